This is an optimization exercise on Yosys and OpenROAD, whose aim is small area, not a production implementation. In this exercise RTL edits were held to simulation tests only and were not proved equivalent to the original. Runs are listed by start time; runs that overlapped did not see each other's results, and the first one shown may already differ from the original design. Not every run is shown, and edits may drop behaviour that the tests do not exercise. The flow treats the clock pin as an ideal source. Dropping or thinning the clock tree relies on that and would not hold on a real chip. No activity file was given, so power comes from the tool's default toggle rates.

$ cat design/flow/config.mk
export PLATFORM = sky130hd
export DESIGN_NAME = uniloader_jtag
export DESIGN_NICKNAME = uniloader_jtag
export VERILOG_FILES = /design/flow/design.v
export SDC_FILE = /design/flow/constraint.sdc
export NUM_CORES = 4
export LEC_CHECK = 0
export CAP_MARGIN = 20
export CORE_MARGIN = 2
export CORE_UTILIZATION = 40
export PLACE_DENSITY = 0.6
export SLEW_MARGIN = 20
$ cat design/flow/constraint.sdc
create_clock -name core_clock -period 8.0 [get_ports {clk}]
set_input_delay 1.6000 -clock core_clock [delete_from_list [all_inputs] [get_ports {clk}]]
set_output_delay 1.6000 -clock core_clock [all_outputs]
set_load 0.01 [all_outputs]
$ cat design/flow/design.v
module ujt_tap_engine (
    input  wire        clk,
    input  wire        rst,
    input  wire        cmd_valid,
    input  wire [1:0]  cmd_kind,
    input  wire [3:0]  cmd_target,
    input  wire [7:0]  cmd_value,
    input  wire [3:0]  cmd_nbits,
    input  wire        cmd_adv,
    input  wire [15:0] cmd_count,
    output wire        cmd_ready,
    output reg         cmd_done,
    output reg  [7:0]  sr_in,
    output reg  [3:0]  tap_state,
    output reg         tap_known,
    output reg         tck,
    output reg         tms,
    output reg         tdi,
    input  wire        tdo
);
    localparam K_RESET = 2'd0, K_NAV = 2'd1, K_SHIFT = 2'd2, K_RUN = 2'd3;
    localparam S_RESET = 4'h0, S_IDLE  = 4'h1, S_SELDR = 4'h2, S_CAPDR = 4'h3,
               S_SHDR  = 4'h4, S_EX1DR = 4'h5, S_PADR  = 4'h6, S_EX2DR = 4'h7,
               S_UPDR  = 4'h8, S_SELIR = 4'h9, S_CAPIR = 4'hA, S_SHIR  = 4'hB,
               S_EX1IR = 4'hC, S_PAIR  = 4'hD, S_EX2IR = 4'hE, S_UPIR  = 4'hF;
    localparam E_IDLE = 2'd0, E_HIGH = 2'd1, E_LOW = 2'd2;
    reg [1:0]  estate;
    reg [1:0]  kind;
    reg [3:0]  target;
    reg [7:0]  sr_out;
    reg [3:0]  bitcnt;
    reg [3:0]  bitidx;
    reg        adv;
    reg [15:0] cyccnt;
    reg        toggle;      
    reg        stop_after;  
    assign cmd_ready = (estate == E_IDLE);
    reg [3:0] nav_next;
    reg       nav_tms;
    wire      tgt_ir = (target >= S_SELIR);
    always @* begin
        nav_next = tap_state;
        nav_tms  = 1'b1;
        case (tap_state)
            S_RESET: begin nav_next = S_IDLE;  nav_tms = 1'b0; end
            S_IDLE:  begin nav_next = S_SELDR; nav_tms = 1'b1; end
            S_SELDR: if (tgt_ir) begin nav_next = S_SELIR; nav_tms = 1'b1; end
                     else        begin nav_next = S_CAPDR; nav_tms = 1'b0; end
            S_CAPDR: if (target == S_SHDR) begin nav_next = S_SHDR;  nav_tms = 1'b0; end
                     else                  begin nav_next = S_EX1DR; nav_tms = 1'b1; end
            S_SHDR:  begin nav_next = S_EX1DR; nav_tms = 1'b1; end
            S_EX1DR: if (target == S_PADR) begin nav_next = S_PADR; nav_tms = 1'b0; end
                     else                  begin nav_next = S_UPDR; nav_tms = 1'b1; end
            S_PADR:  begin nav_next = S_EX2DR; nav_tms = 1'b1; end
            S_EX2DR: if (target == S_SHDR) begin nav_next = S_SHDR; nav_tms = 1'b0; end
                     else                  begin nav_next = S_UPDR; nav_tms = 1'b1; end
            S_UPDR:  if (target == S_IDLE) begin nav_next = S_IDLE;  nav_tms = 1'b0; end
                     else                  begin nav_next = S_SELDR; nav_tms = 1'b1; end
            S_SELIR: begin nav_next = S_CAPIR; nav_tms = 1'b0; end
            S_CAPIR: if (target == S_SHIR) begin nav_next = S_SHIR;  nav_tms = 1'b0; end
                     else                  begin nav_next = S_EX1IR; nav_tms = 1'b1; end
            S_SHIR:  begin nav_next = S_EX1IR; nav_tms = 1'b1; end
            S_EX1IR: if (target == S_PAIR) begin nav_next = S_PAIR; nav_tms = 1'b0; end
                     else                  begin nav_next = S_UPIR; nav_tms = 1'b1; end
            S_PAIR:  begin nav_next = S_EX2IR; nav_tms = 1'b1; end
            S_EX2IR: if (target == S_SHIR) begin nav_next = S_SHIR; nav_tms = 1'b0; end
                     else                  begin nav_next = S_UPIR; nav_tms = 1'b1; end
            S_UPIR:  if (target == S_IDLE) begin nav_next = S_IDLE;  nav_tms = 1'b0; end
                     else                  begin nav_next = S_SELDR; nav_tms = 1'b1; end
            default: begin nav_next = tap_state; nav_tms = 1'b1; end
        endcase
    end
    wire shift_last = (bitidx == bitcnt - 4'd1);
    always @(posedge clk) begin
        if (rst) begin
            estate     <= E_IDLE;
            cmd_done   <= 1'b0;
            tap_known  <= 1'b0;
            tap_state  <= S_RESET;
            tck        <= 1'b1;
            tms        <= 1'b1;
            tdi        <= 1'b0;
            kind       <= K_RESET;
            target     <= S_RESET;
            sr_out     <= 8'h00;
            sr_in      <= 8'h00;
            bitcnt     <= 4'd0;
            bitidx     <= 4'd0;
            adv        <= 1'b0;
            cyccnt     <= 16'd0;
            toggle     <= 1'b0;
            stop_after <= 1'b0;
        end else begin
            cmd_done <= 1'b0;
            case (estate)
                E_IDLE: begin
                    if (cmd_valid) begin
                        kind       <= cmd_kind;
                        target     <= cmd_target;
                        sr_out     <= cmd_value;
                        bitcnt     <= cmd_nbits;
                        bitidx     <= 4'd0;
                        adv        <= cmd_adv;
                        cyccnt     <= (cmd_kind == K_RESET) ? 16'd5 : cmd_count;
                        toggle     <= (cmd_kind == K_NAV) && (tap_state == cmd_target) &&
                                      ((cmd_target == S_PADR) || (cmd_target == S_PAIR));
                        stop_after <= 1'b0;
                        if (cmd_kind == K_SHIFT)
                            sr_in <= 8'h00;
                        estate     <= E_HIGH;
                    end
                end
                E_HIGH: begin
                    case (kind)
                        K_RESET: begin
                            if (cyccnt != 16'd0) begin
                                tms    <= 1'b1;
                                tck    <= 1'b0;
                                estate <= E_LOW;
                            end else begin
                                tap_state <= S_RESET;
                                tap_known <= 1'b1;
                                cmd_done  <= 1'b1;
                                estate    <= E_IDLE;
                            end
                        end
                        K_NAV: begin
                            if (toggle) begin
                                tms        <= 1'b1;
                                tck        <= 1'b0;
                                stop_after <= 1'b1;
                                estate     <= E_LOW;
                            end else if (!stop_after && (tap_state != target)) begin
                                tms    <= nav_tms;
                                tck    <= 1'b0;
                                estate <= E_LOW;
                            end else begin
                                cmd_done <= 1'b1;
                                estate   <= E_IDLE;
                            end
                        end
                        K_SHIFT: begin
                            if (bitidx != bitcnt) begin
                                tms    <= adv && shift_last;
                                tdi    <= sr_out[bitidx[2:0]];
                                tck    <= 1'b0;
                                estate <= E_LOW;
                            end else begin
                                if (adv)
                                    tap_state <= (tap_state == S_SHDR) ? S_EX1DR : S_EX1IR;
                                cmd_done <= 1'b1;
                                estate   <= E_IDLE;
                            end
                        end
                        default: begin  
                            if (cyccnt != 16'd0) begin
                                tms    <= 1'b0;
                                tck    <= 1'b0;
                                estate <= E_LOW;
                            end else begin
                                cmd_done <= 1'b1;
                                estate   <= E_IDLE;
                            end
                        end
                    endcase
                end
                default: begin  
                    tck    <= 1'b1;
                    estate <= E_HIGH;
                    case (kind)
                        K_RESET, K_RUN: cyccnt <= cyccnt - 16'd1;
                        K_NAV: begin
                            tap_state <= nav_next;
                            toggle    <= 1'b0;
                        end
                        default: begin  
                            sr_in[bitidx[2:0]] <= tdo;
                            bitidx <= bitidx + 4'd1;
                        end
                    endcase
                end
            endcase
        end
    end
endmodule
module ujt_sequencer (
    input  wire        clk,
    input  wire        rst,
    input  wire        req_valid,
    input  wire [23:0] req_word,
    output wire        req_ready,
    output reg         rsp_valid,
    output reg         rsp_err,
    output reg  [31:0] rsp_data,
    output reg         cmd_valid,
    output reg  [1:0]  cmd_kind,
    output reg  [3:0]  cmd_target,
    output reg  [7:0]  cmd_value,
    output reg  [3:0]  cmd_nbits,
    output reg         cmd_adv,
    output reg  [15:0] cmd_count,
    input  wire        cmd_done,
    input  wire [7:0]  eng_sr_in,
    input  wire [3:0]  tap_state,
    input  wire        tap_known
);
    localparam OP_TAP_RESET  = 4'h0, OP_SET_STATE = 4'h1, OP_SHIFT_BITS = 4'h2,
               OP_RUN_TCK    = 4'h3, OP_SHIFT_IR  = 4'h4, OP_SHIFT_DR   = 4'h5,
               OP_GET_ID     = 4'h8, OP_INIT      = 4'h9, OP_SEND_BYTE  = 4'hA,
               OP_FINISH     = 4'hB;
    localparam S_RESET = 4'h0, S_IDLE = 4'h1, S_SHDR = 4'h4, S_PADR = 4'h6,
               S_EX2DR = 4'h7, S_SHIR = 4'hB, S_PAIR = 4'hD, S_EX2IR = 4'hE;
    localparam [7:0] IR_IDCODE = 8'h09, IR_JPROGRAM = 8'h0B,
                     IR_CFG_IN = 8'h05, IR_JSTART   = 8'h0C;
    localparam K_RESET = 2'd0, K_NAV = 2'd1, K_SHIFT = 2'd2, K_RUN = 2'd3;
    localparam T_END = 3'd0, T_SKIP = 3'd1, T_RESET = 3'd2, T_NAV = 3'd3,
               T_SHIFT = 3'd4, T_RUN = 3'd5;
    localparam Q_IDLE = 2'd0, Q_STEP = 2'd1, Q_WAIT = 2'd2;
    reg [1:0]  qstate;
    reg [3:0]  op;
    reg [17:0] arg;       
    reg [4:0]  upc;
    reg [3:0]  piece;
    reg [31:0] idacc;
    reg [7:0]  result;
    wire       f0 = arg[16];
    wire       f1 = arg[17];
    wire [3:0] nb = arg[11:8];
    wire [7:0] vv = arg[7:0];
    assign req_ready = (qstate == Q_IDLE);
    wire [3:0] w_op  = req_word[23:20];
    wire [3:0] w_n   = req_word[11:8];
    wire       w_f0  = req_word[16];
    wire [3:0] w_tgt = req_word[3:0];
    reg        w_match;
    reg        w_refuse;
    wire n_bad     = (w_n == 4'd0) || (w_n > 4'd8);
    wire in_shdr   = tap_known && (tap_state == S_SHDR);
    wire in_shir   = tap_known && (tap_state == S_SHIR);
    reg  reachable;
    always @* begin
        case (w_tgt)
            S_RESET: reachable = (tap_state == S_RESET);
            S_EX2DR: reachable = (tap_state == S_EX2DR) || (tap_state == S_PADR);
            S_EX2IR: reachable = (tap_state == S_EX2IR) || (tap_state == S_PAIR);
            default: reachable = 1'b1;
        endcase
    end
    always @* begin
        case (w_op)
            OP_TAP_RESET:  w_match = (req_word[19:0] == 20'd0);
            OP_SET_STATE:  w_match = (req_word[19:4] == 16'd0);
            OP_SHIFT_BITS: w_match = (req_word[19:17] == 3'd0) && (req_word[15:12] == 4'd0);
            OP_RUN_TCK:    w_match = (req_word[19:16] == 4'd0);
            OP_SHIFT_IR,
            OP_SHIFT_DR:   w_match = (req_word[19:18] == 2'd0) && (req_word[15:12] == 4'd0);
            OP_GET_ID,
            OP_FINISH:     w_match = (req_word[19:0] == 20'd0);
            OP_INIT:       w_match = (req_word[19:17] == 3'd0) && (req_word[15:0] == 16'd0);
            OP_SEND_BYTE:  w_match = (req_word[19:18] == 2'd0) && (req_word[15:8] == 8'd0);
            default:       w_match = 1'b0;
        endcase
        case (w_op)
            OP_SET_STATE:  w_refuse = !tap_known || !reachable;
            OP_SHIFT_BITS: w_refuse = n_bad || !(in_shdr || in_shir);
            OP_RUN_TCK:    w_refuse = !(tap_known && (tap_state == S_IDLE));
            OP_SHIFT_IR:   w_refuse = n_bad || (w_f0 ? !tap_known : !in_shir);
            OP_SHIFT_DR:   w_refuse = n_bad || (w_f0 ? !tap_known : !in_shdr);
            OP_SEND_BYTE:  w_refuse = w_f0 ? !tap_known : !in_shdr;
            OP_FINISH:     w_refuse = !tap_known;
            default:       w_refuse = 1'b0;
        endcase
        if (!w_match)
            w_refuse = 1'b1;
    end
    reg [2:0]  st_kind;
    reg [3:0]  st_target;
    reg [7:0]  st_value;
    reg [3:0]  st_nbits;
    reg        st_adv;       
    reg [3:0]  st_rep;       
    reg [15:0] st_count;
    reg        st_cap_id;    
    reg        st_cap_rsp;   
    wire [3:0] shift_x = (op == OP_SHIFT_IR) ? S_SHIR : S_SHDR;
    always @* begin
        st_kind    = T_END;
        st_target  = S_IDLE;
        st_value   = 8'h00;
        st_nbits   = 4'd8;
        st_adv     = 1'b0;
        st_rep     = 4'd0;
        st_count   = 16'd0;
        st_cap_id  = 1'b0;
        st_cap_rsp = 1'b0;
        case (op)
            OP_TAP_RESET: begin
                if (upc == 5'd0) st_kind = T_RESET;
            end
            OP_SET_STATE: begin
                if (upc == 5'd0) begin st_kind = T_NAV; st_target = vv[3:0]; end
            end
            OP_SHIFT_BITS: begin
                if (upc == 5'd0) begin
                    st_kind = T_SHIFT; st_value = vv; st_nbits = nb; st_adv = f0;
                    st_cap_rsp = 1'b1;
                end
            end
            OP_RUN_TCK: begin
                if (upc == 5'd0) begin st_kind = T_RUN; st_count = arg[15:0]; end
            end
            OP_SHIFT_IR, OP_SHIFT_DR, OP_SEND_BYTE: begin
                case (upc)
                    5'd0: begin st_kind = f0 ? T_NAV : T_SKIP; st_target = shift_x; end
                    5'd1: begin
                        st_kind = T_SHIFT; st_value = vv; st_adv = f1;
                        st_nbits = (op == OP_SEND_BYTE) ? 4'd8 : nb;
                        st_cap_rsp = (op != OP_SEND_BYTE);
                    end
                    5'd2: begin st_kind = f1 ? T_NAV : T_SKIP; st_target = S_IDLE; end
                    default: st_kind = T_END;
                endcase
            end
            OP_GET_ID: begin
                case (upc)
                    5'd0: st_kind = T_RESET;
                    5'd1: begin st_kind = T_NAV; st_target = S_SHIR; end
                    5'd2: begin st_kind = T_SHIFT; st_value = IR_IDCODE; st_nbits = 4'd6; st_adv = 1'b1; end
                    5'd3: begin st_kind = T_NAV; st_target = S_IDLE; end
                    5'd4: begin st_kind = T_NAV; st_target = S_SHDR; end
                    5'd5: begin st_kind = T_SHIFT; st_rep = 4'd3; st_adv = 1'b1; st_cap_id = 1'b1; end
                    5'd6: begin st_kind = T_NAV; st_target = S_IDLE; end
                    default: st_kind = T_END;
                endcase
            end
            OP_INIT: begin
                case (upc)
                    5'd0:  st_kind = T_RESET;
                    5'd1:  begin st_kind = T_NAV; st_target = S_SHIR; end
                    5'd2:  begin st_kind = T_SHIFT; st_value = IR_JPROGRAM; st_nbits = 4'd6; st_adv = 1'b1; end
                    5'd3:  begin st_kind = T_NAV; st_target = S_IDLE; end
                    5'd4:  st_kind = f0 ? T_SKIP : T_END;
                    5'd5:  begin st_kind = T_NAV; st_target = S_SHIR; end
                    5'd6:  begin st_kind = T_SHIFT; st_value = IR_CFG_IN; st_nbits = 4'd6; st_adv = 1'b1; end
                    5'd7:  begin st_kind = T_NAV; st_target = S_IDLE; end
                    5'd8:  begin st_kind = T_NAV; st_target = S_IDLE; end
                    5'd9:  begin st_kind = T_RUN; st_count = 16'd14000; end
                    5'd10: begin st_kind = T_NAV; st_target = S_SHIR; end
                    5'd11: begin st_kind = T_SHIFT; st_value = IR_CFG_IN; st_nbits = 4'd6; st_adv = 1'b1; end
                    5'd12: begin st_kind = T_NAV; st_target = S_IDLE; end
                    5'd13: begin st_kind = T_NAV; st_target = S_SHDR; end
                    5'd14: begin st_kind = T_SHIFT; st_rep = 4'd10; end
                    5'd15: begin st_kind = T_SHIFT; st_nbits = 4'd7; st_adv = 1'b1; end
                    5'd16: begin st_kind = T_NAV; st_target = S_IDLE; end
                    5'd17: begin st_kind = T_NAV; st_target = S_SHIR; end
                    5'd18: begin st_kind = T_SHIFT; st_value = IR_CFG_IN; st_nbits = 4'd6; st_adv = 1'b1; end
                    5'd19: begin st_kind = T_NAV; st_target = S_IDLE; end
                    default: st_kind = T_END;
                endcase
            end
            OP_FINISH: begin
                case (upc)
                    5'd0: begin st_kind = T_NAV; st_target = S_SHIR; end
                    5'd1: begin st_kind = T_SHIFT; st_value = IR_JSTART; st_nbits = 4'd6; st_adv = 1'b1; end
                    5'd2: begin st_kind = T_NAV; st_target = S_IDLE; end
                    5'd3: begin st_kind = T_NAV; st_target = S_SHDR; end
                    5'd4: begin st_kind = T_SHIFT; st_rep = 4'd3; st_adv = 1'b1; end
                    5'd5: begin st_kind = T_NAV; st_target = S_IDLE; end
                    5'd6: begin st_kind = T_NAV; st_target = S_IDLE; end
                    5'd7: begin st_kind = T_RUN; st_count = 16'd100; end
                    default: st_kind = T_END;
                endcase
            end
            default: st_kind = T_END;
        endcase
    end
    wire last_piece = (piece == st_rep);
    always @(posedge clk) begin
        if (rst) begin
            qstate     <= Q_IDLE;
            op         <= 4'h0;
            arg        <= 18'd0;
            upc        <= 5'd0;
            piece      <= 4'd0;
            idacc      <= 32'd0;
            result     <= 8'd0;
            rsp_valid  <= 1'b0;
            rsp_err    <= 1'b0;
            rsp_data   <= 32'd0;
            cmd_valid  <= 1'b0;
            cmd_kind   <= K_RESET;
            cmd_target <= S_RESET;
            cmd_value  <= 8'h00;
            cmd_nbits  <= 4'd0;
            cmd_adv    <= 1'b0;
            cmd_count  <= 16'd0;
        end else begin
            rsp_valid <= 1'b0;
            cmd_valid <= 1'b0;
            case (qstate)
                Q_IDLE: begin
                    if (req_valid) begin
                        if (w_refuse) begin
                            rsp_valid <= 1'b1;
                            rsp_err   <= 1'b1;
                            rsp_data  <= 32'd0;
                        end else begin
                            op     <= w_op;
                            arg    <= req_word[17:0];
                            upc    <= 5'd0;
                            piece  <= 4'd0;
                            idacc  <= 32'd0;
                            result <= 8'd0;
                            qstate <= Q_STEP;
                        end
                    end
                end
                Q_STEP: begin
                    case (st_kind)
                        T_END: begin
                            rsp_valid <= 1'b1;
                            rsp_err   <= 1'b0;
                            rsp_data  <= (op == OP_GET_ID) ? idacc : {24'd0, result};
                            qstate    <= Q_IDLE;
                        end
                        T_SKIP: begin
                            upc <= upc + 5'd1;
                        end
                        default: begin
                            cmd_valid  <= 1'b1;
                            cmd_kind   <= (st_kind == T_RESET) ? K_RESET :
                                          (st_kind == T_NAV)   ? K_NAV   :
                                          (st_kind == T_SHIFT) ? K_SHIFT : K_RUN;
                            cmd_target <= st_target;
                            cmd_value  <= st_value;
                            cmd_nbits  <= st_nbits;
                            cmd_adv    <= st_adv && last_piece;
                            cmd_count  <= st_count;
                            qstate     <= Q_WAIT;
                        end
                    endcase
                end
                default: begin  
                    if (cmd_done) begin
                        if (st_cap_id)
                            idacc <= {eng_sr_in, idacc[31:8]};
                        if (st_cap_rsp)
                            result <= eng_sr_in;
                        if ((st_kind == T_SHIFT) && !last_piece) begin
                            piece <= piece + 4'd1;
                        end else begin
                            piece <= 4'd0;
                            upc   <= upc + 5'd1;
                        end
                        qstate <= Q_STEP;
                    end
                end
            endcase
        end
    end
endmodule
module uniloader_jtag (
    input  wire        clk,
    input  wire        rst,
    input  wire        req_valid,
    input  wire [23:0] req_word,
    output wire        req_ready,
    output wire        rsp_valid,
    output wire        rsp_err,
    output wire [31:0] rsp_data,
    output wire [3:0]  tap_state,
    output wire        tap_known,
    output wire        tck,
    output wire        tms,
    output wire        tdi,
    input  wire        tdo
);
    wire        cmd_valid;
    wire [1:0]  cmd_kind;
    wire [3:0]  cmd_target;
    wire [7:0]  cmd_value;
    wire [3:0]  cmd_nbits;
    wire        cmd_adv;
    wire [15:0] cmd_count;
    wire        cmd_ready;
    wire        cmd_done;
    wire [7:0]  sr_in;
    ujt_sequencer u_seq (
        .clk        (clk),
        .rst        (rst),
        .req_valid  (req_valid),
        .req_word   (req_word),
        .req_ready  (req_ready),
        .rsp_valid  (rsp_valid),
        .rsp_err    (rsp_err),
        .rsp_data   (rsp_data),
        .cmd_valid  (cmd_valid),
        .cmd_kind   (cmd_kind),
        .cmd_target (cmd_target),
        .cmd_value  (cmd_value),
        .cmd_nbits  (cmd_nbits),
        .cmd_adv    (cmd_adv),
        .cmd_count  (cmd_count),
        .cmd_done   (cmd_done),
        .eng_sr_in  (sr_in),
        .tap_state  (tap_state),
        .tap_known  (tap_known)
    );
    ujt_tap_engine u_eng (
        .clk        (clk),
        .rst        (rst),
        .cmd_valid  (cmd_valid),
        .cmd_kind   (cmd_kind),
        .cmd_target (cmd_target),
        .cmd_value  (cmd_value),
        .cmd_nbits  (cmd_nbits),
        .cmd_adv    (cmd_adv),
        .cmd_count  (cmd_count),
        .cmd_ready  (cmd_ready),
        .cmd_done   (cmd_done),
        .sr_in      (sr_in),
        .tap_state  (tap_state),
        .tap_known  (tap_known),
        .tck        (tck),
        .tms        (tms),
        .tdi        (tdi),
        .tdo        (tdo)
    );
endmodule
$ cat design/flow/run.sh
#!/bin/bash
# synth_recipe.tcl (not shown) runs the flow's synth.tcl, then flattens the netlist and writes it again
# the make line also repeats each setting of config.mk as NAME=value (left out here)
make -C /OpenROAD-flow-scripts/flow DESIGN_CONFIG=/design/flow/config.mk WORK_HOME=/design/flow/orfs CLKGATE_MAP_FILE= SYNTH_SCRIPT=/design/flow/synth_recipe.tcl finish
==> summary.txt, run 1 <==
Worst setup path
The critical path starts at req_word[21]. The data arrival at the endpoint of the critical path is 5.19 ns. The number of cells on the worst reg-to-reg path is 12. Data on the critical path is required at its endpoint by between 8 and 9 ns. The launch point of the worst reg-to-reg path is u_seq.upc[0]$_SDFFE_PP0N_. The critical path start-end classification is in2reg. The flop-to-flop setup slack is between 3 and 4 ns. The type of destination of the critical path is a register. The largest fanout on the critical path is 9. The startpoint kind of the worst setup timing path is an input port.

Global routing
For this run, the total global-route usage over all layers was measured as 0.223. Entering global routing, the biggest net connects approximately 110 pins. Global routing finished with a remaining overflow of 0. The initial antenna violation count was 0. The global-route wire length before repair is 52.6 mm. The via count of the first global-routing pass was approximately 9400.

Yosys
The number of cells produced by synthesis is 1386. Yosys mapped a number of flops with a built-in enable equal to 0. Dividing the synthesized area by the synthesized cell count gives 8.00 sq um. The commonest register cell after synthesis is sky130_fd_sc_hd__dfxtp_1. The Yosys step of the flow raised 2 warnings.

Of all flip-flops after synthesis, the portion carrying an async set or reset was 0. The xor and xnor fraction of the mapped netlist area is 0.0190. The portion of the post-synthesis area used by sequential elements is 0.386.

The count of cell types in the netlist is 86. The top-area cell type share of the netlist area is 0.386. The cell type contributing the most total cell area after synthesis is sky130_fd_sc_hd__dfxtp_1.

The share of the synthesized area in compound gates (AO/OA/AOI/OAI) is 0.237. Counting every net in the synthesized netlist gives 1437. The share of cell area taken by muxes after synthesis is 0.0420.

The synthesized-area fraction occupied by and/or/nand/nor cells is 0.235. After synthesis, the largest family of logic cells by area is compound AO/OA/AOI/OAI gates. Of the total synthesized cell area, the portion taken by full adders, half adders and majority gates is 0.0269. The post-synthesis register bit count is 214. The post-synth design cell area is 11100 sq um. In the post-synthesis netlist, the biggest area contributors are sky130_fd_sc_hd__dfxtp_1 (39%), sky130_fd_sc_hd__a21oi_1 (7.4%), sky130_fd_sc_hd__nor2_1 (4.4%).

STA
The final hold violation count was 0. The max-slew violation count is 0. The measured slew at the worst slew-check pin is between 1 and 1.5 ns.

Static timing analysis puts the maximum clock frequency at 209 MHz. Headroom to the max-slew limit came out at 0.310. The worst path in the final design needs a cycle of approximately 4.8 ns, including I/O delays and setup. Of the available clock period, the critical path in the final layout requires 0.597. The final sum of negative setup slack is 0 ns.

Setup repair after global routing left no endpoint under its margin. On the final layout, the worst clock skew is ~0.014 ns. The total setup violations reported at the end of the flow is 0. The final setup slack of the worst path is roughly 3.2 ns.

Final layout
The antenna diode instance count is 0. For this run, the share of the core covered by cells in the final layout is 0.473. The fraction of layout cells with a size suffix above 1 is 0.0608.

The layout-stage area growth over the synthesis result is 15.5%. The number of nets in the layout is about 1400. The multi-input combinational cell area is roughly 6300 sq um. The final instance area is 12800 sq um. Counting the fill cells in the layout gives between 2000 and 3000. The footprint of the flip-flops and latches is around 4300 sq um.

CTS
The number of resized instances in the post-cts repair step is 0. The source-to-sink clock delay at the later pin of the worst-skew pair is between 0.5 and 0.6 ns. TritonCTS built the clock tree. The number of clock sinks is roughly 210. The register clock-pin slew on the reported worst setup and hold paths is roughly 0.06 ns. In this run the clock root is driven by a sky130_fd_sc_hd__clkbuf_16.

The maximum number of buffers from clock root to sink is 3. Once the clock tree was built, the setup fixing pass inserted 0 buffers. The number of CTS-inserted buffers is 25. The depth of the CTS H-tree is 1.

The cts-stage hold buffer count is 0.

Power
The clock network fraction of total power is 0.465. The share of total power dissipated in sequential elements is 0.435. In this run the power spent charging and discharging nets is roughly 0.00065 W. The analysis attributes to cell leakage a power of 4.29 nW. Cell internal power was estimated by the tool at 0.00191 W. Power spread over the standard cell area amounts to roughly 200 nW/um^2. The proportion of total power due to net switching is 0.254. The worst IR drop on VDD is between 150 and 200 uV. The share of total power dissipated in combinational logic is 0.100.

Outcome
The flow ran to the end and the layout has no timing, DRC or antenna violations.

Hold path
The cell count of the worst hold path is 2. The path class of the tightest hold or removal check is reg2reg.

Place
The detailed placement HPWL is between 20 and 25 mm. In this run the cell area measured after placement is 11900 sq um. Port buffering added 70 buffers. The congestion estimate from routability-driven global placement came to slightly below 0.9.

Prior to clock tree synthesis, the placed netlist has a worst setup slack of approximately 2.7 ns.

Detailed routing
The first routing iteration left between 800 and 900 violations. The ratio of routed vias to standard cells is about 5.9. Summed over all layers, the routed wires come to roughly 33 mm. The number of detailed-route iterations in the first pass is 5.

The routed wire length per instance is 18.5 microns. The count of nets left with antenna violations once routing finished came out at 0. The remaining routing DRC violations is 0.

The detailed router placed approximately 10000 vias in this run.

Die
Measured along the y axis, the die boundary spans around 170 microns. The top-level port count is 71. The die covers ~29000 sq um. The floorplan has 60 rows. The area of the placeable core is roughly 27000 sq um. For this configuration, the core starts out at a cell density of 0.409. The width of the die is between 150 and 200 microns.

Job
The total of max-cap violations is 0.
kinds of logic (layout without fill, tap and decap cells):
kind of cell	Yosys count	after routing
buf+inv	147	159
simple gates	515	515
xor+xnor	24	24
flops	214	214
fa+ha+maj	24	24
compound gates	419	419
mux	43	43
power by group through the flow:
stage                     Combinational (W)  Clock (W)  Sequential (W)
after global placement             0.000249          0         0.00114
after CTS                          0.000251    0.00121         0.00112
after global routing               0.000281    0.00126         0.00112
after detailed placement           0.000250          0         0.00114
after floorplan                    0.000179          0         0.00113
final                              0.000256    0.00119         0.00112
through the flow:
step / total power (W) / cells / hold WS (ns)
floorplan: 0.00131 / 1386 / 0.429
global placement: 0.00139 / 1724 / 0.443
detailed placement: 0.00139 / 1724 / 0.447
CTS: 0.00258 / 1768 / 0.454
global route: 0.00266 / 1770 / 0.476
finish: 0.00257 / 1770 / 0.454
layout by cell type (no fill, tap or decap), types with 5 or more instances in the layout:
master | Yosys | layout
sky130_fd_sc_hd__a211oi_1 | 25 | 25
sky130_fd_sc_hd__a21o_1 | 8 | 7
sky130_fd_sc_hd__a21oi_1 | 165 | 163
sky130_fd_sc_hd__a221oi_1 | 14 | 14
sky130_fd_sc_hd__a22oi_1 | 5 | 5
sky130_fd_sc_hd__a31oi_1 | 16 | 16
sky130_fd_sc_hd__a32oi_1 | 5 | 5
sky130_fd_sc_hd__a41oi_1 | 5 | 5
sky130_fd_sc_hd__and2_1 | 9 | 9
sky130_fd_sc_hd__and3_1 | 9 | 9
sky130_fd_sc_hd__buf_4 | 5 | 12
sky130_fd_sc_hd__clkbuf_16 | 0 | 25
sky130_fd_sc_hd__clkdlybuf4s50_1 | 0 | 69
sky130_fd_sc_hd__clkinv_2 | 0 | 5
sky130_fd_sc_hd__dfxtp_1 | 214 | 214
sky130_fd_sc_hd__ha_1 | 23 | 23
sky130_fd_sc_hd__inv_1 | 29 | 29
sky130_fd_sc_hd__mux2i_1 | 36 | 36
sky130_fd_sc_hd__nand2_1 | 120 | 119
sky130_fd_sc_hd__nand2b_1 | 14 | 14
sky130_fd_sc_hd__nand3_1 | 52 | 52
sky130_fd_sc_hd__nand4_1 | 49 | 49
sky130_fd_sc_hd__nand4b_1 | 6 | 6
sky130_fd_sc_hd__nor2_1 | 131 | 131
sky130_fd_sc_hd__nor2b_1 | 17 | 17
sky130_fd_sc_hd__nor3_1 | 45 | 44
sky130_fd_sc_hd__nor3b_1 | 7 | 7
sky130_fd_sc_hd__nor4_1 | 16 | 16
sky130_fd_sc_hd__nor4b_1 | 6 | 5
sky130_fd_sc_hd__o211ai_1 | 27 | 27
sky130_fd_sc_hd__o21ai_0 | 91 | 91
sky130_fd_sc_hd__o22ai_1 | 9 | 9
sky130_fd_sc_hd__or3_1 | 6 | 6
sky130_fd_sc_hd__or4_1 | 5 | 5
sky130_fd_sc_hd__xnor2_1 | 11 | 11
sky130_fd_sc_hd__xor2_1 | 13 | 13
flip-flops by register name (all words and copies together) (netlist names), 2 cells and up, named ones only:
name	count
u_eng.bitidx	4
u_eng.bitcnt	4
u_seq.op	4
u_eng.cyccnt	16
u_eng.kind	2
u_seq.rsp_data	32
u_eng.sr_in	8
u_seq.cmd_kind	2
u_eng.tap_state	4
u_seq.idacc	32
u_seq.arg	18
u_eng.sr_out	8
u_seq.cmd_target	4
u_seq.result	8
u_eng.target	4
u_seq.upc	5
u_seq.qstate	2
u_seq.cmd_count	16
u_seq.cmd_value	8
u_seq.piece	4
u_seq.cmd_nbits	4
u_eng.estate	2
critical path, stage by stage:
cell,delay (ns)
sky130_fd_sc_hd__clkdlybuf4s50_1,0.54
sky130_fd_sc_hd__or3b_1,0.50
sky130_fd_sc_hd__mux2i_1,0.16
sky130_fd_sc_hd__o32ai_2,0.34
sky130_fd_sc_hd__a21boi_0,0.30
sky130_fd_sc_hd__a2111oi_2,0.61
sky130_fd_sc_hd__o211ai_4,0.16
sky130_fd_sc_hd__xnor2_1,0.21
sky130_fd_sc_hd__or2_2,0.30
sky130_fd_sc_hd__ha_1,0.21
sky130_fd_sc_hd__mux2_2,0.26
layout make-up:
cell class	instances	share of cell area
Multi-Input combinational cell	1025	0.489
Clock inverter	11	0.0127
Tap cell	372	0.0363
Clock buffer	33	0.0543
Timing Repair Buffer	84	0.0644
Sequential cell	214	0.334
Inverter	31	0.00908
metal layers:
layer / vias up / global-route usage / part of all wire / routed length [microns]
li1: 5071 / - / - / -
met1: 5000 / 0.334 / 0.49 / 16000
met2: 302 / 0.339 / 0.45 / 14600
met3: 35 / 0.0294 / 0.049 / 1620
met4: 0 / 0.0487 / 0.017 / 552
met5: - / 0 / 0 / 0
how the worst min path moves through the flow:
stage | to | slack [ns] | start
after detailed placement | u_seq.cmd_value[5]$_SDFFE_PP0P_ | 0.45 | u_seq.cmd_value[5]$_SDFFE_PP0P_
after global placement | u_eng.sr_out[0]$_SDFFE_PP0P_ | 0.44 | u_eng.sr_out[0]$_SDFFE_PP0P_
final | u_eng.sr_out[1]$_SDFFE_PP0P_ | 0.45 | u_eng.sr_out[1]$_SDFFE_PP0P_
after CTS | u_seq.cmd_value[5]$_SDFFE_PP0P_ | 0.45 | u_seq.cmd_value[5]$_SDFFE_PP0P_
after global routing | u_eng.sr_out[2]$_SDFFE_PP0P_ | 0.48 | u_eng.sr_out[2]$_SDFFE_PP0P_
after floorplan | u_eng.bitcnt[3]$_SDFFE_PP0P_ | 0.43 | u_seq.cmd_nbits[3]$_SDFFE_PP0P_
cell usage after synthesis, types with 4 or more instances:
cell                       count
sky130_fd_sc_hd__ha_1         23
sky130_fd_sc_hd__a32oi_1       5
sky130_fd_sc_hd__nand4_1      49
sky130_fd_sc_hd__a211oi_1     25
sky130_fd_sc_hd__xor2_1       13
sky130_fd_sc_hd__dfxtp_1     214
sky130_fd_sc_hd__nand2_1     120
sky130_fd_sc_hd__and2_1        9
sky130_fd_sc_hd__buf_2        10
sky130_fd_sc_hd__clkbuf_1     93
sky130_fd_sc_hd__a221oi_1     14
sky130_fd_sc_hd__a22oi_1       5
sky130_fd_sc_hd__buf_4         5
sky130_fd_sc_hd__or4_1         5
sky130_fd_sc_hd__nor4_1       16
sky130_fd_sc_hd__a21oi_1     165
sky130_fd_sc_hd__buf_1         6
sky130_fd_sc_hd__nor3_1       45
sky130_fd_sc_hd__nand3b_1      4
sky130_fd_sc_hd__nor2_1      131
sky130_fd_sc_hd__inv_1        29
sky130_fd_sc_hd__a21o_1        8
sky130_fd_sc_hd__mux2i_1      36
sky130_fd_sc_hd__xnor2_1      11
sky130_fd_sc_hd__a41oi_1       5
sky130_fd_sc_hd__or3_1         6
sky130_fd_sc_hd__nor3b_1       7
sky130_fd_sc_hd__nand3_1      52
sky130_fd_sc_hd__and3_1        9
sky130_fd_sc_hd__o31ai_1       5
sky130_fd_sc_hd__nand2b_1     14
sky130_fd_sc_hd__nor2b_1      17
sky130_fd_sc_hd__mux2_2        4
sky130_fd_sc_hd__o22ai_1       9
sky130_fd_sc_hd__nand4b_1      6
sky130_fd_sc_hd__a31oi_1      16
sky130_fd_sc_hd__o21ai_0      91
sky130_fd_sc_hd__nor4b_1       6
sky130_fd_sc_hd__o211ai_1     27
==> run 2, diff against run 1 <==
==> design/flow/design.v (replaced) <==
module uniloader_jtag (
    input  wire        clk,
    input  wire        rst,
    input  wire        req_valid,
    input  wire [23:0] req_word,
    output wire        req_ready,
    output reg         rsp_valid,
    output wire        rsp_err,
    output wire [31:0] rsp_data,
    output reg  [3:0]  tap_state,
    output reg         tap_known,
    output reg         tck,
    output reg         tms,
    output reg         tdi,
    input  wire        tdo
);
    localparam S_RESET = 4'h0, S_IDLE  = 4'h1, S_SELDR = 4'h2, S_CAPDR = 4'h3,
               S_SHDR  = 4'h4, S_EX1DR = 4'h5, S_PADR  = 4'h6, S_EX2DR = 4'h7,
               S_UPDR  = 4'h8, S_SELIR = 4'h9, S_CAPIR = 4'hA, S_SHIR  = 4'hB,
               S_EX1IR = 4'hC, S_PAIR  = 4'hD, S_EX2IR = 4'hE, S_UPIR  = 4'hF;
    localparam OP_RESET = 4'h0, OP_SET = 4'h1, OP_BITS = 4'h2, OP_RUN = 4'h3,
               OP_SHIR = 4'h4, OP_SHDR = 4'h5, OP_TOGGLE = 4'h6,
               OP_GETID = 4'h8, OP_INIT = 4'h9, OP_SEND = 4'hA, OP_FINISH = 4'hB,
               OP_REFUSED = 4'hF;
    localparam M_END = 4'd0, M_RST5 = 4'd1, M_INSN = 4'd2, M_DR32 = 4'd3,
               M_DR95 = 4'd4, M_RUNK = 4'd5, M_USER = 4'd6, M_SET = 4'd7,
               M_TOGGLE = 4'd8, M_RUN = 4'd9, M_GHOST = 4'd10;
    reg        busy;
    reg [3:0]  op;
    reg        f0, f1;
    reg [2:0]  m;
    reg [1:0]  ph;
    reg        pdone;
    reg [4:0]  s;
    reg [3:0]  nr;
    reg [31:0] q;
    assign req_ready = !busy;
    assign rsp_err   = (op == OP_REFUSED);
    assign rsp_data  = q;
    wire [3:0] w_op  = req_word[23:20];
    wire [3:0] w_n   = req_word[11:8];
    wire       w_f0  = req_word[16];
    wire [3:0] w_tgt = req_word[3:0];
    wire n_bad   = (w_n == 4'd0) || (w_n > 4'd8);
    wire in_shdr = tap_known && (tap_state == S_SHDR);
    wire in_shir = tap_known && (tap_state == S_SHIR);
    reg  reachable;
    reg  w_match;
    reg  w_refuse;
    always @* begin
        case (w_tgt)
            S_RESET: reachable = (tap_state == S_RESET);
            S_EX2DR: reachable = (tap_state == S_EX2DR) || (tap_state == S_PADR);
            S_EX2IR: reachable = (tap_state == S_EX2IR) || (tap_state == S_PAIR);
            default: reachable = 1'b1;
        endcase
        case (w_op)
            OP_RESET, OP_GETID, OP_FINISH:
                           w_match = (req_word[19:0] == 20'd0);
            OP_SET:        w_match = (req_word[19:4] == 16'd0);
            OP_BITS:       w_match = (req_word[19:17] == 3'd0) && (req_word[15:12] == 4'd0);
            OP_RUN:        w_match = (req_word[19:16] == 4'd0);
            OP_SHIR,
            OP_SHDR:       w_match = (req_word[19:18] == 2'd0) && (req_word[15:12] == 4'd0);
            OP_INIT:       w_match = (req_word[19:17] == 3'd0) && (req_word[15:0] == 16'd0);
            OP_SEND:       w_match = (req_word[19:18] == 2'd0) && (req_word[15:8] == 8'd0);
            default:       w_match = 1'b0;
        endcase
        case (w_op)
            OP_SET:    w_refuse = !tap_known || !reachable;
            OP_BITS:   w_refuse = n_bad || !(in_shdr || in_shir);
            OP_RUN:    w_refuse = !(tap_known && (tap_state == S_IDLE));
            OP_SHIR:   w_refuse = n_bad || (w_f0 ? !tap_known : !in_shir);
            OP_SHDR:   w_refuse = n_bad || (w_f0 ? !tap_known : !in_shdr);
            OP_SEND:   w_refuse = w_f0 ? !tap_known : !in_shdr;
            OP_FINISH: w_refuse = !tap_known;
            default:   w_refuse = 1'b0;
        endcase
        if (!w_match)
            w_refuse = 1'b1;
    end
    wire w_toggle = (tap_state == w_tgt) && ((w_tgt == S_PADR) || (w_tgt == S_PAIR));
    wire [3:0] w_opi = w_refuse ? OP_REFUSED :
                       ((w_op == OP_SET) && w_toggle) ? OP_TOGGLE : w_op;
    reg [3:0] mk;
    always @* begin
        mk = M_END;
        case (op)
            OP_RESET:  if (m == 3'd0) mk = M_RST5;
            OP_SET:    if (m == 3'd0) mk = M_SET;
            OP_TOGGLE: if (m == 3'd0) mk = M_TOGGLE;
            OP_BITS, OP_SHIR, OP_SHDR, OP_SEND:
                       if (m == 3'd0) mk = M_USER;
            OP_RUN:    if (m == 3'd0) mk = M_RUN; else if (m == 3'd1) mk = M_GHOST;
            OP_GETID:  case (m)
                           3'd0: mk = M_RST5;
                           3'd1: mk = M_INSN;
                           3'd2: mk = M_DR32;
                           default: mk = M_END;
                       endcase
            OP_INIT:   case (m)
                           3'd0: mk = M_RST5;
                           3'd1: mk = M_INSN;
                           3'd2: mk = f0 ? M_INSN : M_END;
                           3'd3: mk = M_RUNK;
                           3'd4: mk = M_INSN;
                           3'd5: mk = M_DR95;
                           3'd6: mk = M_INSN;
                           default: mk = M_END;
                       endcase
            OP_FINISH: case (m)
                           3'd0: mk = M_INSN;
                           3'd1: mk = M_DR32;
                           3'd2: mk = M_RUNK;
                           default: mk = M_END;
                       endcase
            OP_REFUSED: if (m == 3'd0) mk = M_GHOST;
            default:   mk = M_END;
        endcase
    end
    reg        ld_en;
    reg [15:0] ld_val;
    always @* begin
        ld_en  = 1'b0;
        ld_val = 16'd0;
        case (mk)
            M_INSN: begin
                ld_en = 1'b1;
                if (op == OP_GETID)      ld_val = 16'h0009;       
                else if (op == OP_FINISH) ld_val = 16'h000C;      
                else if (m == 3'd1)      ld_val = 16'h000B;       
                else                     ld_val = 16'h0005;       
            end
            M_DR95: begin ld_en = 1'b1; ld_val = 16'd94; end
            M_RUNK: begin ld_en = 1'b1; ld_val = (op == OP_FINISH) ? 16'd100 : 16'd14000; end
            default: ;
        endcase
    end
    wire       x_ir = (op == OP_SHIR);
    reg        nav_en;
    reg [3:0]  nav_tgt;
    always @* begin
        nav_en  = 1'b0;
        nav_tgt = S_IDLE;
        if (ph == 2'd1) begin
            case (mk)
                M_INSN: begin nav_en = 1'b1; nav_tgt = S_SHIR; end
                M_DR32, M_DR95: begin nav_en = 1'b1; nav_tgt = S_SHDR; end
                M_USER: begin nav_en = (op != OP_BITS); nav_tgt = x_ir ? S_SHIR : S_SHDR; end
                M_SET:  begin nav_en = 1'b1; nav_tgt = q[3:0]; end
                default: ;
            endcase
        end else begin
            case (mk)
                M_INSN, M_DR32, M_DR95: nav_en = 1'b1;
                M_USER: nav_en = f1 && (op != OP_BITS);
                default: ;
            endcase
        end
    end
    wire       b_run  = (mk == M_DR95) || (mk == M_RUNK) || (mk == M_RUN);
    wire       b_ghost = (mk == M_SET) || (mk == M_GHOST);
    wire       b_tms1 = (mk == M_RST5) || (mk == M_TOGGLE);
    wire       b_tdi  = (mk == M_INSN) || (mk == M_DR32) || (mk == M_USER);
    wire       b_cap  = ((mk == M_DR32) && (op == OP_GETID)) ||
                        ((mk == M_USER) && (op != OP_SEND));
    wire       b_adv  = (op == OP_BITS) ? f0 : ((mk != M_USER) || f1);
    reg  [3:0] b_n;     
    always @* begin
        case (mk)
            M_RST5:   b_n = 4'd5;
            M_TOGGLE: b_n = 4'd1;
            M_INSN:   b_n = 4'd6;
            M_USER:   b_n = (op == OP_SEND) ? 4'd8 : nr;
            default:  b_n = 4'd0;
        endcase
    end
    wire [4:0] s_inc = s + 5'd1;
    wire       last  = (s_inc == {1'b0, b_n});
    wire tgt_ir = nav_tgt[3] & (nav_tgt != S_UPDR);
    reg  nav_tms;
    always @* begin
        case (tap_state)
            S_RESET:        nav_tms = 1'b0;
            S_SELDR:        nav_tms = tgt_ir;
            S_CAPDR, S_EX2DR: nav_tms = (nav_tgt != S_SHDR);
            S_EX1DR:        nav_tms = (nav_tgt != S_PADR);
            S_UPDR, S_UPIR: nav_tms = (nav_tgt != S_IDLE);
            S_SELIR:        nav_tms = 1'b0;
            S_CAPIR, S_EX2IR: nav_tms = (nav_tgt != S_SHIR);
            S_EX1IR:        nav_tms = (nav_tgt != S_PAIR);
            default:        nav_tms = 1'b1;    
        endcase
    end
    reg [3:0] std_next;
    always @* begin
        case (tap_state)
            S_RESET: std_next = tms ? S_RESET : S_IDLE;
            S_IDLE:  std_next = tms ? S_SELDR : S_IDLE;
            S_SELDR: std_next = tms ? S_SELIR : S_CAPDR;
            S_CAPDR: std_next = tms ? S_EX1DR : S_SHDR;
            S_SHDR:  std_next = tms ? S_EX1DR : S_SHDR;
            S_EX1DR: std_next = tms ? S_UPDR  : S_PADR;
            S_PADR:  std_next = tms ? S_EX2DR : S_PADR;
            S_EX2DR: std_next = tms ? S_UPDR  : S_SHDR;
            S_UPDR:  std_next = tms ? S_SELDR : S_IDLE;
            S_SELIR: std_next = tms ? S_RESET : S_CAPIR;
            S_CAPIR: std_next = tms ? S_EX1IR : S_SHIR;
            S_SHIR:  std_next = tms ? S_EX1IR : S_SHIR;
            S_EX1IR: std_next = tms ? S_UPIR  : S_PAIR;
            S_PAIR:  std_next = tms ? S_EX2IR : S_PAIR;
            S_EX2IR: std_next = tms ? S_UPIR  : S_SHIR;
            default: std_next = tms ? S_SELDR : S_IDLE;
        endcase
    end
    wire q_zero = (q[15:0] == 16'd0);
    always @(posedge clk) begin
        rsp_valid <= 1'b0;
        if (rst) begin
            busy      <= 1'b0;
            tck       <= 1'b1;
            tap_known <= 1'b0;
            tap_state <= S_RESET;
            pdone     <= 1'b0;
            s         <= 5'd0;
        end else if (!busy) begin
            if (req_valid) begin
                busy     <= 1'b1;
                op       <= w_opi;
                f0       <= req_word[16];
                f1       <= req_word[17];
                nr       <= w_n;
                q[15:0]  <= req_word[15:0];
                m        <= 3'd0;
                ph       <= 2'd0;
                if (!w_refuse && ((w_op == OP_RESET) || (w_op == OP_GETID) || (w_op == OP_INIT)))
                    tap_known <= 1'b1;
            end
        end else if (!tck) begin
            tck       <= 1'b1;
            tap_state <= std_next;
            if (ph == 2'd2) begin
                if (b_run) begin
                    q[15:0] <= q[15:0] - 16'd1;
                end else begin
                    q <= {tdo & b_cap, q[31:1]};
                    s <= s_inc;
                    if (last) pdone <= 1'b1;
                end
            end
        end else if (mk == M_END) begin
            rsp_valid <= 1'b1;
            busy      <= 1'b0;
        end else begin
            case (ph)
                2'd0: begin
                    if (ld_en) q[15:0] <= ld_val;
                    ph <= 2'd1;
                end
                2'd2: begin
                    if (b_run) begin
                        if (!q_zero) begin
                            tck <= 1'b0;
                            tms <= 1'b0;
                        end else begin
                            ph <= 2'd3;
                        end
                    end else if (!pdone && !b_ghost) begin
                        tck <= 1'b0;
                        tms <= b_tms1 | (b_adv & last);
                        if (b_tdi) tdi <= q[0];
                    end else if (pdone && (s == 5'd0)) begin
                        pdone <= 1'b0;
                        ph    <= 2'd3;
                    end else begin
                        q <= {1'b0, q[31:1]};
                        s <= s_inc;
                        if (last) pdone <= 1'b1;
                    end
                end
                default: begin  
                    if (nav_en && (tap_state != nav_tgt)) begin
                        tck <= 1'b0;
                        tms <= nav_tms;
                    end else begin
                        ph <= ph + 2'd1;
                        if (ph == 2'd3) m <= m + 3'd1;
                    end
                end
            endcase
        end
    end
endmodule
==> summary.txt, run 2 <==
Worst setup path
The largest fanout on the critical path is 8 (was 9). The launch point of the critical path is req_word[3] (was req_word[21]). The flop-to-flop setup slack came to 3.96 ns (was 3.72 ns). The critical path start-end classification is in2reg (unchanged). The type of destination of the critical path is a register (unchanged). The data arrival at the endpoint of the critical path is 4.21 ns (was 5.19 ns).

The worst register-to-register path ends at q[31]$_SDFFCE_PP0P_. The startpoint kind of the worst setup timing path is an input port (unchanged). The required time reported for the critical path endpoint came to 8.08 ns (was 8.41 ns). The launch point of the worst reg-to-reg path is m[0]$_SDFFCE_PN0P_ (was u_seq.upc[0]$_SDFFE_PP0N_). The number of cells on the worst reg-to-reg path was 10 (was 12).

Final layout
The layout-stage area growth over the synthesis result is 21.7% (was 15.5%). The register with the most flip-flops in the layout has 32 of them. Commonest cells after routing, fill and taps aside: sky130_fd_sc_hd__clkdlybuf4s50_1 (70), sky130_fd_sc_hd__nor2_1 (66), sky130_fd_sc_hd__nand2_1 (49), sky130_fd_sc_hd__edfxtp_1 (49), sky130_fd_sc_hd__a21oi_1 (44) (was sky130_fd_sc_hd__dfxtp_1 (214), sky130_fd_sc_hd__a21oi_1 (163), sky130_fd_sc_hd__nor2_1 (131)). The antenna diode instance count is 0 (unchanged). Largest registers ranked by flip-flop count: q (32), s (5) (was u_seq.idacc (32), u_seq.rsp_data (32), u_seq.arg (18)). The fraction of layout cells with a size suffix above 1 is 0.0916 (was 0.0608). The footprint of the flip-flops and latches is 1750 sq um (was 4280 sq um).

The leading cell type in the layout, fill and taps excluded is sky130_fd_sc_hd__clkdlybuf4s50_1 (was sky130_fd_sc_hd__dfxtp_1). The multi-input combinational cell area is 3280 sq um (was 6260 sq um). The count of fill cells added during filler insertion came to 1228 (was 2707). The number of nets in the layout is 712 (was 1432). The register with the highest flop count is q.

Global routing
The initial antenna violation count is 0 (unchanged). The via count of the first global-routing pass came to 4898 (was 9417). The maximum number of pins on one net before global-route repair is 39 (was 111). The global route total overflow is 0 (unchanged). The total routing usage reported by global routing was 0.240 (was 0.223).

The global-route wire length before repair is 26.7 mm (was 52.6 mm).

Die
The top-level port count was 71 (unchanged). The area of the placeable core is 13100 sq um (was 27100 sq um). The die height is 119 microns (was 171 microns). The width of the die is 119 microns (was 171 microns). The row count came to 42 (was 60). The floorplan die area is 14200 sq um (was 29100 sq um). The effective utilization at floorplan is 0.406 (was 0.409).

Hold path
The end point of the worst hold path is q[22]$_DFFE_PP_ (was u_eng.sr_out[1]$_SDFFE_PP0P_). The start point of the worst min-delay path is q[23]$_DFFE_PP_ (was u_eng.sr_out[1]$_SDFFE_PP0P_). The classification of the worst-slack hold path was reg2reg (unchanged).

The cell count of the worst hold path is 0 (was 2).

CTS
The register clock-pin slew on the reported worst setup and hold paths is 0.06 ns (about the same). The number of CTS-inserted buffers is 9 (was 25). The CTS tree is built (unchanged). The depth of the CTS H-tree is 3 (was 1). The maximum number of buffers from clock root to sink was 2 (was 3). The root buffer selected by CTS is sky130_fd_sc_hd__clkbuf_16 (unchanged). The source-to-sink clock delay at the later pin of the worst-skew pair was 0.34 ns (was 0.52 ns). The post-CTS setup buffer count is 0 (unchanged). The number of clock sinks came to 63 (was 214). The number of resized instances in the post-cts repair step came to 0 (unchanged). The cts-stage hold buffer count came to 0 (unchanged).

Yosys
The cell with the most instances after synthesis was sky130_fd_sc_hd__nor2_1 (was sky130_fd_sc_hd__dfxtp_1). The mean post-synth cell area is 8.51 sq um (was 8.00 sq um). The proportion of synthesized flip-flops having asynchronous set or reset is 0 (unchanged). The portion of the post-synthesis area used by sequential elements is 0.330 (was 0.386). The post-synth design cell area came to 5310 sq um (was 11100 sq um). Commonest cells post-synth: sky130_fd_sc_hd__nor2_1 (68), sky130_fd_sc_hd__edfxtp_1 (49), sky130_fd_sc_hd__nand2_1 (49) (was sky130_fd_sc_hd__dfxtp_1 (214), sky130_fd_sc_hd__a21oi_1 (165), sky130_fd_sc_hd__nor2_1 (131)). The commonest register cell after synthesis is sky130_fd_sc_hd__edfxtp_1 (was sky130_fd_sc_hd__dfxtp_1). The number of enable flip-flop cells after synthesis came to 49 (was 0).

The top-area cell type share of the netlist area was 0.277 (was 0.386). The count of cell types in the netlist came to 96 (was 86). Ranking of synthesized cells by area: sky130_fd_sc_hd__edfxtp_1 (28%), sky130_fd_sc_hd__dfxtp_1 (5.3%), sky130_fd_sc_hd__nor2_1 (4.8%) (was sky130_fd_sc_hd__dfxtp_1 (39%), sky130_fd_sc_hd__a21oi_1 (7.4%), sky130_fd_sc_hd__nor2_1 (4.4%)). The number of cells produced by synthesis is 624 (was 1386).

The post-synthesis register bit count is 63 (was 214). The cell type contributing the most total cell area after synthesis was sky130_fd_sc_hd__edfxtp_1 (was sky130_fd_sc_hd__dfxtp_1). The yosys synthesis warning count came to 1 (was 2). The total nets after synthesis came to 664 (was 1437).

Place
The count of input and output buffers came to 70 (unchanged). The detailed placement HPWL is 12.0 mm (was 21.8 mm). The final weighted congestion in routability-driven placement is 0.926 (was 0.889).

STA
The total setup violations reported at the end of the flow is 0 (unchanged). The final sum of negative setup slack is 0 ns (unchanged). The final hold violation count is 0 (unchanged). The measured slew at the worst slew-check pin is 0.900 ns (was 1.03 ns). The fmax is 243 MHz (was 209 MHz). The max-slew violation count came to 0 (unchanged). The final critical path time including I/O delays and setup came to 4.12 ns (was 4.78 ns). RSZ-0062 raised after global routing: false (unchanged). The clock skew is 0.00774 ns (was 0.0144 ns). The relative slew slack is 0.399 (was 0.310). The ratio of final minimum period to clock period is 0.515 (was 0.597).

Detailed routing
The count of antenna-violating nets left after detailed routing is 0 (unchanged). The vias after detailed routing was 5272 (was 10408). The wire length after detailed routing is 16.9 mm (was 32.7 mm). The routed wire length per instance is 19.8 microns (was 18.5 microns).

The number of violations reported at the end of detailed-routing iteration 0 was 414 (was 877). The ratio of routed vias to standard cells is 6.18 (was 5.88). The remaining routing DRC violations is 0 (unchanged). The number of detailed-route iterations in the first pass was 5 (unchanged).

Power
The total power is 0.000983 W (was 0.00257 W). The power density of the placed cells is 152 nW/um^2 (was 200 nW/um^2). The worst IR drop on VDD is 105 uV (was 158 uV). The static leakage was 2.10 nW (was 4.29 nW).

Outcome
Run status: finished clean (unchanged).

Job
The total of max-cap violations was 0 (unchanged).
## run 2: cell types whose count changed in the layout (fill, tap and decap cells not counted), sizes merged, moves of 43 or more
cell,change
nand2,-71
nand4,-43
o21ai,-61
dfxtp,-200
a21oi,-120
nor2,-61
edfxtp,+49
## run 2: final cells by class
cell class	count	share of cell area
clock buffers	9	0.0348
well taps	176	0.0341
flip-flops and latches	63	0.271
repair buffers	78	0.118
clock inverters	7	0.0186
inverters	28	0.0163
multi-input cells	492	0.508
## run 2: cell families (layout without fill, tap and decap cells)
logic type	after synthesis	after routing	synth area share
compound gates	207	207	0.292
xor+xnor	28	28	0.0462
fa+ha+maj	12	12	0.0283
buf+inv	69	122	0.0530
flops	63	63	0.330
mux	3	3	0.00660
simple gates	242	242	0.244
## run 2: metal layers
| metal | global-route usage | share of wire |
|---|---|---|
| met3 | 0.0661 | 0.080 |
| met5 | 0 | 0 |
| met2 | 0.371 | 0.45 |
| met4 | 0.0997 | 0.037 |
| met1 | 0.317 | 0.43 |
## run 2: where the power goes
| part | total, W | internal [W] | leakage, nW | switching, W |
|---|---|---|---|---|
| Clock | 0.000460 | 0.000305 | 0.166 | 0.000155 |
| Combinational | 0.000137 | 0.0000576 | 1.37 | 0.0000790 |
| Sequential | 0.000387 | 0.000366 | 0.561 | 0.0000203 |
| Total | 0.000983 | 0.000729 | 2.10 | 0.000254 |
## run 2: worst max-delay path, cell delays in order
cell                              delay [ns]
sky130_fd_sc_hd__clkdlybuf4s50_1        0.56
sky130_fd_sc_hd__or4_1                  0.67
sky130_fd_sc_hd__o31ai_1                0.29
sky130_fd_sc_hd__a41oi_1                0.15
sky130_fd_sc_hd__o31ai_1                0.23
sky130_fd_sc_hd__a22o_1                 0.18
sky130_fd_sc_hd__o211ai_1               0.14
sky130_fd_sc_hd__or3_1                  0.39
## run 2: metrics by stage
stage	hold slack, ns	cells	utilization	setup WS, ns	area [sq um]
CTS	0.455	853	0.494	3.91	6470
finish	0.449	853	0.494	3.88	6470
floorplan	0.464	624	-	4.20	5310
global route	0.463	853	0.494	3.65	6470
detailed placement	0.431	837	0.468	3.54	6120
global placement	0.437	837	0.468	3.64	6120
## run 2: worst max path at each step
| stage | endpoint | depth (start not counted) |
|---|---|---|
| floorplan | op[1]$_SDFFCE_PP1P_ | 8 |
| global placement | op[2]$_SDFFCE_PP1P_ | 9 |
| detailed placement | op[1]$_SDFFCE_PP1P_ | 8 |
| CTS | op[1]$_SDFFCE_PP1P_ | 8 |
| global route | q[31]$_SDFFCE_PP0P_ | 10 |
| finish | op[1]$_SDFFCE_PP1P_ | 8 |
==> run 3, diff against run 2 <==
--- a/design/flow/config.mk
+++ b/design/flow/config.mk
@@ -6,7 +6,10 @@
 export NUM_CORES = 4
 export LEC_CHECK = 0
+export ABC_AREA = 1
 export CAP_MARGIN = 20
 export CORE_MARGIN = 2
 export CORE_UTILIZATION = 40
+export CTS_BUF_LIST = sky130_fd_sc_hd__clkbuf_4
+export CTS_CLUSTER_SIZE = 20
 export PLACE_DENSITY = 0.6
 export SLEW_MARGIN = 20
==> summary.txt, run 3 <==
Outcome
Run status: finished clean (unchanged).

Die
The floorplan die area is 13200 sq um (was 14200 sq um). The die height is 115 microns (was 119 microns). The effective utilization at floorplan is 0.411 (was 0.406). The width of the die came to 115 microns (was 119 microns). The top-level port count is 71 (unchanged).

The area of the placeable core is 12000 sq um (was 13100 sq um). The row count is 40 (was 42).

Place
The number of placed cells counting well taps is 889 (was 837). The detailed placement HPWL came to 11.4 mm (was 12.0 mm). The final weighted congestion in routability-driven placement came to 0.925 (was 0.926). The count of input and output buffers is 70 (unchanged).

Final layout
Largest registers ranked by flip-flop count: q (32), s (5) (unchanged). The number of nets in the layout is 793 (was 712). The leading cell type in the layout, fill and taps excluded is sky130_fd_sc_hd__nand2_1 (was sky130_fd_sc_hd__clkdlybuf4s50_1). The layout-stage area growth over the synthesis result is 19.7% (was 21.7%). The post-route non-filler standard cell count came to 905 (was 853).

The fraction of layout cells with a size suffix above 1 is 0.0871 (was 0.0916). Commonest cells after routing, fill and taps aside: sky130_fd_sc_hd__nand2_1 (140), sky130_fd_sc_hd__inv_1 (90), sky130_fd_sc_hd__nor2_1 (76) (was sky130_fd_sc_hd__clkdlybuf4s50_1 (70), sky130_fd_sc_hd__nor2_1 (66), sky130_fd_sc_hd__nand2_1 (49), sky130_fd_sc_hd__edfxtp_1 (49), sky130_fd_sc_hd__a21oi_1 (44)). The antenna diode instance count is 0 (unchanged).

The register with the highest flop count is q (unchanged). The number of flip-flops under the largest register name is 32 (unchanged). The count of fill cells added during filler insertion is 1209 (was 1228).

CTS
The maximum number of buffers from clock root to sink is 2 (unchanged). The number of CTS-inserted buffers is 9 (unchanged). The cts-stage hold buffer count was 0 (unchanged).

The source-to-sink clock delay at the later pin of the worst-skew pair is 0.44 ns (was 0.34 ns). The number of resized instances in the post-cts repair step is 0 (unchanged). The number of clock sinks is 63 (unchanged).

The root buffer selected by CTS is sky130_fd_sc_hd__clkbuf_4 (was sky130_fd_sc_hd__clkbuf_16). The CTS tree is built (unchanged). The post-CTS setup buffer count came to 0 (unchanged).

The depth of the CTS H-tree came to 3 (unchanged). The register clock-pin slew on the reported worst setup and hold paths was 0.12 ns (was 0.06 ns).

Yosys
The number of cells produced by synthesis is 685 (was 624). Commonest cells post-synth: sky130_fd_sc_hd__nand2_1 (140), sky130_fd_sc_hd__inv_1 (90), sky130_fd_sc_hd__nor2_1 (76) (was sky130_fd_sc_hd__nor2_1 (68), sky130_fd_sc_hd__edfxtp_1 (49), sky130_fd_sc_hd__nand2_1 (49)). The commonest register cell after synthesis was sky130_fd_sc_hd__edfxtp_1 (unchanged). Ranking of synthesized cells by area: sky130_fd_sc_hd__edfxtp_1 (30%), sky130_fd_sc_hd__nand2_1 (11%), sky130_fd_sc_hd__inv_1 (6.8%) (was sky130_fd_sc_hd__edfxtp_1 (28%), sky130_fd_sc_hd__dfxtp_1 (5.3%), sky130_fd_sc_hd__nor2_1 (4.8%)). The mean post-synth cell area is 7.20 sq um (was 8.51 sq um). The post-synth design cell area is 4930 sq um (was 5310 sq um). The yosys synthesis warning count is 1 (unchanged). The portion of the post-synthesis area used by sequential elements is 0.355 (was 0.330). The cell with the most instances after synthesis is sky130_fd_sc_hd__nand2_1 (was sky130_fd_sc_hd__nor2_1). The proportion of synthesized flip-flops having asynchronous set or reset is 0 (unchanged). The top-area cell type share of the netlist area is 0.298 (was 0.277). The total nets after synthesis is 725 (was 664). The number of enable flip-flop cells after synthesis is 49 (unchanged). The count of cell types in the netlist came to 52 (was 96). The post-synthesis register bit count is 63 (unchanged). The cell type contributing the most total cell area after synthesis is sky130_fd_sc_hd__edfxtp_1 (unchanged).

Power
The worst IR drop on VDD is 80.5 uV (was 105 uV). The static leakage is 2.53 nW (was 2.10 nW). The power density of the placed cells is 125 nW/um^2 (was 152 nW/um^2).

Worst setup path
The required time reported for the critical path endpoint is 8.14 ns (was 8.08 ns). The flop-to-flop setup slack was 3.92 ns (was 3.96 ns). Crit-path cells: inv_1, ha_1, nand2_4, nor2_1, nand2_1, nand2_1, inv_1, nand3_2, nor2_2, nand2_2, nand2_2, a21oi_4, inv_2, nor3_4, o21ai_2, nor2_1, buf_4 (was clkdlybuf4s50_1, or4_1, o31ai_1, a41oi_1, o31ai_1, a22o_1, o211ai_1, or3_1). The type of destination of the critical path is a register (unchanged). The startpoint kind of the worst setup timing path is a register (was input port). The kind of cell with the highest combined delay on the critical path is simple AND/OR/NAND/NOR gates (unchanged). The critical path start-end classification is reg2reg (was in2reg). The launch point of the worst reg-to-reg path is m[0]$_SDFFCE_PN0P_ (unchanged).

The slowest cell on the critical path was sky130_fd_sc_hd__a21oi_4 (was sky130_fd_sc_hd__or4_1). The biggest cell delay along the critical path is 0.49 ns (was 0.67 ns). The data arrival at the endpoint of the critical path is 4.22 ns (was 4.21 ns). The largest fanout on the critical path was 25 (was 8). The number of cells on the worst reg-to-reg path came to 17 (was 10). The number of buffers and inverters on the critical path is 4 (was 1). The worst reg2reg path endpoint was q[30]$_DFFE_PP_ (was q[31]$_SDFFCE_PP0P_).

Detailed routing
The ratio of routed vias to standard cells is 5.44 (was 6.18). The wire length after detailed routing is 14.9 mm (was 16.9 mm). The count of antenna-violating nets left after detailed routing is 0 (unchanged).

The vias after detailed routing is 4927 (was 5272). The number of violations reported at the end of detailed-routing iteration 0 was 368 (was 414). The number of detailed-route iterations in the first pass came to 5 (unchanged).

The routed wire length per instance is 16.4 microns (was 19.8 microns). The remaining routing DRC violations is 0 (unchanged).

STA
RSZ-0062 raised after global routing: false (unchanged). The final critical path time including I/O delays and setup is 4.08 ns (was 4.12 ns). The ratio of final minimum period to clock period is 0.510 (was 0.515). The total setup violations reported at the end of the flow is 0 (unchanged). The max-slew violation count is 0 (unchanged). The fmax is 245 MHz (was 243 MHz).

The measured slew at the worst slew-check pin is 0.711 ns (was 0.900 ns). The final sum of negative setup slack is 0 ns (unchanged). The relative slew slack is 0.522 (was 0.399). The final hold violation count is 0 (unchanged). The clock skew is 0.0156 ns (was 0.00774 ns).

Global routing
The maximum number of pins on one net before global-route repair is 26 (was 39). The total routing usage reported by global routing was 0.231 (was 0.240). The via count of the first global-routing pass is 4537 (was 4898).

The global-route wire length before repair is 23.7 mm (was 26.7 mm). The initial antenna violation count came to 0 (unchanged). The global route total overflow is 0 (unchanged).

Hold path
The cell count of the worst hold path was 0 (unchanged). The end point of the worst hold path is q[26]$_DFFE_PP_ (was q[22]$_DFFE_PP_). The start point of the worst min-delay path is q[27]$_DFFE_PP_ (was q[23]$_DFFE_PP_). The classification of the worst-slack hold path is reg2reg (unchanged).

Job
The total of max-cap violations was 0 (unchanged).
==> run 3: changes by cell type after synthesis, sizes merged, moves of 9 or more <==
cell    delta
nor2      +15
nor4      -17
inv       +77
nand3     +32
nand2b    -10
buf        -9
a31oi      -9
nor2b     -10
nand4     +10
clkbuf    -14
o21ai     +24
nand2    +102
a211oi    -15
==> run 3: how the worst max path moves through the flow <==
stage                        from                  end  slack [ns]  depth (start not counted)
6_report       m[0]$_SDFFCE_PN0P_      q[30]$_DFFE_PP_        3.92                         17
5_1_grt        m[0]$_SDFFCE_PN0P_      q[30]$_DFFE_PP_        3.46                         17
4_1_cts        m[0]$_SDFFCE_PN0P_      q[30]$_DFFE_PP_        3.94                         17
3_5_place_dp         req_word[10]  op[2]$_SDFFCE_PP1P_        3.77                         11
3_3_place_gp         req_word[10]  op[2]$_SDFFCE_PP1P_        3.79                         11
2_1_floorplan                 rst       q[0]$_DFFE_PP_        4.51                          6
==> run 3: report_power, final <==
part	switching, W	internal [W]
Combinational	0.0000820	0.0000553
Sequential	0.0000133	0.000366
Clock	0.000130	0.0000923
==> run 3: stage by stage <==
stage / instance area [sq um] / power (W) / setup slack, ns / utilization / hold slack, ns
floorplan: 4930 / 0.000463 / 4.51 / - / 0.439
global placement: 5760 / 0.000522 / 3.79 / 0.480 / 0.429
detailed placement: 5770 / 0.000522 / 3.77 / 0.481 / 0.436
CTS: 5900 / 0.000743 / 3.94 / 0.491 / 0.461
global route: 5900 / 0.000775 / 3.46 / 0.491 / 0.458
finish: 5900 / 0.000739 / 3.92 / 0.491 / 0.456
==> run 3: cell type report <==
cell class / count / area [sq um] / area share
multi-input cells: 501 / 2710 / 0.459
flip-flops and latches: 63 / 1750 / 0.297
repair buffers: 75 / 738 / 0.125
inverters: 103 / 387 / 0.0655
well taps: 147 / 184 / 0.0312
clock buffers: 9 / 67.6 / 0.0114
clock inverters: 7 / 63.8 / 0.0108
==> run 3: logic make-up after synthesis <==
logic type,share of synthesized area
compound gates,0.172
xor+xnor,0.0373
fa+ha+maj,0.0304
buf+inv,0.0954
flops,0.355
mux,0.00203
simple gates,0.308
==> run 3: layer usage <==
layer | up-vias | global-route usage | wire length (microns)
li1 | 2466 | - | -
met3 | 11 | 0.0532 | 976
met2 | 185 | 0.336 | 6460
met5 | - | 0 | 0
met1 | 2265 | 0.347 | 7280
met4 | 0 | 0.0570 | 147
==> run 4, diff against run 3 <==
--- a/design/flow/design.v
+++ b/design/flow/design.v
@@ -35,4 +35,6 @@
     reg [3:0]  nr;
     reg [31:0] q;
+    reg [1:0]  rsub;      
+    reg        bor;       
     assign req_ready = !busy;
     assign rsp_err   = (op == OP_REFUSED);
@@ -113,4 +115,5 @@
                            3'd1: mk = M_DR32;
                            3'd2: mk = M_RUNK;
+                           3'd3: mk = M_GHOST;
                            default: mk = M_END;
                        endcase
@@ -214,5 +217,9 @@
         endcase
     end
-    wire q_zero = (q[15:0] == 16'd0);
+    localparam R_ROT = 2'd0, R_PUL = 2'd1, R_FIN = 2'd2;
+    wire in_h    = !s[4] && (s[3] || (s[2] && (s[1] || s[0])));    
+    wire rot_din = q[0] ^ (in_h & bor);
+    wire bor_nx  = (s == 5'd0) | (bor & !(in_h & q[0]));
+    wire s_is_l  = (s == q[4:0]);
     always @(posedge clk) begin
         rsp_valid <= 1'b0;
@@ -224,4 +231,5 @@
             pdone     <= 1'b0;
             s         <= 5'd0;
+            rsub      <= R_ROT;
         end else if (!busy) begin
             if (req_valid) begin
@@ -241,9 +249,9 @@
             tap_state <= std_next;
             if (ph == 2'd2) begin
+                s <= s_inc;
                 if (b_run) begin
-                    q[15:0] <= q[15:0] - 16'd1;
+                    if (s == 5'd31) rsub <= R_ROT;
                 end else begin
                     q <= {tdo & b_cap, q[31:1]};
-                    s <= s_inc;
                     if (last) pdone <= 1'b1;
                 end
@@ -259,22 +267,42 @@
                 end
                 2'd2: begin
-                    if (b_run) begin
-                        if (!q_zero) begin
-                            tck <= 1'b0;
-                            tms <= 1'b0;
+                    if (pdone) begin
+                        if (s == 5'd0) begin
+                            pdone <= 1'b0;
+                            rsub  <= R_ROT;
+                            ph    <= 2'd3;
                         end else begin
-                            ph <= 2'd3;
+                            q <= {1'b0, q[31:1]};
+                            s <= s_inc;
                         end
-                    end else if (!pdone && !b_ghost) begin
-                        tck <= 1'b0;
-                        tms <= b_tms1 | (b_adv & last);
-                        if (b_tdi) tdi <= q[0];
-                    end else if (pdone && (s == 5'd0)) begin
-                        pdone <= 1'b0;
-                        ph    <= 2'd3;
-                    end else begin
+                    end else if (b_run) begin
+                        case (rsub)
+                            R_ROT: begin
+                                q   <= {rot_din, q[31:1]};
+                                s   <= s_inc;
+                                bor <= bor_nx;
+                                if (s == 5'd31) rsub <= bor ? R_FIN : R_PUL;
+                            end
+                            R_PUL: begin
+                                tck <= 1'b0;
+                                tms <= 1'b0;
+                            end
+                            default: begin
+                                if (s_is_l) begin
+                                    pdone <= 1'b1;
+                                end else begin
+                                    tck <= 1'b0;
+                                    tms <= 1'b0;
+                                end
+                            end
+                        endcase
+                    end else if (b_ghost) begin
                         q <= {1'b0, q[31:1]};
                         s <= s_inc;
                         if (last) pdone <= 1'b1;
+                    end else begin
+                        tck <= 1'b0;
+                        tms <= b_tms1 | (b_adv & last);
+                        if (b_tdi) tdi <= q[0];
                     end
                 end
==> summary.txt, run 4 <==
Global routing
The maximum number of pins on one net before global-route repair is 26 (unchanged). The via count of the first global-routing pass is 4785 (was 4537). The initial antenna violation count is 0 (unchanged).

The total routing usage reported by global routing is 0.231 (about the same). The global route total overflow came to 0 (unchanged). The global-route wire length before repair is 23.6 mm (was 23.7 mm).

Detailed routing
The number of detailed-route iterations in the first pass was 5 (unchanged). The routed wire length per instance is 16.2 microns (was 16.4 microns). The ratio of routed vias to standard cells is 5.52 (was 5.44).

The remaining routing DRC violations was 0 (unchanged). The count of antenna-violating nets left after detailed routing is 0 (unchanged). The wire length after detailed routing is 14.5 mm (was 14.9 mm). The vias after detailed routing is 4936 (was 4927). The number of violations reported at the end of detailed-routing iteration 0 is 466 (was 368).

Worst setup path
The data arrival at the endpoint of the critical path was 2.82 ns (was 4.22 ns). The flop-to-flop setup slack is 4.42 ns (was 3.92 ns). The type of destination of the critical path is an output pin (was register). The startpoint kind of the worst setup timing path is a register (unchanged).

The worst reg2reg path endpoint is m[0]$_SDFFCE_PN0P_ (was q[30]$_DFFE_PP_). The critical path start-end classification was reg2out (was reg2reg). The launch point of the worst reg-to-reg path is m[0]$_SDFFCE_PN0P_ (unchanged). Crit-path cells: clkinv_1, clkdlybuf4s50_1 (was inv_1, ha_1, nand2_4, nor2_1, nand2_1, nand2_1, inv_1, nand3_2, nor2_2, nand2_2, nand2_2, a21oi_4, inv_2, nor3_4, o21ai_2, nor2_1, buf_4). The destination of the critical timing path is req_ready (was q[30]$_DFFE_PP_). The launch point of the critical path was busy$_SDFF_PP0_ (was m[0]$_SDFFCE_PN0P_). The slowest cell on the critical path is sky130_fd_sc_hd__clkinv_1 (was sky130_fd_sc_hd__a21oi_4). The largest fanout on the critical path is 25 (unchanged). The required time reported for the critical path endpoint is 6.40 ns (was 8.14 ns). The biggest cell delay along the critical path is 0.85 ns (was 0.49 ns). The number of cells on the worst reg-to-reg path is 20 (was 17).

CTS
The CTS tree was built (unchanged). The depth of the CTS H-tree is 3 (unchanged). The post-CTS setup buffer count was 0 (unchanged).

The number of CTS-inserted buffers is 9 (unchanged). The source-to-sink clock delay at the later pin of the worst-skew pair was 0.43 ns (was 0.44 ns). The maximum number of buffers from clock root to sink is 2 (unchanged). The cts-stage hold buffer count came to 0 (unchanged).

The number of resized instances in the post-cts repair step came to 0 (unchanged). The register clock-pin slew on the reported worst setup and hold paths is 0.12 ns (about the same). The number of clock sinks is 66 (was 63).

The root buffer selected by CTS is sky130_fd_sc_hd__clkbuf_4 (unchanged).

Final layout
Commonest cells after routing, fill and taps aside: sky130_fd_sc_hd__nand2_1 (143), sky130_fd_sc_hd__inv_1 (95), sky130_fd_sc_hd__nor2_1 (84) (was sky130_fd_sc_hd__nand2_1 (140), sky130_fd_sc_hd__inv_1 (90), sky130_fd_sc_hd__nor2_1 (76)). The layout-stage area growth over the synthesis result is 19.9% (was 19.7%). The count of fill cells added during filler insertion came to 1211 (was 1209). The antenna diode instance count is 0 (unchanged). Largest registers ranked by flip-flop count: q (32), s (5) (unchanged). The number of flip-flops under the largest register name came to 32 (unchanged). The register with the highest flop count is q (unchanged). The fraction of layout cells with a size suffix above 1 came to 0.0588 (was 0.0871).

The final core utilization was 0.486 (was 0.491). The number of nets in the layout was 784 (was 793). The leading cell type in the layout, fill and taps excluded is sky130_fd_sc_hd__nand2_1 (unchanged).

Yosys
The mean post-synth cell area came to 7.15 sq um (was 7.20 sq um). The total nets after synthesis is 716 (was 725). The adder-cell share of the synthesized area is 0.0311 (was 0.0304). The post-synthesis register bit count was 66 (was 63).

Ranking of synthesized cells by area: sky130_fd_sc_hd__edfxtp_1 (31%), sky130_fd_sc_hd__nand2_1 (11%), sky130_fd_sc_hd__inv_1 (7.4%) (was sky130_fd_sc_hd__edfxtp_1 (30%), sky130_fd_sc_hd__nand2_1 (11%), sky130_fd_sc_hd__inv_1 (6.8%)). The top-area cell type share of the netlist area is 0.311 (was 0.298). The cell with the most instances after synthesis is sky130_fd_sc_hd__nand2_1 (unchanged). The xor and xnor fraction of the mapped netlist area is 0.0254 (was 0.0373). The share of the synthesized area in compound gates (AO/OA/AOI/OAI) is 0.140 (was 0.172).

The commonest register cell after synthesis is sky130_fd_sc_hd__edfxtp_1 (unchanged). The number of enable flip-flop cells after synthesis is 50 (was 49). The number of cells produced by synthesis is 676 (was 685). Commonest cells post-synth: sky130_fd_sc_hd__nand2_1 (143), sky130_fd_sc_hd__inv_1 (95), sky130_fd_sc_hd__nor2_1 (84) (was sky130_fd_sc_hd__nand2_1 (140), sky130_fd_sc_hd__inv_1 (90), sky130_fd_sc_hd__nor2_1 (76)). The cell type contributing the most total cell area after synthesis is sky130_fd_sc_hd__edfxtp_1 (unchanged).

The largest family of logic cells by synthesized area was simple AND/OR/NAND/NOR gates (unchanged). The count of cell types in the netlist came to 51 (was 52). The yosys synthesis warning count was 1 (unchanged). The portion of the post-synthesis area used by sequential elements came to 0.377 (was 0.355). The proportion of synthesized flip-flops having asynchronous set or reset is 0 (unchanged). The synthesized-area fraction occupied by and/or/nand/nor cells is 0.331 (was 0.308).

The post-synth design cell area is 4830 sq um (was 4930 sq um). The share of cell area taken by muxes after synthesis is 0 (was 0.00203).

STA
RSZ-0062 raised after global routing: false (unchanged). The final setup slack of the worst path is 3.58 ns (was 3.92 ns). The measured slew at the worst slew-check pin is 0.828 ns (was 0.711 ns). The total setup violations reported at the end of the flow is 0 (unchanged). The clock skew was 0.0161 ns (was 0.0156 ns).

The relative slew slack is 0.446 (was 0.522). The final hold violation count is 0 (unchanged). The fmax is 226 MHz (was 245 MHz). The final critical path time including I/O delays and setup is 4.42 ns (was 4.08 ns).

The max-slew violation count came to 0 (unchanged). The final sum of negative setup slack is 0 ns (unchanged). The ratio of final minimum period to clock period is 0.552 (was 0.510).

Power
The combinational group share of total power is 0.171 (was 0.186). The clock network fraction of total power is 0.293 (was 0.301). The power density of the placed cells came to 127 nW/um^2 (was 125 nW/um^2). The switching power was 0.000212 W (was 0.000226 W).

The worst IR drop on VDD was 71.3 uV (was 80.5 uV). The total internal power came to 0.000526 W (was 0.000514 W). The proportion of total power due to net switching is 0.287 (was 0.305). The sequential cell fraction of total power was 0.536 (was 0.513). The static leakage is 2.48 nW (was 2.53 nW).

Die
The row count is 40 (unchanged). The effective utilization at floorplan is 0.406 (was 0.411). The area of the placeable core was 11900 sq um (was 12000 sq um).

The width of the die is 114 microns (was 115 microns). The top-level port count is 71 (unchanged). The die height came to 114 microns (was 115 microns).

The floorplan die area is 13000 sq um (was 13200 sq um).

Place
The count of input and output buffers came to 70 (unchanged). The detailed placement HPWL came to 11.5 mm (was 11.4 mm). The pre-CTS worst setup slack was 4.09 ns (was 3.77 ns). The final weighted congestion in routability-driven placement is 0.906 (was 0.925).

Hold path
The classification of the worst-slack hold path is reg2reg (unchanged).

Job
The total of max-cap violations came to 0 (unchanged).

Outcome
Run status: finished clean (unchanged).
run 4: through the flow:
stage / power [W] / instance area, sq um / instances / hold slack [ns]
6_report: 0.000738 / 5790 / 895 / 0.457
5_1_grt: 0.000771 / 5790 / 895 / 0.475
4_1_cts: 0.000743 / 5790 / 895 / 0.459
3_5_place_dp: 0.000528 / 5670 / 880 / 0.437
3_3_place_gp: 0.000527 / 5670 / 880 / 0.440
2_1_floorplan: 0.000471 / 4830 / 676 / 0.490
run 4: worst max-delay path: cells and delay by family (launching register included):
family / cells / cell delay, ns
flops: 1 / 0.83
buf+inv: 2 / 1.54
run 4: worst min-delay path by stage:
stage | startpoint | to | cells past startpoint
6_report | q[31]$_DFFE_PP_ | q[30]$_DFFE_PP_ | 0
5_1_grt | q[24]$_DFFE_PP_ | q[23]$_DFFE_PP_ | 0
4_1_cts | q[23]$_DFFE_PP_ | q[22]$_DFFE_PP_ | 0
3_5_place_dp | q[31]$_DFFE_PP_ | q[30]$_DFFE_PP_ | 0
3_3_place_gp | q[31]$_DFFE_PP_ | q[30]$_DFFE_PP_ | 0
2_1_floorplan | s[1]$_SDFFE_PP0P_ | s[1]$_SDFFE_PP0P_ | 2
run 4: layer usage:
metal / global-route usage / share of wire / up-vias
li1: - / - / 2427
met1: 0.306 / 0.45 / 2277
met2: 0.390 / 0.47 / 206
met3: 0.0308 / 0.057 / 26
met4: 0.0813 / 0.022 / 0
met5: 0 / 0 / -
run 4: kinds of logic after synthesis:
| logic type | after synthesis |
|---|---|
| flops | 66 |
| compound gates | 115 |
| simple gates | 350 |
| xor+xnor | 14 |
| fa+ha+maj | 12 |
| buf+inv | 119 |
run 4: layout make-up:
| cell class | count | area, sq um | share of cell area |
|---|---|---|---|
| repair buffers | 72 | 716 | 0.124 |
| well taps | 147 | 184 | 0.0317 |
| clock buffers | 10 | 75.1 | 0.0130 |
| inverters | 104 | 390 | 0.0674 |
| multi-input cells | 491 | 2560 | 0.442 |
| flip-flops and latches | 66 | 1820 | 0.314 |
| clock inverters | 5 | 46.3 | 0.00799 |
run 4: power groups by stage:
stage / Combinational [W] / Sequential, W / Clock, W
after CTS: 0.000125 / 0.000396 / 0.000222
after floorplan: 0.0000709 / 0.000401 / 0
after global routing: 0.000139 / 0.000397 / 0.000235
after detailed placement: 0.000125 / 0.000403 / 0
final: 0.000126 / 0.000396 / 0.000216
after global placement: 0.000124 / 0.000403 / 0
==> run 5, diff against run 4 <==
==> design/flow/flow/run.sh (new file) <==
#!/bin/bash
# Own layout flow: the standard synthesis, then the combinational logic of
# its netlist re-mapped for area with a stronger ABC script (registers kept as
# they are, same cells and names), then the standard layout steps, with
# small port buffers and a clock tree without dummy loads.
set -euo pipefail
W=$PWD
R=$W/orfs/results/$FLOW_PLATFORM/uniloader_jtag/base
YOSYS=yosys
if [[ -x $FLOW_HOME/../tools/install/yosys/bin/yosys ]]; then YOSYS=$FLOW_HOME/../tools/install/yosys/bin/yosys; fi

# 1. standard synthesis
bash standard.sh synth > $W/1_synth.log 2>&1

# 2. area re-mapping of the combinational logic
cp $R/1_2_yosys.v $W/1_2_yosys_standard.v
LIB=$FLOW_HOME/platforms/$FLOW_PLATFORM/lib/sky130_fd_sc_hd__tt_025C_1v80.lib \
IN_V=$W/1_2_yosys_standard.v TOP=$FLOW_TOP ABC_SCRIPT=$W/flow/opt.abc \
OUT_V=$W/1_2_yosys_remap.v OUT_STAT=$W/remap_stat.txt \
  $YOSYS -c $W/flow/reabc.tcl > $W/2_remap.log 2>&1
cp $W/1_2_yosys_remap.v $R/1_2_yosys.v
touch $R/1_2_yosys.v

# 3. layout
export BUFFER_PORTS_ARGS="-buffer_cell sky130_fd_sc_hd__buf_1"
export CTS_ARGS="-sink_clustering_enable -repair_clock_nets -dont_use_dummy_load -buf_list sky130_fd_sc_hd__clkbuf_4 -sink_clustering_size 20"
bash standard.sh > $W/3_layout.log 2>&1
==> design/flow/flow/opt.abc (new file) <==
strash
&get -n
&deepsyn -T 60
&put
dch -f
map -a
mfs2
strash
dch -f
map -a
==> design/flow/flow/reabc.tcl (new file) <==
# Re-map the combinational logic of a mapped netlist with a stronger ABC script.
# Flip-flops (and tie cells) stay as they are, with their instance names.
yosys -import
set lib $::env(LIB)
read_liberty -ignore_miss_func -ignore_miss_dir $lib
read_verilog $::env(IN_V)
hierarchy -top $::env(TOP)
foreach m [split [exec sh -c "grep -o 'sky130_fd_sc_hd__\[a-z0-9_\]*' $::env(IN_V) | sort -u"] "\n"] {
  if {[regexp {df|dl|conb|tap|fill|decap} $m]} { catch {blackbox $m} }
}
flatten
opt_clean -purge
stat
abc -script $::env(ABC_SCRIPT) -liberty $lib -dont_use *lpflow* -dont_use *probe* -D 8000
opt_clean -purge
setundef -zero
splitnets
opt_clean -purge
hilomap -singleton -hicell sky130_fd_sc_hd__conb_1 HI -locell sky130_fd_sc_hd__conb_1 LO
insbuf -buf sky130_fd_sc_hd__buf_1 A X
tee -o $::env(OUT_STAT) stat -liberty $lib
write_verilog -noattr -noexpr -nohex -nodec $::env(OUT_V)
==> design/flow/standard.sh (new file) <==
#!/bin/bash
# synth_recipe.tcl (not shown) runs the flow's synth.tcl, then flattens the netlist and writes it again
# the make line also repeats each setting of config.mk as NAME=value (left out here)
make -C /OpenROAD-flow-scripts/flow DESIGN_CONFIG=/design/flow/config.mk WORK_HOME=/design/flow/orfs CLKGATE_MAP_FILE= SYNTH_SCRIPT=/design/flow/synth_recipe.tcl "${@:-finish}"
removed: design/flow/run.sh
==> summary.txt, run 5 <==
Outcome
Run status: finished clean (unchanged).

Die
The die height came to 102 microns (was 114 microns). The floorplan die area is 10500 sq um (was 13000 sq um). The area of the placeable core is 9330 sq um (was 11900 sq um). The row count came to 35 (was 40). The top-level port count came to 71 (unchanged). The effective utilization at floorplan came to 0.415 (was 0.406). The width of the die is 102 microns (was 114 microns).

Detailed routing
The number of violations reported at the end of detailed-routing iteration 0 is 291 (was 466). The routed wire length per instance is 16.9 microns (was 16.2 microns). The number of detailed-route iterations in the first pass is 6 (was 5). The vias after detailed routing is 3837 (was 4936).

The ratio of routed vias to standard cells was 5.54 (was 5.52). The count of antenna-violating nets left after detailed routing is 0 (unchanged). The wire length after detailed routing was 11.7 mm (was 14.5 mm). The remaining routing DRC violations was 0 (unchanged).

Final layout
The antenna diode instance count was 0 (unchanged). The multi-input combinational cell area is 1660 sq um (was 2560 sq um). The footprint of the flip-flops and latches is 1820 sq um (unchanged).

Commonest cells after routing, fill and taps aside: sky130_fd_sc_hd__nor2_1 (87), sky130_fd_sc_hd__clkinv_1 (85), sky130_fd_sc_hd__buf_1 (70) (was sky130_fd_sc_hd__nand2_1 (143), sky130_fd_sc_hd__inv_1 (95), sky130_fd_sc_hd__nor2_1 (84)). The leading cell type in the layout, fill and taps excluded was sky130_fd_sc_hd__nor2_1 (was sky130_fd_sc_hd__nand2_1). The fraction of layout cells with a size suffix above 1 came to 0.0320 (was 0.0588). Largest registers ranked by flip-flop count: q (32), s (5) (unchanged).

The layout-stage area growth over the synthesis result is 11.0% (was 19.9%). The register with the highest flop count is q (unchanged). The number of flip-flops under the largest register name is 32 (unchanged).

The count of fill cells added during filler insertion is 958 (was 1211). The post-route non-filler standard cell count is 692 (was 895). The number of nets in the layout is 593 (was 784).

CTS
The register clock-pin slew on the reported worst setup and hold paths is 0.11 ns (was 0.12 ns). The number of resized instances in the post-cts repair step came to 0 (unchanged). The number of clock sinks is 66 (unchanged). The CTS tree is built (unchanged). The source-to-sink clock delay at the later pin of the worst-skew pair is 0.41 ns (was 0.43 ns). The post-CTS setup buffer count is 0 (unchanged).

The maximum number of buffers from clock root to sink is 2 (unchanged). The cts-stage hold buffer count is 0 (unchanged). The number of CTS-inserted buffers is 9 (unchanged). The root buffer selected by CTS is sky130_fd_sc_hd__clkbuf_4 (unchanged). The depth of the CTS H-tree is 3 (unchanged).

Place
The final weighted congestion in routability-driven placement is 0.946 (was 0.906). The detailed placement HPWL came to 9.30 mm (was 11.5 mm). The number of placed cells counting well taps came to 683 (was 880). The count of input and output buffers is 70 (unchanged).

STA
The total setup violations reported at the end of the flow is 0 (unchanged). The worst-case hold slack is 0.435 ns (was 0.457 ns). The max-slew violation count is 0 (unchanged).

The measured slew at the worst slew-check pin is 0.703 ns (was 0.828 ns). The final hold violation count was 0 (unchanged). The relative slew slack came to 0.531 (was 0.446). RSZ-0062 raised after global routing: false (unchanged). The ratio of final minimum period to clock period is 0.489 (was 0.552). The final sum of negative setup slack is 0 ns (unchanged). The clock skew was 0.0350 ns (was 0.0161 ns). The fmax is 256 MHz (was 226 MHz). The final critical path time including I/O delays and setup is 3.91 ns (was 4.42 ns).

Worst setup path
The required time reported for the critical path endpoint is 8.03 ns (was 6.40 ns). The slowest cell on the critical path was sky130_fd_sc_hd__o21a_1 (was sky130_fd_sc_hd__clkinv_1). The type of destination of the critical path is a register (was output pin).

The data arrival at the endpoint of the critical path came to 3.95 ns (was 2.82 ns). The largest fanout on the critical path is 17 (was 25). The biggest cell delay along the critical path is 0.61 ns (was 0.85 ns).

The critical path start-end classification is reg2reg (was reg2out). The startpoint kind of the worst setup timing path is a register (unchanged). The most repeated library cell on the critical path is sky130_fd_sc_hd__clkinv_1. Crit-path cells: clkinv_1, nor2_1, clkinv_1, nor3_1, clkinv_1, nor2_1, clkinv_1, nor2_1, clkinv_1, nand2_1, nand2_1, nor3_1, nor2_1, nand2_1, nand3_1, nor3_2, buf_4, o21a_1 (was clkinv_1, clkdlybuf4s50_1).

Yosys
The total nets after synthesis was 532 (was 716). The yosys synthesis warning count came to 1 (unchanged). The mean post-synth cell area came to 7.68 sq um (was 7.15 sq um). The post-synth design cell area is 3870 sq um (was 4830 sq um). The number of cells produced by synthesis was 504 (was 676).

Job
The total of max-cap violations was 0 (unchanged).

Power
The static leakage is 1.34 nW (was 2.48 nW). The worst IR drop on VDD was 65.5 uV (was 71.3 uV). The power density of the placed cells was 142 nW/um^2 (was 127 nW/um^2).

Global routing
The via count of the first global-routing pass came to 3475 (was 4785). The global-route wire length before repair is 17.9 mm (was 23.6 mm). The maximum number of pins on one net before global-route repair is 19 (was 26). The total routing usage reported by global routing came to 0.228 (was 0.231). The global route total overflow came to 0 (unchanged). The initial antenna violation count came to 0 (unchanged).

Hold path
The classification of the worst-slack hold path is reg2reg (unchanged).
==> run 5: layout make-up <==
type	instances	area share
flip-flops and latches	66	0.424
multi-input cells	332	0.386
inverters	85	0.0742
repair buffers	71	0.0629
well taps	129	0.0376
clock buffers	9	0.0157
==> run 5: path summary, 6_finish.rpt <==
path	slack [ns]	from	endpoint	cells past startpoint
worst max-delay path	4.09	op[0]$_SDFFCE_PP1P_	q[12]$_DFFE_PP_	18
worst min-delay path	0.44	q[24]$_DFFE_PP_	q[23]$_DFFE_PP_	0
worst max register to register	4.09	op[0]$_SDFFCE_PP1P_	q[12]$_DFFE_PP_	18
worst min register to register	0.44	q[24]$_DFFE_PP_	q[23]$_DFFE_PP_	0
==> run 5: per-stage QoR <==
stage               area (sq um)  total power, W  worst slack [ns]  utilization
global placement            4230        0.000459              4.21        0.454
global route                4300        0.000635              3.69        0.461
detailed placement          4230        0.000459              4.18        0.454
CTS                         4300        0.000615              4.15        0.461
finish                      4300        0.000608              4.09        0.461
floorplan                   3870        0.000431              3.83            -
==> run 5: layer usage <==
layer,up-vias,track usage,wire (microns)
li1,1852,-,-
met1,1784,0.309,5250
met2,178,0.352,5250
met3,23,0.0534,890
met4,0,0.0913,328
met5,-,0,0
==> run 5: power breakdown <==
part / internal, W / total [W] / leakage (nW) / switching, W
logic: 0.0000194 / 0.0000655 / 0.721 / 0.0000461
clock network: 0.0000523 / 0.000156 / 0.0414 / 0.000104
registers: 0.000377 / 0.000386 / 0.580 / 0.00000928
==> run 5: worst max-delay path: cells and delay by family, from the launching register on <==
| family | cells | cell delay (ns) |
|---|---|---|
| and+or+nand+nor | 11 | 1.61 |
| AOI/OAI and AO/OA | 1 | 0.61 |
| buffers and inverters | 6 | 0.92 |
| DFF | 1 | 0.40 |
==> run 6, diff against run 5 <==
--- a/design/flow/design.v
+++ b/design/flow/design.v
@@ -181,19 +181,21 @@
     wire [4:0] s_inc = s + 5'd1;
     wire       last  = (s_inc == {1'b0, b_n});
-    wire tgt_ir = nav_tgt[3] & (nav_tgt != S_UPDR);
-    reg  nav_tms;
+    reg [3:0] nx0;
     always @* begin
         case (tap_state)
-            S_RESET:        nav_tms = 1'b0;
-            S_SELDR:        nav_tms = tgt_ir;
-            S_CAPDR, S_EX2DR: nav_tms = (nav_tgt != S_SHDR);
-            S_EX1DR:        nav_tms = (nav_tgt != S_PADR);
-            S_UPDR, S_UPIR: nav_tms = (nav_tgt != S_IDLE);
-            S_SELIR:        nav_tms = 1'b0;
-            S_CAPIR, S_EX2IR: nav_tms = (nav_tgt != S_SHIR);
-            S_EX1IR:        nav_tms = (nav_tgt != S_PAIR);
-            default:        nav_tms = 1'b1;    
+            S_RESET: nx0 = S_IDLE;
+            S_SELDR: nx0 = S_CAPDR;
+            S_CAPDR, S_EX2DR: nx0 = S_SHDR;
+            S_EX1DR: nx0 = S_PADR;
+            S_UPDR, S_UPIR: nx0 = S_IDLE;
+            S_SELIR: nx0 = S_CAPIR;
+            S_CAPIR, S_EX2IR: nx0 = S_SHIR;
+            S_EX1IR: nx0 = S_PAIR;
+            default: nx0 = tap_state;
         endcase
     end
+    wire tgt_ir  = nav_tgt[3] & (nav_tgt != S_UPDR);
+    wire nav_tms = !((nx0 == nav_tgt) || (tap_state == S_RESET) || (tap_state == S_SELIR) ||
+                     ((tap_state == S_SELDR) && !tgt_ir));
     reg [3:0] std_next;
     always @* begin
@@ -242,6 +244,4 @@
                 m        <= 3'd0;
                 ph       <= 2'd0;
-                if (!w_refuse && ((w_op == OP_RESET) || (w_op == OP_GETID) || (w_op == OP_INIT)))
-                    tap_known <= 1'b1;
             end
         end else if (!tck) begin
@@ -302,4 +302,5 @@
                         if (last) pdone <= 1'b1;
                     end else begin
+                        if (mk == M_RST5) tap_known <= 1'b1;
                         tck <= 1'b0;
                         tms <= b_tms1 | (b_adv & last);
==> design/flow/flow/opt.abc (replaced) <==
strash
&get -n
&deepsyn -T 60
&put
dch -f
map -a
mfs2
strash
dch -f
map -a
mfs2
strash
dch -f
map -a
==> summary.txt, run 6 <==
Final layout
The layout-stage area growth over the synthesis result is 11.3% (was 11.0%). The count of fill cells added during filler insertion was 981 (was 958). The antenna diode instance count came to 0 (unchanged). The number of nets in the layout came to 576 (was 593). The number of flip-flops under the largest register name is 32 (unchanged). Commonest cells after routing, fill and taps aside: sky130_fd_sc_hd__nor2_1 (93), sky130_fd_sc_hd__clkinv_1 (73), sky130_fd_sc_hd__buf_1 (70) (was sky130_fd_sc_hd__nor2_1 (87), sky130_fd_sc_hd__clkinv_1 (85), sky130_fd_sc_hd__buf_1 (70)). The register with the highest flop count is q (unchanged). The leading cell type in the layout, fill and taps excluded is sky130_fd_sc_hd__nor2_1 (unchanged).

Largest registers ranked by flip-flop count: q (32), s (5) (unchanged). The fraction of layout cells with a size suffix above 1 was 0.0366 (was 0.0320).

Global routing
The total routing usage reported by global routing is 0.228 (about the same). The global-route wire length before repair is 17.6 mm (was 17.9 mm). The global route total overflow came to 0 (unchanged). The via count of the first global-routing pass is 3371 (was 3475).

The initial antenna violation count is 0 (unchanged). The maximum number of pins on one net before global-route repair is 17 (was 19).

Detailed routing
The number of detailed-route iterations in the first pass is 5 (was 6). The vias after detailed routing is 3722 (was 3837). The wire length after detailed routing was 11.3 mm (was 11.7 mm).

The remaining routing DRC violations came to 0 (unchanged). The ratio of routed vias to standard cells was 5.67 (was 5.54). The routed wire length per instance is 17.3 microns (was 16.9 microns). The count of antenna-violating nets left after detailed routing is 0 (unchanged). The number of violations reported at the end of detailed-routing iteration 0 was 359 (was 291).

CTS
The number of CTS-inserted buffers is 9 (unchanged). The root buffer selected by CTS is sky130_fd_sc_hd__clkbuf_4 (unchanged). The maximum number of buffers from clock root to sink is 2 (unchanged). The number of resized instances in the post-cts repair step came to 0 (unchanged). The number of clock sinks is 66 (unchanged). The cts-stage hold buffer count came to 0 (unchanged).

The depth of the CTS H-tree was 3 (unchanged). The CTS tree is built (unchanged). The post-CTS setup buffer count was 0 (unchanged).

The register clock-pin slew on the reported worst setup and hold paths is 0.12 ns (was 0.11 ns). The source-to-sink clock delay at the later pin of the worst-skew pair was 0.42 ns (was 0.41 ns).

Outcome
Run status: finished clean (unchanged).

Power
The total internal power is 0.000457 W (was 0.000449 W). The static leakage came to 1.34 nW (about the same). The worst IR drop on VDD was 81.7 uV (was 65.5 uV). The switching power is 0.000175 W (was 0.000160 W). The power density of the placed cells is 150 nW/um^2 (was 142 nW/um^2).

The total power is 0.000632 W (was 0.000608 W). The sequential cell fraction of total power is 0.614 (was 0.635). The proportion of total power due to net switching came to 0.276 (was 0.262). The clock network fraction of total power is 0.259 (was 0.257). The combinational group share of total power is 0.127 (was 0.108).

Die
The area of the placeable core is 9200 sq um (was 9330 sq um). The die height is 101 microns (was 102 microns). The top-level port count is 71 (unchanged). The row count came to 35 (unchanged).

The effective utilization at floorplan is 0.411 (was 0.415). The floorplan die area is 10200 sq um (was 10500 sq um). The width of the die is 101 microns (was 102 microns).

STA
The relative slew slack is 0.602 (was 0.531). The final hold violation count came to 0 (unchanged). The clock skew is 0.0375 ns (was 0.0350 ns). The worst-case hold slack came to 0.436 ns (was 0.435 ns). The final critical path time including I/O delays and setup is 5.12 ns (was 3.91 ns). The ratio of final minimum period to clock period was 0.639 (was 0.489).

The final setup slack of the worst path is 2.88 ns (was 4.09 ns). The total setup violations reported at the end of the flow is 0 (unchanged). The fmax is 195 MHz (was 256 MHz).

The final sum of negative setup slack is 0 ns (unchanged). The measured slew at the worst slew-check pin came to 0.592 ns (was 0.703 ns). The max-slew violation count is 0 (unchanged). RSZ-0062 raised after global routing: false (unchanged).

Worst setup path
The type of destination of the critical path was a register (unchanged). The startpoint kind of the worst setup timing path is a register (unchanged). The largest fanout on the critical path came to 9 (was 17). The data arrival at the endpoint of the critical path is 5.21 ns (was 3.95 ns). The critical path start-end classification was reg2reg (unchanged). The required time reported for the critical path endpoint is 8.09 ns (was 8.03 ns).

Place
The final weighted congestion in routability-driven placement is 0.927 (was 0.946). The detailed placement HPWL is 8.94 mm (was 9.30 mm). The count of input and output buffers is 70 (unchanged). The pre-CTS worst setup slack is 2.99 ns (was 4.18 ns).

Yosys
The mean post-synth cell area came to 7.83 sq um (was 7.68 sq um). The total nets after synthesis was 511 (was 532). The yosys synthesis warning count came to 1 (unchanged). The number of cells produced by synthesis came to 483 (was 504). The post-synth design cell area is 3780 sq um (was 3870 sq um).

Job
The total of max-cap violations is 0 (unchanged).

Hold path
The classification of the worst-slack hold path is reg2reg (unchanged).
==> run 6: critical path, cell delays in order, from the launching register on <==
cell and delay [ns]:
sky130_fd_sc_hd__edfxtp_1 0.52, sky130_fd_sc_hd__clkinv_1 0.19, sky130_fd_sc_hd__nor2_1 0.24, sky130_fd_sc_hd__clkinv_1 0.11, sky130_fd_sc_hd__nor2_1 0.17, sky130_fd_sc_hd__clkinv_1 0.10
sky130_fd_sc_hd__nor3_1 0.29, sky130_fd_sc_hd__nor2_1 0.13, sky130_fd_sc_hd__nand3_1 0.10, sky130_fd_sc_hd__nor2_1 0.07, sky130_fd_sc_hd__nor2_1 0.09, sky130_fd_sc_hd__clkinv_1 0.09
sky130_fd_sc_hd__o31ai_1 0.28, sky130_fd_sc_hd__a31oi_1 0.14, sky130_fd_sc_hd__clkinv_1 0.07, sky130_fd_sc_hd__nand2_1 0.09, sky130_fd_sc_hd__nor2_1 0.11, sky130_fd_sc_hd__clkinv_1 0.08
sky130_fd_sc_hd__nor2_1 0.14, sky130_fd_sc_hd__clkinv_1 0.15, sky130_fd_sc_hd__a21oi_1 0.14, sky130_fd_sc_hd__nor3_1 0.07, sky130_fd_sc_hd__nor2_1 0.14, sky130_fd_sc_hd__a21oi_1 0.11
sky130_fd_sc_hd__xor2_1 0.17, sky130_fd_sc_hd__o32ai_1 0.48, sky130_fd_sc_hd__a21oi_1 0.16, sky130_fd_sc_hd__nor3_1 0.34
==> run 6: cell type report <==
type | instances | area (sq um) | share of cell area
clock buffers | 9 | 67.6 | 0.0161
multi-input cells | 323 | 1610 | 0.382
flip-flops and latches | 66 | 1820 | 0.433
well taps | 111 | 139 | 0.0330
inverters | 73 | 274 | 0.0651
repair buffers | 75 | 300 | 0.0714
==> run 6: path summary, 6_finish.rpt <==
kind                                     startpoint                 end  slack [ns]  depth (start not counted)
worst max-delay path            op[3]$_SDFFCE_PP1P_  m[0]$_SDFFCE_PN0P_        2.88                         27
worst min register to register      q[28]$_DFFE_PP_     q[27]$_DFFE_PP_        0.44                          0
worst min-delay path                q[28]$_DFFE_PP_     q[27]$_DFFE_PP_        0.44                          0
worst max register to register  op[3]$_SDFFCE_PP1P_  m[0]$_SDFFCE_PN0P_        2.88                         27
==> run 6: power groups by stage <==
stage / clock network, W / registers [W] / logic (W)
after global routing: 0.000180 / 0.000389 / 0.0000894
after floorplan: 0 / 0.000394 / 0.0000494
after CTS: 0.000166 / 0.000388 / 0.0000796
after detailed placement: 0 / 0.000395 / 0.0000795
final: 0.000163 / 0.000388 / 0.0000803
after global placement: 0 / 0.000396 / 0.0000785
==> run 6: per-stage QoR <==
step                 util  instances  instance area (sq um)
floorplan               -        483                   3780
global placement    0.450        648                   4140
detailed placement  0.450        648                   4140
CTS                 0.458        657                   4210
global route        0.458        657                   4210
finish              0.458        657                   4210
==> run 6: layer usage <==
| layer | track usage | vias to the layer above | wire [microns] | part of all wire |
|---|---|---|---|---|
| li1 | - | 1803 | - | - |
| met1 | 0.312 | 1732 | 5120 | 0.45 |
| met2 | 0.352 | 165 | 5070 | 0.45 |
| met3 | 0.0587 | 22 | 894 | 0.079 |
| met4 | 0.0790 | 0 | 251 | 0.022 |
| met5 | 0 | - | 0 | 0 |
==> run 7, diff against run 6 <==
--- a/design/flow/design.v
+++ b/design/flow/design.v
@@ -28,10 +28,10 @@
     reg        busy;
     reg [3:0]  op;
-    reg        f0, f1;
+    reg        f0;
+    wire       f1 = m[2];    
     reg [2:0]  m;
     reg [1:0]  ph;
     reg        pdone;
     reg [4:0]  s;
-    reg [3:0]  nr;
     reg [31:0] q;
     reg [1:0]  rsub;      
@@ -89,9 +89,9 @@
         mk = M_END;
         case (op)
-            OP_RESET:  if (m == 3'd0) mk = M_RST5;
-            OP_SET:    if (m == 3'd0) mk = M_SET;
-            OP_TOGGLE: if (m == 3'd0) mk = M_TOGGLE;
+            OP_RESET:  if (m[1:0] == 2'd0) mk = M_RST5;
+            OP_SET:    if (m[1:0] == 2'd0) mk = M_SET;
+            OP_TOGGLE: if (m[1:0] == 2'd0) mk = M_TOGGLE;
             OP_BITS, OP_SHIR, OP_SHDR, OP_SEND:
-                       if (m == 3'd0) mk = M_USER;
+                       if (m[1:0] == 2'd0) mk = M_USER;
             OP_RUN:    if (m == 3'd0) mk = M_RUN; else if (m == 3'd1) mk = M_GHOST;
             OP_GETID:  case (m)
@@ -118,5 +118,5 @@
                            default: mk = M_END;
                        endcase
-            OP_REFUSED: if (m == 3'd0) mk = M_GHOST;
+            OP_REFUSED: if (m[1:0] == 2'd0) mk = M_GHOST;
             default:   mk = M_END;
         endcase
@@ -175,5 +175,5 @@
             M_TOGGLE: b_n = 4'd1;
             M_INSN:   b_n = 4'd6;
-            M_USER:   b_n = (op == OP_SEND) ? 4'd8 : nr;
+            M_USER:   b_n = (op == OP_SEND) ? 4'd8 : {({rsub, bor} == 3'd0), rsub, bor};
             default:  b_n = 4'd0;
         endcase
@@ -239,8 +239,7 @@
                 op       <= w_opi;
                 f0       <= req_word[16];
-                f1       <= req_word[17];
-                nr       <= w_n;
+                {rsub, bor} <= req_word[10:8];    
                 q[15:0]  <= req_word[15:0];
-                m        <= 3'd0;
+                m        <= {req_word[17], 2'd0};
                 ph       <= 2'd0;
             end
@@ -264,4 +263,5 @@
                 2'd0: begin
                     if (ld_en) q[15:0] <= ld_val;
+                    if (b_run) rsub <= R_ROT;
                     ph <= 2'd1;
                 end
==> design/flow/flow/run.sh (replaced) <==
#!/bin/bash
# Own layout flow: the standard synthesis, then the combinational logic of
# its netlist re-mapped for area with a stronger ABC script (registers kept as
# they are, same cells and names; four runs with different seeds, the smallest
# kept), then the standard layout steps, with small port buffers and a
# clock tree without dummy loads.
set -euo pipefail
W=$PWD
R=$W/orfs/results/$FLOW_PLATFORM/uniloader_jtag/base
YOSYS=yosys
if [[ -x $FLOW_HOME/../tools/install/yosys/bin/yosys ]]; then YOSYS=$FLOW_HOME/../tools/install/yosys/bin/yosys; fi
LIB=$FLOW_HOME/platforms/$FLOW_PLATFORM/lib/sky130_fd_sc_hd__tt_025C_1v80.lib

# 1. standard synthesis
bash standard.sh synth > $W/1_synth.log 2>&1
cp $R/1_2_yosys.v $W/1_2_yosys_standard.v

# 2. area re-mapping of the combinational logic, four seeds in parallel
for S in 0 1 2 3; do
  sed "s/@SEED@/$S/" $W/flow/opt.abc.in > $W/opt_$S.abc
  LIB=$LIB IN_V=$W/1_2_yosys_standard.v TOP=$FLOW_TOP ABC_SCRIPT=$W/opt_$S.abc \
  OUT_V=$W/remap_$S.v OUT_STAT=$W/remap_stat_$S.txt \
    $YOSYS -c $W/flow/reabc.tcl > $W/2_remap_$S.log 2>&1 &
done
wait
best=""; besta=""
for S in 0 1 2 3; do
  a=$(grep "Chip area" $W/remap_stat_$S.txt | awk '{print $NF}' || true)
  [[ -n "$a" ]] || continue
  if [[ -z "$besta" ]] || awk "BEGIN{exit !($a < $besta)}"; then best=$S; besta=$a; fi
done
echo "remap areas: $(grep -h 'Chip area' $W/remap_stat_*.txt | awk '{print $NF}' | tr '\n' ' '); kept seed $best ($besta)" > $W/2_remap_choice.log
cp $W/remap_$best.v $R/1_2_yosys.v
touch $R/1_2_yosys.v

# 3. layout
export BUFFER_PORTS_ARGS="-buffer_cell sky130_fd_sc_hd__buf_1"
export CTS_ARGS="-sink_clustering_enable -repair_clock_nets -dont_use_dummy_load -buf_list sky130_fd_sc_hd__clkbuf_8 -sink_clustering_size 20"
bash standard.sh > $W/3_layout.log 2>&1
==> design/flow/flow/opt.abc.in (new file) <==
strash
&get -n
&deepsyn -T 60 -S @SEED@
&put
dch -f
map -a
mfs2
strash
dch -f
map -a
mfs2
strash
dch -f
map -a
removed: design/flow/flow/opt.abc
==> summary.txt, run 7 <==
STA
The final critical path time including I/O delays and setup is 4.82 ns (was 5.12 ns). RSZ-0062 raised after global routing: false (unchanged). The ratio of final minimum period to clock period was 0.602 (was 0.639).

The relative slew slack is 0.485 (was 0.602). The total setup violations reported at the end of the flow is 0 (unchanged). The max-slew violation count is 0 (unchanged). The fmax is 208 MHz (was 195 MHz). The final hold violation count came to 0 (unchanged). The final sum of negative setup slack is 0 ns (unchanged). The measured slew at the worst slew-check pin is 0.772 ns (was 0.592 ns).

The clock skew was 0.0192 ns (was 0.0375 ns).

Die
The area of the placeable core is 8760 sq um (was 9200 sq um). The effective utilization at floorplan is 0.414 (was 0.411). The top-level port count is 71 (unchanged). The floorplan die area was 9840 sq um (was 10200 sq um). The die height is 99.2 microns (was 101 microns). The row count is 34 (was 35). The width of the die is 99.2 microns (was 101 microns).

Yosys
The mean post-synth cell area is 7.68 sq um (was 7.83 sq um). The yosys synthesis warning count is 1 (unchanged). The number of cells produced by synthesis was 472 (was 483). The post-synth design cell area came to 3620 sq um (was 3780 sq um). The total nets after synthesis is 500 (was 511).

Power
The total internal power is 0.000484 W (was 0.000457 W). The worst IR drop on VDD is 64.4 uV (was 81.7 uV). The proportion of total power due to net switching was 0.284 (was 0.276).

The power density of the placed cells is 166 nW/um^2 (was 150 nW/um^2). The switching power was 0.000192 W (was 0.000175 W). The clock network fraction of total power is 0.313 (was 0.259). The combinational group share of total power is 0.142 (was 0.127). The static leakage is 1.31 nW (was 1.34 nW). The sequential cell fraction of total power came to 0.545 (was 0.614).

Detailed routing
The vias after detailed routing is 3723 (was 3722). The wire length after detailed routing is 11.8 mm (was 11.3 mm). The number of violations reported at the end of detailed-routing iteration 0 is 272 (was 359). The routed wire length per instance is 18.5 microns (was 17.3 microns). The ratio of routed vias to standard cells was 5.83 (was 5.67). The count of antenna-violating nets left after detailed routing was 0 (unchanged). The remaining routing DRC violations came to 0 (unchanged).

The number of detailed-route iterations in the first pass came to 7 (was 5).

Final layout
The post-route non-filler standard cell count was 639 (was 657). The layout-stage area growth over the synthesis result is 12.5% (was 11.3%). Commonest cells after routing, fill and taps aside: sky130_fd_sc_hd__clkinv_1 (80), sky130_fd_sc_hd__buf_1 (70), sky130_fd_sc_hd__nor2_1 (68), sky130_fd_sc_hd__nand2_1 (68), sky130_fd_sc_hd__edfxtp_1 (45) (was sky130_fd_sc_hd__nor2_1 (93), sky130_fd_sc_hd__clkinv_1 (73), sky130_fd_sc_hd__buf_1 (70)). Largest registers ranked by flip-flop count: q (32), s (5) (unchanged). The number of nets in the layout was 561 (was 576). The leading cell type in the layout, fill and taps excluded is sky130_fd_sc_hd__clkinv_1 (was sky130_fd_sc_hd__nor2_1).

The register with the highest flop count is q (unchanged). The fraction of layout cells with a size suffix above 1 is 0.0301 (was 0.0366). The antenna diode instance count is 0 (unchanged). The number of flip-flops under the largest register name is 32 (unchanged).

The count of fill cells added during filler insertion is 901 (was 981).

CTS
The maximum number of buffers from clock root to sink is 2 (unchanged). The number of resized instances in the post-cts repair step came to 0 (unchanged). The source-to-sink clock delay at the later pin of the worst-skew pair is 0.35 ns (was 0.42 ns). The number of CTS-inserted buffers is 9 (unchanged).

The register clock-pin slew on the reported worst setup and hold paths was 0.06 ns (was 0.12 ns). The root buffer selected by CTS is sky130_fd_sc_hd__clkbuf_8 (was sky130_fd_sc_hd__clkbuf_4). The number of clock sinks came to 61 (was 66). The post-CTS setup buffer count is 0 (unchanged). The cts-stage hold buffer count is 0 (unchanged). The depth of the CTS H-tree is 3 (unchanged).

The CTS tree is built (unchanged).

Place
The final weighted congestion in routability-driven placement came to 0.994 (was 0.927). The detailed placement HPWL is 9.27 mm (was 8.94 mm). The count of input and output buffers is 70 (unchanged).

The number of placed cells counting well taps is 630 (was 648).

Worst setup path
The startpoint kind of the worst setup timing path is a register (unchanged). The type of destination of the critical path was a register (unchanged). The critical path start-end classification is reg2reg (unchanged). The required time reported for the critical path endpoint was 7.97 ns (was 8.09 ns).

The data arrival at the endpoint of the critical path is 4.78 ns (was 5.21 ns). The largest fanout on the critical path is 9 (unchanged). The flop-to-flop setup slack is 3.18 ns (was 2.88 ns).

Global routing
The initial antenna violation count is 0 (unchanged). The global route total overflow was 0 (unchanged). The global-route wire length before repair was 18.0 mm (was 17.6 mm). The maximum number of pins on one net before global-route repair came to 25 (was 17). The via count of the first global-routing pass is 3476 (was 3371). The total routing usage reported by global routing is 0.240 (was 0.228).

Outcome
Run status: finished clean (unchanged).

Hold path
The classification of the worst-slack hold path is reg2reg (unchanged).

Job
The total of max-cap violations is 0 (unchanged).
-- run 7: final timing paths --
check	start	endpoint	depth (start not counted)
worst min-delay path	q[28]$_DFFE_PP_	q[27]$_DFFE_PP_	0
worst min register to register	q[28]$_DFFE_PP_	q[27]$_DFFE_PP_	0
worst max register to register	op[1]$_SDFFCE_PP1P_	m[0]$_SDFFCE_PN0P_	22
worst max-delay path	op[1]$_SDFFCE_PP1P_	m[0]$_SDFFCE_PN0P_	22
-- run 7: power by group through the flow --
stage | logic [W] | clock network (W) | registers (W)
5_1_grt | 0.000107 | 0.000230 | 0.000370
3_5_place_dp | 0.0000949 | 0 | 0.000376
2_1_floorplan | 0.0000616 | 0 | 0.000371
6_report | 0.0000960 | 0.000211 | 0.000369
4_1_cts | 0.0000956 | 0.000217 | 0.000369
3_3_place_gp | 0.0000948 | 0 | 0.000375
-- run 7: final cells by class --
type	instances	area [sq um]	area share
clock buffer	9	124	0.0304
inverter	80	300	0.0736
multi-input combinational	310	1580	0.387
sequential	61	1670	0.410
tap	108	135	0.0331
timing repair buffer	71	270	0.0663
-- run 7: through the flow --
step	power (W)	cell area (sq um)	setup WS, ns	utilization	hold WS (ns)
finish	0.000676	4080	3.18	0.465	0.450
global route	0.000707	4080	2.63	0.465	0.460
CTS	0.000681	4080	3.32	0.465	0.447
detailed placement	0.000470	3950	3.34	0.451	0.438
global placement	0.000470	3950	3.24	0.451	0.436
floorplan	0.000433	3620	3.93	-	0.462
-- run 7: metal layers --
layer / share of wire / vias up / track usage / wire length (microns)
li1: - / 1777 / - / -
met1: 0.43 / 1723 / 0.328 / 5070
met2: 0.45 / 186 / 0.365 / 5290
met3: 0.081 / 37 / 0.0429 / 958
met4: 0.040 / 0 / 0.119 / 474
met5: 0 / - / 0 / 0
-- run 7: worst max-delay path, cell delays in order, from the launching register on --
cell	delay, ns
sky130_fd_sc_hd__edfxtp_1	0.51
sky130_fd_sc_hd__clkinv_1	0.19
sky130_fd_sc_hd__nand2_1	0.13
sky130_fd_sc_hd__nand2_1	0.06
sky130_fd_sc_hd__nor4_1	0.28
sky130_fd_sc_hd__clkinv_1	0.19
sky130_fd_sc_hd__nand2_1	0.10
sky130_fd_sc_hd__nand2_1	0.12
sky130_fd_sc_hd__a21oi_1	0.41
sky130_fd_sc_hd__clkinv_1	0.28
sky130_fd_sc_hd__a21oi_1	0.20
sky130_fd_sc_hd__clkinv_1	0.09
sky130_fd_sc_hd__a21oi_1	0.21
sky130_fd_sc_hd__nand2_1	0.10
sky130_fd_sc_hd__o21ai_0	0.17
sky130_fd_sc_hd__nor2_1	0.11
sky130_fd_sc_hd__nand2_1	0.12
sky130_fd_sc_hd__clkinv_1	0.09
sky130_fd_sc_hd__nor2_1	0.21
sky130_fd_sc_hd__clkinv_1	0.14
sky130_fd_sc_hd__nor2_1	0.15
sky130_fd_sc_hd__nand3_1	0.11
sky130_fd_sc_hd__nor3_1	0.48
==> run 8, diff against run 7 <==
--- a/design/flow/flow/run.sh
+++ b/design/flow/flow/run.sh
@@ -36,4 +36,4 @@
 # 3. layout
 export BUFFER_PORTS_ARGS="-buffer_cell sky130_fd_sc_hd__buf_1"
-export CTS_ARGS="-sink_clustering_enable -repair_clock_nets -dont_use_dummy_load -buf_list sky130_fd_sc_hd__clkbuf_8 -sink_clustering_size 20"
+export CTS_ARGS="-sink_clustering_enable -repair_clock_nets -dont_use_dummy_load -buf_list sky130_fd_sc_hd__clkbuf_4 -sink_clustering_size 10 -sink_clustering_max_diameter 40"
 bash standard.sh > $W/3_layout.log 2>&1
==> summary.txt, run 8 <==
Outcome
Run status: finished clean (unchanged).

Power
The worst IR drop on VDD is 59.0 uV (was 64.4 uV). The clock network fraction of total power is 0.254 (was 0.313). The total power is 0.000623 W (was 0.000676 W).

The switching power was 0.000187 W (was 0.000192 W). The combinational group share of total power was 0.155 (was 0.142). The proportion of total power due to net switching is 0.300 (was 0.284). The sequential cell fraction of total power is 0.592 (was 0.545).

The total internal power is 0.000436 W (was 0.000484 W). The power density of the placed cells is 155 nW/um^2 (was 166 nW/um^2). The static leakage is 1.28 nW (was 1.31 nW).

Final layout
The number of nets in the layout came to 561 (unchanged). The fraction of layout cells with a size suffix above 1 is 0.0301 (unchanged). Largest registers ranked by flip-flop count: q (32), s (5) (unchanged).

Commonest cells after routing, fill and taps aside: sky130_fd_sc_hd__clkinv_1 (80), sky130_fd_sc_hd__buf_1 (70), sky130_fd_sc_hd__nor2_1 (68), sky130_fd_sc_hd__nand2_1 (68), sky130_fd_sc_hd__edfxtp_1 (45) (unchanged). The leading cell type in the layout, fill and taps excluded is sky130_fd_sc_hd__clkinv_1 (unchanged). The number of flip-flops under the largest register name came to 32 (unchanged). The final instance area is 4020 sq um (was 4080 sq um). The register with the highest flop count is q (unchanged). The antenna diode instance count was 0 (unchanged).

The layout-stage area growth over the synthesis result was 10.9% (was 12.5%). The post-route non-filler standard cell count is 639 (unchanged).

Yosys
The yosys synthesis warning count came to 1 (unchanged). The mean post-synth cell area is 7.68 sq um (unchanged). The total nets after synthesis came to 500 (unchanged).

The number of cells produced by synthesis is 472 (unchanged). The post-synth design cell area is 3620 sq um (unchanged).

Detailed routing
The number of violations reported at the end of detailed-routing iteration 0 is 263 (was 272). The vias after detailed routing is 3776 (was 3723). The remaining routing DRC violations was 0 (unchanged). The ratio of routed vias to standard cells came to 5.91 (was 5.83). The wire length after detailed routing is 11.8 mm (about the same). The number of detailed-route iterations in the first pass is 5 (was 7). The count of antenna-violating nets left after detailed routing came to 0 (unchanged). The routed wire length per instance is 18.5 microns (about the same).

Global routing
The global route total overflow came to 0 (unchanged). The maximum number of pins on one net before global-route repair is 25 (unchanged). The total routing usage reported by global routing was 0.240 (about the same). The global-route wire length before repair is 18.1 mm (was 18.0 mm). The initial antenna violation count is 0 (unchanged). The via count of the first global-routing pass was 3479 (was 3476).

Die
The top-level port count is 71 (unchanged). The effective utilization at floorplan is 0.414 (unchanged). The row count is 34 (unchanged).

The floorplan die area came to 9840 sq um (unchanged). The area of the placeable core is 8760 sq um (unchanged). The width of the die is 99.2 microns (unchanged).

The die height is 99.2 microns (unchanged).

STA
The final setup slack of the worst path is 3.22 ns (was 3.18 ns). The final hold violation count came to 0 (unchanged). The total setup violations reported at the end of the flow is 0 (unchanged).

The max-slew violation count is 0 (unchanged). The final critical path time including I/O delays and setup is 4.78 ns (was 4.82 ns). The fmax is 209 MHz (was 208 MHz).

The final sum of negative setup slack is 0 ns (unchanged). The clock skew came to 0.0335 ns (was 0.0192 ns). The measured slew at the worst slew-check pin was 0.788 ns (was 0.772 ns). RSZ-0062 raised after global routing: false (unchanged). The ratio of final minimum period to clock period is 0.598 (was 0.602). The relative slew slack is 0.474 (was 0.485).

CTS
The cts-stage hold buffer count is 0 (unchanged). The number of CTS-inserted buffers is 9 (unchanged). The number of clock sinks is 61 (unchanged). The depth of the CTS H-tree is 3 (unchanged). The post-CTS setup buffer count is 0 (unchanged). The number of resized instances in the post-cts repair step came to 0 (unchanged). The source-to-sink clock delay at the later pin of the worst-skew pair is 0.42 ns (was 0.35 ns). The maximum number of buffers from clock root to sink is 2 (unchanged). The register clock-pin slew on the reported worst setup and hold paths is 0.12 ns (was 0.06 ns). The root buffer selected by CTS is sky130_fd_sc_hd__clkbuf_4 (was sky130_fd_sc_hd__clkbuf_8). The CTS tree is built (unchanged).

Place
The final weighted congestion in routability-driven placement is 0.994 (unchanged). The number of placed cells counting well taps is 630 (unchanged). The pre-CTS worst setup slack was 3.34 ns (unchanged). The detailed placement HPWL was 9.27 mm (unchanged). The count of input and output buffers is 70 (unchanged). The standard cell area after detailed placement is 3950 sq um (unchanged).

Worst setup path
The critical path start-end classification is reg2reg (unchanged). The data arrival at the endpoint of the critical path is 4.82 ns (was 4.78 ns). The startpoint kind of the worst setup timing path is a register (unchanged). The largest fanout on the critical path is 9 (unchanged). The required time reported for the critical path endpoint was 8.03 ns (was 7.97 ns). The type of destination of the critical path is a register (unchanged).

Hold path
The classification of the worst-slack hold path is reg2reg (unchanged).

Job
The total of max-cap violations is 0 (unchanged).
-- run 8: path summary, 6_finish.rpt --
| path | from | endpoint | slack, ns | depth (start not counted) |
|---|---|---|---|---|
| setup reg to reg | op[1]$_SDFFCE_PP1P_ | m[2]$_DFFE_PP_ | 3.22 | 22 |
| setup / recovery | op[1]$_SDFFCE_PP1P_ | m[2]$_DFFE_PP_ | 3.22 | 22 |
| hold / removal | q[25]$_DFFE_PP_ | q[24]$_DFFE_PP_ | 0.45 | 0 |
| hold reg to reg | q[25]$_DFFE_PP_ | q[24]$_DFFE_PP_ | 0.45 | 0 |
-- run 8: critical path, cell delays in order (launching register included) --
cell and delay [ns]:
sky130_fd_sc_hd__edfxtp_1 0.53, sky130_fd_sc_hd__clkinv_1 0.19, sky130_fd_sc_hd__nand2_1 0.13, sky130_fd_sc_hd__nand2_1 0.06, sky130_fd_sc_hd__nor4_1 0.28, sky130_fd_sc_hd__clkinv_1 0.19
sky130_fd_sc_hd__nand2_1 0.10, sky130_fd_sc_hd__nand2_1 0.11, sky130_fd_sc_hd__a21oi_1 0.40, sky130_fd_sc_hd__clkinv_1 0.28, sky130_fd_sc_hd__a21oi_1 0.20, sky130_fd_sc_hd__clkinv_1 0.09
sky130_fd_sc_hd__a21oi_1 0.21, sky130_fd_sc_hd__nand2_1 0.10, sky130_fd_sc_hd__o21ai_0 0.16, sky130_fd_sc_hd__nor2_1 0.11, sky130_fd_sc_hd__nand2_1 0.11, sky130_fd_sc_hd__clkinv_1 0.09
sky130_fd_sc_hd__nor2_1 0.20, sky130_fd_sc_hd__clkinv_1 0.14, sky130_fd_sc_hd__nor2_1 0.15, sky130_fd_sc_hd__nand3_1 0.11, sky130_fd_sc_hd__nor3_1 0.48
-- run 8: through the flow --
step / util / hold WS (ns)
final: 0.459 / 0.450
after global routing: 0.459 / 0.456
after CTS: 0.459 / 0.447
after detailed placement: 0.451 / 0.438
after global placement: 0.451 / 0.436
after floorplan: - / 0.462
-- run 8: cell type report --
type | instances | area [sq um]
Fill cell | 904 | 4740
Sequential cell | 61 | 1670
Multi-Input combinational cell | 310 | 1580
Inverter | 80 | 300
Timing Repair Buffer | 71 | 270
Tap cell | 108 | 135
Clock buffer | 9 | 67.6
-- run 8: power by group through the flow --
stage	logic, W	registers, W	clock network, W
final	0.0000962	0.000368	0.000158
after global routing	0.000107	0.000370	0.000175
after CTS	0.0000956	0.000368	0.000163
after detailed placement	0.0000949	0.000376	0
after global placement	0.0000948	0.000375	0
after floorplan	0.0000616	0.000371	0
-- run 8: per-layer routing --
metal	track usage	vias up	routed length, microns
met4	0.120	0	473
met5	0	-	0
li1	-	1786	-
met1	0.332	1769	5200
met2	0.367	183	5260
met3	0.0372	38	900
==> run 9, diff against run 8 <==
--- a/design/flow/flow/run.sh
+++ b/design/flow/flow/run.sh
@@ -36,4 +36,4 @@
 # 3. layout
 export BUFFER_PORTS_ARGS="-buffer_cell sky130_fd_sc_hd__buf_1"
-export CTS_ARGS="-sink_clustering_enable -repair_clock_nets -dont_use_dummy_load -buf_list sky130_fd_sc_hd__clkbuf_4 -sink_clustering_size 10 -sink_clustering_max_diameter 40"
+export CTS_ARGS="-sink_clustering_enable -repair_clock_nets -dont_use_dummy_load -buf_list \"sky130_fd_sc_hd__clkbuf_4 sky130_fd_sc_hd__clkbuf_8\" -sink_clustering_size 20"
 bash standard.sh > $W/3_layout.log 2>&1
==> summary.txt, run 9 <==
Outcome
Run status: finished clean (unchanged).

CTS
The number of resized instances in the post-cts repair step is 0 (unchanged). The register clock-pin slew on the reported worst setup and hold paths is 0.06 ns (was 0.12 ns). The maximum number of buffers from clock root to sink was 2 (unchanged). The root buffer selected by CTS is sky130_fd_sc_hd__clkbuf_8 (was sky130_fd_sc_hd__clkbuf_4). The CTS tree is built (unchanged).

The source-to-sink clock delay at the later pin of the worst-skew pair is 0.35 ns (was 0.42 ns). The number of CTS-inserted buffers was 9 (unchanged). The post-CTS setup buffer count is 0 (unchanged).

The number of clock sinks is 61 (unchanged). The depth of the CTS H-tree was 3 (unchanged). The cts-stage hold buffer count came to 0 (unchanged).

Hold path
The start point of the worst min-delay path is q[28]$_DFFE_PP_ (was q[25]$_DFFE_PP_). The classification of the worst-slack hold path is reg2reg (unchanged). The cell count of the worst hold path is 0 (unchanged). The end point of the worst hold path is q[27]$_DFFE_PP_ (was q[24]$_DFFE_PP_).

Yosys
The total nets after synthesis is 500 (unchanged). The number of cells produced by synthesis is 472 (unchanged). The yosys synthesis warning count was 1 (unchanged). The post-synth design cell area is 3620 sq um (unchanged). The mean post-synth cell area is 7.68 sq um (unchanged).

Power
The total power is 0.000676 W (was 0.000623 W). The static leakage is 1.31 nW (was 1.28 nW). The worst IR drop on VDD is 64.4 uV (was 59.0 uV). The power density of the placed cells is 166 nW/um^2 (was 155 nW/um^2).

Detailed routing
The remaining routing DRC violations was 0 (unchanged). The count of antenna-violating nets left after detailed routing is 0 (unchanged). The vias after detailed routing was 3723 (was 3776). The ratio of routed vias to standard cells is 5.83 (was 5.91). The number of violations reported at the end of detailed-routing iteration 0 is 272 (was 263). The routed wire length per instance is 18.5 microns (about the same). The wire length after detailed routing came to 11.8 mm (about the same). The number of detailed-route iterations in the first pass is 7 (was 5).

Final layout
Largest registers ranked by flip-flop count: q (32), s (5) (unchanged). The leading cell type in the layout, fill and taps excluded is sky130_fd_sc_hd__clkinv_1 (unchanged). Commonest cells after routing, fill and taps aside: sky130_fd_sc_hd__clkinv_1 (80), sky130_fd_sc_hd__buf_1 (70), sky130_fd_sc_hd__nor2_1 (68), sky130_fd_sc_hd__nand2_1 (68), sky130_fd_sc_hd__edfxtp_1 (45) (unchanged). The layout-stage area growth over the synthesis result was 12.5% (was 10.9%).

The fraction of layout cells with a size suffix above 1 was 0.0301 (unchanged). The number of flip-flops under the largest register name is 32 (unchanged). The register with the highest flop count is q (unchanged). The final instance area was 4080 sq um (was 4020 sq um). The number of nets in the layout was 561 (unchanged). The post-route non-filler standard cell count is 639 (unchanged). The antenna diode instance count came to 0 (unchanged). The final core utilization came to 0.465 (was 0.459).

Worst setup path
The critical path start-end classification is reg2reg (unchanged). The flop-to-flop setup slack is 3.18 ns (was 3.22 ns). The startpoint kind of the worst setup timing path is a register (unchanged). The slowest cell on the critical path is sky130_fd_sc_hd__edfxtp_1 (unchanged).

The data arrival at the endpoint of the critical path came to 4.78 ns (was 4.82 ns). The launch point of the worst reg-to-reg path is op[1]$_SDFFCE_PP1P_ (unchanged). The type of destination of the critical path is a register (unchanged). The required time reported for the critical path endpoint is 7.97 ns (was 8.03 ns). The number of cells on the worst reg-to-reg path came to 22 (unchanged). The worst reg2reg path endpoint is m[0]$_SDFFCE_PN0P_ (was m[2]$_DFFE_PP_). The largest fanout on the critical path came to 9 (unchanged). The biggest cell delay along the critical path came to 0.51 ns (was 0.53 ns). Crit-path cells: clkinv_1, nand2_1, nand2_1, nor4_1, clkinv_1, nand2_1, nand2_1, a21oi_1, clkinv_1, a21oi_1, clkinv_1, a21oi_1, nand2_1, o21ai_0, nor2_1, nand2_1, clkinv_1, nor2_1, clkinv_1, nor2_1, nand3_1, nor3_1 (unchanged).

STA
The ratio of final minimum period to clock period is 0.602 (was 0.598). The max-slew violation count was 0 (unchanged). The final sum of negative setup slack came to 0 ns (unchanged). The clock skew is 0.0192 ns (was 0.0335 ns). The final hold violation count is 0 (unchanged). The total setup violations reported at the end of the flow is 0 (unchanged). The relative slew slack is 0.485 (was 0.474). The measured slew at the worst slew-check pin is 0.772 ns (was 0.788 ns).

The final critical path time including I/O delays and setup is 4.82 ns (was 4.78 ns). RSZ-0062 raised after global routing: false (unchanged). The fmax came to 208 MHz (was 209 MHz).

Die
The effective utilization at floorplan came to 0.414 (unchanged). The row count came to 34 (unchanged). The width of the die is 99.2 microns (unchanged). The floorplan die area is 9840 sq um (unchanged). The die height came to 99.2 microns (unchanged). The top-level port count is 71 (unchanged).

The area of the placeable core is 8760 sq um (unchanged).

Global routing
The initial antenna violation count came to 0 (unchanged). The maximum number of pins on one net before global-route repair is 25 (unchanged). The global-route wire length before repair is 18.0 mm (was 18.1 mm). The via count of the first global-routing pass came to 3476 (was 3479). The global route total overflow is 0 (unchanged). The total routing usage reported by global routing came to 0.240 (about the same).

Place
The final weighted congestion in routability-driven placement is 0.994 (unchanged). The number of placed cells counting well taps came to 630 (unchanged). The standard cell area after detailed placement is 3950 sq um (unchanged). The count of input and output buffers is 70 (unchanged). The detailed placement HPWL is 9.27 mm (unchanged).

Job
The total of max-cap violations is 0 (unchanged).
[run 9: cell count changes in the layout (fill, tap and decap cells not counted)]
cell / delta
sky130_fd_sc_hd__clkbuf_8: +9
sky130_fd_sc_hd__clkbuf_4: -9
[run 9: critical path: cells and delay by family (launching register included)]
family | cells | cell delay, ns
flip-flops | 1 | 0.51
AND/OR/NAND/NOR | 12 | 1.97
buffers and inverters | 6 | 0.98
AO/OA/AOI/OAI | 4 | 0.99
[run 9: per-layer routing]
metal | vias up | GRT usage | wire length, microns
met5 | - | 0 | 0
met4 | 0 | 0.119 | 474
met3 | 37 | 0.0429 | 958
met2 | 186 | 0.365 | 5290
met1 | 1723 | 0.328 | 5070
li1 | 1777 | - | -
[run 9: power breakdown]
group          switching, W   total, W  internal, W
logic             0.0000673  0.0000960    0.0000288
clock network      0.000111   0.000211     0.000100
registers         0.0000132   0.000369     0.000355
total              0.000192   0.000676     0.000484
[run 9: per-stage QoR]
stage | setup slack (ns) | hold WS (ns)
global placement | 3.24 | 0.436
CTS | 3.32 | 0.447
detailed placement | 3.34 | 0.438
global route | 2.63 | 0.460
floorplan | 3.93 | 0.462
finish | 3.18 | 0.450
[run 9: area by class of cell]
cell class                      instances  area [sq um]
Multi-Input combinational cell        310          1580
Timing Repair Buffer                   71           270
Inverter                               80           300
Sequential cell                        61          1670
Tap cell                              108           135
Fill cell                             901          4690
Clock buffer                            9           124
[run 9: worst max path at each step]
stage | cells after the start | from | endpoint | slack (ns)
floorplan | 20 | op[1]$_SDFFCE_PP1P_ | q[0]$_DFFE_PP_ | 3.93
global placement | 20 | op[1]$_SDFFCE_PP1P_ | q[20]$_DFFE_PP_ | 3.24
detailed placement | 22 | op[1]$_SDFFCE_PP1P_ | m[2]$_DFFE_PP_ | 3.34
CTS | 22 | op[1]$_SDFFCE_PP1P_ | m[0]$_SDFFCE_PN0P_ | 3.32
global route | 23 | op[1]$_SDFFCE_PP1P_ | m[0]$_SDFFCE_PN0P_ | 2.63
finish | 22 | op[1]$_SDFFCE_PP1P_ | m[0]$_SDFFCE_PN0P_ | 3.18
==> run 10, diff against run 9 <==
--- a/design/flow/flow/run.sh
+++ b/design/flow/flow/run.sh
@@ -36,4 +36,4 @@
 # 3. layout
 export BUFFER_PORTS_ARGS="-buffer_cell sky130_fd_sc_hd__buf_1"
-export CTS_ARGS="-sink_clustering_enable -repair_clock_nets -dont_use_dummy_load -buf_list \"sky130_fd_sc_hd__clkbuf_4 sky130_fd_sc_hd__clkbuf_8\" -sink_clustering_size 20"
+export CTS_ARGS="-sink_clustering_enable -repair_clock_nets -dont_use_dummy_load -buf_list sky130_fd_sc_hd__clkbuf_4 -sink_clustering_size 20 -sink_buffer_max_cap_derate 0.6"
 bash standard.sh > $W/3_layout.log 2>&1
==> summary.txt, run 10 <==
Die
The die height was 99.2 microns (unchanged). The area of the placeable core was 8760 sq um (unchanged). The floorplan die area is 9840 sq um (unchanged). The width of the die is 99.2 microns (unchanged).

The effective utilization at floorplan came to 0.414 (unchanged). The row count is 34 (unchanged). The top-level port count came to 71 (unchanged).

CTS
The source-to-sink clock delay at the later pin of the worst-skew pair came to 0.42 ns (was 0.35 ns). The number of resized instances in the post-cts repair step is 0 (unchanged). The number of clock sinks was 61 (unchanged).

The CTS tree was built (unchanged). The maximum number of buffers from clock root to sink is 2 (unchanged). The number of CTS-inserted buffers is 9 (unchanged). The cts-stage hold buffer count is 0 (unchanged). The root buffer selected by CTS is sky130_fd_sc_hd__clkbuf_4 (was sky130_fd_sc_hd__clkbuf_8). The register clock-pin slew on the reported worst setup and hold paths is 0.12 ns (was 0.06 ns).

The post-CTS setup buffer count is 0 (unchanged). The depth of the CTS H-tree is 3 (unchanged).

Global routing
The total routing usage reported by global routing was 0.240 (about the same). The initial antenna violation count is 0 (unchanged). The maximum number of pins on one net before global-route repair is 25 (unchanged).

The via count of the first global-routing pass is 3479 (was 3476). The global-route wire length before repair is 18.1 mm (was 18.0 mm). The global route total overflow came to 0 (unchanged).

Final layout
The count of fill cells added during filler insertion is 904 (was 901). The leading cell type in the layout, fill and taps excluded is sky130_fd_sc_hd__clkinv_1 (unchanged). The register with the highest flop count was q (unchanged). The fraction of layout cells with a size suffix above 1 came to 0.0301 (unchanged).

Largest registers ranked by flip-flop count: q (32), s (5) (unchanged). Commonest cells after routing, fill and taps aside: sky130_fd_sc_hd__clkinv_1 (80), sky130_fd_sc_hd__buf_1 (70), sky130_fd_sc_hd__nor2_1 (68), sky130_fd_sc_hd__nand2_1 (68), sky130_fd_sc_hd__edfxtp_1 (45) (unchanged). The antenna diode instance count is 0 (unchanged). The layout-stage area growth over the synthesis result was 10.9% (was 12.5%).

The number of nets in the layout is 561 (unchanged). The final core utilization was 0.459 (was 0.465). The number of flip-flops under the largest register name was 32 (unchanged). The post-route non-filler standard cell count was 639 (unchanged).

Power
The power density of the placed cells came to 155 nW/um^2 (was 166 nW/um^2). The proportion of total power due to net switching is 0.300 (was 0.284). The sequential cell fraction of total power was 0.592 (was 0.545).

The switching power came to 0.000187 W (was 0.000192 W). The combinational group share of total power is 0.155 (was 0.142). The static leakage is 1.28 nW (was 1.31 nW). The total internal power is 0.000436 W (was 0.000484 W). The clock network fraction of total power came to 0.254 (was 0.313). The worst IR drop on VDD is 59.0 uV (was 64.4 uV).

STA
The measured slew at the worst slew-check pin came to 0.788 ns (was 0.772 ns). The final critical path time including I/O delays and setup is 4.78 ns (was 4.82 ns). The relative slew slack came to 0.474 (was 0.485). The ratio of final minimum period to clock period is 0.598 (was 0.602).

The final sum of negative setup slack is 0 ns (unchanged). The max-slew violation count is 0 (unchanged). The clock skew is 0.0335 ns (was 0.0192 ns). The final hold violation count was 0 (unchanged). The total setup violations reported at the end of the flow is 0 (unchanged).

RSZ-0062 raised after global routing: false (unchanged). The fmax was 209 MHz (was 208 MHz).

Yosys
The total nets after synthesis is 500 (unchanged). The mean post-synth cell area came to 7.68 sq um (unchanged). The number of cells produced by synthesis came to 472 (unchanged). The post-synth design cell area is 3620 sq um (unchanged). The yosys synthesis warning count is 1 (unchanged).

Detailed routing
The number of violations reported at the end of detailed-routing iteration 0 is 263 (was 272). The ratio of routed vias to standard cells is 5.91 (was 5.83). The number of detailed-route iterations in the first pass was 5 (was 7). The vias after detailed routing is 3776 (was 3723). The routed wire length per instance is 18.5 microns (about the same). The wire length after detailed routing is 11.8 mm (about the same). The count of antenna-violating nets left after detailed routing is 0 (unchanged). The remaining routing DRC violations is 0 (unchanged).

Worst setup path
The biggest cell delay along the critical path is 0.53 ns (was 0.51 ns). The data arrival at the endpoint of the critical path is 4.82 ns (was 4.78 ns). The required time reported for the critical path endpoint is 8.03 ns (was 7.97 ns).

The slowest cell on the critical path is sky130_fd_sc_hd__edfxtp_1 (unchanged). The startpoint kind of the worst setup timing path was a register (unchanged). The type of destination of the critical path is a register (unchanged). The largest fanout on the critical path is 9 (unchanged). The critical path start-end classification is reg2reg (unchanged). Crit-path cells: clkinv_1, nand2_1, nand2_1, nor4_1, clkinv_1, nand2_1, nand2_1, a21oi_1, clkinv_1, a21oi_1, clkinv_1, a21oi_1, nand2_1, o21ai_0, nor2_1, nand2_1, clkinv_1, nor2_1, clkinv_1, nor2_1, nand3_1, nor3_1 (unchanged).

Place
The count of input and output buffers is 70 (unchanged). The final weighted congestion in routability-driven placement was 0.994 (unchanged). The detailed placement HPWL is 9.27 mm (unchanged).

The number of placed cells counting well taps is 630 (unchanged).

Outcome
Run status: finished clean (unchanged).

Hold path
The classification of the worst-slack hold path is reg2reg (unchanged).

Job
The total of max-cap violations is 0 (unchanged).
## run 10: power by group through the flow
stage | clock [W] | sequential (W) | combinational, W
2_1_floorplan | 0 | 0.000371 | 0.0000616
4_1_cts | 0.000163 | 0.000368 | 0.0000956
5_1_grt | 0.000175 | 0.000370 | 0.000107
6_report | 0.000158 | 0.000368 | 0.0000962
3_5_place_dp | 0 | 0.000376 | 0.0000949
3_3_place_gp | 0 | 0.000375 | 0.0000948
## run 10: area by class of cell
type                    count  area [sq um]  share of cell area
inverters                  80           300              0.0747
clock buffers               9          67.6              0.0168
flip-flops and latches     61          1670               0.416
well taps                 108           135              0.0336
repair buffers             71           270              0.0672
multi-input cells         310          1580               0.392
## run 10: final timing paths
path | startpoint | endpoint | slack (ns) | cells past startpoint
hold reg to reg | q[25]$_DFFE_PP_ | q[24]$_DFFE_PP_ | 0.45 | 0
hold / removal | q[25]$_DFFE_PP_ | q[24]$_DFFE_PP_ | 0.45 | 0
setup reg to reg | op[1]$_SDFFCE_PP1P_ | m[2]$_DFFE_PP_ | 3.22 | 22
setup / recovery | op[1]$_SDFFCE_PP1P_ | m[2]$_DFFE_PP_ | 3.22 | 22
## run 10: routing by layer
| metal | track usage | share of wire |
|---|---|---|
| met5 | 0 | 0 |
| met4 | 0.120 | 0.040 |
| met3 | 0.0372 | 0.076 |
| met2 | 0.367 | 0.44 |
| met1 | 0.332 | 0.44 |
## run 10: through the flow
step	power, W	cell area [sq um]	hold WS (ns)	setup WS (ns)
floorplan	0.000433	3620	0.462	3.93
global placement	0.000470	3950	0.436	3.24
detailed placement	0.000470	3950	0.438	3.34
CTS	0.000627	4020	0.447	3.32
global route	0.000652	4020	0.456	2.63
finish	0.000623	4020	0.450	3.22
## run 10: critical path, delay by kind of cell, from the launching register on
family | cells | cell delay (ns)
simple gates | 12 | 1.94
buf+inv | 6 | 0.98
compound gates | 4 | 0.97
flops | 1 | 0.53
==> run 11, diff against run 10 <==
--- a/design/flow/flow/run.sh
+++ b/design/flow/flow/run.sh
@@ -2,7 +2,8 @@
 # Own layout flow: the standard synthesis, then the combinational logic of
 # its netlist re-mapped for area with a stronger ABC script (registers kept as
-# they are, same cells and names; four runs with different seeds, the smallest
-# kept), then the standard layout steps, with small port buffers and a
-# clock tree without dummy loads.
+# they are, same cells and names; four ABC scripts, the smallest result kept),
+# then the standard layout steps, with small port buffers and a clock
+# tree without dummy loads whose largest leaf buffers get a stronger cell
+# (cts_post.tcl).
 set -euo pipefail
 W=$PWD
@@ -16,8 +17,7 @@
 cp $R/1_2_yosys.v $W/1_2_yosys_standard.v
 
-# 2. area re-mapping of the combinational logic, four seeds in parallel
+# 2. area re-mapping of the combinational logic, four scripts in parallel
 for S in 0 1 2 3; do
-  sed "s/@SEED@/$S/" $W/flow/opt.abc.in > $W/opt_$S.abc
-  LIB=$LIB IN_V=$W/1_2_yosys_standard.v TOP=$FLOW_TOP ABC_SCRIPT=$W/opt_$S.abc \
+  LIB=$LIB IN_V=$W/1_2_yosys_standard.v TOP=$FLOW_TOP ABC_SCRIPT=$W/flow/opt_$S.abc \
   OUT_V=$W/remap_$S.v OUT_STAT=$W/remap_stat_$S.txt \
     $YOSYS -c $W/flow/reabc.tcl > $W/2_remap_$S.log 2>&1 &
@@ -36,4 +36,7 @@
 # 3. layout
 export BUFFER_PORTS_ARGS="-buffer_cell sky130_fd_sc_hd__buf_1"
-export CTS_ARGS="-sink_clustering_enable -repair_clock_nets -dont_use_dummy_load -buf_list sky130_fd_sc_hd__clkbuf_4 -sink_clustering_size 20 -sink_buffer_max_cap_derate 0.6"
+export CTS_ARGS="-sink_clustering_enable -repair_clock_nets -dont_use_dummy_load -buf_list sky130_fd_sc_hd__clkbuf_4 -sink_clustering_size 20"
+export POST_CTS_TCL=$W/flow/cts_post.tcl
+export LEAF_CLKBUF_BIG=sky130_fd_sc_hd__clkbuf_8
+export LEAF_CLKBUF_MAX_FANOUT=8
 bash standard.sh > $W/3_layout.log 2>&1
==> design/flow/flow/cts_post.tcl (new file) <==
# After clock tree synthesis: give the leaf clock buffers that drive the most
# register clock pins a stronger cell, for margin on the clock-pin slew.
set block [ord::get_db_block]
set big [[ord::get_db] findMaster $::env(LEAF_CLKBUF_BIG)]
set changed 0
foreach inst [$block getInsts] {
  if { ![string match "clkbuf_*_*__f_clk" [$inst getName]] } { continue }
  set out [[$inst findITerm X] getNet]
  set n [expr {[llength [$out getITerms]] - 1}]
  if { $n > $::env(LEAF_CLKBUF_MAX_FANOUT) } {
    puts "cts_post: [$inst getName] drives $n pins, now [$big getName]"
    $inst swapMaster $big
    incr changed
  }
}
if { $changed } {
  detailed_placement
  check_placement -verbose
}
estimate_parasitics -placement
report_clock_skew
==> design/flow/flow/opt_0.abc (new file) <==
strash
&get -n
&deepsyn -T 60
&put
dch -f
map -a
mfs2
strash
dch -f
map -a
mfs2
strash
dch -f
map -a
==> design/flow/flow/opt_1.abc (new file) <==
strash
&get -n
&deepsyn -J 100
&deepsyn -J 100 -S 1
&put
dch -f
map -a
mfs2
strash
dch -f
map -a
mfs2
strash
dch -f
map -a
==> design/flow/flow/opt_2.abc (new file) <==
strash
&get -n
&deepsyn -J 100
&deepsyn -J 100 -S 1
&deepsyn -J 100 -S 2
&deepsyn -J 100 -S 3
&put
dch -f
map -a
mfs2
strash
dch -f
map -a
mfs2
strash
dch -f
map -a
==> design/flow/flow/opt_3.abc (new file) <==
strash
&get -n
&deepsyn -J 100 -S 3
&deepsyn -J 100 -S 5
&put
dch -f
map -a
mfs2
strash
dch -f
map -a
mfs2
strash
dch -f
map -a
removed: design/flow/flow/opt.abc.in
==> summary.txt, run 11 <==
Final layout
The number of nets in the layout is 562 (was 561). The antenna diode instance count was 0 (unchanged). The post-route non-filler standard cell count is 640 (was 639).

The layout-stage area growth over the synthesis result is 11.2% (was 10.9%). The leading cell type in the layout, fill and taps excluded is sky130_fd_sc_hd__clkinv_1 (unchanged). Largest registers ranked by flip-flop count: q (32), s (5) (unchanged).

The register with the highest flop count is q (unchanged). Commonest cells after routing, fill and taps aside: sky130_fd_sc_hd__clkinv_1 (72), sky130_fd_sc_hd__nor2_1 (70), sky130_fd_sc_hd__nand2_1 (70), sky130_fd_sc_hd__buf_1 (70), sky130_fd_sc_hd__edfxtp_1 (45) (was sky130_fd_sc_hd__clkinv_1 (80), sky130_fd_sc_hd__buf_1 (70), sky130_fd_sc_hd__nor2_1 (68), sky130_fd_sc_hd__nand2_1 (68), sky130_fd_sc_hd__edfxtp_1 (45)). The fraction of layout cells with a size suffix above 1 is 0.0226 (was 0.0301).

The count of fill cells added during filler insertion is 928 (was 904). The number of flip-flops under the largest register name is 32 (unchanged).

STA
The clock skew is 0.0331 ns (was 0.0335 ns). The final setup slack of the worst path was 3.31 ns (was 3.22 ns). The total setup violations reported at the end of the flow is 0 (unchanged). The ratio of final minimum period to clock period is 0.587 (was 0.598). The final sum of negative setup slack is 0 ns (unchanged). RSZ-0062 raised after global routing: false (unchanged). The max-slew violation count is 0 (unchanged). The measured slew at the worst slew-check pin is 0.860 ns (was 0.788 ns).

The worst-case hold slack is 0.451 ns (was 0.450 ns). The final hold violation count was 0 (unchanged). The final critical path time including I/O delays and setup is 4.69 ns (was 4.78 ns). The relative slew slack is 0.425 (was 0.474). The fmax is 213 MHz (was 209 MHz).

Power
The static leakage is 1.26 nW (was 1.28 nW). The worst IR drop on VDD is 76.0 uV (was 59.0 uV). The power density of the placed cells was 150 nW/um^2 (was 155 nW/um^2).

Die
The floorplan die area is 9820 sq um (was 9840 sq um). The die height is 99.1 microns (was 99.2 microns). The top-level port count was 71 (unchanged). The row count was 34 (unchanged). The effective utilization at floorplan is 0.413 (was 0.414). The width of the die is 99.1 microns (was 99.2 microns).

The area of the placeable core is 8760 sq um (unchanged).

Detailed routing
The routed wire length per instance is 17.8 microns (was 18.5 microns). The number of detailed-route iterations in the first pass is 5 (unchanged). The remaining routing DRC violations was 0 (unchanged). The vias after detailed routing came to 3719 (was 3776). The count of antenna-violating nets left after detailed routing came to 0 (unchanged). The ratio of routed vias to standard cells was 5.81 (was 5.91). The wire length after detailed routing came to 11.4 mm (was 11.8 mm).

The number of violations reported at the end of detailed-routing iteration 0 is 267 (was 263).

Global routing
The via count of the first global-routing pass was 3418 (was 3479). The initial antenna violation count is 0 (unchanged). The global-route wire length before repair is 17.8 mm (was 18.1 mm). The total routing usage reported by global routing came to 0.235 (was 0.240).

The maximum number of pins on one net before global-route repair came to 19 (was 25). The global route total overflow was 0 (unchanged).

Place
The count of input and output buffers came to 70 (unchanged). The pre-CTS worst setup slack is 3.56 ns (was 3.34 ns). The number of placed cells counting well taps came to 631 (was 630). The detailed placement HPWL came to 8.77 mm (was 9.27 mm).

The final weighted congestion in routability-driven placement is 0.913 (was 0.994).

Yosys
The yosys synthesis warning count is 1 (unchanged). The number of cells produced by synthesis is 474 (was 472). The total nets after synthesis came to 502 (was 500). The post-synth design cell area is 3620 sq um (about the same). The mean post-synth cell area came to 7.63 sq um (was 7.68 sq um).

CTS
The source-to-sink clock delay at the later pin of the worst-skew pair is 0.42 ns (about the same). The CTS tree is built (unchanged). The number of clock sinks is 61 (unchanged). The register clock-pin slew on the reported worst setup and hold paths is 0.09 ns (was 0.12 ns).

Worst setup path
The largest fanout on the critical path is 5 (was 9). The startpoint kind of the worst setup timing path is a register (unchanged). The required time reported for the critical path endpoint is 8.02 ns (was 8.03 ns). The data arrival at the endpoint of the critical path is 4.72 ns (was 4.82 ns). The critical path start-end classification is reg2reg (unchanged). The type of destination of the critical path is a register (unchanged).

Job
The total of max-cap violations is 0 (unchanged).

Hold path
The classification of the worst-slack hold path is reg2reg (unchanged).

Outcome
Run status: finished clean (unchanged).
-- run 11: changes by cell type in the layout (fill, tap and decap cells not counted), moves of 4 or more --
cell / change
sky130_fd_sc_hd__a221oi_1: -8
sky130_fd_sc_hd__nor3_1: +4
sky130_fd_sc_hd__nor4_1: -6
sky130_fd_sc_hd__o21ai_0: +6
sky130_fd_sc_hd__o211ai_1: +4
sky130_fd_sc_hd__nand3_1: +11
sky130_fd_sc_hd__a21oi_1: -12
sky130_fd_sc_hd__nand4_1: +6
sky130_fd_sc_hd__clkinv_1: -8
-- run 11: critical path, stage by stage (launching register included) --
cell,delay (ns)
sky130_fd_sc_hd__edfxtp_1,0.45
sky130_fd_sc_hd__nor2_1,0.29
sky130_fd_sc_hd__nand3_1,0.13
sky130_fd_sc_hd__nor3_1,0.54
sky130_fd_sc_hd__a211oi_1,0.16
sky130_fd_sc_hd__a31oi_1,0.24
sky130_fd_sc_hd__clkinv_1,0.11
sky130_fd_sc_hd__nor2_1,0.24
sky130_fd_sc_hd__and3_2,0.29
sky130_fd_sc_hd__a21oi_1,0.09
sky130_fd_sc_hd__nor2_1,0.11
sky130_fd_sc_hd__a21oi_1,0.05
sky130_fd_sc_hd__nor2_1,0.22
sky130_fd_sc_hd__clkinv_1,0.11
sky130_fd_sc_hd__nor2_1,0.13
sky130_fd_sc_hd__nor2_1,0.08
sky130_fd_sc_hd__a31oi_1,0.17
sky130_fd_sc_hd__nand4_1,0.10
sky130_fd_sc_hd__o211ai_1,0.12
sky130_fd_sc_hd__a21oi_1,0.11
sky130_fd_sc_hd__nor3_1,0.56
-- run 11: final cells by class --
class	count	area, sq um	share of cell area
repair buffers	70	263	0.0653
clock buffers	9	86.3	0.0215
multi-input cells	320	1600	0.397
inverters	72	270	0.0672
flip-flops and latches	61	1670	0.416
well taps	108	135	0.0336
-- run 11: power breakdown --
group	switching [W]	total, W	leakage [nW]	internal [W]
Clock	0.000106	0.000174	0.0492	0.0000679
Sequential	0.0000115	0.000361	0.536	0.000350
Combinational	0.0000467	0.0000676	0.675	0.0000209
-- run 11: metrics by stage --
stage / instance area [sq um] / power (W) / utilization
after floorplan: 3620 / 0.000406 / -
after global placement: 3940 / 0.000435 / 0.449
after detailed placement: 3940 / 0.000434 / 0.449
after global routing: 4020 / 0.000627 / 0.459
final: 4020 / 0.000603 / 0.459
-- run 11: worst paths after layout --
check,cells past startpoint,slack (ns),to,from
min,0,0.45,q[16]$_DFFE_PP_,q[17]$_DFFE_PP_
max,20,3.31,m[2]$_DFFE_PP_,m[0]$_SDFFCE_PN0P_
min reg2reg,0,0.45,q[16]$_DFFE_PP_,q[17]$_DFFE_PP_
max reg2reg,20,3.31,m[2]$_DFFE_PP_,m[0]$_SDFFCE_PN0P_
-- run 11: routing by layer --
metal | vias up | track usage | wire length (microns) | share of wire
met5 | - | 0 | 0 | 0
met4 | 0 | 0.0854 | 258 | 0.023
met3 | 24 | 0.0387 | 916 | 0.080
met2 | 204 | 0.369 | 5230 | 0.46
met1 | 1716 | 0.329 | 5010 | 0.44
li1 | 1775 | - | - | -
==> run 12, diff against run 11 <==
==> design/flow/flow/opt_0.abc (replaced) <==
strash
&get -n
&deepsyn -J 100 -S 0
&deepsyn -J 100 -S 1
&put
dch -f
amap -m -F 4 -A 8
mfs2
strash
dch -f
amap -m -F 4 -A 8
mfs2
strash
dch -f
amap -m -F 4 -A 8
mfs2
strash
dch -f
amap -m -F 4 -A 8
mfs2
strash
dch -f
amap -m -F 4 -A 8
==> design/flow/flow/opt_1.abc (replaced) <==
strash
&get -n
&deepsyn -J 100 -S 2
&deepsyn -J 100 -S 3
&put
dch -f
amap -m -F 4 -A 8
mfs2
strash
dch -f
amap -m -F 4 -A 8
mfs2
strash
dch -f
amap -m -F 4 -A 8
mfs2
strash
dch -f
amap -m -F 4 -A 8
mfs2
strash
dch -f
amap -m -F 4 -A 8
==> design/flow/flow/opt_2.abc (replaced) <==
strash
&get -n
&deepsyn -J 100 -S 4
&deepsyn -J 100 -S 5
&put
dch -f
amap -m -F 4 -A 8
mfs2
strash
dch -f
amap -m -F 4 -A 8
mfs2
strash
dch -f
amap -m -F 4 -A 8
mfs2
strash
dch -f
amap -m -F 4 -A 8
mfs2
strash
dch -f
amap -m -F 4 -A 8
==> design/flow/flow/opt_3.abc (replaced) <==
strash
&get -n
&deepsyn -J 100 -S 6
&deepsyn -J 100 -S 7
&put
dch -f
amap -m -F 4 -A 8
mfs2
strash
dch -f
amap -m -F 4 -A 8
mfs2
strash
dch -f
amap -m -F 4 -A 8
mfs2
strash
dch -f
amap -m -F 4 -A 8
mfs2
strash
dch -f
amap -m -F 4 -A 8
mfs2
strash
dch -f
amap -m -F 4 -A 8
mfs2
strash
dch -f
amap -m -F 4 -A 8
mfs2
strash
dch -f
amap -m -F 4 -A 8
mfs2
strash
dch -f
amap -m -F 4 -A 8
==> summary.txt, run 12 <==
Detailed routing
The ratio of routed vias to standard cells came to 6.08 (was 5.81). The number of violations reported at the end of detailed-routing iteration 0 is 515 (was 267). The vias after detailed routing was 3560 (was 3719). The wire length after detailed routing was 10.7 mm (was 11.4 mm).

The number of detailed-route iterations in the first pass is 7 (was 5). The remaining routing DRC violations is 0 (unchanged). The count of antenna-violating nets left after detailed routing is 0 (unchanged). The routed wire length per instance is 18.3 microns (was 17.8 microns).

STA
The measured slew at the worst slew-check pin is 0.918 ns (was 0.860 ns). The relative slew slack is 0.382 (was 0.425). The max-slew violation count came to 0 (unchanged). The fmax is 229 MHz (was 213 MHz). The ratio of final minimum period to clock period is 0.546 (was 0.587). The final sum of negative setup slack is 0 ns (unchanged).

The clock skew is 0.0371 ns (was 0.0331 ns). The final setup slack of the worst path is 3.63 ns (was 3.31 ns). The final critical path time including I/O delays and setup is 4.37 ns (was 4.69 ns). RSZ-0062 raised after global routing: false (unchanged). The total setup violations reported at the end of the flow is 0 (unchanged). The final hold violation count came to 0 (unchanged).

Place
The number of placed cells counting well taps is 577 (was 631). The count of input and output buffers was 70 (unchanged). The detailed placement HPWL is 8.00 mm (was 8.77 mm). The pre-CTS worst setup slack is 3.75 ns (was 3.56 ns). The final weighted congestion in routability-driven placement came to 1.05 (was 0.913).

Power
The static leakage is 1.20 nW (was 1.26 nW). The worst IR drop on VDD came to 57.3 uV (was 76.0 uV). The power density of the placed cells is 155 nW/um^2 (was 150 nW/um^2).

Worst setup path
The critical path start-end classification is reg2reg (unchanged). The startpoint kind of the worst setup timing path is a register (unchanged). The worst reg2reg path endpoint is m[0]$_SDFFCE_PN0P_ (was m[2]$_DFFE_PP_). The type of destination of the critical path is a register (unchanged). The launch point of the worst reg-to-reg path was m[0]$_SDFFCE_PN0P_ (unchanged). The largest fanout on the critical path is 7 (was 5).

The data arrival at the endpoint of the critical path is 4.44 ns (was 4.72 ns). The required time reported for the critical path endpoint is 8.07 ns (was 8.02 ns). The number of cells on the worst reg-to-reg path is 21 (was 20). The flop-to-flop setup slack is 3.63 ns (was 3.31 ns).

Die
The effective utilization at floorplan is 0.407 (was 0.413). The floorplan die area is 9550 sq um (was 9820 sq um). The row count is 34 (unchanged). The top-level port count is 71 (unchanged).

The width of the die is 97.7 microns (was 99.1 microns). The area of the placeable core is 8640 sq um (was 8760 sq um). The die height is 97.7 microns (was 99.1 microns).

Hold path
The start point of the worst min-delay path is q[23]$_DFFE_PP_ (was q[17]$_DFFE_PP_). The end point of the worst hold path is q[22]$_DFFE_PP_ (was q[16]$_DFFE_PP_). The classification of the worst-slack hold path is reg2reg (unchanged). The cell count of the worst hold path came to 0 (unchanged).

Yosys
The number of cells produced by synthesis is 418 (was 474). The mean post-synth cell area is 8.41 sq um (was 7.63 sq um). The yosys synthesis warning count was 1 (unchanged).

The post-synth design cell area is 3510 sq um (was 3620 sq um). The total nets after synthesis is 446 (was 502).

Final layout
The number of nets in the layout is 508 (was 562). Commonest cells after routing, fill and taps aside: sky130_fd_sc_hd__buf_1 (70), sky130_fd_sc_hd__nor2_1 (68), sky130_fd_sc_hd__clkinv_1 (55) (was sky130_fd_sc_hd__clkinv_1 (72), sky130_fd_sc_hd__nor2_1 (70), sky130_fd_sc_hd__nand2_1 (70), sky130_fd_sc_hd__buf_1 (70), sky130_fd_sc_hd__edfxtp_1 (45)). The antenna diode instance count was 0 (unchanged).

The post-route non-filler standard cell count is 586 (was 640). The leading cell type in the layout, fill and taps excluded is sky130_fd_sc_hd__buf_1 (was sky130_fd_sc_hd__clkinv_1). The number of flip-flops under the largest register name was 32 (unchanged).

The fraction of layout cells with a size suffix above 1 was 0.0251 (was 0.0226). The register with the highest flop count is q (unchanged). Largest registers ranked by flip-flop count: q (32), s (5) (unchanged).

The layout-stage area growth over the synthesis result is 12.1% (was 11.2%). The count of fill cells added during filler insertion is 880 (was 928).

Global routing
The initial antenna violation count is 0 (unchanged). The total routing usage reported by global routing was 0.227 (was 0.235). The maximum number of pins on one net before global-route repair came to 26 (was 19). The via count of the first global-routing pass is 3270 (was 3418). The global route total overflow is 0 (unchanged). The global-route wire length before repair came to 17.1 mm (was 17.8 mm).

Outcome
Run status: finished clean (unchanged).

CTS
The number of clock sinks is 61 (unchanged). The source-to-sink clock delay at the later pin of the worst-skew pair came to 0.43 ns (was 0.42 ns). The CTS tree is built (unchanged). The register clock-pin slew on the reported worst setup and hold paths came to 0.09 ns (about the same).

Job
The total of max-cap violations came to 0 (unchanged).
==> run 12: changes by cell type in the layout (fill, tap and decap cells not counted), moves of 5 or more <==
cell                       previous run  this run
sky130_fd_sc_hd__nand2_1             70        23
sky130_fd_sc_hd__clkinv_1            72        55
sky130_fd_sc_hd__nand3_1             25        11
sky130_fd_sc_hd__a221o_1              0         7
sky130_fd_sc_hd__a22oi_1              9         2
sky130_fd_sc_hd__or3_1                0         6
sky130_fd_sc_hd__a21oi_1             27        22
==> run 12: how the worst max path moves through the flow <==
stage / startpoint / to / slack, ns / cells after the start
5_1_grt: m[0]$_SDFFCE_PN0P_ / m[1]$_SDFFCE_PN0P_ / 3.13 / 21
3_3_place_gp: rst / q[12]$_DFFE_PP_ / 3.76 / 5
6_report: m[0]$_SDFFCE_PN0P_ / m[0]$_SDFFCE_PN0P_ / 3.63 / 21
3_5_place_dp: rst / q[13]$_DFFE_PP_ / 3.75 / 5
2_1_floorplan: op[3]$_SDFFCE_PP1P_ / q[0]$_DFFE_PP_ / 3.46 / 15
==> run 12: layout make-up <==
type | instances | area [sq um] | share of cell area
sequential | 61 | 1670 | 0.424
inverter | 55 | 206 | 0.0524
clock buffer | 9 | 86.3 | 0.0219
multi-input combinational | 281 | 1560 | 0.396
tap | 108 | 135 | 0.0343
timing repair buffer | 72 | 278 | 0.0705
==> run 12: power breakdown <==
group	switching [W]	internal (W)	leakage [nW]
Combinational	0.0000486	0.0000242	0.610
Clock	0.000109	0.0000678	0.0492
Sequential	0.0000118	0.000350	0.541
Total	0.000170	0.000442	1.20
==> run 12: per-layer routing <==
metal / GRT usage / part of all wire / up-vias
met5: 0 / 0 / -
met4: 0.0897 / 0.029 / 0
li1: - / - / 1674
met1: 0.314 / 0.44 / 1639
met3: 0.0554 / 0.088 / 33
met2: 0.343 / 0.44 / 214
==> run 12: worst max-delay path, stage by stage, from the launching register on <==
cell and delay [ns]:
sky130_fd_sc_hd__edfxtp_1 0.45, sky130_fd_sc_hd__clkinv_1 0.11, sky130_fd_sc_hd__nor2_1 0.37, sky130_fd_sc_hd__nor3_1 0.12, sky130_fd_sc_hd__nand4_1 0.14, sky130_fd_sc_hd__nor2_1 0.09, sky130_fd_sc_hd__clkinv_1 0.07, sky130_fd_sc_hd__o21ai_0 0.07
sky130_fd_sc_hd__a21oi_1 0.21, sky130_fd_sc_hd__nand2_1 0.11, sky130_fd_sc_hd__nor2_1 0.32, sky130_fd_sc_hd__o221ai_1 0.25, sky130_fd_sc_hd__o21ai_0 0.15, sky130_fd_sc_hd__o21ai_0 0.16, sky130_fd_sc_hd__o21a_1 0.14, sky130_fd_sc_hd__nor2_1 0.20
sky130_fd_sc_hd__clkinv_1 0.12, sky130_fd_sc_hd__o22ai_1 0.21, sky130_fd_sc_hd__a31oi_1 0.14, sky130_fd_sc_hd__nor2_1 0.10, sky130_fd_sc_hd__nor2_1 0.07, sky130_fd_sc_hd__nor3_1 0.40
==> run 12: stage by stage <==
stage	instance area, sq um	total power [W]	hold slack, ns	util
finish	3940	0.000612	0.449	0.456
global route	3940	0.000636	0.462	0.456
detailed placement	3850	0.000440	0.434	0.446
global placement	3850	0.000440	0.427	0.446
floorplan	3510	0.000410	0.483	-
==> run 13, diff against run 12 <==
--- a/design/flow/design.v
+++ b/design/flow/design.v
@@ -234,4 +234,9 @@
             s         <= 5'd0;
             rsub      <= R_ROT;
+            op        <= 4'h0;
+            m         <= 3'd0;
+            ph        <= 2'd0;
+            f0        <= 1'b0;
+            q[15:0]   <= 16'd0;
         end else if (!busy) begin
             if (req_valid) begin
==> summary.txt, run 13 <==
Global routing
The global-route wire length before repair was 19.0 mm (was 17.1 mm). The via count of the first global-routing pass is 3592 (was 3270). The total routing usage reported by global routing was 0.253 (was 0.227).

The maximum number of pins on one net before global-route repair is 30 (was 26). The initial antenna violation count is 0 (unchanged). The global route total overflow is 0 (unchanged).

Final layout
The post-route non-filler standard cell count is 632 (was 586). The number of nets in the layout is 554 (was 508). The fraction of layout cells with a size suffix above 1 is 0.0248 (was 0.0251). The count of fill cells added during filler insertion is 912 (was 880). The multi-input combinational cell area is 1710 sq um (was 1560 sq um). Commonest cells after routing, fill and taps aside: sky130_fd_sc_hd__clkinv_1 (77), sky130_fd_sc_hd__buf_1 (70), sky130_fd_sc_hd__nor2_1 (69) (was sky130_fd_sc_hd__buf_1 (70), sky130_fd_sc_hd__nor2_1 (68), sky130_fd_sc_hd__clkinv_1 (55)).

The layout-stage area growth over the synthesis result is 12.2% (was 12.1%). Largest registers ranked by flip-flop count: q (32), s (5) (unchanged). The register with the highest flop count is q (unchanged).

The number of flip-flops under the largest register name was 32 (unchanged). The antenna diode instance count came to 0 (unchanged). The footprint of the flip-flops and latches is 1410 sq um (was 1670 sq um).

The leading cell type in the layout, fill and taps excluded is sky130_fd_sc_hd__clkinv_1 (was sky130_fd_sc_hd__buf_1).

Worst setup path
The required time reported for the critical path endpoint is 8.32 ns (was 8.07 ns). The biggest cell delay along the critical path is 0.80 ns (was 0.45 ns). The number of buffers and inverters on the critical path is 5 (was 3). Crit-path cells: clkinv_1, nor2_1, clkinv_1, o21ai_0, a21oi_1, o21ai_0, clkinv_1, a21oi_1, nor2_1, nand3_1, nand3_1, nor2_1, clkinv_1, nor3_1, nor3_1, o21ai_0, o221ai_1, nor2_1, clkinv_1, o22ai_1, a31oi_1, o21ai_0 (was clkinv_1, nor2_1, nor3_1, nand4_1, nor2_1, clkinv_1, o21ai_0, a21oi_1, nand2_1, nor2_1, o221ai_1, o21ai_0, o21ai_0, o21a_1, nor2_1, clkinv_1, o22ai_1, a31oi_1, nor2_1, nor2_1, nor3_1). The data arrival at the endpoint of the critical path is 5.35 ns (was 4.44 ns). The startpoint kind of the worst setup timing path is a register (unchanged). The critical path start-end classification is reg2reg (unchanged). The kind of cell with the highest combined delay on the critical path is simple AND/OR/NAND/NOR gates (unchanged). The largest fanout on the critical path was 14 (was 7). The most repeated library cell on the critical path is sky130_fd_sc_hd__clkinv_1 (was sky130_fd_sc_hd__nor2_1). The type of destination of the critical path is a register (unchanged). The slowest cell on the critical path is sky130_fd_sc_hd__nor2_1 (was sky130_fd_sc_hd__edfxtp_1).

Outcome
Run status: finished clean (unchanged).

STA
The max-slew violation count was 0 (unchanged). The relative slew slack is 0.317 (was 0.382). The final critical path time including I/O delays and setup is 5.04 ns (was 4.37 ns).

The ratio of final minimum period to clock period is 0.630 (was 0.546). The worst-case hold slack is 0.432 ns (was 0.449 ns). RSZ-0062 raised after global routing: false (unchanged).

The final sum of negative setup slack is 0 ns (unchanged). The total setup violations reported at the end of the flow is 0 (unchanged). The measured slew at the worst slew-check pin came to 1.02 ns (was 0.918 ns). The clock skew was 0.0238 ns (was 0.0371 ns). The fmax is 198 MHz (was 229 MHz). The final hold violation count is 0 (unchanged).

Die
The effective utilization at floorplan is 0.406 (was 0.407). The width of the die is 97.4 microns (was 97.7 microns). The top-level port count is 71 (unchanged). The floorplan die area is 9490 sq um (was 9550 sq um). The area of the placeable core came to 8590 sq um (was 8640 sq um). The die height is 97.4 microns (was 97.7 microns). The row count came to 34 (unchanged).

CTS
The CTS tree is built (unchanged). The number of clock sinks is 61 (unchanged). The source-to-sink clock delay at the later pin of the worst-skew pair is 0.40 ns (was 0.43 ns). The register clock-pin slew on the reported worst setup and hold paths came to 0.09 ns (about the same).

Detailed routing
The routed wire length per instance is 18.6 microns (was 18.3 microns). The vias after detailed routing is 3779 (was 3560). The wire length after detailed routing is 11.7 mm (was 10.7 mm). The remaining routing DRC violations was 0 (unchanged).

The ratio of routed vias to standard cells is 5.98 (was 6.08). The number of detailed-route iterations in the first pass is 5 (was 7). The count of antenna-violating nets left after detailed routing is 0 (unchanged). The number of violations reported at the end of detailed-routing iteration 0 is 295 (was 515).

Power
The power density of the placed cells is 173 nW/um^2 (was 155 nW/um^2). The static leakage is 1.18 nW (was 1.20 nW). The worst IR drop on VDD came to 75.2 uV (was 57.3 uV).

The total power is 0.000676 W (was 0.000612 W).

Hold path
The classification of the worst-slack hold path is reg2reg (unchanged).

Yosys
The mean post-synth cell area was 7.54 sq um (was 8.41 sq um). The post-synth design cell area came to 3490 sq um (was 3510 sq um). The yosys synthesis warning count was 1 (unchanged). The total nets after synthesis was 491 (was 446). The number of cells produced by synthesis is 463 (was 418).

Job
The total of max-cap violations is 0 (unchanged).

Place
The detailed placement HPWL is 9.11 mm (was 8.00 mm). The final weighted congestion in routability-driven placement is 0.948 (was 1.05). The count of input and output buffers is 70 (unchanged).

The number of placed cells counting well taps is 623 (was 577).
run 13: changes by cell type in the layout (fill, tap and decap cells not counted), sizes merged, moves of 4 or more:
cell    before  now
o22a         1    6
a221o        7    0
o21a         5    9
dfxtp       16   42
clkinv      55   77
o21ai       34   39
edfxtp      45   19
o221ai       5   11
a222oi       1   13
run 13: worst register-to-register path, cell delays in order (launching register included):
cell	delay, ns
sky130_fd_sc_hd__dfxtp_1	0.42
sky130_fd_sc_hd__clkinv_1	0.27
sky130_fd_sc_hd__nor2_1	0.22
sky130_fd_sc_hd__clkinv_1	0.12
sky130_fd_sc_hd__o21ai_0	0.15
sky130_fd_sc_hd__a21oi_1	0.14
sky130_fd_sc_hd__o21ai_0	0.17
sky130_fd_sc_hd__clkinv_1	0.23
sky130_fd_sc_hd__a21oi_1	0.27
sky130_fd_sc_hd__nor2_1	0.14
sky130_fd_sc_hd__nand3_1	0.18
sky130_fd_sc_hd__nand3_1	0.12
sky130_fd_sc_hd__nor2_1	0.18
sky130_fd_sc_hd__clkinv_1	0.12
sky130_fd_sc_hd__nor3_1	0.25
sky130_fd_sc_hd__nor3_1	0.12
sky130_fd_sc_hd__o21ai_0	0.21
sky130_fd_sc_hd__o221ai_1	0.21
sky130_fd_sc_hd__nor2_1	0.80
sky130_fd_sc_hd__clkinv_1	0.29
sky130_fd_sc_hd__o22ai_1	0.18
sky130_fd_sc_hd__a31oi_1	0.07
sky130_fd_sc_hd__o21ai_0	0.11
run 13: worst paths after layout:
check | cells after the start | slack (ns) | to | startpoint
hold reg to reg | 0 | 0.43 | q[17]$_DFFE_PP_ | q[18]$_DFFE_PP_
hold / removal | 0 | 0.43 | q[17]$_DFFE_PP_ | q[18]$_DFFE_PP_
setup / recovery | 22 | 2.96 | q[0]$_SDFFE_PP0P_ | op[3]$_SDFFE_PP0P_
setup reg to reg | 22 | 2.96 | q[0]$_SDFFE_PP0P_ | op[3]$_SDFFE_PP0P_
run 13: metal layers:
metal / vias to the layer above / GRT usage / wire, microns
li1: 1814 / - / -
met1: 1769 / 0.354 / 5360
met2: 160 / 0.375 / 5130
met3: 36 / 0.0612 / 807
met4: 0 / 0.104 / 446
met5: - / 0 / 0
run 13: where the power goes:
part           internal (W)  switching [W]
clock network     0.0000628       0.000101
logic             0.0000528       0.000109
registers          0.000332      0.0000190
total              0.000448       0.000228
run 13: final cells by class:
type / count / area share
Clock buffer: 9 / 0.0205
Sequential cell: 61 / 0.361
Inverter: 77 / 0.0738
Multi-Input combinational cell: 304 / 0.438
Timing Repair Buffer: 73 / 0.0729
Tap cell: 108 / 0.0345
run 13: through the flow:
| stage | setup WS (ns) | utilization | cell area [sq um] |
|---|---|---|---|
| 6_report | 2.96 | 0.455 | 3910 |
| 5_1_grt | 2.33 | 0.455 | 3910 |
| 2_1_floorplan | 3.43 | - | 3490 |
| 3_3_place_gp | 2.93 | 0.446 | 3830 |
| 3_5_place_dp | 3.08 | 0.446 | 3830 |
==> run 14, diff against run 13 <==
--- a/design/flow/design.v
+++ b/design/flow/design.v
@@ -5,5 +5,5 @@
     input  wire [23:0] req_word,
     output wire        req_ready,
-    output reg         rsp_valid,
+    output wire        rsp_valid,
     output wire        rsp_err,
     output wire [31:0] rsp_data,
@@ -40,4 +40,5 @@
     assign rsp_err   = (op == OP_REFUSED);
     assign rsp_data  = q;
+    assign rsp_valid = busy && tck && (mk == M_END);
     wire [3:0] w_op  = req_word[23:20];
     wire [3:0] w_n   = req_word[11:8];
@@ -225,5 +226,4 @@
     wire s_is_l  = (s == q[4:0]);
     always @(posedge clk) begin
-        rsp_valid <= 1'b0;
         if (rst) begin
             busy      <= 1'b0;
@@ -262,5 +262,4 @@
             end
         end else if (mk == M_END) begin
-            rsp_valid <= 1'b1;
             busy      <= 1'b0;
         end else begin
==> summary.txt, run 14 <==
Outcome
Run status: finished clean (unchanged).

Global routing
The initial antenna violation count is 0 (unchanged). The maximum number of pins on one net before global-route repair is 29 (was 30). The via count of the first global-routing pass is 3489 (was 3592). The global-route wire length before repair came to 18.5 mm (was 19.0 mm).

The total routing usage reported by global routing was 0.248 (was 0.253). The global route total overflow is 0 (unchanged).

Detailed routing
The number of violations reported at the end of detailed-routing iteration 0 is 384 (was 295). The vias after detailed routing is 3773 (was 3779). The wire length after detailed routing was 11.8 mm (was 11.7 mm).

The routed wire length per instance is 18.6 microns (about the same). The remaining routing DRC violations is 0 (unchanged). The count of antenna-violating nets left after detailed routing is 0 (unchanged). The number of detailed-route iterations in the first pass is 7 (was 5).

The ratio of routed vias to standard cells was 5.97 (was 5.98).

Place
The standard cell area after detailed placement is 3770 sq um (was 3830 sq um). The number of placed cells counting well taps came to 623 (unchanged). The detailed placement HPWL is 9.18 mm (was 9.11 mm).

The count of input and output buffers is 70 (unchanged). The final weighted congestion in routability-driven placement was 0.947 (was 0.948). The pre-CTS worst setup slack came to 2.27 ns (was 3.08 ns).

Yosys
The mean post-synth cell area is 7.35 sq um (was 7.54 sq um). The yosys synthesis warning count is 1 (unchanged). The post-synth design cell area is 3430 sq um (was 3490 sq um).

The total nets after synthesis is 495 (was 491). The number of cells produced by synthesis is 467 (was 463).

STA
The ratio of final minimum period to clock period is 0.749 (was 0.630). The final sum of negative setup slack is 0 ns (unchanged). The total setup violations reported at the end of the flow is 0 (unchanged).

The relative slew slack came to 0.313 (was 0.317). The fmax is 167 MHz (was 198 MHz). The clock skew is 0.0425 ns (was 0.0238 ns).

The final hold violation count is 0 (unchanged). The worst-case hold slack is 0.442 ns (was 0.432 ns). The final setup slack of the worst path came to 2.01 ns (was 2.96 ns).

The max-slew violation count is 0 (unchanged). The measured slew at the worst slew-check pin is 1.03 ns (was 1.02 ns). RSZ-0062 raised after global routing: false (unchanged). The final critical path time including I/O delays and setup is 5.99 ns (was 5.04 ns).

Worst setup path
The data arrival at the endpoint of the critical path came to 6.32 ns (was 5.35 ns). The number of cells on the worst reg-to-reg path was 29 (was 22). The type of destination of the critical path is a register (unchanged). The critical path start-end classification is reg2reg (unchanged).

The largest fanout on the critical path is 8 (was 14). The slowest cell on the critical path is sky130_fd_sc_hd__or4_1 (was sky130_fd_sc_hd__nor2_1). The launch point of the critical path is op[1]$_SDFFE_PP0P_ (was op[3]$_SDFFE_PP0P_). The launch point of the worst reg-to-reg path was op[1]$_SDFFE_PP0P_ (was op[3]$_SDFFE_PP0P_).

The required time reported for the critical path endpoint came to 8.33 ns (was 8.32 ns). The biggest cell delay along the critical path is 0.51 ns (was 0.80 ns). The startpoint kind of the worst setup timing path is a register (unchanged). The most repeated library cell on the critical path is sky130_fd_sc_hd__o21ai_0 (was sky130_fd_sc_hd__clkinv_1).

Die
The floorplan die area was 9340 sq um (was 9490 sq um). The width of the die was 96.6 microns (was 97.4 microns). The top-level port count is 71 (unchanged).

The row count is 33 (was 34). The die height is 96.6 microns (was 97.4 microns). The effective utilization at floorplan was 0.416 (was 0.406). The area of the placeable core is 8260 sq um (was 8590 sq um).

Final layout
Largest registers ranked by flip-flop count: q (32), s (5) (unchanged). The antenna diode instance count is 0 (unchanged). The fraction of layout cells with a size suffix above 1 is 0.0228 (was 0.0248). The register with the highest flop count is q (unchanged). The layout-stage area growth over the synthesis result is 12.2% (about the same). The number of flip-flops under the largest register name came to 32 (unchanged). The number of nets in the layout is 557 (was 554). The final instance area is 3850 sq um (was 3910 sq um). Commonest cells after routing, fill and taps aside: sky130_fd_sc_hd__clkinv_1 (77), sky130_fd_sc_hd__nor2_1 (77), sky130_fd_sc_hd__buf_1 (70) (was sky130_fd_sc_hd__clkinv_1 (77), sky130_fd_sc_hd__buf_1 (70), sky130_fd_sc_hd__nor2_1 (69)). The post-route non-filler standard cell count is 632 (unchanged).

CTS
The CTS tree is built (unchanged). The number of clock sinks is 60 (was 61). The register clock-pin slew on the reported worst setup and hold paths is 0.11 ns (was 0.09 ns). The source-to-sink clock delay at the later pin of the worst-skew pair was 0.43 ns (was 0.40 ns).

Hold path
The start point of the worst min-delay path was q[20]$_DFFE_PP_ (was q[18]$_DFFE_PP_). The cell count of the worst hold path came to 0 (unchanged). The classification of the worst-slack hold path is reg2reg (unchanged).

Job
The total of max-cap violations is 0 (unchanged).

Power
The power density of the placed cells is 178 nW/um^2 (was 173 nW/um^2). The worst IR drop on VDD is 71.7 uV (was 75.2 uV). The static leakage is 1.18 nW (about the same).
-- run 14: report_power, final --
group / internal, W / switching [W] / total, W
clock: 0.0000678 / 0.000105 / 0.000173
sequential: 0.000328 / 0.0000204 / 0.000348
combinational: 0.0000519 / 0.000111 / 0.000163
total: 0.000447 / 0.000237 / 0.000684
-- run 14: per-layer routing --
| layer | track usage | part of all wire | vias up |
|---|---|---|---|
| li1 | - | - | 1812 |
| met1 | 0.348 | 0.46 | 1735 |
| met2 | 0.374 | 0.43 | 194 |
| met3 | 0.0390 | 0.071 | 32 |
| met4 | 0.118 | 0.036 | 0 |
| met5 | 0 | 0 | - |
-- run 14: final cells by class --
| class | count | area, sq um |
|---|---|---|
| fillers | 849 | 4410 |
| multi-input cells | 309 | 1680 |
| flip-flops and latches | 60 | 1390 |
| inverters | 77 | 289 |
| repair buffers | 72 | 278 |
| well taps | 105 | 131 |
| clock buffers | 9 | 86.3 |
-- run 14: worst max-delay path: cells and delay by family, from the launching register on --
kind / cells / cell delay, ns
AOI/OAI and AO/OA: 13 / 2.40
and+or+nand+nor: 10 / 2.23
buffers and inverters: 6 / 0.88
DFF: 1 / 0.38
-- run 14: through the flow --
step                utilization  total power, W
floorplan                     -        0.000457
global route              0.467        0.000719
detailed placement        0.456        0.000514
finish                    0.467        0.000684
global placement          0.456        0.000515
-- run 14: worst paths after layout --
check	to	slack [ns]
max	m[2]$_SDFFE_PP0P_	2.01
min reg2reg	q[19]$_DFFE_PP_	0.44
max reg2reg	m[2]$_SDFFE_PP0P_	2.01
min	q[19]$_DFFE_PP_	0.44
==> run 15, diff against run 14 <==
==> design/flow/flow/run.sh (replaced) <==
#!/bin/bash
# Own layout flow: the standard synthesis, then the combinational logic of
# its netlist re-mapped for area with a stronger ABC script (registers kept as
# they are, same cells and names; two rounds of four ABC scripts, the
# smallest result kept),
# then the standard layout steps, with small port buffers and a clock
# tree without dummy loads whose largest leaf buffers get a stronger cell
# (cts_post.tcl).
set -euo pipefail
W=$PWD
R=$W/orfs/results/$FLOW_PLATFORM/uniloader_jtag/base
YOSYS=yosys
if [[ -x $FLOW_HOME/../tools/install/yosys/bin/yosys ]]; then YOSYS=$FLOW_HOME/../tools/install/yosys/bin/yosys; fi
LIB=$FLOW_HOME/platforms/$FLOW_PLATFORM/lib/sky130_fd_sc_hd__tt_025C_1v80.lib

# 1. standard synthesis
bash standard.sh synth > $W/1_synth.log 2>&1
cp $R/1_2_yosys.v $W/1_2_yosys_standard.v

# 2. area re-mapping of the combinational logic: two rounds of four ABC
#    scripts in parallel; each round starts from the smallest netlist so far
remap_round() {   # remap_round ROUND INPUT SCRIPT-PREFIX
  local S
  for S in 0 1 2 3; do
    LIB=$LIB IN_V=$2 TOP=$FLOW_TOP ABC_SCRIPT=$W/flow/$3_$S.abc \
    OUT_V=$W/remap$1_$S.v OUT_STAT=$W/remap$1_stat_$S.txt \
      $YOSYS -c $W/flow/reabc.tcl > $W/2_remap$1_$S.log 2>&1 &
  done
  wait
  for S in 0 1 2 3; do
    a=$(grep "Chip area" $W/remap$1_stat_$S.txt | awk '{print $NF}' || true)
    [[ -n "$a" ]] || continue
    if [[ -z "$besta" ]] || awk "BEGIN{exit !($a < $besta)}"; then best=$W/remap$1_$S.v; besta=$a; fi
  done
  echo "round $1 areas: $(grep -h 'Chip area' $W/remap$1_stat_*.txt | awk '{print $NF}' | tr '\n' ' '); best so far $best ($besta)" >> $W/2_remap_choice.log
}
best=""; besta=""
: > $W/2_remap_choice.log
remap_round 1 $W/1_2_yosys_standard.v opt
remap_round 2 $best opt2
cp $best $R/1_2_yosys.v
touch $R/1_2_yosys.v

# 3. layout
export BUFFER_PORTS_ARGS="-buffer_cell sky130_fd_sc_hd__buf_1"
export CTS_ARGS="-sink_clustering_enable -repair_clock_nets -dont_use_dummy_load -buf_list sky130_fd_sc_hd__clkbuf_4 -sink_clustering_size 20"
export POST_CTS_TCL=$W/flow/cts_post.tcl
export LEAF_CLKBUF_BIG=sky130_fd_sc_hd__clkbuf_8
export LEAF_CLKBUF_MAX_FANOUT=8
bash standard.sh > $W/3_layout.log 2>&1
==> design/flow/flow/opt2_0.abc (new file) <==
strash
&get -n
&deepsyn -J 100 -S 8
&deepsyn -J 100 -S 9
&put
dch -f
amap -m -F 4 -A 8
mfs2
strash
dch -f
amap -m -F 4 -A 8
mfs2
strash
dch -f
amap -m -F 4 -A 8
mfs2
strash
dch -f
amap -m -F 4 -A 8
mfs2
strash
dch -f
amap -m -F 4 -A 8
==> design/flow/flow/opt2_1.abc (new file) <==
strash
&get -n
&deepsyn -J 100 -S 10
&deepsyn -J 100 -S 11
&put
dch -f
amap -m -F 4 -A 8
mfs2
strash
dch -f
amap -m -F 4 -A 8
mfs2
strash
dch -f
amap -m -F 4 -A 8
mfs2
strash
dch -f
amap -m -F 4 -A 8
mfs2
strash
dch -f
amap -m -F 4 -A 8
==> design/flow/flow/opt2_2.abc (new file) <==
strash
&get -n
&deepsyn -J 100 -S 12
&deepsyn -J 100 -S 13
&put
dch -f
amap -m -F 4 -A 8
mfs2
strash
dch -f
amap -m -F 4 -A 8
mfs2
strash
dch -f
amap -m -F 4 -A 8
mfs2
strash
dch -f
amap -m -F 4 -A 8
mfs2
strash
dch -f
amap -m -F 4 -A 8
==> design/flow/flow/opt2_3.abc (new file) <==
strash
&get -n
&deepsyn -J 100 -S 14
&deepsyn -J 100 -S 15
&put
dch -f
amap -m -F 4 -A 8
mfs2
strash
dch -f
amap -m -F 4 -A 8
mfs2
strash
dch -f
amap -m -F 4 -A 8
mfs2
strash
dch -f
amap -m -F 4 -A 8
mfs2
strash
dch -f
amap -m -F 4 -A 8
==> summary.txt, run 15 <==
Worst setup path
The worst reg2reg path endpoint is m[2]$_SDFFE_PP0P_ (unchanged). The critical path start-end classification was reg2reg (unchanged). The launch point of the critical path is op[1]$_SDFFE_PP0P_ (unchanged). The destination of the critical timing path is m[2]$_SDFFE_PP0P_ (unchanged). The largest fanout on the critical path is 9 (was 8).

The flop-to-flop setup slack is 2.47 ns (was 2.01 ns). The number of cells on the worst reg-to-reg path is 30 (was 29). The biggest cell delay along the critical path came to 0.43 ns (was 0.51 ns). The type of destination of the critical path is a register (unchanged). The slowest cell on the critical path was sky130_fd_sc_hd__o21ai_0 (was sky130_fd_sc_hd__or4_1). The startpoint kind of the worst setup timing path is a register (unchanged).

The data arrival at the endpoint of the critical path came to 5.87 ns (was 6.32 ns). The launch point of the worst reg-to-reg path is op[1]$_SDFFE_PP0P_ (unchanged). The required time reported for the critical path endpoint was 8.34 ns (was 8.33 ns).

Final layout
Largest registers ranked by flip-flop count: q (32), s (5) (unchanged). The antenna diode instance count is 0 (unchanged). The layout-stage area growth over the synthesis result was 12.8% (was 12.2%). Commonest cells after routing, fill and taps aside: sky130_fd_sc_hd__nor2_1 (78), sky130_fd_sc_hd__buf_1 (70), sky130_fd_sc_hd__clkinv_1 (67) (was sky130_fd_sc_hd__clkinv_1 (77), sky130_fd_sc_hd__nor2_1 (77), sky130_fd_sc_hd__buf_1 (70)).

The number of nets in the layout was 549 (was 557). The final instance area is 3830 sq um (was 3850 sq um). The count of fill cells added during filler insertion is 852 (was 849).

The fraction of layout cells with a size suffix above 1 is 0.0270 (was 0.0228). The library cell used most frequently in the layout, excluding fill and tap cells, is sky130_fd_sc_hd__nor2_1. The post-route non-filler standard cell count is 624 (was 632).

The register with the highest flop count was q (unchanged). The number of flip-flops under the largest register name was 32 (unchanged).

Place
The standard cell area after detailed placement came to 3740 sq um (was 3770 sq um). The count of input and output buffers was 70 (unchanged). The final weighted congestion in routability-driven placement was 0.969 (was 0.947). The number of placed cells counting well taps is 615 (was 623).

The detailed placement HPWL is 8.85 mm (was 9.18 mm).

STA
The relative slew slack is 0.574 (was 0.313). The final critical path time including I/O delays and setup came to 5.53 ns (was 5.99 ns). The measured slew at the worst slew-check pin is 0.637 ns (was 1.03 ns). RSZ-0062 raised after global routing: false (unchanged). The final sum of negative setup slack was 0 ns (unchanged).

The final hold violation count was 0 (unchanged). The ratio of final minimum period to clock period is 0.692 (was 0.749). The total setup violations reported at the end of the flow was 0 (unchanged). The clock skew is 0.0279 ns (was 0.0425 ns). The fmax is 181 MHz (was 167 MHz). The max-slew violation count came to 0 (unchanged).

Hold path
The classification of the worst-slack hold path is reg2reg (unchanged).

Global routing
The global route total overflow is 0 (unchanged). The total routing usage reported by global routing is 0.257 (was 0.248). The initial antenna violation count is 0 (unchanged). The global-route wire length before repair is 17.6 mm (was 18.5 mm).

The maximum number of pins on one net before global-route repair came to 21 (was 29). The via count of the first global-routing pass came to 3277 (was 3489).

Die
The top-level port count is 71 (unchanged). The effective utilization at floorplan came to 0.413 (was 0.416). The width of the die was 96.1 microns (was 96.6 microns). The row count is 33 (unchanged). The die height is 96.1 microns (was 96.6 microns). The floorplan die area is 9240 sq um (was 9340 sq um).

The area of the placeable core is 8220 sq um (was 8260 sq um).

Detailed routing
The ratio of routed vias to standard cells came to 6.04 (was 5.97). The number of violations reported at the end of detailed-routing iteration 0 is 463 (was 384). The remaining routing DRC violations is 0 (unchanged). The wire length after detailed routing came to 11.5 mm (was 11.8 mm).

The number of detailed-route iterations in the first pass came to 7 (unchanged). The count of antenna-violating nets left after detailed routing is 0 (unchanged). The routed wire length per instance was 18.5 microns (was 18.6 microns). The vias after detailed routing is 3769 (was 3773).

Yosys
The yosys synthesis warning count is 1 (unchanged). The post-synth design cell area came to 3390 sq um (was 3430 sq um). The mean post-synth cell area came to 7.43 sq um (was 7.35 sq um).

The number of cells produced by synthesis came to 457 (was 467). The total nets after synthesis is 485 (was 495).

CTS
The number of clock sinks is 60 (unchanged). The CTS tree was built (unchanged). The source-to-sink clock delay at the later pin of the worst-skew pair was 0.42 ns (was 0.43 ns).

The register clock-pin slew on the reported worst setup and hold paths is 0.09 ns (was 0.11 ns).

Power
The static leakage is 1.22 nW (was 1.18 nW). The worst IR drop on VDD came to 62.7 uV (was 71.7 uV). The power density of the placed cells is 173 nW/um^2 (was 178 nW/um^2).

Outcome
Run status: finished clean (unchanged).

Job
The total of max-cap violations is 0 (unchanged).
==> run 15: how the worst min path moves through the flow <==
| stage | start | to | slack, ns | cells after the start |
|---|---|---|---|---|
| final | q[26]$_DFFE_PP_ | q[25]$_DFFE_PP_ | 0.45 | 0 |
| after global routing | q[26]$_DFFE_PP_ | q[25]$_DFFE_PP_ | 0.47 | 0 |
| after detailed placement | q[26]$_DFFE_PP_ | q[25]$_DFFE_PP_ | 0.44 | 0 |
| after global placement | q[29]$_DFFE_PP_ | q[28]$_DFFE_PP_ | 0.43 | 0 |
| after floorplan | q[7]$_SDFFE_PP0P_ | q[6]$_SDFFE_PP0P_ | 0.43 | 2 |
==> run 15: layout make-up <==
cell class              instances  area [sq um]  share of cell area
flip-flops and latches         60          1390               0.363
clock buffers                   9          86.3              0.0225
repair buffers                 74           293              0.0765
inverters                      67           251              0.0657
well taps                     105           131              0.0343
multi-input cells             309          1680               0.438
==> run 15: routing by layer <==
layer	vias to the layer above	track usage	part of all wire
met1	1735	0.365	0.45
met2	203	0.374	0.42
met5	-	0	0
met4	0	0.110	0.035
met3	35	0.0517	0.095
li1	1796	-	-
==> run 15: per-stage QoR <==
stage                     utilization  setup slack (ns)  total power (W)  hold WS [ns]
after floorplan                     -              3.23         0.000440         0.429
after global placement          0.455              2.99         0.000492         0.430
after detailed placement        0.455              2.67         0.000491         0.435
after global routing            0.466              1.56         0.000698         0.467
final                           0.466              2.47         0.000664         0.450
==> run 15: power by group <==
group          switching (W)  internal [W]  total [W]
Combinational      0.0000944     0.0000457   0.000140
Clock               0.000108     0.0000679   0.000176
Sequential         0.0000212      0.000327   0.000348
==> run 15: worst max-delay path: cells and delay by family (launching register included) <==
kind	cells	cell delay [ns]
AOI/OAI and AO/OA	12	2.32
buffers and inverters	5	0.62
DFF	1	0.37
and+or+nand+nor	13	2.14
==> run 16, diff against run 15 <==
==> design/flow/flow/cts_post.tcl (replaced) <==
# After clock tree synthesis: merge the leaf clock buffers in pairs (nearest
# first); each kept leaf buffer gets a stronger cell and sits at the centre of
# the register clock pins it now drives.
set block [ord::get_db_block]
set big [[ord::get_db] findMaster $::env(LEAF_CLKBUF_BIG)]
set leaves {}
foreach inst [$block getInsts] {
  if { [string match "clkbuf_*_*__f_clk" [$inst getName]] } { lappend leaves $inst }
}
proc center { inst } {
  set b [$inst getBBox]
  return [list [expr {([$b xMin] + [$b xMax]) / 2}] [expr {([$b yMin] + [$b yMax]) / 2}]]
}
while { [llength $leaves] > 1 } {
  set a [lindex $leaves 0]
  set ca [center $a]
  set bestd -1
  set bi -1
  for {set i 1} {$i < [llength $leaves]} {incr i} {
    set cb [center [lindex $leaves $i]]
    set d [expr {abs([lindex $ca 0] - [lindex $cb 0]) + abs([lindex $ca 1] - [lindex $cb 1])}]
    if { $bestd < 0 || $d < $bestd } { set bestd $d; set bi $i }
  }
  set b [lindex $leaves $bi]
  set anet [[$a findITerm X] getNet]
  set bnet [[$b findITerm X] getNet]
  foreach it [$bnet getITerms] {
    if { [$it getInst] != $b } { $it disconnect; $it connect $anet }
  }
  [$b findITerm A] disconnect
  odb::dbInst_destroy $b
  odb::dbNet_destroy $bnet
  $a swapMaster $big
  # centre of the sinks
  set sx 0; set sy 0; set n 0
  foreach it [$anet getITerms] {
    if { [$it getInst] == $a } { continue }
    set c [center [$it getInst]]
    set sx [expr {$sx + [lindex $c 0]}]; set sy [expr {$sy + [lindex $c 1]}]; incr n
  }
  if { $n > 0 } { $a setLocation [expr {$sx / $n}] [expr {$sy / $n}] }
  puts "cts_post: [$a getName] now drives $n pins"
  set leaves [lreplace $leaves $bi $bi]
  set leaves [lrange $leaves 1 end]
}
detailed_placement
check_placement -verbose
estimate_parasitics -placement
report_clock_skew
==> summary.txt, run 16 <==
STA
The max-slew violation count is 0 (unchanged). The worst-case hold slack was 0.446 ns (was 0.450 ns). The fmax is 181 MHz (about the same). The ratio of final minimum period to clock period came to 0.690 (was 0.692). The final sum of negative setup slack is 0 ns (unchanged). RSZ-0062 raised after global routing: false (unchanged).

The measured slew at the worst slew-check pin is 0.622 ns (was 0.637 ns). The final setup slack of the worst path is 2.48 ns (was 2.47 ns). The clock skew is 0.0280 ns (was 0.0279 ns). The final hold violation count is 0 (unchanged).

The relative slew slack is 0.582 (was 0.574). The final critical path time including I/O delays and setup is 5.52 ns (was 5.53 ns). The total setup violations reported at the end of the flow is 0 (unchanged).

Place
The final weighted congestion in routability-driven placement is 0.969 (unchanged). The pre-CTS worst setup slack is 2.67 ns (unchanged). The detailed placement HPWL came to 8.85 mm (unchanged). The count of input and output buffers is 70 (unchanged).

Worst setup path
The type of destination of the critical path is a register (unchanged). The slowest cell on the critical path is sky130_fd_sc_hd__nor3_1 (was sky130_fd_sc_hd__o21ai_0). The kind of cell with the highest combined delay on the critical path was compound AO/OA/AOI/OAI gates (unchanged). The number of buffers and inverters on the critical path is 5 (unchanged). The largest fanout on the critical path is 9 (unchanged). The required time reported for the critical path endpoint was 8.27 ns (was 8.34 ns). The critical path start-end classification is reg2reg (unchanged).

The data arrival at the endpoint of the critical path is 5.79 ns (was 5.87 ns). The startpoint kind of the worst setup timing path is a register (unchanged). The biggest cell delay along the critical path is 0.43 ns (about the same).

Die
The die height came to 96.1 microns (unchanged). The area of the placeable core is 8220 sq um (unchanged). The floorplan die area is 9240 sq um (unchanged). The effective utilization at floorplan came to 0.413 (unchanged). The width of the die is 96.1 microns (unchanged). The top-level port count is 71 (unchanged). The row count is 33 (unchanged).

Final layout
The layout-stage area growth over the synthesis result came to 12.1% (was 12.8%). The number of nets in the layout is 545 (was 549). The number of flip-flops under the largest register name is 32 (unchanged). The leading cell type in the layout, fill and taps excluded is sky130_fd_sc_hd__nor2_1 (unchanged).

The multi-input combinational cell area is 1680 sq um (unchanged). The register with the highest flop count is q (unchanged). The footprint of the flip-flops and latches is 1390 sq um (unchanged). Commonest cells after routing, fill and taps aside: sky130_fd_sc_hd__nor2_1 (78), sky130_fd_sc_hd__buf_1 (70), sky130_fd_sc_hd__clkinv_1 (67) (unchanged). The fraction of layout cells with a size suffix above 1 is 0.0194 (was 0.0270). The count of fill cells added during filler insertion is 853 (was 852). The antenna diode instance count is 0 (unchanged). Largest registers ranked by flip-flop count: q (32), s (5) (unchanged).

CTS
The register clock-pin slew on the reported worst setup and hold paths is 0.12 ns (was 0.09 ns). The source-to-sink clock delay at the later pin of the worst-skew pair is 0.40 ns (was 0.42 ns). The number of clock sinks is 60 (unchanged).

Power
The total power is 0.000639 W (was 0.000664 W). The worst IR drop on VDD is 70.6 uV (was 62.7 uV). The static leakage was 1.21 nW (was 1.22 nW). The power density of the placed cells is 168 nW/um^2 (was 173 nW/um^2).

Yosys
The total nets after synthesis was 485 (unchanged). The yosys synthesis warning count is 1 (unchanged). The mean post-synth cell area is 7.43 sq um (unchanged).

The post-synth design cell area is 3390 sq um (unchanged). The number of cells produced by synthesis is 457 (unchanged).

Detailed routing
The length of routed wiring on met1 is 5.13 mm (was 5.15 mm). The wire length after detailed routing is 11.5 mm (about the same). The ratio of routed vias to standard cells came to 6.02 (was 6.04).

The vias after detailed routing came to 3732 (was 3769). The count of antenna-violating nets left after detailed routing was 0 (unchanged). The remaining routing DRC violations came to 0 (unchanged). The number of detailed-route iterations in the first pass is 6 (was 7).

The uppermost signal routing layer after detailed routing is met4 (unchanged). The routed length on met3 is 1.04 mm (was 1.09 mm). The number of violations reported at the end of detailed-routing iteration 0 was 443 (was 463). The routed wire length per instance is 18.5 microns (about the same). The length of routed met2 wiring is 4.93 mm (was 4.87 mm).

Global routing
The global-route wire length before repair is 17.5 mm (was 17.6 mm). The total routing usage reported by global routing came to 0.254 (was 0.257). The maximum number of pins on one net before global-route repair is 22 (was 21). The via count of the first global-routing pass is 3254 (was 3277). The initial antenna violation count came to 0 (unchanged).

The global route total overflow is 0 (unchanged).

Job
The total of max-cap violations was 0 (unchanged).

Outcome
Run status: finished clean (unchanged).

Hold path
The classification of the worst-slack hold path is reg2reg (unchanged).
[run 16: cell types whose count changed in the layout (fill, tap and decap cells not counted), sizes merged]
cell,delta
clkbuf,-4
[run 16: worst paths after layout]
path                            from                end  slack, ns  depth (start not counted)
setup / recovery  op[1]$_SDFFE_PP0P_  m[1]$_SDFFE_PP0P_       2.48                         30
hold / removal       q[29]$_DFFE_PP_    q[28]$_DFFE_PP_       0.45                          0
setup reg to reg  op[1]$_SDFFE_PP0P_  m[1]$_SDFFE_PP0P_       2.48                         30
hold reg to reg      q[29]$_DFFE_PP_    q[28]$_DFFE_PP_       0.45                          0
[run 16: per-stage QoR]
step	util	instances	area [sq um]
detailed placement	0.455	615	3740
global route	0.463	620	3800
global placement	0.455	615	3740
finish	0.463	620	3800
floorplan	-	457	3390
[run 16: final cells by class]
cell class / count / area share
Clock buffer: 5 / 0.0164
Inverter: 67 / 0.0661
Multi-Input combinational cell: 309 / 0.440
Sequential cell: 60 / 0.366
Tap cell: 105 / 0.0345
Timing Repair Buffer: 74 / 0.0769
[run 16: power by group]
part           switching (W)  internal (W)  total, W
Combinational      0.0000944     0.0000457  0.000140
Clock              0.0000994     0.0000513  0.000151
Sequential         0.0000212      0.000327  0.000348
[run 16: per-layer routing]
layer,GRT usage,vias up
li1,-,1788
met1,0.359,1707
met2,0.376,207
met3,0.0486,30
met4,0.110,0
met5,0,-
==> run 17, diff against run 16 <==
--- a/design/flow/design.v
+++ b/design/flow/design.v
@@ -22,4 +22,5 @@
                OP_SHIR = 4'h4, OP_SHDR = 4'h5, OP_TOGGLE = 4'h6,
                OP_GETID = 4'h8, OP_INIT = 4'h9, OP_SEND = 4'hA, OP_FINISH = 4'hB,
+               OP_INITJ = 4'hD,
                OP_REFUSED = 4'hF;
     localparam M_END = 4'd0, M_RST5 = 4'd1, M_INSN = 4'd2, M_DR32 = 4'd3,
@@ -28,5 +29,5 @@
     reg        busy;
     reg [3:0]  op;
-    reg        f0;
+    wire       f0 = m[2];    
     wire       f1 = m[2];    
     reg [2:0]  m;
@@ -85,5 +86,6 @@
     wire w_toggle = (tap_state == w_tgt) && ((w_tgt == S_PADR) || (w_tgt == S_PAIR));
     wire [3:0] w_opi = w_refuse ? OP_REFUSED :
-                       ((w_op == OP_SET) && w_toggle) ? OP_TOGGLE : w_op;
+                       ((w_op == OP_SET) && w_toggle) ? OP_TOGGLE :
+                       ((w_op == OP_INIT) && w_f0) ? OP_INITJ : w_op;    
     reg [3:0] mk;
     always @* begin
@@ -102,8 +104,9 @@
                            default: mk = M_END;
                        endcase
-            OP_INIT:   case (m)
+            OP_INIT, OP_INITJ:
+                       case (m)
                            3'd0: mk = M_RST5;
                            3'd1: mk = M_INSN;
-                           3'd2: mk = f0 ? M_INSN : M_END;
+                           3'd2: mk = (op == OP_INITJ) ? M_INSN : M_END;
                            3'd3: mk = M_RUNK;
                            3'd4: mk = M_INSN;
@@ -237,5 +240,4 @@
             m         <= 3'd0;
             ph        <= 2'd0;
-            f0        <= 1'b0;
             q[15:0]   <= 16'd0;
         end else if (!busy) begin
@@ -243,8 +245,7 @@
                 busy     <= 1'b1;
                 op       <= w_opi;
-                f0       <= req_word[16];
                 {rsub, bor} <= req_word[10:8];    
                 q[15:0]  <= req_word[15:0];
-                m        <= {req_word[17], 2'd0};
+                m        <= {(w_op == OP_BITS) ? req_word[16] : req_word[17], 2'd0};
                 ph       <= 2'd0;
             end
==> design/flow/flow/cts_post.tcl (replaced) <==
# After clock tree synthesis: give the leaf clock buffers that drive the most
# register clock pins a stronger cell, for margin on the clock-pin slew.
set block [ord::get_db_block]
set big [[ord::get_db] findMaster $::env(LEAF_CLKBUF_BIG)]
set changed 0
foreach inst [$block getInsts] {
  if { ![string match "clkbuf_*_*__f_clk" [$inst getName]] } { continue }
  set out [[$inst findITerm X] getNet]
  set n [expr {[llength [$out getITerms]] - 1}]
  if { $n > $::env(LEAF_CLKBUF_MAX_FANOUT) } {
    puts "cts_post: [$inst getName] drives $n pins, now [$big getName]"
    $inst swapMaster $big
    incr changed
  }
}
if { $changed } {
  detailed_placement
  check_placement -verbose
}
estimate_parasitics -placement
report_clock_skew
==> summary.txt, run 17 <==
Final layout
The number of flip-flops under the largest register name is 32 (unchanged). The final instance area is 3820 sq um (was 3800 sq um). Commonest cells after routing, fill and taps aside: sky130_fd_sc_hd__nor2_1 (73), sky130_fd_sc_hd__clkinv_1 (70), sky130_fd_sc_hd__buf_1 (70) (was sky130_fd_sc_hd__nor2_1 (78), sky130_fd_sc_hd__buf_1 (70), sky130_fd_sc_hd__clkinv_1 (67)). The fraction of layout cells with a size suffix above 1 came to 0.0214 (was 0.0194). The register with the highest flop count is q (unchanged). The antenna diode instance count was 0 (unchanged).

The count of fill cells added during filler insertion is 854 (was 853). The leading cell type in the layout, fill and taps excluded is sky130_fd_sc_hd__nor2_1 (unchanged). The post-route non-filler standard cell count is 620 (unchanged). The number of nets in the layout is 545 (unchanged). Largest registers ranked by flip-flop count: q (32), s (5) (unchanged). The layout-stage area growth over the synthesis result is 12.0% (was 12.1%).

Place
The detailed placement HPWL is 9.28 mm (was 8.85 mm). The count of input and output buffers was 70 (unchanged). The number of placed cells counting well taps is 611 (was 615). The final weighted congestion in routability-driven placement was 0.998 (was 0.969).

The standard cell area after detailed placement is 3740 sq um (about the same).

Power
The total power is 0.000631 W (was 0.000639 W). The worst IR drop on VDD was 59.7 uV (was 70.6 uV). The static leakage is 1.18 nW (was 1.21 nW). The power density of the placed cells is 165 nW/um^2 (was 168 nW/um^2).

Detailed routing
The vias after detailed routing is 3789 (was 3732). The wire length after detailed routing is 11.9 mm (was 11.5 mm). The remaining routing DRC violations was 0 (unchanged). The routed wire length per instance is 19.1 microns (was 18.5 microns).

The number of violations reported at the end of detailed-routing iteration 0 came to 379 (was 443). The ratio of routed vias to standard cells is 6.11 (was 6.02). The count of antenna-violating nets left after detailed routing is 0 (unchanged). The number of detailed-route iterations in the first pass came to 5 (was 6).

Global routing
The via count of the first global-routing pass is 3537 (was 3254). The met3 track utilization from global routing is 0.0493 (was 0.0486). The global-route met1 utilization is 0.353 (was 0.359). The most utilized layer in the global route result is met2 (unchanged). The met2 track utilization from global routing is 0.409 (was 0.376). The global-route wire length before repair is 18.2 mm (was 17.5 mm).

The maximum number of pins on one net before global-route repair came to 31 (was 22). The global route total overflow came to 0 (unchanged). The initial antenna violation count was 0 (unchanged). The total routing usage reported by global routing is 0.263 (was 0.254).

STA
The measured slew at the worst slew-check pin is 0.944 ns (was 0.622 ns). The fmax is 154 MHz (was 181 MHz). The clock skew came to 0.0279 ns (was 0.0280 ns). The max-slew violation count is 0 (unchanged). The final critical path time including I/O delays and setup is 6.49 ns (was 5.52 ns). The final sum of negative setup slack is 0 ns (unchanged). The final hold violation count is 0 (unchanged). RSZ-0062 raised after global routing: false (unchanged). The total setup violations reported at the end of the flow is 0 (unchanged). The ratio of final minimum period to clock period is 0.812 (was 0.690). The relative slew slack is 0.367 (was 0.582).

Outcome
Run status: finished clean (unchanged).

Worst setup path
The slowest cell on the critical path is sky130_fd_sc_hd__a32oi_1 (was sky130_fd_sc_hd__nor3_1). The number of buffers and inverters on the critical path is 4 (was 5). The critical path depth in cells is 27 (was 30). The destination of the critical timing path was m[2]$_SDFFE_PP0P_ (was m[1]$_SDFFE_PP0P_). The worst reg2reg path endpoint is m[2]$_SDFFE_PP0P_ (was m[1]$_SDFFE_PP0P_). The flop-to-flop setup slack is 1.51 ns (was 2.48 ns). The startpoint kind of the worst setup timing path is a register (unchanged). The largest fanout on the critical path came to 6 (was 9). The type of destination of the critical path is a register (unchanged).

The number of cells on the worst reg-to-reg path is 27 (was 30). The launch point of the worst reg-to-reg path is m[1]$_SDFFE_PP0P_ (was op[1]$_SDFFE_PP0P_). The kind of cell with the highest combined delay on the critical path is compound AO/OA/AOI/OAI gates (unchanged). The critical path start-end classification is reg2reg (unchanged). The launch point of the critical path was m[1]$_SDFFE_PP0P_ (was op[1]$_SDFFE_PP0P_). The required time reported for the critical path endpoint is 8.33 ns (was 8.27 ns). The biggest cell delay along the critical path is 0.53 ns (was 0.43 ns). The data arrival at the endpoint of the critical path is 6.83 ns (was 5.79 ns).

Yosys
The total nets after synthesis is 483 (was 485). The yosys synthesis warning count came to 1 (unchanged). The post-synth design cell area is 3410 sq um (was 3390 sq um). The number of cells produced by synthesis came to 455 (was 457). The mean post-synth cell area is 7.49 sq um (was 7.43 sq um).

Die
The die height is 96.3 microns (was 96.1 microns). The area of the placeable core is 8260 sq um (was 8220 sq um). The row count is 33 (unchanged).

The top-level port count is 71 (unchanged). The width of the die is 96.3 microns (was 96.1 microns). The effective utilization at floorplan is 0.413 (about the same).

The floorplan die area is 9280 sq um (was 9240 sq um).

Hold path
The classification of the worst-slack hold path was reg2reg (unchanged).

CTS
The register clock-pin slew on the reported worst setup and hold paths is 0.08 ns (was 0.12 ns). The number of clock sinks is 59 (was 60). The source-to-sink clock delay at the later pin of the worst-skew pair was 0.41 ns (was 0.40 ns). The CTS tree is built.

Job
The total of max-cap violations came to 0 (unchanged).
run 17: cell type report:
class | instances | area, sq um | share of cell area
Multi-Input combinational cell | 305 | 1700 | 0.444
Sequential cell | 59 | 1370 | 0.359
Timing Repair Buffer | 72 | 278 | 0.0727
Inverter | 70 | 263 | 0.0688
Tap cell | 105 | 131 | 0.0344
Clock buffer | 9 | 80.1 | 0.0210
run 17: through the flow:
step | util | setup slack [ns] | hold slack [ns]
after floorplan | - | 3.11 | 0.448
after global placement | 0.453 | 2.07 | 0.426
after detailed placement | 0.453 | 1.77 | 0.434
after global routing | 0.463 | 0.865 | 0.461
final | 0.463 | 1.51 | 0.444
run 17: power breakdown:
group          switching [W]  total [W]  internal [W]  leakage (nW)
combinational      0.0000859   0.000128     0.0000418         0.634
clock               0.000103   0.000165     0.0000627        0.0466
sequential         0.0000181   0.000338      0.000320         0.502
run 17: how the worst min path moves through the flow:
stage                     depth (start not counted)  slack [ns]              endpoint            startpoint
final                                             0        0.44       q[22]$_DFFE_PP_       q[23]$_DFFE_PP_
after global routing                              0        0.46       q[16]$_DFFE_PP_       q[17]$_DFFE_PP_
after detailed placement                          0        0.43       q[27]$_DFFE_PP_       q[28]$_DFFE_PP_
after global placement                            0        0.43       q[28]$_DFFE_PP_       q[29]$_DFFE_PP_
after floorplan                                   2        0.45  rsub[0]$_SDFFE_PP0P_  rsub[0]$_SDFFE_PP0P_
run 17: worst register-to-register path, cell delays in order, from the launching register on:
cell and delay (ns):
sky130_fd_sc_hd__dfxtp_1 0.40, sky130_fd_sc_hd__clkinv_1 0.19, sky130_fd_sc_hd__o211ai_1 0.33, sky130_fd_sc_hd__a21oi_1 0.10, sky130_fd_sc_hd__a32oi_1 0.53, sky130_fd_sc_hd__clkinv_1 0.32
sky130_fd_sc_hd__o221ai_1 0.48, sky130_fd_sc_hd__o21bai_1 0.20, sky130_fd_sc_hd__o21bai_1 0.23, sky130_fd_sc_hd__a21oi_1 0.09, sky130_fd_sc_hd__or2_0 0.26, sky130_fd_sc_hd__nor2_1 0.20
sky130_fd_sc_hd__nand2_1 0.11, sky130_fd_sc_hd__nor2_1 0.21, sky130_fd_sc_hd__clkinv_1 0.19, sky130_fd_sc_hd__a211oi_1 0.26, sky130_fd_sc_hd__o21ai_0 0.22, sky130_fd_sc_hd__clkinv_1 0.13
sky130_fd_sc_hd__o22ai_1 0.10, sky130_fd_sc_hd__a222oi_1 0.39, sky130_fd_sc_hd__o21ai_0 0.22, sky130_fd_sc_hd__o311ai_0 0.49, sky130_fd_sc_hd__nand2_1 0.15, sky130_fd_sc_hd__nor2_1 0.18
sky130_fd_sc_hd__nand2_1 0.15, sky130_fd_sc_hd__nor2_1 0.15, sky130_fd_sc_hd__o21ai_0 0.09, sky130_fd_sc_hd__o21ai_0 0.09
run 17: per-layer routing:
layer | wire length (microns) | vias up
li1 | - | 1799
met1 | 5400 | 1767
met2 | 5160 | 187
met3 | 849 | 36
met4 | 451 | 0
met5 | 0 | -
==> run 18, diff against run 17 <==
--- a/design/flow/config.mk
+++ b/design/flow/config.mk
@@ -9,7 +9,7 @@
 export CAP_MARGIN = 20
 export CORE_MARGIN = 2
-export CORE_UTILIZATION = 40
+export CORE_UTILIZATION = 60
 export CTS_BUF_LIST = sky130_fd_sc_hd__clkbuf_4
 export CTS_CLUSTER_SIZE = 20
-export PLACE_DENSITY = 0.6
+export PLACE_DENSITY = 0.75
 export SLEW_MARGIN = 20
==> summary.txt, run 18 <==
Die
The area of the placeable core is 5510 sq um (was 8260 sq um). The row count was 27 (was 33). The die height came to 79.4 microns (was 96.3 microns). The floorplan die area is 6300 sq um (was 9280 sq um). The width of the die is 79.4 microns (was 96.3 microns). The top-level port count was 71 (unchanged). The effective utilization at floorplan is 0.619 (was 0.413).

Worst setup path
The startpoint kind of the worst setup timing path is a register (unchanged). The largest fanout on the critical path was 6 (unchanged). The number of cells on the worst reg-to-reg path is 27 (unchanged).

The slowest cell on the critical path was sky130_fd_sc_hd__o311ai_0 (was sky130_fd_sc_hd__a32oi_1). The critical path start-end classification is reg2reg (unchanged). The number of buffers and inverters on the critical path came to 4 (unchanged). The kind of cell with the highest combined delay on the critical path is compound AO/OA/AOI/OAI gates (unchanged). The type of destination of the critical path is a register (unchanged). The biggest cell delay along the critical path is 0.58 ns (was 0.53 ns).

The required time reported for the critical path endpoint is 8.34 ns (was 8.33 ns). The data arrival at the endpoint of the critical path is 6.81 ns (was 6.83 ns). The critical path depth in cells came to 27 (unchanged).

Place
The standard cell area after detailed placement was 3690 sq um (was 3740 sq um). The pre-CTS worst setup slack is 1.73 ns (was 1.77 ns). The detailed placement HPWL is 8.71 mm (was 9.28 mm).

The final weighted congestion in routability-driven placement is 0.992 (was 0.998). The count of input and output buffers is 70 (unchanged).

Power
The worst IR drop on VDD came to 133 uV (was 59.7 uV). The sequential cell fraction of total power is 0.534 (was 0.535). The total internal power was 0.000424 W (about the same). The static leakage came to 1.18 nW (about the same). The combinational group share of total power is 0.204 (was 0.203).

The total power is 0.000633 W (was 0.000631 W). The proportion of total power due to net switching came to 0.331 (was 0.328). The power density of the placed cells came to 168 nW/um^2 (was 165 nW/um^2). The clock network fraction of total power was 0.262 (about the same).

The switching power is 0.000209 W (was 0.000207 W).

Detailed routing
The remaining routing DRC violations came to 0 (unchanged). The count of antenna-violating nets left after detailed routing came to 0 (unchanged). The ratio of routed vias to standard cells is 6.67 (was 6.11). The number of detailed-route iterations in the first pass is 6 (was 5). The number of violations reported at the end of detailed-routing iteration 0 is 676 (was 379). The wire length after detailed routing was 11.4 mm (was 11.9 mm). The vias after detailed routing was 3906 (was 3789). The routed wire length per instance is 19.5 microns (was 19.1 microns).

Hold path
The classification of the worst-slack hold path is reg2reg (unchanged). The cell count of the worst hold path was 0 (unchanged).

Final layout
Largest registers ranked by flip-flop count: q (32), s (5) (unchanged). The fraction of layout cells with a size suffix above 1 came to 0.0195 (was 0.0214). The register with the highest flop count was q (unchanged). The final instance area is 3770 sq um (was 3820 sq um). Commonest cells after routing, fill and taps aside: sky130_fd_sc_hd__nor2_1 (73), sky130_fd_sc_hd__clkinv_1 (70), sky130_fd_sc_hd__buf_1 (70) (unchanged).

The final core utilization is 0.685 (was 0.463). The antenna diode instance count is 0 (unchanged). The number of nets in the layout was 544 (was 545). The layout-stage area growth over the synthesis result was 10.6% (was 12.0%). The number of flip-flops under the largest register name is 32 (unchanged). The leading cell type in the layout, fill and taps excluded is sky130_fd_sc_hd__nor2_1 (unchanged).

Global routing
The initial antenna violation count was 0 (unchanged). The via count of the first global-routing pass is 3441 (was 3537). The maximum number of pins on one net before global-route repair was 31 (unchanged). The global route total overflow came to 0 (unchanged). The total routing usage reported by global routing came to 0.356 (was 0.263).

The global-route wire length before repair is 17.1 mm (was 18.2 mm).

STA
The final sum of negative setup slack is 0 ns (unchanged). The fmax is 154 MHz (about the same). The clock skew is 0.0299 ns (was 0.0279 ns).

The ratio of final minimum period to clock period is 0.809 (was 0.812). The final critical path time including I/O delays and setup is 6.47 ns (was 6.49 ns). The relative slew slack is 0.331 (was 0.367). The measured slew at the worst slew-check pin is 0.999 ns (was 0.944 ns). The total setup violations reported at the end of the flow came to 0 (unchanged).

The final setup slack of the worst path was 1.53 ns (was 1.51 ns). The final hold violation count is 0 (unchanged). RSZ-0062 raised after global routing: false (unchanged).

The max-slew violation count is 0 (unchanged).

CTS
The source-to-sink clock delay at the later pin of the worst-skew pair is 0.41 ns (about the same). The register clock-pin slew on the reported worst setup and hold paths is 0.10 ns (was 0.08 ns). The CTS tree is built (unchanged). The number of clock sinks is 59 (unchanged).

Yosys
The post-synth design cell area is 3410 sq um (unchanged). The number of cells produced by synthesis came to 455 (unchanged). The mean post-synth cell area was 7.49 sq um (unchanged).

The yosys synthesis warning count was 1 (unchanged). The total nets after synthesis is 483 (unchanged).

Outcome
Run status: finished clean (unchanged).

Job
The total of max-cap violations is 0 (unchanged).
-- run 18: final timing paths --
kind                          start  slack [ns]                end
setup / recovery  m[1]$_SDFFE_PP0P_        1.53  m[2]$_SDFFE_PP0P_
setup reg to reg  m[1]$_SDFFE_PP0P_        1.53  m[2]$_SDFFE_PP0P_
hold / removal      q[19]$_DFFE_PP_        0.44    q[18]$_DFFE_PP_
hold reg to reg     q[19]$_DFFE_PP_        0.44    q[18]$_DFFE_PP_
-- run 18: stage by stage --
step                std cells  hold WS (ns)
global placement          577         0.427
finish                    586         0.439
global route              586         0.447
detailed placement        577         0.436
floorplan                 455         0.448
-- run 18: power groups by stage --
stage / Clock, W / Combinational, W / Sequential [W]
3_5_place_dp: 0 / 0.000124 / 0.000344
3_3_place_gp: 0 / 0.000124 / 0.000343
2_1_floorplan: 0 / 0.0000862 / 0.000337
6_report: 0.000166 / 0.000129 / 0.000338
5_1_grt: 0.000174 / 0.000139 / 0.000339
-- run 18: layout make-up --
| cell class | count | area, sq um |
|---|---|---|
| fill | 486 | 1740 |
| multi-input combinational | 305 | 1700 |
| sequential | 59 | 1370 |
| timing repair buffer | 71 | 270 |
| inverter | 70 | 263 |
| tap | 72 | 90.1 |
| clock buffer | 9 | 80.1 |
-- run 18: layer usage --
layer,share of wire,vias to the layer above,track usage
li1,-,1792,-
met1,0.39,1759,0.456
met2,0.46,310,0.583
met3,0.11,45,0.0724
met4,0.033,0,0.155
met5,0,-,0
-- run 18: worst register-to-register path, delay by kind of cell, from the launching register on --
family,cells,cell delay (ns)
compound gates,15,3.75
flops,1,0.40
simple gates,8,1.42
buf+inv,4,0.84
==> run 19, diff against run 18 <==
--- a/design/flow/flow/run.sh
+++ b/design/flow/flow/run.sh
@@ -47,4 +47,4 @@
 export POST_CTS_TCL=$W/flow/cts_post.tcl
 export LEAF_CLKBUF_BIG=sky130_fd_sc_hd__clkbuf_8
-export LEAF_CLKBUF_MAX_FANOUT=8
+export LEAF_CLKBUF_MAX_FANOUT=10
 bash standard.sh > $W/3_layout.log 2>&1
--- a/design/flow/config.mk
+++ b/design/flow/config.mk
@@ -9,7 +9,7 @@
 export CAP_MARGIN = 20
 export CORE_MARGIN = 2
-export CORE_UTILIZATION = 60
+export CORE_UTILIZATION = 70
 export CTS_BUF_LIST = sky130_fd_sc_hd__clkbuf_4
 export CTS_CLUSTER_SIZE = 20
-export PLACE_DENSITY = 0.75
+export PLACE_DENSITY = 0.85
 export SLEW_MARGIN = 20
==> summary.txt, run 19 <==
Place
The count of input and output buffers is 70 (unchanged). The standard cell area after detailed placement is 3680 sq um (was 3690 sq um). The detailed placement HPWL is 8.39 mm (was 8.71 mm). The final weighted congestion in routability-driven placement came to 1.15 (was 0.992).

Detailed routing
The routed wire length per instance came to 19.8 microns (was 19.5 microns). The number of violations reported at the end of detailed-routing iteration 0 is 808 (was 676). The ratio of routed vias to standard cells is 7.05 (was 6.67).

The wire length after detailed routing is 11.5 mm (was 11.4 mm). The count of antenna-violating nets left after detailed routing came to 0 (unchanged). The vias after detailed routing came to 4102 (was 3906).

The number of detailed-route iterations in the first pass is 6 (unchanged). The remaining routing DRC violations came to 0 (unchanged).

Final layout
Largest registers ranked by flip-flop count: q (32), s (5) (unchanged). The fraction of layout cells with a size suffix above 1 was 0.0214 (was 0.0195). The leading cell type in the layout, fill and taps excluded is sky130_fd_sc_hd__nor2_1 (unchanged). The register with the highest flop count is q (unchanged).

The multi-input combinational cell area is 1700 sq um (unchanged). The number of nets in the layout was 545 (was 544). Commonest cells after routing, fill and taps aside: sky130_fd_sc_hd__nor2_1 (73), sky130_fd_sc_hd__clkinv_1 (70), sky130_fd_sc_hd__buf_1 (70) (unchanged). The number of flip-flops under the largest register name is 32 (unchanged).

The final instance area is 3770 sq um (about the same). The footprint of the flip-flops and latches is 1370 sq um (unchanged). The final core utilization is 0.797 (was 0.685). The antenna diode instance count is 0 (unchanged).

The layout-stage area growth over the synthesis result was 10.5% (was 10.6%). The count of fill cells added during filler insertion is 366 (was 486).

Power
The static leakage came to 1.18 nW (about the same). The worst IR drop on VDD is 135 uV (was 133 uV). The power density of the placed cells came to 167 nW/um^2 (was 168 nW/um^2).

Worst setup path
The data arrival at the endpoint of the critical path is 6.70 ns (was 6.81 ns). The critical path start-end classification is reg2reg (unchanged). The largest fanout on the critical path is 6 (unchanged). The required time reported for the critical path endpoint came to 8.36 ns (was 8.34 ns). The biggest cell delay along the critical path is 0.56 ns (was 0.58 ns). The slowest cell on the critical path is sky130_fd_sc_hd__o311ai_0 (unchanged). The type of destination of the critical path is a register (unchanged). The startpoint kind of the worst setup timing path is a register (unchanged).

Outcome
Run status: finished clean (unchanged).

Die
The floorplan die area came to 5440 sq um (was 6300 sq um). The die height was 73.8 microns (was 79.4 microns). The effective utilization at floorplan was 0.722 (was 0.619). The top-level port count is 71 (unchanged).

The width of the die was 73.8 microns (was 79.4 microns). The row count was 25 (was 27). The area of the placeable core is 4720 sq um (was 5510 sq um).

Global routing
The via count of the first global-routing pass was 3579 (was 3441). The global route total overflow is 0 (unchanged). The maximum number of pins on one net before global-route repair was 31 (unchanged).

The total routing usage reported by global routing was 0.435 (was 0.356). The initial antenna violation count is 0 (unchanged). The global-route wire length before repair was 17.7 mm (was 17.1 mm).

Job
The total of max-cap violations is 0 (unchanged).

Yosys
The mean post-synth cell area is 7.49 sq um (unchanged). The total nets after synthesis came to 483 (unchanged). The post-synth design cell area is 3410 sq um (unchanged). The number of cells produced by synthesis is 455 (unchanged). The yosys synthesis warning count is 1 (unchanged).

STA
The final critical path time including I/O delays and setup is 6.34 ns (was 6.47 ns). The total setup violations reported at the end of the flow is 0 (unchanged). The clock skew is 0.0347 ns (was 0.0299 ns). The measured slew at the worst slew-check pin was 0.948 ns (was 0.999 ns). The max-slew violation count came to 0 (unchanged). The final hold violation count is 0 (unchanged). The fmax is 158 MHz (was 154 MHz). RSZ-0062 raised after global routing: false (unchanged). The final sum of negative setup slack came to 0 ns (unchanged). The relative slew slack was 0.364 (was 0.331). The ratio of final minimum period to clock period was 0.793 (was 0.809).

CTS
The register clock-pin slew on the reported worst setup and hold paths is 0.11 ns (was 0.10 ns). The source-to-sink clock delay at the later pin of the worst-skew pair is 0.43 ns (was 0.41 ns). The number of clock sinks is 59 (unchanged). The CTS tree is built (unchanged).

Hold path
The classification of the worst-slack hold path is reg2reg (unchanged).
run 19: cell count changes in the layout (fill, tap and decap cells not counted), sizes merged:
| cell | previous run | this run |
|---|---|---|
| buf | 71 | 72 |
run 19: area by class of cell:
cell class | count | area share
multi-input combinational | 305 | 0.450
tap | 67 | 0.0223
sequential | 59 | 0.364
timing repair buffer | 72 | 0.0738
clock buffer | 9 | 0.0196
inverter | 70 | 0.0698
run 19: per-layer routing:
| metal | GRT usage | share of wire |
|---|---|---|
| met1 | 0.560 | 0.36 |
| met2 | 0.680 | 0.45 |
| met3 | 0.0905 | 0.13 |
| met4 | 0.240 | 0.060 |
| met5 | 0 | 0 |
run 19: final timing paths:
kind                                   startpoint                end  slack, ns  depth (start not counted)
worst max-delay path            m[1]$_SDFFE_PP0P_  m[2]$_SDFFE_PP0P_       1.66                         27
worst min-delay path              q[22]$_DFFE_PP_    q[21]$_DFFE_PP_       0.43                          0
worst max register to register  m[1]$_SDFFE_PP0P_  m[2]$_SDFFE_PP0P_       1.66                         27
worst min register to register    q[22]$_DFFE_PP_    q[21]$_DFFE_PP_       0.43                          0
run 19: per-stage QoR:
step	hold WS [ns]	worst slack (ns)	std cells	power, W
after floorplan	0.448	3.11	455	0.000423
after global placement	0.429	2.29	572	0.000463
after global routing	0.430	1.08	582	0.000644
final	0.426	1.66	582	0.000628
after detailed placement	0.435	2.02	572	0.000465
run 19: power by group:
part	switching (W)	internal (W)
Sequential	0.0000190	0.000320
Combinational	0.0000866	0.0000418
Clock	0.000104	0.0000574
run 19: worst max-delay path: cells and delay by family (launching register included):
kind | cells | cell delay, ns
and+or+nand+nor | 8 | 1.38
DFF | 1 | 0.40
AOI/OAI and AO/OA | 15 | 3.72
buffers and inverters | 4 | 0.80

==> static timing again, ports no longer ideal <==
The results above use ideal ports. As a check the final layouts listed here were re-extracted and re-timed, cells and wires unchanged.
Step 1 assumes that a clkbuf_16 drives the clock port and a buf_2 every other input.
Step 2 adds t to the input delays and takes it off the output delays; t is the mean of the earliest and latest rising clock arrival at the registers after step 1. Input paths then give back, and output paths get back, about the clock's delay inside the block.
Slacks: ideal / step 1 / step 2; pairs: ideal / step 1.
| run | shift t [ns] | setup WS [ns] | worst setup path after step 2 |
|---|---|---|---|
| run 1 | 0.564 | 3.223 / 3.252 / 2.688 | input to register |
| run 2 | 0.382 | 3.879 / 3.896 / 3.515 | input to register |
| run 3 | 0.463 | 3.923 / 3.923 / 3.818 | input to register |
| run 4 | 0.461 | 3.580 / 3.546 / 4.007 | register to output |
| run 5 | 0.421 | 4.087 / 4.087 / 4.087 | register to register |
| run 6 | 0.434 | 2.884 / 2.884 / 2.884 | register to register |
| run 7 | 0.370 | 3.185 / 3.185 / 3.185 | register to register |
| run 8 | 0.438 | 3.219 / 3.219 / 3.219 | register to register |
| run 9 | 0.370 | 3.185 / 3.185 / 3.185 | register to register |
| run 10 | 0.438 | 3.219 / 3.219 / 3.219 | register to register |
| run 11 | 0.434 | 3.305 / 3.305 / 3.305 | register to register |
| run 12 | 0.444 | 3.631 / 3.631 / 3.631 | register to register |
| run 13 | 0.411 | 2.962 / 2.962 / 2.962 | register to register |
| run 14 | 0.440 | 2.005 / 2.005 / 2.005 | register to register |
| run 15 | 0.436 | 2.465 / 2.465 / 2.465 | register to register |
| run 16 | 0.412 | 2.479 / 2.479 / 2.479 | register to register |
| run 17 | 0.423 | 1.507 / 1.507 / 1.507 | register to register |
| run 18 | 0.430 | 1.526 / 1.526 / 1.526 | register to register |
| run 19 | 0.442 | 1.657 / 1.657 / 1.657 | register to register |
After both steps setup and hold are still met in every run listed. The setup slack of run 1, which loses most, moves by +0.029 ns with the drivers and by -0.535 ns with both steps.
